From an optimization exercise on the open Yosys and OpenROAD flow, aimed at small area, a short achievable clock period and few clock cycles per item; shortcuts taken in it are not production practice. RTL that was checked went through simulation tests only; none was proved equivalent to the original. The runs stand in the order in which they began. Some may have run side by side, so a run need not build on the results above it, and the first need not be the original design. Some runs may be left out. An edit can pass the tests and still lose a function that they never use. Function not checked in run 3: the RTL went through the layout flow alone.

File: constraint.sdc
create_clock -name core_clock -period 9.0 [get_ports {clk}]
set_input_delay 1.8000 -clock core_clock [delete_from_list [all_inputs] [get_ports {clk}]]
set_output_delay 1.8000 -clock core_clock [all_outputs]
set_load 0.01 [all_outputs]
File: config.mk
export PLATFORM = sky130hd
export DESIGN_NAME = mont_mul
export DESIGN_NICKNAME = mont_mul
export VERILOG_FILES = /design/flow/design.v
export SDC_FILE = /design/flow/constraint.sdc
export NUM_CORES = 4
export LEC_CHECK = 0
export CAP_MARGIN = 20
export CORE_MARGIN = 2
export CORE_UTILIZATION = 30
export SLEW_MARGIN = 20
File: design.v
module mont_mul (
    input  wire         clk,
    input  wire         rst,
    input  wire         start,
    input  wire [1:0]   op,
    input  wire [259:0] a,
    input  wire [259:0] b,
    output wire         ready,
    output reg          done,
    output reg  [259:0] result
);
    localparam [259:0] L  = 260'h1000000000000000000000000000000014def9dea2f79cd65812631a5cf5d3ed;
    localparam [259:0] RR = 260'h9411b7c309a3dceec73d217f5be65cb687604d63c715bea69f9d265e952d13b;
    localparam [1:0] OP_MMUL = 2'd0, OP_MUL = 2'd1, OP_TOMONT = 2'd2, OP_FROMMONT = 2'd3;
    localparam [1:0] S_IDLE = 2'd0, S_RUN = 2'd1, S_FINAL = 2'd2;
    reg [1:0]   state;
    reg         second;      
    reg [1:0]   op_r;
    reg [8:0]   cnt;         
    reg [259:0] x_r;         
    reg [259:0] y_r;         
    reg [260:0] s;           
    assign ready = (state == S_IDLE);
    wire [261:0] t      = {1'b0, s} + (x_r[0] ? {2'b00, y_r} : 262'd0);
    wire [261:0] tq     = t + (t[0] ? {2'b00, L} : 262'd0);
    wire [260:0] s_next = tq[261:1];
    wire [261:0] u_minus_l = {1'b0, s} - {2'b00, L};
    wire         u_ge_l    = ~u_minus_l[261];
    wire [259:0] red       = u_ge_l ? u_minus_l[259:0] : s[259:0];
    always @(posedge clk) begin
        if (rst) begin
            state  <= S_IDLE;
            done   <= 1'b0;
            second <= 1'b0;
            cnt    <= 9'd0;
        end else begin
            done <= 1'b0;
            case (state)
                S_IDLE: begin
                    if (start) begin
                        op_r   <= op;
                        second <= 1'b0;
                        x_r    <= a;
                        case (op)
                            OP_TOMONT:   y_r <= RR;
                            OP_FROMMONT: y_r <= 260'd1;
                            default:     y_r <= b;
                        endcase
                        s      <= 261'd0;
                        cnt    <= 9'd0;
                        state  <= S_RUN;
                    end
                end
                S_RUN: begin
                    s   <= s_next;
                    x_r <= x_r >> 1;
                    cnt <= cnt + 9'd1;
                    if (cnt == 9'd259)
                        state <= S_FINAL;
                end
                S_FINAL: begin
                    if (op_r == OP_MUL && !second) begin
                        second <= 1'b1;
                        x_r    <= red;
                        y_r    <= RR;
                        s      <= 261'd0;
                        cnt    <= 9'd0;
                        state  <= S_RUN;
                    end else begin
                        result <= red;
                        done   <= 1'b1;
                        state  <= S_IDLE;
                    end
                end
                default: state <= S_IDLE;
            endcase
        end
    end
endmodule
File: run.sh
#!/bin/bash
# synth_recipe.tcl (not shown) runs the flow's synth.tcl, then flattens the netlist and writes it again
# the make line also repeats each setting of config.mk as NAME=value (left out here)
make -C /OpenROAD-flow-scripts/flow DESIGN_CONFIG=/design/flow/config.mk WORK_HOME=/design/flow/orfs CLKGATE_MAP_FILE= SYNTH_SCRIPT=/design/flow/synth_recipe.tcl finish
==> run_results.csv, run 1 <==
group,metric,value,unit
outcome,outcome,"no timing/DRC/antenna violations",
timing,tns,0,ps
worst_setup_path,cp.required,9490,ps
route,wirelength,488,mm
clock_network,post_cts_buffers,0,
worst_setup_path,cp-start-kind,"flip-flop",
timing,finClkSkew,79.2,ps
placed_design,dpl.hpwl,409,mm
timing,slew_viol_final,0,
grt,antenna_found_initial,73,
timing,tightest_slew,1310,ps
route,routedWlPerCell,33.9,um
route,drt-initial-drc-count,12400,
final_layout,drive_gt1_share,10.4,%
logic_synthesis,async_flop_share,0,%
clock_network,ctsHoldBuffers,0,
timing,rsz0062_at_grt,"no",
clock_network,htree_levels,4,
clock_network,ctsResizeCount,0,
worst_setup_path,cp_slowest_stage_delay,630,ps
logic_synthesis,synth_area,82400,um^2
timing,max_freq,117,MHz
worst_setup_path,arrival,9060,ps
die,chipWidth,528,um
flow_run,cap_violations,0,
clock_network,clkTransAtPathRegs,60,ps
clock_network,clockBufferDepth,4,
timing,finalCritPeriodShare,95.2,%
placed_design,placement.io_buffers,786,
timing,period_needed,8570,ps
clock_network,clk-insertion-delay-late,840,ps
final_layout,nets,11500,
timing,hold_viol,0,
logic_synthesis,synth-edff-count,1043,
logic_synthesis,synth-seq-area-share,38.3,%
grt,gr-usage-all-layers,33.4,%
worst_setup_path,cp_max_fo,72,
clock_network,cts.sink_count,1056,
logic_synthesis,syn_avg_cell_area,8.71,um^2
route,via_count,87900,
route,routed_via_density,6.11,
clock_network,cts_buffers,139,
hold_path,hold_depth,2,
logic_synthesis,yosysUniqueCellTypes,115,
worst_setup_path,end_kind,"flip-flop",
logic_synthesis,yosysTopAreaCell,"edfxtp_1",
timing,holdWs,502,ps
hold_path,hold_class,"reg -> reg",
logic_synthesis,synthTopCellsByArea,"edfxtp_1, ha_1, nor2_1, a21oi_1, xnor2_1",
logic_synthesis,synth_top_cell_area_share,38.0,%
route,drc_errors,0,
route,final_antenna_net_count,0,
placed_design,placed_cells,14100,
grt,grt_overflow,0,
worst_setup_path,path_class,"reg -> reg",
die,die_area,279000,um^2
timing,setup_violations,0,
worst_setup_path,crit_path_top_delay_cell,"or4_1",
die,row_count,192,
die,ioPinCount,787,
final_layout,finalNonFillerCells,14400,
logic_synthesis,ys_warn_count,1,
die,die_h,528,um
clock_network,tritoncts,"built",
logic_synthesis,syn_inst,9461,
logic_synthesis,ys.flop_type,"edfxtp_1",
grt,grt_pass1_wl,657,mm
clock_network,clockRootBuffer,"clkbuf_16",
die,initial_utilization,30.2,%
worst_setup_path,crit_top_cell,"buf_4",
die,coreArea,273000,um^2
worst_setup_path,rr_worst_depth,29,
placed_design,gp_congestion,1.07,
final_layout,area_growth,25.4,%
logic_synthesis,synth_nets,10300,
logic_synthesis,synth_seq_cells,1056,
grt,grt_start_max_net_pins,189,
timing,slew-limit-headroom,11.8,%
route,first_pass_iters,6,
grt,grt_pass1_vias,81200,
-- cell type report --
class / instances / area (um^2)
Fill cell: 27900 / 170000
Multi-Input combinational cell: 7649 / 48100
Sequential cell: 1056 / 31600
Timing Repair Buffer: 1544 / 13700
Tap cell: 3589 / 4490
Clock buffer: 170 / 3680
Inverter: 286 / 1080
Clock inverter: 65 / 583
Antenna cell: 27 / 67.6
-- state kept, by name, indices dropped and copies added (netlist names) --
signal,flops
s,261
result,260
x_r,260
y_r,260
cnt,9
op_r,2
state,2
done,1
second,1
-- through the flow --
stage	area [um^2]	utilization, %	worst slack [ps]
floorplan	82500	-	-1320
global placement	99000	36.2	359
detailed placement	99000	36.2	360
CTS	103000	37.8	285
global route	103000	37.8	75.7
finish	103000	37.8	431
-- Yosys cell counts, types with 17 or more instances --
library cell	instances
o41ai_1	17
and3_1	172
a31oi_1	84
o311ai_0	18
edfxtp_1	1043
o21bai_1	65
nand4b_1	30
nor4b_1	21
xor2_1	304
mux2i_1	17
or2_2	55
nor2b_1	101
o211ai_1	65
a21o_1	141
a221oi_1	40
nand2b_1	60
o21ai_0	587
nand4_1	276
a21boi_0	40
nand2_1	748
a211o_1	17
o21a_1	67
nor3_1	269
buf_2	45
and2_1	475
nor2_1	1043
a211oi_1	55
a22oi_1	115
or4_1	77
or3_1	114
nor3b_1	30
inv_1	285
a221o_1	148
clkbuf_1	408
o31ai_1	53
and4_1	83
a31o_2	19
ha_1	339
nor4_1	142
xnor2_1	390
o31a_1	20
o21ai_1	31
nand3_1	266
a21oi_1	776
nand3b_1	26
-- critical path, delay by kind of cell, from the launching register on --
family,cells,cell delay (ps)
AOI/OAI and AO/OA,8,2330
buffers and inverters,6,1030
xor gates and xnor gates,2,600
adders and majority gates,2,550
DFF,1,450
and+or+nand+nor,11,3220
-- cell families after synthesis --
group,synth area share (%)
and+or+nand+nor,25.3
AOI/OAI and AO/OA,19.9
DFF,38.3
buffers and inverters,3.52
xor gates and xnor gates,7.39
adders and majority gates,5.17
muxes,0.329
-- final timing paths --
kind                             start      to  slack [ps]
worst min register to register  cnt[1]  cnt[1]         500
worst max-delay path            x_r[0]  s[236]         430
worst max register to register  x_r[0]  s[236]         430
worst min-delay path            cnt[1]  cnt[1]         500
-- layer usage --
layer | wire length [um] | share of wire [%] | up-vias | GRT usage (%)
met3 | 63000 | 13 | 690 | 10.0
met2 | 182000 | 37 | 5670 | 43.6
li1 | - | - | 37900 | -
met1 | 224000 | 46 | 43500 | 50.9
met4 | 19000 | 3.9 | 30 | 11.0
met5 | 197 | 0.040 | - | 0
-- placed cells by master, fill, tap and decap left out, types with 66 or more instances in the layout --
cell and instances:
nor3_1 269, a21oi_1 774, buf_4 742, or3_1 113
clkdlybuf4s50_1 785, ha_1 335, nand4_1 276, and3_1 172
and2_1 474, nor2b_1 99, nand2_1 748, nand3_1 266
and4_1 83, clkbuf_16 143, o21a_1 66, a22oi_1 115
nor4_1 140, o21ai_0 580, xnor2_1 388, a21o_1 141
inv_1 284, a31oi_1 84, nor2_1 1040, edfxtp_1 1043
or4_1 77, xor2_1 304, a221o_1 148
Testbench counts, summed over its fixed seeds: cycles 146,283, items 384.
Power of run 1 is not shown: the default activity estimate is doubtful for this run.
==> inputs of run 2 (changes only) <==
==> design.v (replaced) <==
module mont_mul (
    input  wire         clk,
    input  wire         rst,
    input  wire         start,
    input  wire [1:0]   op,
    input  wire [259:0] a,
    input  wire [259:0] b,
    output wire         ready,
    output reg          done,
    output wire [259:0] result
);
    localparam [259:0] L  = 260'h1000000000000000000000000000000014def9dea2f79cd65812631a5cf5d3ed;
    localparam [259:0] RR = 260'h9411b7c309a3dceec73d217f5be65cb687604d63c715bea69f9d265e952d13b;
    localparam [260:0] NEGL = (261'd1 << 261) - {1'b0, L};
    localparam [124:0] LC  = L[124:0];
    localparam [1:0] OP_MUL = 2'd1, OP_TOMONT = 2'd2, OP_FROMMONT = 2'd3;
    localparam [1:0] Y_B = 2'd0, Y_RR = 2'd1, Y_ONE = 2'd2;
    reg  [260:0] A;           
    reg  [259:0] B;           
    reg  [1:0]   ysel;        
    reg  [264:0] RS, RC;      
    reg  [6:0]   cnt;
    reg          run, first, cv, sub, pend, p1, op_mul, ready_r;
    assign ready  = ready_r;
    assign result = RS[259:0];
    wire acc = start & ready_r;
    wire [259:0] Y = (ysel == Y_B)  ? B :
                     (ysel == Y_RR) ? RR : 260'd1;
    wire [264:0] s0 = first ? 265'd0 : {4'd0, RS[264:4]};
    wire [264:0] c0 = first ? 265'd0 : {4'd0, RC[264:4]};
    wire [4:0]   x5 = first ? 5'd0 : ({1'b0, RS[3:0]} + {1'b0, RC[3:0]});
    reg  [251:0] wrow;
    always @(*) begin
        case (x5[3:0])
            4'd0: wrow = 252'h000000000000000000000000000000000000000000000000000000000000000;
            4'd1: wrow = 252'hb0000000000000000000000000000000e594bc9100a3bd35c8ca4221fe901b3;
            4'd2: wrow = 252'h600000000000000000000000000000007d39db37d1cdad06106e529e2dc2f79;
            4'd3: wrow = 252'h1000000000000000000000000000000014def9dea2f79cd65812631a5cf5d3f;
            4'd4: wrow = 252'hc0000000000000000000000000000000fa73b66fa39b5a0c20dca53c5b85ef2;
            4'd5: wrow = 252'h700000000000000000000000000000009218d51674c549dc6880b5b88ab8cb8;
            4'd6: wrow = 252'h2000000000000000000000000000000029bdf3bd45ef39acb024c634b9eba7e;
            4'd7: wrow = 252'hd00000000000000000000000000000010f52b04e4692f6e278ef0856b87bc31;
            4'd8: wrow = 252'h80000000000000000000000000000000a6f7cef517bce6b2c09318d2e7ae9f7;
            4'd9: wrow = 252'h300000000000000000000000000000003e9ced9be8e6d6830837294f16e17bd;
            4'd10: wrow = 252'he00000000000000000000000000000012431aa2ce98a93b8d1016b711571970;
            4'd11: wrow = 252'h90000000000000000000000000000000bbd6c8d3bab4838918a57bed44a4736;
            4'd12: wrow = 252'h40000000000000000000000000000000537be77a8bde735960498c6973d74fc;
            4'd13: wrow = 252'hf00000000000000000000000000000013910a40b8c82308f2913ce8b72676af;
            4'd14: wrow = 252'ha0000000000000000000000000000000d0b5c2b25dac205f70b7df07a19a475;
            4'd15: wrow = 252'h50000000000000000000000000000000685ae1592ed6102fb85bef83d0cd23b;
            default: wrow = 252'd0;
        endcase
    end
    wire [3:0]   d  = A[3:0];
    wire [264:0] p0 = d[0] ? {5'd0, Y} : 265'd0;
    wire [264:0] p1r = {4'd0, (d[1] ? Y : 260'd0), x5[4]};
    wire [264:0] p2r = {3'd0, (d[2] ? Y : 260'd0), 2'd0};
    wire [264:0] p3r = {2'd0, (d[3] ? Y : 260'd0), 3'd0};
    wire [264:0] w0 = {13'd0, wrow};
    wire [264:0] s1 = s0 ^ c0 ^ p0;
    wire [264:0] c1 = {((s0 & c0) | (s0 & p0) | (c0 & p0)), 1'b0};
    wire [264:0] s2 = p1r ^ p2r ^ p3r;
    wire [264:0] c2 = {((p1r & p2r) | (p1r & p3r) | (p2r & p3r)), 1'b0};
    wire [264:0] s3 = s1 ^ c1 ^ s2;
    wire [264:0] c3 = {((s1 & c1) | (s1 & s2) | (c1 & s2)), 1'b0};
    wire [264:0] s4 = s3 ^ c3 ^ c2;
    wire [264:0] c4 = {((s3 & c3) | (s3 & c2) | (c3 & c2)), 1'b0};
    wire [264:0] s5 = s4 ^ c4 ^ w0;
    wire [264:0] c5 = {((s4 & c4) | (s4 & w0) | (c4 & w0)), 1'b0};
    wire [260:0] bsum;
    wire [260:0] bcar;
    genvar g;
    generate
        for (g = 0; g < 16; g = g + 1) begin : blk
            wire [16:0] t = {1'b0, RS[16*g +: 16]} + {1'b0, RC[16*g +: 16]};
            assign bsum[16*g +: 16] = t[15:0];
            if (g == 0) begin : c0b
                assign bcar[0] = 1'b0;
            end
            assign bcar[16*g+16] = t[16];
            assign bcar[16*g+15 -: 15] = 15'd0;
        end
    endgenerate
    wire [4:0] ttop = RS[260:256] + RC[260:256];
    assign bsum[260:256] = ttop;
    assign bcar[260:257] = 4'd0;
    wire z  = ~|RC[260:0];
    wire ge = (|RS[260:253]) | (RS[252] & ((|RS[251:125]) | (RS[124:0] >= LC)));
    wire fin_edge = cv & z & ~p1 & (sub | ~ge);    
    wire neg_load = cv & z & ~p1 & ~sub & ge;
    wire p1_edge  = cv & z & p1;
    wire idle     = ~run & ~cv;
    wire [1:0] ysel_op = (op == OP_TOMONT) ? Y_RR : (op == OP_FROMMONT) ? Y_ONE : Y_B;
    always @(posedge clk) begin
        if (cv) begin
            RS <= {4'd0, bsum};
            RC <= neg_load ? {4'd0, NEGL} : {4'd0, bcar};
        end else begin
            RS <= s5;
            RC <= c5;
        end
        if (acc)
            A <= {1'b0, a};
        else if (p1_edge)
            A <= RS[260:0];
        else if (run)
            A <= {4'd0, A[260:4]};
        if (acc)
            B <= b;
        if (rst) begin
            run     <= 1'b0;
            first   <= 1'b0;
            cv      <= 1'b0;
            pend    <= 1'b0;
            done    <= 1'b0;
            ready_r <= 1'b1;
            cnt     <= 7'd0;
        end else begin
            done <= fin_edge;
            if (acc) begin
                ysel    <= ysel_op;
                op_mul  <= (op == OP_MUL);
                ready_r <= 1'b0;
                if (idle) begin
                    run   <= 1'b1;
                    first <= 1'b1;
                    cnt   <= 7'd0;
                    p1    <= (op == OP_MUL);
                end else begin
                    pend <= 1'b1;
                end
            end
            if (run) begin
                first <= 1'b0;
                cnt   <= cnt + 7'd1;
                if (cnt == 7'd64 && !p1)
                    ready_r <= 1'b1;
                if (cnt == 7'd65) begin
                    run <= 1'b0;
                    cv  <= 1'b1;
                    sub <= 1'b0;
                end
            end
            if (p1_edge) begin
                cv    <= 1'b0;
                run   <= 1'b1;
                first <= 1'b1;
                cnt   <= 7'd0;
                p1    <= 1'b0;
                ysel  <= Y_RR;
            end
            if (neg_load)
                sub <= 1'b1;
            if (fin_edge) begin
                cv <= 1'b0;
                if (pend || acc) begin
                    pend  <= 1'b0;
                    run   <= 1'b1;
                    first <= 1'b1;
                    cnt   <= 7'd0;
                    p1    <= acc ? (op == OP_MUL) : op_mul;
                end
            end
        end
    end
endmodule
==> run 2 against run 1 <==
  * Critical path depth decreased by 16
  * Design area increased by 4.8%
  * Fmax increased by 59%
  * Clock skew decreased by 32 ps
  * Core utilization decreased by 2.7 points
  * Routed wire length decreased by 26%
  * First-iteration DRC count decreased by 50%
  * Die area increased by 13%
  * Largest cell class unchanged
==> run_results.csv, run 2 <==
group,metric,value,unit
clock_network,cts_buffers,148,
worst_setup_path,arrival,6080,ps
logic_synthesis,synth_seq_cells,1067,
timing,tns,0,ps
outcome,outcome,"no timing/DRC/antenna violations",
worst_setup_path,cp.required,9690,ps
route,routedWlPerCell,25.5,um
final_layout,reg_top3,"RC x264, RS x264, A x261",
logic_synthesis,synthTopCellsByArea,"fa_1, edfxtp_1, dfxtp_1, ha_1, inv_1",
logic_synthesis,ys.flop_type,"dfxtp_1",
logic_synthesis,synth_compound_area_share,8.20,%
timing,finalCritPeriodShare,59.8,%
final_layout,nets,12000,
clock_network,ctsResizeCount,0,
timing,finalWorstSetupSlack,3620,ps
grt,gr-usage-all-layers,22.6,%
logic_synthesis,synthMuxAreaShare,4.69,%
worst_setup_path,end_kind,"flip-flop",
die,ioPinCount,787,
final_layout,finalNonFillerCells,14100,
logic_synthesis,synth-edff-count,525,
logic_synthesis,synth_comb_area_leader,"adder cells",
grt,grt_pass1_wl,517,mm
logic_synthesis,synth_adder_area_share,30.9,%
die,die_h,561,um
placed_design,pre_cts_ws,3590,ps
logic_synthesis,syn_avg_cell_area,9.79,um^2
clock_network,clkTransAtPathRegs,60,ps
die,initial_utilization,30.1,%
timing,hold_viol,0,
final_layout,final_cell_mix,"inv_1, fa_1, nor2_1",
logic_synthesis,async_flop_share,0,%
logic_synthesis,synth_area,93000,um^2
timing,holdWs,581,ps
timing,period_needed,5380,ps
logic_synthesis,ys_warn_count,1,
route,via_count,70800,
clock_network,post_cts_buffers,0,
logic_synthesis,synth-seq-area-share,28.6,%
logic_synthesis,synth_top_cell_area_share,25.3,%
worst_setup_path,path_class,"reg -> reg",
clock_network,tritoncts,"built",
final_layout,drive_gt1_share,5.38,%
placed_design,placement.io_buffers,786,
final_layout,fillers,31400,
hold_path,hold_class,"reg -> reg",
logic_synthesis,yosysTopAreaCell,"fa_1",
placed_design,gp_congestion,0.922,
grt,antenna_found_initial,83,
clock_network,clockRootBuffer,"clkbuf_16",
grt,grt_overflow,0,
logic_synthesis,ys_top_cells_by_count,"inv_1, fa_1, nor2_1, nor2b_1, dfxtp_1",
logic_synthesis,synth_nets,11600,
logic_synthesis,yosysUniqueCellTypes,80,
route,final_antenna_net_count,0,
timing,setup_violations,0,
die,coreArea,309000,um^2
final_layout,layout_commonest_cell,"inv_1",
die,chipWidth,561,um
timing,max_freq,186,MHz
timing,finClkSkew,47.6,ps
worst_setup_path,cp-start-kind,"flip-flop",
worst_setup_path,cp_max_fo,50,
logic_synthesis,syn_inst,9504,
die,die_area,315000,um^2
placed_design,placed_cells,13800,
clock_network,clockBufferDepth,4,
route,routed_via_density,5.00,
clock_network,ctsHoldBuffers,0,
logic_synthesis,synthSimpleGateAreaFrac,16.5,%
clock_network,cts.sink_count,1067,
grt,grt_start_max_net_pins,197,
timing,slew-limit-headroom,21.0,%
timing,slew_viol_final,0,
timing,rsz0062_at_grt,"no",
logic_synthesis,synth_xor_area_share,1.59,%
route,drc_errors,0,
flow_run,cap_violations,0,
placed_design,dpl.hpwl,277,mm
timing,tightest_slew,1190,ps
grt,grt_pass1_vias,72100,
clock_network,htree_levels,4,
logic_synthesis,yosysMostFrequentCell,"inv_1",
route,first_pass_iters,6,
route,drt-initial-drc-count,6209,
clock_network,clk-insertion-delay-late,850,ps
final_layout,area_growth,16.4,%
route,wirelength,361,mm
die,row_count,204,
## run 2: cell count changes after synthesis, moves of 252 or more
cell      change
a21oi_1     -579
mux2i_1     +252
nor2b_1     +461
fa_1       +1177
inv_1      +1073
nand2_1     -286
xor2_1      -273
o21ai_0     -271
dfxtp_1     +529
buf_4       +284
xnor2_1     -252
edfxtp_1    -518
## run 2: path summary, 6_finish.rpt
kind	from	to	slack (ps)	cells after the start
max reg2reg	ysel[1]	RS[207]	3620	13
max	ysel[1]	RS[207]	3620	13
min	A[21]	A[17]	580	2
min reg2reg	A[21]	A[17]	580	2
## run 2: logic make-up (layout without fill, tap and decap cells)
logic type	Yosys count	count (layout)
XOR/XNOR	169	169
other	0	32
AND/OR/NAND/NOR	3033	3033
flip-flops	1067	1067
AO/OA/AOI/OAI	1206	1206
buffers and inverters	2020	2508
multiplexers	417	417
adder cells (fa/ha/maj)	1592	1592
## run 2: final cells by class
type	count	area (um^2)	share of cell area [%]
Tap cell	4120	5150	4.76
Inverter	1361	5130	4.73
Multi-Input combinational cell	6417	57800	53.3
Clock inverter	64	707	0.653
Timing Repair Buffer	882	8750	8.08
Clock buffer	201	4110	3.79
Sequential cell	1067	26600	24.6
Antenna cell	32	80.1	0.0739
## run 2: stage by stage
stage | instance area (um^2) | util, %
floorplan | 93000 | -
global route | 108000 | 35.1
global placement | 103000 | 33.5
CTS | 108000 | 35.1
detailed placement | 103000 | 33.5
finish | 108000 | 35.1
## run 2: worst max-delay path, stage by stage (launching register included)
cell      delay, ps
edfxtp_1        480
nand2b_4        600
nor2_4          250
buf_4           500
buf_4           790
and2_1          240
fa_1            440
fa_1            540
inv_1            50
fa_1            500
inv_1            50
ha_1            270
a221oi_1        310
o211ai_1        130
## run 2: per-layer routing
metal | part of all wire, % | track usage (%)
met4 | 5.2 | 10.8
met3 | 8.6 | 4.87
met1 | 40 | 29.0
met5 | 0.045 | 0
met2 | 46 | 36.1
Testbench counts for the RTL of run 2, summed over its fixed seeds: cycles 38,501, items 384.
Power of run 2 is not shown: the default activity estimate is doubtful for this run.
--- run 3: outline of the changes from run 2 ---
design.v: 166 -> 1834 lines; modules unchanged: 0
  mont_mul: edited, 166 -> 1834 lines, shown in part
==> module mont_mul, changes in run 3, first 38 of 1858 lines <==
@@ -10,16 +10,17 @@
     output wire [259:0] result
 );
-    localparam [259:0] L  = 260'h1000000000000000000000000000000014def9dea2f79cd65812631a5cf5d3ed;
-    localparam [259:0] RR = 260'h9411b7c309a3dceec73d217f5be65cb687604d63c715bea69f9d265e952d13b;
+    localparam [259:0] L    = 260'h1000000000000000000000000000000014def9dea2f79cd65812631a5cf5d3ed;
+    localparam [259:0] RR   = 260'h9411b7c309a3dceec73d217f5be65cb687604d63c715bea69f9d265e952d13b;
     localparam [260:0] NEGL = (261'd1 << 261) - {1'b0, L};
-    localparam [124:0] LC  = L[124:0];
+    localparam [124:0] LC   = L[124:0];
     localparam [1:0] OP_MUL = 2'd1, OP_TOMONT = 2'd2, OP_FROMMONT = 2'd3;
     localparam [1:0] Y_B = 2'd0, Y_RR = 2'd1, Y_ONE = 2'd2;
     reg  [260:0] A;           
+    reg          xprev;       
     reg  [259:0] B;           
     reg  [1:0]   ysel;        
-    reg  [264:0] RS, RC;      
+    reg  [265:0] RS, RC;      
     reg  [6:0]   cnt;
-    reg          run, first, cv, sub, pend, p1, op_mul, ready_r;
+    reg          run, first, active, sub, pend, p1, op_mul, ready_r;
     assign ready  = ready_r;
     assign result = RS[259:0];
@@ -27,7 +28,17 @@
     wire [259:0] Y = (ysel == Y_B)  ? B :
                      (ysel == Y_RR) ? RR : 260'd1;
-    wire [264:0] s0 = first ? 265'd0 : {4'd0, RS[264:4]};
-    wire [264:0] c0 = first ? 265'd0 : {4'd0, RC[264:4]};
-    wire [4:0]   x5 = first ? 5'd0 : ({1'b0, RS[3:0]} + {1'b0, RC[3:0]});
+    wire [260:0] Y1 = {1'b0, Y};
+    wire [260:0] Y2 = {Y, 1'b0};
+    wire [3:0] d = A[3:0];
+    wire neg0 = d[1];
+    wire one0 = d[0] ^ xprev;
+    wire two0 = (d[1] & ~d[0] & ~xprev) | (~d[1] & d[0] & xprev);
+    wire neg1 = d[3];
+    wire one1 = d[2] ^ d[1];
+    wire two1 = (d[3] & ~d[2] & ~d[1]) | (~d[3] & d[2] & d[1]);
--- a/config.mk
+++ b/config.mk
@@ -9,3 +9,4 @@
 export CORE_MARGIN = 2
 export CORE_UTILIZATION = 30
+export SETUP_SLACK_MARGIN = 5
 export SLEW_MARGIN = 20
==> run 3 against run 2 <==
  * Clock skew rose by 54 ps
  * Largest cell class unchanged
  * Routed wire length rose by 31%
  * Still clean
  * Hold slack got worse by 15 ps
  * Critical path type unchanged
  * Cell count rose by 6.2%
  * Via count rose by 25%
  * Sequential share of layout area fell by 1.2 points
  * Highest routed layer unchanged
  * Design area rose by 5.5%
==> run_results.csv, run 3 <==
group,metric,value,unit
placed_design,dpl.hpwl,318,mm
clock_network,cts.sink_count,1069,
final_layout,top_register,"RC",
outcome,outcome,"no timing/DRC/antenna violations",
hold_path,hold_depth,2,
logic_synthesis,ys_warn_count,1,
worst_setup_path,timing.rr.end,"RC[32]",
logic_synthesis,yosysMostFrequentCell,"nand2_1",
clock_network,tritoncts,"built",
placed_design,placement.io_buffers,786,
route,first_pass_iters,13,
clock_network,clk-insertion-delay-late,920,ps
worst_setup_path,crit_path_top_delay_cell,"a222oi_1",
logic_synthesis,synth_seq_cells,1069,
clock_network,cts_buffers,150,
timing,slew_viol_final,0,
timing,period_needed,4310,ps
grt,grt_pass1_wl,635,mm
die,chipWidth,556,um
clock_network,ctsHoldBuffers,0,
route,drc_errors,0,
logic_synthesis,synth-seq-area-share,29.1,%
clock_network,clkTransAtPathRegs,60,ps
logic_synthesis,synthTopCellsByArea,"edfxtp_1, fa_1, dfxtp_1, ha_1, o21ai_0",
worst_setup_path,cp.required,9790,ps
hold_path,hp-start,"cnt[6]",
die,die_area,309000,um^2
final_layout,area_growth,24.8,%
final_layout,largest_register_ff_count,265,
worst_setup_path,rr_worst_depth,13,
hold_path,hold_class,"reg -> reg",
logic_synthesis,yosysUniqueCellTypes,89,
clock_network,clockBufferDepth,4,
logic_synthesis,syn_inst,10500,
worst_setup_path,cp_max_fo,18,
final_layout,reg_top3,"RC x265, RS x264, A x261",
worst_setup_path,arrival,5110,ps
clock_network,clockRootBuffer,"clkbuf_16",
route,routed_via_density,5.89,
logic_synthesis,async_flop_share,0,%
final_layout,layout_commonest_cell,"nand2_1",
worst_setup_path,cp_cell_sequence,"buf_12 > buf_12 > inv_6 > buf_8 > a221o_1 > a222oi_1 > fa_1 > inv_2 > fa_1 > inv_1 > fa_1 > a21boi_1 > o21ai_1",
logic_synthesis,synth_nets,12100,
logic_synthesis,ys.flop_type,"dfxtp_1",
final_layout,drive_gt1_share,13.4,%
grt,grt_pass1_vias,81100,
die,ioPinCount,787,
logic_synthesis,synth_area,91500,um^2
grt,gr-usage-all-layers,28.7,%
worst_setup_path,timing.reg2reg.setup_slack,4690,ps
timing,finClkSkew,101,ps
grt,antenna_found_initial,81,
timing,tightest_slew,1280,ps
timing,finalCritPeriodShare,47.9,%
logic_synthesis,synth_top_cell_area_share,17.2,%
grt,grt_overflow,0,
clock_network,htree_levels,4,
timing,hold_viol,0,
final_layout,nets,12600,
grt,grt_start_max_net_pins,179,
route,final_antenna_net_count,0,
final_layout,fillers,30400,
timing,max_freq,232,MHz
flow_run,cap_violations,0,
hold_path,min_to,"cnt[6]",
die,initial_utilization,30.2,%
die,coreArea,303000,um^2
worst_setup_path,path_class,"reg -> reg",
placed_design,gp_congestion,0.981,
worst_setup_path,end_kind,"flip-flop",
logic_synthesis,synth-edff-count,525,
timing,rsz0062_at_grt,"yes",
timing,slew-limit-headroom,14.4,%
route,via_count,88500,
logic_synthesis,ys_top_cells_by_count,"nand2_1, o21ai_0, a21oi_1, fa_1, nor2_1",
worst_setup_path,reg2reg_from,"A[0]",
worst_setup_path,cp-start-kind,"flip-flop",
timing,setup_violations,0,
route,drt-initial-drc-count,13100,
final_layout,final_cell_mix,"nand2_1, o21ai_0, clkdlybuf4s50_1",
logic_synthesis,yosysTopAreaCell,"edfxtp_1",
worst_setup_path,crit_top_cell,"fa_1",
route,routedWlPerCell,31.5,um
logic_synthesis,syn_avg_cell_area,8.75,um^2
route,wirelength,473,mm
timing,tns,0,ps
worst_setup_path,cp_slowest_stage_delay,1000,ps
die,die_h,556,um
die,row_count,202,
[run 3: worst max path at each step]
stage	to	startpoint	depth (start not counted)
floorplan	A[0]	start	5
global placement	RC[96]	RS[207]	10
detailed placement	RC[96]	RS[207]	10
CTS	RC[53]	ysel[0]	14
global route	RC[34]	ysel[0]	16
finish	RC[32]	A[0]	13
[run 3: critical path, delay by kind of cell, from the launching register on]
family / cells / cell delay (ps)
buffers and inverters: 6 / 830
adder cells (fa/ha/maj): 3 / 1390
AO/OA/AOI/OAI: 4 / 1590
flip-flops: 1 / 380
[run 3: per-layer routing]
metal | up-vias | track usage [%] | share of wire (%)
met5 | - | 0 | 0.084
met1 | 42900 | 36.2 | 37
met3 | 1579 | 9.33 | 13
met4 | 60 | 18.7 | 8.4
met2 | 6202 | 42.0 | 41
li1 | 37800 | - | -
[run 3: repair_timing]
item                                     CTS  global route
endpoints found under the setup margin  1075           916
resized for setup                        403           599
pin swaps                                 62           197
setup buffers                             98           178
gates cloned                              47            37
[run 3: kinds of logic (layout without fill, tap and decap cells)]
| logic type | Yosys count | count (layout) | share of synthesized area [%] |
|---|---|---|---|
| multiplexers | 283 | 283 | 3.12 |
| other | 0 | 38 | 0 |
| adder cells (fa/ha/maj) | 1184 | 1184 | 21.5 |
| flip-flops | 1069 | 1069 | 29.1 |
| AO/OA/AOI/OAI | 3030 | 3030 | 20.5 |
| buffers and inverters | 1681 | 2215 | 8.18 |
| XOR/XNOR | 310 | 310 | 2.97 |
| AND/OR/NAND/NOR | 2907 | 2918 | 14.6 |
[run 3: through the flow]
stage               area [um^2]  instances  hold slack, ps  setup slack [ps]  utilization [%]
floorplan                 91700      10500             329              4530                -
global placement         101000      14400             550              2780             33.4
detailed placement       101000      14400             549              2720             33.4
CTS                      110000      14800             566              4760             36.3
global route             114000      15000             602              4690             37.6
finish                   114000      15000             566              4690             37.7
[run 3: final cells by class]
type	instances	area (um^2)	area share [%]
inverters	613	2390	2.10
repair buffers	1337	15000	13.1
repair inverters	1	11.3	0.00986
flip-flops and latches	1069	26700	23.4
multi-input cells	7725	60100	52.6
well taps	3978	4980	4.36
clock inverters	66	790	0.691
clock buffers	198	4140	3.62
diodes	38	95.1	0.0833
Power of run 3 is not shown: the default activity estimate is doubtful for this run.
--- run 4: outline of the changes from run 3 ---
design.v: 1834 -> 3143 lines; modules unchanged: 0
  mont_mul: edited, 1834 -> 3143 lines, shown in part
==> module mont_mul, changes in run 4, first 39 of 4841 lines <==
@@ -15,1734 +15,3028 @@
     localparam [124:0] LC   = L[124:0];
     localparam [1:0] OP_MUL = 2'd1, OP_TOMONT = 2'd2, OP_FROMMONT = 2'd3;
-    localparam [1:0] Y_B = 2'd0, Y_RR = 2'd1, Y_ONE = 2'd2;
-    reg  [260:0] A;           
-    reg          xprev;       
+    reg  [264:0] A;           
     reg  [259:0] B;           
-    reg  [1:0]   ysel;        
-    reg  [265:0] RS, RC;      
+    reg          y_rr, y_one;  
+    reg  [269:0] RS, RC;      
     reg  [6:0]   cnt;
-    reg          run, first, active, sub, pend, p1, op_mul, ready_r;
+    reg          run, first, active, sub, pend, p1, op_mul, ready_r, negl;
     assign ready  = ready_r;
     assign result = RS[259:0];
     wire acc = start & ready_r;
-    wire [259:0] Y = (ysel == Y_B)  ? B :
-                     (ysel == Y_RR) ? RR : 260'd1;
+    wire [259:0] Y = B;
     wire [260:0] Y1 = {1'b0, Y};
     wire [260:0] Y2 = {Y, 1'b0};
-    wire [3:0] d = A[3:0];
-    wire neg0 = d[1];
-    wire one0 = d[0] ^ xprev;
-    wire two0 = (d[1] & ~d[0] & ~xprev) | (~d[1] & d[0] & xprev);
-    wire neg1 = d[3];
-    wire one1 = d[2] ^ d[1];
-    wire two1 = (d[3] & ~d[2] & ~d[1]) | (~d[3] & d[2] & d[1]);
-    wire [260:0] pp0 = ((one0 ? Y1 : 261'd0) | (two0 ? Y2 : 261'd0)) ^ {261{neg0}};
-    wire [260:0] pp1 = ((one1 ? Y1 : 261'd0) | (two1 ? Y2 : 261'd0)) ^ {261{neg1}};
-    wire [261:0] gs = first ? (262'd1 << 261) : RS[265:4];
-    wire [4:0]   x5 = (first ? 5'd0 : {1'b0, RS[3:0]}) + {1'b0, RC[3:0]};
-    reg  [251:0] wrow;
-    always @(*) begin
-        case (x5[3:0])
-            4'd0: wrow = 252'h000000000000000000000000000000000000000000000000000000000000000;
-            4'd1: wrow = 252'hb0000000000000000000000000000000e594bc9100a3bd35c8ca4221fe901b3;
--- a/config.mk
+++ b/config.mk
@@ -8,5 +8,5 @@
 export CAP_MARGIN = 20
 export CORE_MARGIN = 2
-export CORE_UTILIZATION = 30
+export CORE_UTILIZATION = 40
 export SETUP_SLACK_MARGIN = 5
 export SLEW_MARGIN = 20
==> run 4 against run 3 <==
  * Still clean on timing, DRC and antenna
  * Critical path depth up 15
  * Synthesized cell count up 14%
  * Cell count up 9.0%
  * Area after synthesis up 21%
  * Core utilization up 14 points
  * Worst setup slack worse by 1900 ps
  * Die area down 8.9%
  * Design area up 24%
  * Clock skew down 29 ps
  * Global-route usage up 7.5 points
  * Critical endpoint unchanged
  * Highest routed layer unchanged
==> run_results.csv, run 4 <==
group,metric,value,unit
flow_run,cap_violations,0,
die,initial_utilization,40.2,%
logic_synthesis,async_flop_share,0,%
route,drc_errors,0,
grt,grt_start_max_net_pins,147,
route,via_count,99200,
logic_synthesis,yosysMostFrequentCell,"inv_1",
grt,grt_pass1_wl,732,mm
timing,setup_violations,0,
timing,finClkSkew,72.5,ps
route,first_pass_iters,8,
logic_synthesis,synth_area,111000,um^2
outcome,outcome,"no timing/DRC/antenna violations",
die,die_area,282000,um^2
final_layout,nets,14800,
worst_setup_path,crit_top_cell,"buf_12",
die,row_count,193,
timing,max_freq,160,MHz
clock_network,clkTransAtPathRegs,70,ps
timing,period_needed,6240,ps
route,routedWlPerCell,33.2,um
worst_setup_path,cp-start-kind,"flip-flop",
worst_setup_path,end_kind,"flip-flop",
final_layout,top_register,"RS",
route,wirelength,543,mm
worst_setup_path,timing.reg2reg.setup_slack,2760,ps
grt,grt_overflow,0,
clock_network,cts.sink_count,1089,
die,coreArea,276000,um^2
grt,grt_pass1_vias,97700,
worst_setup_path,cp_slowest_stage_delay,560,ps
final_layout,reg_top3,"RS x269, RC x268, A x261",
logic_synthesis,yosysUniqueCellTypes,86,
clock_network,tritoncts,"built",
worst_setup_path,arrival,6970,ps
placed_design,dpl.hpwl,364,mm
hold_path,hp-start,"A[0]",
worst_setup_path,reg2reg_from,"first",
hold_path,min_to,"A[0]",
placed_design,placement.io_buffers,786,
logic_synthesis,ys.flop_type,"dfxtp_1",
worst_setup_path,cp.required,9730,ps
clock_network,clk-insertion-delay-late,880,ps
die,chipWidth,531,um
logic_synthesis,synth-edff-count,520,
logic_synthesis,syn_inst,11900,
placed_design,gp_congestion,0.996,
final_layout,drive_gt1_share,19.4,%
final_layout,final_cell_mix,"inv_1, xnor2_1, a22oi_1",
final_layout,final_util,51.5,%
die,ioPinCount,787,
clock_network,cts_buffers,153,
route,drt-initial-drc-count,13400,
hold_path,hold_class,"reg -> reg",
clock_network,clockRootBuffer,"clkbuf_16",
timing,hold_viol,0,
grt,gr-usage-all-layers,36.2,%
timing,slew_viol_final,0,
route,final_antenna_net_count,0,
logic_synthesis,synth_nets,14200,
logic_synthesis,ys_warn_count,1,
logic_synthesis,synth_top_cell_area_share,23.6,%
logic_synthesis,ys_top_cells_by_count,"inv_1, fa_1, a22oi_1, nand2_1, xnor2_1",
timing,finalCritPeriodShare,69.3,%
route,routed_via_density,6.05,
final_layout,area_growth,28.0,%
final_layout,largest_register_ff_count,269,
clock_network,clockBufferDepth,4,
logic_synthesis,synth-seq-area-share,24.3,%
logic_synthesis,yosysTopAreaCell,"fa_1",
timing,slew-limit-headroom,13.6,%
timing,tns,0,ps
final_layout,layout_commonest_cell,"inv_1",
clock_network,htree_levels,4,
timing,rsz0062_at_grt,"yes",
hold_path,hold_depth,2,
worst_setup_path,path_class,"reg -> reg",
worst_setup_path,cp_max_fo,10,
worst_setup_path,crit_path_top_delay_cell,"fa_2",
logic_synthesis,synthTopCellsByArea,"fa_1, edfxtp_1, dfxtp_1, xnor2_1, a22oi_1",
grt,antenna_found_initial,60,
logic_synthesis,synth_seq_cells,1089,
worst_setup_path,rr_worst_depth,28,
die,die_h,531,um
worst_setup_path,timing.rr.end,"RC[32]",
timing,tightest_slew,1280,ps
logic_synthesis,syn_avg_cell_area,9.32,um^2
-- run 4: routing by layer --
metal	share of wire, %	GRT usage (%)
met1	39	49.5
met2	40	49.5
met3	15	13.3
met4	6.3	18.9
met5	0.076	0.376
-- run 4: critical path: cells and delay by family (launching register included) --
kind / cells / cell delay [ps]
adder cells (fa/ha/maj): 9 / 3170
XOR/XNOR: 1 / 180
flip-flops: 1 / 420
buffers and inverters: 10 / 1060
AO/OA/AOI/OAI: 4 / 560
AND/OR/NAND/NOR: 4 / 730
-- run 4: metrics by stage --
stage	hold slack, ps	instance area (um^2)	instances	setup WS, ps
final	539	142000	16400	2760
after detailed placement	486	121000	15400	1320
after floorplan	329	112000	11900	2930
after global routing	575	142000	16300	2650
after global placement	482	121000	15400	1380
after CTS	499	137000	16100	2810
-- run 4: cells by family after synthesis --
logic type               share of synthesized area, %
buffers and inverters                            10.1
AND/OR/NAND/NOR                                  10.9
AO/OA/AOI/OAI                                    15.6
adder cells (fa/ha/maj)                          29.0
XOR/XNOR                                         9.71
flip-flops                                       24.3
multiplexers                                    0.306
-- run 4: worst max path at each step --
stage	start	to	cells past startpoint
2_1_floorplan	first	RC[11]	29
3_5_place_dp	first	RS[110]	20
4_1_cts	first	RS[47]	30
6_report	first	RC[32]	28
5_1_grt	first	RS[47]	29
3_3_place_gp	first	RC[10]	25
-- run 4: cell type report --
class                           count  area [um^2]
Clock buffer                      203         4260
Inverter                         1409         5390
Multi-Input combinational cell   8202        79000
Timing Repair inverter              2         22.5
Antenna cell                       47          118
Timing Repair Buffer             1654        20900
Fill cell                       24800       134000
Clock inverter                     68          656
Sequential cell                  1089        27200
Tap cell                         3705         4640
-- run 4: repair_timing --
item | CTS | global route
cloned | 109 | 61
endpoints found under the hold margin | 0 | 0
pin swaps | 346 | 350
resized for setup | 1561 | 655
setup buffers | 369 | 136
hold buffers | 0 | 0
endpoints found under the setup margin | 1479 | 1250
Testbench counts for the RTL of run 4, summed over its fixed seeds: cycles 20,710, items 384.
Power of run 4 is not shown: default switching activity piles up to over one toggle a cycle in this logic, so the estimate is an artifact.
## Run 5: large edit since run 4, in outline
design.v: 3143 -> 1836 lines; modules unchanged: 0
  mont_mul: edited, 3143 -> 1836 lines, shown in part
==> module mont_mul as of run 5, first 40 of 1836 lines <==
module mont_mul (
    input  wire         clk,
    input  wire         rst,
    input  wire         start,
    input  wire [1:0]   op,
    input  wire [259:0] a,
    input  wire [259:0] b,
    output wire         ready,
    output reg          done,
    output wire [259:0] result
);
    localparam [259:0] L    = 260'h1000000000000000000000000000000014def9dea2f79cd65812631a5cf5d3ed;
    localparam [259:0] RR   = 260'h9411b7c309a3dceec73d217f5be65cb687604d63c715bea69f9d265e952d13b;
    localparam [260:0] NEGL = (261'd1 << 261) - {1'b0, L};
    localparam [124:0] LC   = L[124:0];
    localparam [1:0] OP_MUL = 2'd1, OP_TOMONT = 2'd2, OP_FROMMONT = 2'd3;
    reg  [260:0] A;           
    reg  [259:0] B;           
    reg          y_rr, y_one;  
    reg  [265:0] RS, RC;      
    reg  [6:0]   cnt;
    reg          run, first, active, sub, pend, p1, op_mul, ready_r, negl;
    assign ready  = ready_r;
    assign result = RS[259:0];
    wire acc = start & ready_r;
    wire [259:0] Y = B;
    wire [260:0] Y1 = {1'b0, Y};
    wire [260:0] Y2 = {Y, 1'b0};
    reg  [5:0] bc;
    wire neg0 = bc[0], one0 = bc[1], two0 = bc[2];
    wire neg1 = bc[3], one1 = bc[4], two1 = bc[5];
    wire [260:0] pp0 = ((one0 ? Y1 : 261'd0) | (two0 ? Y2 : 261'd0)) ^ {261{neg0}};
    wire [260:0] pp1 = ((one1 ? Y1 : 261'd0) | (two1 ? Y2 : 261'd0)) ^ {261{neg1}};
    wire [261:0] gs = first ? (262'd1 << 261) : RS[265:4];
    wire [4:0]   x5 = (first ? 5'd0 : {1'b0, RS[3:0]}) + {1'b0, RC[3:0]};
    reg  [251:0] wrow;
    always @(*) begin
        case (x5[3:0])
            4'd0: wrow = 252'h000000000000000000000000000000000000000000000000000000000000000;
            4'd1: wrow = 252'hb0000000000000000000000000000000e594bc9100a3bd35c8ca4221fe901b3;
==> run 5 against run 4 <==
  * Still clean on timing, DRC and antenna
  * Critical path depth down 11
  * Sequential share of layout area up 7.9 points
  * Non-clock buffer count decreased by 603
  * First-iteration DRC count decreased by 42%
  * Core utilization fell by 3.1 points
  * Hold slack gained 14 ps
  * Cell count decreased by 27%
  * Design area shrank 30%
  * Critical endpoint unchanged
==> run_results.csv, run 5 <==
group,metric,value,unit
outcome,outcome,"no timing/DRC/antenna violations",
final_layout,reg_top3,"RC x265, RS x264, B x260",
die,chipWidth,458,um
worst_setup_path,cp.required,9700,ps
final_layout,largest_register_ff_count,265,
route,drc_errors,0,
logic_synthesis,ys.flop_type,"dfxtp_1",
logic_synthesis,synthMuxAreaShare,0.404,%
final_layout,fillers,19000,
die,coreArea,205000,um^2
worst_setup_path,arrival,4920,ps
timing,period_needed,4230,ps
hold_path,hp-start,"cnt[6]",
final_layout,nets,10700,
clock_network,cts_buffers,141,
logic_synthesis,ys_top_cells_by_count,"nand2_1, a22oi_1, fa_1, xnor2_1, dfxtp_1",
logic_synthesis,syn_avg_cell_area,9.55,um^2
worst_setup_path,crit_start,"first",
route,via_count,68900,
final_layout,top_register,"RC",
logic_synthesis,yosysTopAreaCell,"edfxtp_1",
logic_synthesis,async_flop_share,0,%
final_layout,area_growth,20.0,%
timing,slew_viol_final,0,
die,row_count,166,
clock_network,htree_levels,4,
grt,grt_pass1_wl,470,mm
clock_network,clockRootBuffer,"clkbuf_16",
logic_synthesis,synth_nets,10300,
placed_design,gp_congestion,0.962,
grt,antenna_found_initial,27,
route,first_pass_iters,6,
clock_network,clockBufferDepth,3,
die,die_h,458,um
clock_network,tritoncts,"built",
logic_synthesis,synth-edff-count,520,
timing,hold_viol,0,
timing,rsz0062_at_grt,"yes",
logic_synthesis,synth_area,82600,um^2
logic_synthesis,synth-seq-area-share,32.3,%
placed_design,dpl.hpwl,238,mm
worst_setup_path,reg2reg_from,"first",
hold_path,hold_class,"reg -> reg",
grt,gr-usage-all-layers,30.1,%
grt,grt_pass1_vias,68400,
worst_setup_path,cp_max_fo,11,
die,ioPinCount,787,
route,routed_via_density,5.79,
timing,finalCritPeriodShare,47.0,%
logic_synthesis,synth_adder_area_share,23.1,%
clock_network,cts.sink_count,1073,
clock_network,clk-insertion-delay-late,830,ps
logic_synthesis,synthTopCellsByArea,"edfxtp_1, fa_1, dfxtp_1, a22oi_1, ha_1",
worst_setup_path,end_kind,"flip-flop",
clock_network,clkTransAtPathRegs,60,ps
logic_synthesis,syn_inst,8648,
timing,max_freq,237,MHz
logic_synthesis,synth_top_cell_area_share,18.9,%
logic_synthesis,synth_xor_area_share,7.27,%
timing,tns,0,ps
final_layout,layout_commonest_cell,"nand2_1",
timing,tightest_slew,1190,ps
final_layout,drive_gt1_share,8.89,%
route,wirelength,326,mm
grt,grt_start_max_net_pins,204,
die,initial_utilization,40.3,%
worst_setup_path,cp-start-kind,"flip-flop",
die,die_area,210000,um^2
clock_network,ctsHoldBuffers,0,
worst_setup_path,path_class,"reg -> reg",
timing,finClkSkew,49.1,ps
logic_synthesis,synth_comb_area_leader,"adder cells",
placed_design,placement.io_buffers,786,
logic_synthesis,yosysMostFrequentCell,"nand2_1",
route,routedWlPerCell,27.4,um
grt,grt_overflow,0,
flow_run,cap_violations,0,
logic_synthesis,synth_compound_area_share,15.2,%
logic_synthesis,synthSimpleGateAreaFrac,14.7,%
logic_synthesis,ys_warn_count,1,
route,final_antenna_net_count,0,
final_layout,final_cell_mix,"nand2_1, clkdlybuf4s50_1, a22oi_1",
timing,slew-limit-headroom,20.2,%
timing,setup_violations,0,
route,drt-initial-drc-count,7844,
logic_synthesis,yosysUniqueCellTypes,80,
logic_synthesis,synth_seq_cells,1073,
==> run 5: cell count changes in the layout (fill, tap and decap cells not counted), sizes merged, moves of 32 or more <==
cell	change
buf	-551
a22oi	-513
a21oi	+32
xnor2	-579
inv	-896
nand2b	-69
xor2	+33
fa	-643
a211oi	-37
nor2	-116
o21ai	-62
clkbuf	-53
o211ai	-33
nor2b	+91
==> run 5: cell families after synthesis <==
logic type / count (synthesis)
AND/OR/NAND/NOR: 2572
AO/OA/AOI/OAI: 1884
buffers and inverters: 1276
adder cells (fa/ha/maj): 1127
flip-flops: 1073
XOR/XNOR: 686
multiplexers: 30
==> run 5: metrics by stage <==
stage	utilization, %	setup slack [ps]	hold slack (ps)	cell area [um^2]	std cells
after floorplan	-	4630	368	82800	8648
after global placement	44.5	2980	540	91200	11500
after detailed placement	44.5	3010	536	91300	11500
after CTS	47.6	4750	544	97600	11800
after global routing	48.3	4670	572	99100	11900
final	48.4	4770	554	99100	11900
==> run 5: critical path, stage by stage (launching register included) <==
cell and delay [ps]:
dfxtp_4 370, nor2b_4 130, ha_4 150, inv_2 40, fa_2 650, buf_4 300, ha_4 160, nor2_1 50
a21oi_2 230, ha_2 210, inv_1 50, fa_1 470, inv_1 50, fa_1 450, nand2_2 100, nand2_2 80
or4_4 430, o22a_1 170
==> run 5: area by class of cell <==
type                    count  area [um^2]  share of cell area, %
flip-flops and latches   1073        26700                   27.0
inverters                 512         1980                   1.99
well taps                2688         3360                   3.39
diodes                     21         52.6                 0.0530
clock inverters            67          733                  0.740
multi-input cells        6303        51400                   51.9
repair inverters            2         27.5                 0.0278
clock buffers             196         4030                   4.07
repair buffers           1051        10700                   10.8
==> run 5: per-layer routing <==
metal | part of all wire, % | GRT usage (%) | up-vias | routed length (um)
met5 | 0.0092 | 0.390 | - | 30
met4 | 5.9 | 16.5 | 4 | 19300
met3 | 7.9 | 5.95 | 625 | 25600
met2 | 44 | 45.4 | 3148 | 144000
met1 | 42 | 40.6 | 34500 | 137000
li1 | - | - | 30700 | -
==> run 5: final timing paths <==
kind         cells past startpoint     end  slack, ps
max                             17  RC[32]       4770
min                              2  cnt[6]        550
max reg2reg                     17  RC[32]       4770
min reg2reg                      2  cnt[6]        550
==> run 5: what timing repair did <==
action | 4_1_cts | 5_1_grt
resized for setup | 183 | 221
setup endpoints to repair | 1305 | 647
setup buffers | 63 | 78
cloned | 12 | 3
hold endpoints to repair | 0 | 0
pin swaps | 28 | 86
Testbench counts for the RTL of run 5, summed over its fixed seeds: cycles 38,595, items 384.
Power of run 5 is not shown: the default activity estimate is doubtful for this run.
==> inputs of run 6 (changes only) <==
==> flow/run.sh (new file) <==
#!/bin/bash
# Own layout flow: the standard flow, with two changes between synthesis
# and floorplan:
#  1. flow/polarity.py removes the inverters that Yosys' full-adder extraction
#     leaves between full adders (each full adder is built in the polarity
#     that needs no inverter; the netlist's registers are not touched);
#  2. ports are buffered with buf_1 cells instead of the default delay cell.
# Each tool's output goes to a log file of its own in this folder.
set -euo pipefail
R=orfs/results/${FLOW_PLATFORM}/mont_mul/base
LIB=${FLOW_HOME}/platforms/${FLOW_PLATFORM}/lib/sky130_fd_sc_hd__tt_025C_1v80.lib

bash standard.sh synth > synth.log 2>&1
cp ${R}/1_2_yosys.v ${R}/1_2_yosys_std.v
python3 flow/polarity.py ${R}/1_2_yosys_std.v ${R}/1_2_yosys.v ${LIB} > polarity.log 2>&1
rm -f ${R}/1_synth.odb
BUFFER_PORTS_ARGS="-buffer_cell sky130_fd_sc_hd__buf_1" bash standard.sh finish > layout.log 2>&1
==> flow/polarity.py (new file) <==
#!/usr/bin/env python3
"""Removes inverters between full adders of a synthesized netlist.

A full adder is self-dual: FA(~a, ~b, ~c) = (~s, ~co). Every full adder may
therefore be built in either polarity. This pass drops all inverters, picks
a polarity per full adder by local search so that as few nets as possible
are needed in both polarities, and adds one inverter per net that still is.
Registers and all other cells are kept as they are.

usage: polarity.py IN.v OUT.v LIBERTY
"""
import re, sys, collections

src, dst, lib = sys.argv[1], sys.argv[2], sys.argv[3]
text = open(src).read()

# output pins of each library cell
outpins = collections.defaultdict(set)
cell_area = {}
lt = open(lib).read()
for m in re.finditer(r'\bcell\s*\(\s*"?(\w+)"?\s*\)\s*\{', lt):
    start = m.end(); depth = 1; i = start
    while depth and i < len(lt):
        if lt[i] == '{': depth += 1
        elif lt[i] == '}': depth -= 1
        i += 1
    body = lt[start:i]
    am = re.search(r'\barea\s*:\s*([\d.]+)', body)
    if am: cell_area[m.group(1)] = float(am.group(1))
    for pm in re.finditer(r'\bpin\s*\(\s*"?(\w+)"?\s*\)\s*\{([^{}]*)', body):
        if re.search(r'direction\s*:\s*"?output', pm.group(2)):
            outpins[m.group(1)].add(pm.group(1))

mod_start = text.index('module ')
mod_end = text.rindex('endmodule')
body = text[mod_start:mod_end]
cell_re = re.compile(r'(?:\(\*[^*]*\*\)\s*)*\b(sky130_fd_sc_hd__\w+)\s+(\S+)\s*\((.*?)\);', re.S)
pin_re = re.compile(r'\.(\w+)\(\s*((?:[^()]|\([^()]*\))*?)\s*\)')

cells = []
spans = []
for m in cell_re.finditer(body):
    typ, name, pins = m.group(1), m.group(2), m.group(3)
    pl = [(p, n.strip()) for p, n in pin_re.findall(pins)]
    cells.append([typ, name, pl])
    spans.append((m.start(), m.end()))
assert not re.search(r'^\s*assign\b', body, re.M), 'assign statements not handled'

n_ha = 0

def is_inv(t): return re.match(r'sky130_fd_sc_hd__(clk)?inv_\d+$', t) is not None
def is_fa(t): return re.match(r'sky130_fd_sc_hd__fa_\d+$', t) is not None

driver = {}
loads = collections.defaultdict(list)
for ci, (t, n, pl) in enumerate(cells):
    for p, net in pl:
        if p in outpins[t]:
            assert net not in driver, net
            driver[net] = (ci, p)
        else:
            loads[net].append((ci, p))

# output ports
hdr = body[:body.index(');') + 2]
ports_out = set()
for m in re.finditer(r'^\s*output\s+(\[(\d+):(\d+)\]\s*)?(\w+)\s*;', body, re.M):
    if m.group(1):
        hi, lo = int(m.group(2)), int(m.group(3))
        for k in range(min(hi, lo), max(hi, lo) + 1): ports_out.add('%s[%d]' % (m.group(4), k))
    else:
        ports_out.add(m.group(4))

root_memo = {}
def root(net):
    if net in root_memo: return root_memo[net]
    d = driver.get(net)
    if d and is_inv(cells[d[0]][0]):
        inp = dict(cells[d[0]][2])['A']
        r, par = root(inp)
        res = (r, par ^ 1)
    else:
        res = (net, 0)
    root_memo[net] = res
    return res

fa_ids = [ci for ci, c in enumerate(cells) if is_fa(c[0])]
x = {ci: 0 for ci in fa_ids}
# gates whose output may be complemented by swapping to the complementary cell
PAIRS = [('and2', 'nand2'), ('or2', 'nor2'), ('and3', 'nand3'), ('or3', 'nor3'), ('and4', 'nand4'),
         ('or4', 'nor4'), ('a21o', 'a21oi'), ('o21a', 'o21ai'), ('a22o', 'a22oi'), ('o22a', 'o22ai'),
         ('a211o', 'a211oi'), ('o211a', 'o211ai'), ('a31o', 'a31oi'), ('o31a', 'o31ai'), ('a32o', 'a32oi'),
         ('o32a', 'o32ai'), ('a221o', 'a221oi'), ('o221a', 'o221ai'), ('xor2', 'xnor2'), ('xor3', 'xnor3'),
         ('mux2', 'mux2i'), ('or2b', 'nor2b'), ('and2b', 'nand2b'), ('a21bo', 'a21boi'), ('o21ba', 'o21bai'),
         ('a2bb2o', 'a2bb2oi'), ('o2bb2a', 'o2bb2ai'), ('a311o', 'a311oi'), ('o311a', 'o311ai'),
         ('a41o', 'a41oi'), ('o41a', 'o41ai'), ('a2111o', 'a2111oi'), ('o2111a', 'o2111ai')]
comp = {}
for p, q in PAIRS: comp[p] = q; comp[q] = p
area = dict(cell_area)
def comp_cell(t):
    m = re.match(r'sky130_fd_sc_hd__(\w+?)_(\d+)$', t)
    if not m or m.group(1) not in comp: return None
    c = comp[m.group(1)]
    for d in (m.group(2), '1', '2', '0', '4'):
        nm = 'sky130_fd_sc_hd__%s_%s' % (c, d)
        if nm in area and nm in outpins: return nm
    return None
gate_flip = {}
for ci, c in enumerate(cells):
    if is_fa(c[0]) or is_inv(c[0]): continue
    cc = comp_cell(c[0])
    if cc and len(outpins[c[0]]) == 1 and len(outpins[cc]) == 1:
        gate_flip[ci] = (cc, area[cc] - area[c[0]])
        x[ci] = 0
# demands: list of (root, base_par, fa_ci or None)
dem = collections.defaultdict(list)   # root -> list of (par, fa or None)
fa_in = collections.defaultdict(list) # fa -> roots it reads
for ci, (t, n, pl) in enumerate(cells):
    if is_inv(t): continue
    for p, net in pl:
        if p in outpins[t]: continue
        r, par = root(net)
        f = ci if is_fa(t) else None
        dem[r].append((par, f))
        if f is not None: fa_in[f].append(r)
for o in ports_out:
    if o in driver or o in root_memo or True:
        r, par = root(o)
        if (r, par) != (o, 0):
            dem[r].append((par, None))
# availability: root driven by a full adder output
src_fa = {}
for ci in fa_ids + list(gate_flip):
    for p, net in cells[ci][2]:
        if p in outpins[cells[ci][0]]:
            src_fa[net] = ci

def avail(r): return x[src_fa[r]] if r in src_fa else 0
def need(r):
    a = avail(r)
    for par, f in dem[r]:
        w = par ^ (x[f] if f is not None else 0)
        if w != a: return 1
    return 0

def affected(ci):
    s = set(fa_in[ci]) if ci in fa_in else set()
    for p, net in cells[ci][2]:
        if p in outpins[cells[ci][0]]: s.add(net)
    return s

INV = 3.75
def gcost(ci): return gate_flip[ci][1] if (ci in gate_flip and x[ci]) else 0.0
n_inv0 = sum(1 for c in cells if is_inv(c[0]))
cost0 = sum(need(r) for r in list(dem))
# exact start: parity union-find over net connections between flippable cells
flippable = set(fa_ids) | set(gate_flip)
parent = {ci: ci for ci in flippable}; rel = {ci: 0 for ci in flippable}
def find(a):
    if parent[a] == a: return a, 0
    r, p = find(parent[a]); parent[a] = r; rel[a] ^= p; return r, rel[a]
import sys as _s; _s.setrecursionlimit(100000)
bad = 0
for r in dem:
    if r not in src_fa: continue
    g = src_fa[r]
    for par, f in dem[r]:
        if f is None: continue
        # want: x[g] == par ^ x[f]
        ra, pa = find(g); rb, pb = find(f)
        if ra == rb:
            if (pa ^ pb) != par: bad += 1
        else:
            parent[rb] = ra; rel[rb] = pa ^ pb ^ par
for ci in flippable:
    r, p = find(ci); x[ci] = p
comps = collections.defaultdict(list)
for ci in flippable: comps[find(ci)[0]].append(ci)
def total():
    return INV * sum(need(r) for r in dem) + sum(gcost(ci) for ci in gate_flip)
for rt, members in comps.items():
    rs = set()
    for ci in members: rs |= affected(ci)
    c0 = INV * sum(need(r) for r in rs) + sum(gcost(ci) for ci in members)
    for ci in members: x[ci] ^= 1
    c1 = INV * sum(need(r) for r in rs) + sum(gcost(ci) for ci in members)
    if c1 >= c0:
        for ci in members: x[ci] ^= 1
sys.stderr.write('parity conflicts %d, components %d\n' % (bad, len(comps)))
changed = True; rounds = 0
while changed and rounds < 50:
    changed = False; rounds += 1
    for ci in fa_ids + list(gate_flip):
        rs = affected(ci)
        before = INV * sum(need(r) for r in rs) + gcost(ci)
        x[ci] ^= 1
        after = INV * sum(need(r) for r in rs) + gcost(ci)
        if after < before - 1e-9: changed = True
        else: x[ci] ^= 1
cost1 = sum(need(r) for r in list(dem))

# rebuild
newnet = {}
k = 0
new_inv = []
def phys(r, w):
    global k
    if w == avail(r): return r
    if r not in newnet:
        nm = '_pol%d_' % len(newnet)
        newnet[r] = nm
        new_inv.append((r, nm))
    return newnet[r]

out_cells = []
for ci, (t, n, pl) in enumerate(cells):
    if is_inv(t): continue
    conns = []
    t0 = t
    if ci in gate_flip and x[ci]:
        t = gate_flip[ci][0]
    for p, net in pl:
        if p in outpins[t0]:
            conns.append((list(outpins[t])[0] if ci in gate_flip and x[ci] else p, net))
        else:
            r, par = root(net)
            w = par ^ (x[ci] if is_fa(t) else 0)
            conns.append((p, phys(r, w)))
    out_cells.append((t, n, conns))
# output ports driven through inverters: drive them directly
extra = []
for o in sorted(ports_out):
    r, par = root(o)
    if (r, par) != (o, 0):
        extra.append(('sky130_fd_sc_hd__buf_1' if par == 0 else None, o, r, par))
for (r, nm) in new_inv:
    out_cells.append(('sky130_fd_sc_hd__inv_1', '_polinv%s' % nm[4:], [('A', r), ('Y', nm)]))
for t, o, r, par in extra:
    if par == 0:
        out_cells.append(('sky130_fd_sc_hd__buf_1', '_polbuf_%d' % len(out_cells), [('A', r), ('X', o)]))
    else:
        out_cells.append(('sky130_fd_sc_hd__inv_1', '_polpo_%d' % len(out_cells), [('A', phys(r, avail(r))), ('Y', o)]))

# declarations: keep everything before the first cell, add new wires
first = spans[0][0] if spans else len(body)
decl = body[:first]
rest_nonc = []
last = first
for (a, b) in spans:
    chunk = body[last:a]
    if chunk.strip(): rest_nonc.append(chunk)
    last = b
tail = body[last:]
out = [text[:mod_start], decl]
for r, nm in new_inv:
    out.append('  wire %s;\n' % nm)
for t, n, conns in out_cells:
    out.append('  %s %s (\n%s\n  );\n' % (t, n, ',\n'.join('    .%s(%s%s)' % (p, net, ' ' if net.startswith('\\') else '') for p, net in conns)))
for ch in rest_nonc:
    if re.search(r'\b(sky130_fd_sc_hd__)', ch): raise SystemExit('unparsed cell text')
    out.append(ch)
out.append(tail)
out.append(text[mod_end:])
open(dst, 'w').write(''.join(out))
sys.stderr.write('polarity: %d gates swapped; ' % sum(1 for ci in gate_flip if x[ci]) + 'polarity: %d full adders, %d flipped, inverters %d -> %d (nets needing both polarities %d -> %d), %d rounds\n'
                 % (len(fa_ids), sum(x[ci] for ci in fa_ids), n_inv0, len(new_inv) + sum(1 for e in extra if e[3]), cost0, cost1, rounds))
==> standard.sh (new file) <==
#!/bin/bash
# synth_recipe.tcl (not shown) runs the flow's synth.tcl, then flattens the netlist and writes it again
# the make line also repeats each setting of config.mk as NAME=value (left out here)
make -C /OpenROAD-flow-scripts/flow DESIGN_CONFIG=/design/flow/config.mk WORK_HOME=/design/flow/orfs CLKGATE_MAP_FILE= SYNTH_SCRIPT=/design/flow/synth_recipe.tcl "${@:-finish}"
removed: run.sh
==> run 6 against run 5 <==
  * Sequential share of layout area increased by 2.2 points
  * Non-clock buffer count decreased by 54
  * Hold slack got worse by 7.7 ps
  * Via count decreased by 3.1%
  * Die area decreased by 1.7%
  * Clock-buffer cell count decreased by 9
  * Synthesized cell count decreased by 4.5%
  * Global-route usage decreased by 0.56 points
  * Largest cell class unchanged
==> run_results.csv, run 6 <==
group,metric,value,unit
placed_design,dpl.hpwl,229,mm
route,routed_via_density,5.84,
final_layout,fillers,19300,
worst_setup_path,timing.rr.end,"RS[53]",
grt,antenna_found_initial,20,
final_layout,drive_gt1_share,7.46,%
grt,grt_overflow,0,
logic_synthesis,synth_area,81200,um^2
grt,gr-usage-all-layers,29.6,%
timing,finClkSkew,67.6,ps
timing,max_freq,238,MHz
worst_setup_path,timing.reg2reg.setup_slack,4800,ps
worst_setup_path,crit_end,"RS[53]",
worst_setup_path,crit_path_top_delay_cell,"fa_2",
outcome,outcome,"no timing/DRC/antenna violations",
worst_setup_path,crit_buf_inv,4,
placed_design,placement.io_buffers,786,
flow_run,cap_violations,0,
route,first_pass_iters,7,
die,row_count,165,
logic_synthesis,syn_avg_cell_area,9.83,um^2
route,routedWlPerCell,27.5,um
clock_network,clk-insertion-delay-late,860,ps
hold_path,hold_class,"reg -> reg",
route,drc_errors,0,
die,chipWidth,455,um
route,wirelength,314,mm
timing,holdWs,546,ps
die,coreArea,202000,um^2
worst_setup_path,reg2reg_from,"first",
final_layout,area_growth,13.0,%
timing,rsz0062_at_grt,"yes",
die,die_h,455,um
worst_setup_path,crit_start,"first",
timing,hold_viol,0,
final_layout,top_register,"RC",
timing,setup_violations,0,
worst_setup_path,end_kind,"flip-flop",
clock_network,tritoncts,"built",
final_layout,nets,10300,
timing,slew_viol_final,0,
grt,grt_pass1_vias,65200,
die,die_area,207000,um^2
worst_setup_path,cp_cell_sequence,"buf_4 > nor2b_4 > ha_4 > fa_2 > inv_8 > buf_4 > ha_4 > nor2_1 > inv_1 > a21oi_1 > nor2_1 > ha_1 > fa_1 > fa_1 > nand2_1 > o21ai_0",
worst_setup_path,cp-start-kind,"flip-flop",
clock_network,clkTransAtPathRegs,70,ps
grt,grt_start_max_net_pins,238,
route,via_count,66800,
final_layout,largest_register_ff_count,265,
final_layout,multiInputGateArea,51400,um^2
clock_network,htree_levels,4,
route,final_antenna_net_count,0,
final_layout,final_cell_mix,"nand2_1, buf_1, a22oi_1",
logic_synthesis,ys_warn_count,1,
placed_design,gp_congestion,0.963,
final_layout,layout_commonest_cell,"nand2_1",
timing,tightest_slew,1220,ps
timing,period_needed,4200,ps
worst_setup_path,cp_slowest_stage_delay,730,ps
worst_setup_path,rr_worst_depth,16,
worst_setup_path,cp.required,9710,ps
worst_setup_path,cp_max_fo,11,
logic_synthesis,synth_nets,9911,
clock_network,cts_buffers,135,
worst_setup_path,path_class,"reg -> reg",
clock_network,ctsHoldBuffers,0,
worst_setup_path,path_depth,16,
timing,tns,0,ps
grt,grt_pass1_wl,449,mm
worst_setup_path,cp_top_family,"adder cells",
final_layout,final_util,45.4,%
clock_network,cts.sink_count,1073,
route,drt-initial-drc-count,7300,
logic_synthesis,syn_inst,8259,
clock_network,clockBufferDepth,3,
clock_network,clockRootBuffer,"clkbuf_16",
die,initial_utilization,40.2,%
die,ioPinCount,787,
final_layout,regArea,26700,um^2
timing,finalCritPeriodShare,46.6,%
worst_setup_path,arrival,4910,ps
timing,slew-limit-headroom,18.9,%
final_layout,reg_top3,"RC x265, RS x264, B x260",
run 6: through the flow:
| stage | area [um^2] | std cells | setup WS, ps |
|---|---|---|---|
| 2_1_floorplan | 81400 | 8259 | 4900 |
| 3_3_place_gp | 84700 | 11000 | 3120 |
| 3_5_place_dp | 84700 | 11000 | 3170 |
| 4_1_cts | 90500 | 11400 | 4780 |
| 5_1_grt | 91700 | 11400 | 4730 |
| 6_report | 91700 | 11400 | 4800 |
run 6: worst min-delay path: cells and delay by family, from the launching register on:
kind	cells	cell delay [ps]
DFF	1	360
AOI/OAI and AO/OA	1	60
and+or+nand+nor	1	80
run 6: final cells by class:
class / instances / share of cell area, %
antenna: 10 / 0.0273
inverter: 123 / 0.535
multi-input combinational: 6305 / 56.0
clock inverter: 64 / 0.700
sequential: 1073 / 29.1
clock buffer: 187 / 4.18
tap: 2672 / 3.64
timing repair buffer: 997 / 5.78
run 6: what timing repair did:
item                       in CTS  in global routing
setup buffers                  47                 66
pin swaps                      21                 53
gates resized for setup       140                132
gates cloned                   11                  2
setup endpoints to repair    1153                700
run 6: metal layers:
layer	wire [um]	share of wire [%]	GRT usage [%]	up-vias
met1	130000	41	39.7	33300
met4	22000	7.0	18.0	12
met2	139000	44	44.9	3074
met5	54	0.017	0	-
li1	-	-	-	29800
met3	23500	7.5	4.55	643
run 6: how the worst min path moves through the flow:
stage / startpoint / end / slack [ps] / cells past startpoint
6_report: RS[260] / A[260] / 550 / 2
5_1_grt: RS[260] / A[260] / 560 / 2
4_1_cts: RS[260] / A[260] / 540 / 2
3_5_place_dp: RS[260] / A[260] / 530 / 2
3_3_place_gp: RS[260] / A[260] / 540 / 2
2_1_floorplan: run / RC[264] / 380 / 0
Power of run 6 is not shown: the default activity estimate is doubtful for this run.
## Run 7: large edit since run 6, in outline
design.v: 1836 -> 2248 lines; modules unchanged: 0
  mont_mul: edited, 1836 -> 2248 lines, shown in part
==> module mont_mul, changes in run 7, first 53 of 3730 lines <==
@@ -19,4 +19,5 @@
     reg          y_rr, y_one;  
     reg  [265:0] RS, RC;      
+    reg  [16:0]  CR;          
     reg  [6:0]   cnt;
     reg          run, first, active, sub, pend, p1, op_mul, ready_r, negl;
@@ -33,5 +34,522 @@
     wire [260:0] pp1 = ((one1 ? Y1 : 261'd0) | (two1 ? Y2 : 261'd0)) ^ {261{neg1}};
     wire [261:0] gs = first ? (262'd1 << 261) : RS[265:4];
-    wire [4:0]   x5 = (first ? 5'd0 : {1'b0, RS[3:0]}) + {1'b0, RC[3:0]};
+    reg  [4:0]   x5;
+    always @(*) begin
+        case ({first, RS[3:0], RC[3:0]})
+            9'd0: x5 = 5'd0;
+            9'd1: x5 = 5'd1;
+            9'd2: x5 = 5'd2;
+            9'd3: x5 = 5'd3;
+            9'd4: x5 = 5'd4;
+            9'd5: x5 = 5'd5;
+            9'd6: x5 = 5'd6;
+            9'd7: x5 = 5'd7;
+            9'd8: x5 = 5'd8;
+            9'd9: x5 = 5'd9;
+            9'd10: x5 = 5'd10;
+            9'd11: x5 = 5'd11;
+            9'd12: x5 = 5'd12;
+            9'd13: x5 = 5'd13;
+            9'd14: x5 = 5'd14;
+            9'd15: x5 = 5'd15;
+            9'd16: x5 = 5'd1;
+            9'd17: x5 = 5'd2;
+            9'd18: x5 = 5'd3;
+            9'd19: x5 = 5'd4;
+            9'd20: x5 = 5'd5;
+            9'd21: x5 = 5'd6;
+            9'd22: x5 = 5'd7;
+            9'd23: x5 = 5'd8;
+            9'd24: x5 = 5'd9;
+            9'd25: x5 = 5'd10;
+            9'd26: x5 = 5'd11;
+            9'd27: x5 = 5'd12;
+            9'd28: x5 = 5'd13;
+            9'd29: x5 = 5'd14;
+            9'd30: x5 = 5'd15;
+            9'd31: x5 = 5'd16;
+            9'd32: x5 = 5'd2;
+            9'd33: x5 = 5'd3;
+            9'd34: x5 = 5'd4;
+            9'd35: x5 = 5'd5;
+            9'd36: x5 = 5'd6;
+            9'd37: x5 = 5'd7;
+            9'd38: x5 = 5'd8;
+            9'd39: x5 = 5'd9;
removed: flow/run.sh
removed: flow/polarity.py
removed: standard.sh
==> run.sh (new file) <==
#!/bin/bash
# synth_recipe.tcl (not shown) runs the flow's synth.tcl, then flattens the netlist and writes it again
# the make line also repeats each setting of config.mk as NAME=value (left out here)
make -C /OpenROAD-flow-scripts/flow DESIGN_CONFIG=/design/flow/config.mk WORK_HOME=/design/flow/orfs CLKGATE_MAP_FILE= SYNTH_SCRIPT=/design/flow/synth_recipe.tcl finish
==> run 7 against run 6 <==
  * Area after synthesis is 4.7% higher
  * Cell count is 11% higher
  * Routed wire length is 21% higher
  * Critical path type unchanged
  * Die area is 4.7% higher
  * Sequential cell count is 16 higher
  * Fmax is 19% lower
  * Global-route usage is 4.5 points higher
  * Largest cell class unchanged
  * Core utilization is 6.4 points higher
  * Sequential share of layout area is 4.4 points lower
  * Hold slack better by 16 ps
  * Clock-buffer cell count is 15 higher
  * Critical endpoint is now cnt[6]
==> run_results.csv, run 7 <==
group,metric,value,unit
route,final_antenna_net_count,0,
final_layout,reg_top3,"RS x265, RC x264, B x260",
logic_synthesis,synth_top_cell_area_share,18.4,%
die,row_count,169,
worst_setup_path,cp-start-kind,"flip-flop",
worst_setup_path,crit_top_cell,"nor4_4",
route,routed_via_density,5.89,
timing,max_freq,193,MHz
worst_setup_path,cp_max_fo,8,
grt,grt_pass1_vias,73500,
timing,slew-limit-headroom,16.8,%
logic_synthesis,ys_top_cells_by_count,"nand2_1, fa_1, a22oi_1, dfxtp_1, o21ai_0",
timing,tns,0,ps
route,routedWlPerCell,30.1,um
worst_setup_path,cp.required,9690,ps
logic_synthesis,yosysMostFrequentCell,"nand2_1",
clock_network,clockBufferDepth,3,
die,ioPinCount,787,
logic_synthesis,synth_area,85000,um^2
logic_synthesis,syn_inst,9053,
grt,grt_pass1_wl,535,mm
worst_setup_path,reg2reg_from,"RS[240]",
route,first_pass_iters,6,
clock_network,tritoncts,"built",
logic_synthesis,yosysUniqueCellTypes,107,
die,die_h,465,um
final_layout,layout_commonest_cell,"nand2_1",
final_layout,drive_gt1_share,16.0,%
logic_synthesis,synthTopCellsByArea,"edfxtp_1, fa_1, dfxtp_1, nand2_1, a22oi_1",
logic_synthesis,ys.flop_type,"dfxtp_1",
logic_synthesis,synth-edff-count,520,
timing,finalCritPeriodShare,57.4,%
timing,setup_violations,0,
logic_synthesis,ys_warn_count,1,
route,drt-initial-drc-count,9192,
logic_synthesis,yosysTopAreaCell,"edfxtp_1",
worst_setup_path,cp_slowest_stage_delay,640,ps
worst_setup_path,cp_cell_sequence,"inv_2 > fa_2 > inv_2 > fa_2 > nor4_4 > nand4_1 > a2111oi_4 > nand4_1 > or4_4 > nor4_4 > nor4b_4 > and3_4 > a31oi_4 > buf_6 > nor4_4 > buf_6 > nor3_2",
die,die_area,216000,um^2
grt,grt_overflow,0,
die,chipWidth,465,um
timing,slew_viol_final,0,
grt,grt_start_max_net_pins,241,
placed_design,gp_congestion,0.967,
hold_path,hold_class,"reg -> reg",
route,wirelength,380,mm
clock_network,clk-insertion-delay-late,860,ps
clock_network,clockRootBuffer,"clkbuf_16",
clock_network,cts_buffers,138,
clock_network,cts.sink_count,1089,
worst_setup_path,path_class,"reg -> reg",
grt,gr-usage-all-layers,34.0,%
hold_path,min_to,"A[260]",
clock_network,htree_levels,4,
worst_setup_path,timing.reg2reg.setup_slack,3830,ps
die,coreArea,212000,um^2
hold_path,hold_depth,2,
die,initial_utilization,40.2,%
placed_design,placement.io_buffers,786,
logic_synthesis,synth-seq-area-share,31.8,%
worst_setup_path,crit_path_top_delay_cell,"nor4_4",
outcome,outcome,"no timing/DRC/antenna violations",
final_layout,area_growth,29.1,%
final_layout,final_cell_mix,"nand2_1, clkdlybuf4s50_1, fa_1",
hold_path,hp-start,"A[260]",
timing,finClkSkew,63.9,ps
worst_setup_path,end_kind,"flip-flop",
worst_setup_path,timing.rr.end,"cnt[6]",
grt,antenna_found_initial,26,
logic_synthesis,syn_avg_cell_area,9.39,um^2
route,drc_errors,0,
final_layout,largest_register_ff_count,265,
flow_run,cap_violations,0,
logic_synthesis,synth_seq_cells,1089,
clock_network,clkTransAtPathRegs,60,ps
timing,hold_viol,0,
timing,period_needed,5170,ps
timing,tightest_slew,1240,ps
worst_setup_path,arrival,5860,ps
final_layout,top_register,"RS",
logic_synthesis,async_flop_share,0,%
route,via_count,74600,
timing,rsz0062_at_grt,"yes",
logic_synthesis,synth_nets,10700,
final_layout,nets,11300,
placed_design,dpl.hpwl,256,mm
worst_setup_path,rr_worst_depth,17,
run 7: logic make-up after synthesis:
logic type	count (synthesis)	share of synthesized area [%]
compound gates	2014	15.4
simple gates	2730	14.9
flops	1089	31.8
buf+inv	1297	6.93
mux	117	1.54
xor+xnor	722	7.44
fa+ha+maj	1084	22.0
run 7: worst max-delay path: cells and delay by family (launching register included):
family | cells | cell delay, ps
buf+inv | 4 | 480
compound gates | 2 | 590
fa+ha+maj | 2 | 870
flops | 1 | 330
simple gates | 9 | 2750
run 7: cell type report:
| cell class | instances | area, um^2 |
|---|---|---|
| clock buffers | 202 | 3940 |
| clock inverters | 53 | 589 |
| inverters | 504 | 1920 |
| repair buffers | 1292 | 16500 |
| multi-input cells | 6678 | 56200 |
| fillers | 18800 | 102000 |
| well taps | 2821 | 3530 |
| flip-flops and latches | 1089 | 27100 |
| diodes | 15 | 37.5 |
run 7: how the worst max path moves through the flow:
stage,startpoint,to,slack [ps],cells past startpoint
after detailed placement,RS[240],A[164],2370,17
after global routing,RS[208],cnt[1],3790,17
final,RS[240],cnt[6],3830,17
after global placement,RS[240],B[152],2520,17
after CTS,RS[208],cnt[6],4190,17
after floorplan,CR[3],B[0],3570,13
run 7: stage by stage:
step	cell area (um^2)	setup WS (ps)	util, %	hold WS [ps]	instances
3_3_place_gp	93500	2520	44.2	508	12000
2_1_floorplan	85100	3570	-	364	9053
4_1_cts	107000	4190	50.4	561	12600
5_1_grt	110000	3790	51.8	581	12600
3_5_place_dp	93500	2370	44.2	519	12000
6_report	110000	3830	51.8	563	12700
run 7: routing by layer:
layer / vias up / share of wire [%] / GRT usage (%)
met5: - / 0.016 / 0
met4: 10 / 7.3 / 20.4
met3: 896 / 10 / 8.03
met2: 4126 / 43 / 50.4
met1: 37200 / 40 / 45.1
li1: 32400 / - / -
run 7: what timing repair did:
item,in CTS,in global routing
setup buffers,214,72
pin swaps,191,279
gates resized for setup,1095,474
endpoints found under the setup margin,1422,1103
hold buffers,0,0
gates cloned,124,16
Testbench counts for the RTL of run 7, summed over its fixed seeds: cycles 38,033, items 384.
Power of run 7 is not shown: the default activity estimate is doubtful for this run.
==> inputs of run 8 (changes only) <==
==> flow/run.sh (new file) <==
#!/bin/bash
# Own layout flow: the standard flow, with two changes between synthesis
# and floorplan:
#  1. flow/polarity.py removes the inverters that Yosys' full-adder extraction
#     leaves between full adders (each full adder is built in the polarity
#     that needs no inverter; the netlist's registers are not touched);
#  2. ports are buffered with buf_1 cells instead of the default delay cell.
# Each tool's output goes to a log file of its own in this folder.
set -euo pipefail
R=orfs/results/${FLOW_PLATFORM}/mont_mul/base
LIB=${FLOW_HOME}/platforms/${FLOW_PLATFORM}/lib/sky130_fd_sc_hd__tt_025C_1v80.lib

bash standard.sh synth > synth.log 2>&1
cp ${R}/1_2_yosys.v ${R}/1_2_yosys_std.v
python3 flow/polarity.py ${R}/1_2_yosys_std.v ${R}/1_2_yosys.v ${LIB} > polarity.log 2>&1
rm -f ${R}/1_synth.odb
BUFFER_PORTS_ARGS="-buffer_cell sky130_fd_sc_hd__buf_1" bash standard.sh finish > layout.log 2>&1
==> flow/polarity.py: back to that of run 6 <==
==> standard.sh (new file) <==
#!/bin/bash
# synth_recipe.tcl (not shown) runs the flow's synth.tcl, then flattens the netlist and writes it again
# the make line also repeats each setting of config.mk as NAME=value (left out here)
make -C /OpenROAD-flow-scripts/flow DESIGN_CONFIG=/design/flow/config.mk WORK_HOME=/design/flow/orfs CLKGATE_MAP_FILE= SYNTH_SCRIPT=/design/flow/synth_recipe.tcl "${@:-finish}"
removed: run.sh
==> run 8 against run 7 <==
  * Register-to-register slack improved by 170 ps
  * Via count is 2.1% lower
  * Clock skew is 20 ps lower
  * Design area down 6.1%
  * Critical endpoint is now pend
  * Clock-buffer cell count increased by 2
  * Die area down 1.4%
  * Routed wire length decreased by 3.5%
  * Critical path depth is 1 lower
  * First-iteration DRC count down 12%
  * Sequential share of layout area rose by 1.6 points
  * Core utilization is 2.6 points lower
  * Non-clock buffer count is 50 lower
==> run_results.csv, run 8 <==
group,metric,value,unit
route,wirelength,367,mm
final_layout,multiInputGateArea,56700,um^2
logic_synthesis,ys_warn_count,1,
die,initial_utilization,40.1,%
logic_synthesis,syn_inst,8699,
logic_synthesis,syn_avg_cell_area,9.64,um^2
die,row_count,168,
clock_network,clk-insertion-delay-late,850,ps
grt,gr-usage-all-layers,33.4,%
placed_design,dpl.hpwl,249,mm
timing,slew-limit-headroom,12.2,%
placed_design,placed_area,87300,um^2
die,chipWidth,462,um
worst_setup_path,cp-start-kind,"flip-flop",
flow_run,cap_violations,0,
timing,setup_violations,0,
grt,grt_start_max_net_pins,221,
timing,period_needed,5000,ps
final_layout,fin_area,103000,um^2
die,die_area,213000,um^2
route,routedWlPerCell,30.0,um
final_layout,fillers,19200,
final_layout,nets,10900,
worst_setup_path,arrival,5690,ps
clock_network,cts_buffers,139,
final_layout,regArea,27100,um^2
die,coreArea,209000,um^2
worst_setup_path,cp_max_fo,8,
timing,max_freq,200,MHz
clock_network,ctsHoldBuffers,0,
grt,use_met1,44.4,%
clock_network,cts.sink_count,1089,
hold_path,hold_class,"reg -> reg",
clock_network,clkTransAtPathRegs,60,ps
final_layout,layout_commonest_cell,"nand2_1",
die,die_h,462,um
grt,busiest_layer,"met2",
die,ioPinCount,787,
route,routed_via_density,5.97,
clock_network,clockRootBuffer,"clkbuf_16",
timing,slew_viol_final,0,
final_layout,drive_gt1_share,16.5,%
placed_design,placement.io_buffers,786,
final_layout,reg_top3,"RS x265, RC x264, B x260",
route,via_count,73000,
final_layout,final_cell_mix,"nand2_1, buf_1, fa_1",
final_layout,top_register,"RS",
worst_setup_path,path_class,"reg -> reg",
timing,tightest_slew,1300,ps
placed_design,gp_congestion,0.997,
logic_synthesis,synth_area,83800,um^2
outcome,outcome,"no timing/DRC/antenna violations",
clock_network,clockBufferDepth,3,
grt,grt_overflow,0,
final_layout,area_growth,22.9,%
timing,tns,0,ps
worst_setup_path,end_kind,"flip-flop",
route,final_antenna_net_count,0,
worst_setup_path,cp.required,9700,ps
grt,grt_util_met3,8.83,%
timing,finalWorstSetupSlack,4000,ps
timing,finalCritPeriodShare,55.5,%
grt,grtUsageMet2,48.9,%
clock_network,htree_levels,4,
logic_synthesis,synth_nets,10300,
timing,rsz0062_at_grt,"yes",
route,drt-initial-drc-count,8130,
grt,grt_pass1_vias,70300,
clock_network,tritoncts,"built",
placed_design,pre_cts_ws,2870,ps
route,first_pass_iters,7,
grt,grt_pass1_wl,515,mm
timing,hold_viol,0,
final_layout,finalNonFillerCells,12200,
grt,antenna_found_initial,15,
timing,finClkSkew,43.8,ps
route,drc_errors,0,
placed_design,placed_cells,11600,
final_layout,largest_register_ff_count,265,
[run 8: worst paths after layout]
kind	from	end	slack, ps	cells past startpoint
hold reg to reg	cnt[6]	cnt[6]	570	2
setup / recovery	CR[10]	pend	4000	16
setup reg to reg	CR[10]	pend	4000	16
hold / removal	cnt[6]	cnt[6]	570	2
[run 8: stage by stage]
stage	hold slack (ps)	util (%)
4_1_cts	565	48.0
3_3_place_gp	534	41.8
3_5_place_dp	536	41.8
5_1_grt	604	49.3
6_report	568	49.3
2_1_floorplan	364	-
[run 8: worst max-delay path, stage by stage (launching register included)]
cell and delay (ps):
dfxtp_2 420, fa_2 260, inv_1 60, nand2b_1 160, a21oi_1 150, o21ai_0 90
o21ai_0 1010, nand3b_1 450, or4_4 650, nor4_4 170, nor4b_4 230, and3_4 260
a31o_4 180, inv_6 40, or4_4 560, inv_8 110, nor4_1 50
[run 8: metal layers]
metal	vias up	part of all wire (%)	wire length [um]
met4	12	7.0	25700
met5	-	0.025	92
met2	4155	42	156000
met3	845	11	39900
li1	31500	-	-
met1	36500	40	145000
[run 8: repair_timing]
action,CTS,global route
pin swaps,247,322
resized for setup,1138,413
setup buffers,186,89
endpoints found under the setup margin,1194,1096
hold endpoints to repair,0,0
cloned,101,11
[run 8: area by class of cell]
type                       count  share of cell area, %
antenna                        6                 0.0146
timing repair buffer        1242                   10.0
clock buffer                 204                   3.93
sequential                  1089                   26.3
tap                         2805                   3.41
multi-input combinational   6676                   55.1
inverter                     150                  0.617
clock inverter                56                  0.577
timing repair inverter         6                  0.109
Power of run 8 is not shown: the default activity estimate is doubtful for this run.
==> inputs of run 9 (changes only) <==
--- a/design.v
+++ b/design.v
@@ -21,5 +21,5 @@
     reg  [16:0]  CR;          
     reg  [6:0]   cnt;
-    reg          run, first, active, sub, pend, p1, op_mul, ready_r, negl;
+    reg          run, first, active, sub, pend, p1, op_mul, ready_r, negl, settled;
     assign ready  = ready_r;
     assign result = RS[259:0];
@@ -2155,5 +2155,5 @@
     generate
         for (g = 0; g < 16; g = g + 1) begin : blk
-            wire [16:0] t = {1'b0, RS[16*g +: 16]} + {1'b0, RC[16*g +: 16]} + {16'd0, CR[g]};
+            wire [16:0] t = {1'b0, RS[16*g +: 16]} + {1'b0, RC[16*g+15 : 16*g+1], RC[16*g] | CR[g]};
             assign bsum[16*g +: 16] = t[15:0];
             assign bcar[g+1] = t[16];
@@ -2161,15 +2161,16 @@
     endgenerate
     assign bcar[0] = 1'b0;
-    assign bsum[260:256] = RS[260:256] + RC[260:256] + {4'd0, CR[16]};
+    assign bsum[260:256] = RS[260:256] + {RC[260:257], RC[256] | CR[16]};
     wire z  = ~|RC & ~|CR;
     wire zn = z | ~|bcar;
-    wire ge = (|bsum[260:253]) | (bsum[252] & ((|bsum[251:125]) | (bsum[124:0] >= LC)));
-    wire zr       = ~run & zn & ~negl;
-    wire p1_edge  = zr & active & p1;
+    wire ge = (|RS[260:253]) | (RS[252] & ((|RS[251:125]) | (RS[124:0] >= LC)));
+    wire p1_edge  = ~run & zn & active & p1;
+    wire zr       = ~run & settled & ~negl;
     wire fin_edge = zr & active & ~p1 & (sub | ~ge);
     wire neg_load = zr & active & ~p1 & ~sub & ge;
-    wire go       = zr & (fin_edge | ~active) & pend;    
+    wire go       = ((zr & (fin_edge | ~active)) | (~run & ~active & zn)) & pend;    
+    wire cvp1 = ~run & active & p1;
     wire [260:0] A_d = ready_r ? {1'b0, a} :
-                       p1_edge ? bsum :
+                       cvp1    ? bsum :
                        run     ? {4'd0, A[260:4]} : A;
     wire         xp_d = run & A[3];
@@ -2190,5 +2191,5 @@
         if (ready_r)
             B <= b;
-        else if (p1_edge | y_rr)
+        else if (cvp1 | y_rr)
             B <= RR;
         else if (y_one)
@@ -2200,4 +2201,5 @@
         end
         negl <= ~rst & neg_load;
+        settled <= ~rst & ~run & zn & ~negl & ~neg_load & ~fin_edge;
         if (rst) begin
             run     <= 1'b0;
==> run 9 against run 8 <==
  * Die area down 3.1%
  * Area after synthesis down 3.2%
  * Hold slack worse by 63 ps
  * Routed wire length down 9.4%
  * Sequential cell count up 1
  * Register-to-register slack better by 1000 ps
  * Core utilization down 4.2 points
  * Critical endpoint is now cnt[3]
==> run_results.csv, run 9 <==
group,metric,value,unit
outcome,outcome,"no timing/DRC/antenna violations",
clock_network,clockBufferDepth,3,
route,final_antenna_net_count,0,
clock_network,cts_buffers,138,
logic_synthesis,syn_avg_cell_area,9.97,um^2
final_layout,fillers,19500,
hold_path,hold_depth,2,
hold_path,hp-start,"A[260]",
worst_setup_path,cp-start-kind,"flip-flop",
worst_setup_path,timing.reg2reg.setup_slack,5000,ps
final_layout,reg_top3,"RS x265, RC x264, B x260",
final_layout,drive_gt1_share,8.32,%
clock_network,htree_levels,4,
timing,tns,0,ps
clock_network,tritoncts,"built",
grt,grt_pass1_wl,472,mm
logic_synthesis,syn_inst,8137,
clock_network,clk-insertion-delay-late,830,ps
placed_design,gp_congestion,0.952,
final_layout,regArea,27100,um^2
die,row_count,165,
logic_synthesis,synth_nets,9746,
placed_design,dpl.hpwl,248,mm
hold_path,hold_class,"reg -> reg",
timing,finClkSkew,32.3,ps
worst_setup_path,timing.rr.end,"cnt[3]",
timing,setup_violations,0,
route,routed_via_density,5.83,
route,routedWlPerCell,29.5,um
grt,antenna_found_initial,38,
timing,tightest_slew,1120,ps
hold_path,min_to,"A[260]",
grt,grt_pass1_vias,66300,
final_layout,largest_register_ff_count,265,
timing,period_needed,4000,ps
timing,max_freq,250,MHz
clock_network,clockRootBuffer,"clkbuf_16",
final_layout,finalNonFillerCells,11300,
die,chipWidth,454,um
route,wirelength,333,mm
final_layout,nets,10100,
flow_run,cap_violations,0,
die,coreArea,202000,um^2
worst_setup_path,path_class,"reg -> reg",
placed_design,placed_cells,10900,
final_layout,final_cell_mix,"nand2_1, buf_1, fa_1",
worst_setup_path,arrival,4700,ps
die,initial_utilization,40.2,%
timing,rsz0062_at_grt,"yes",
final_layout,top_register,"RS",
worst_setup_path,reg2reg_from,"RC[17]",
logic_synthesis,ys_warn_count,1,
die,die_h,454,um
route,drc_errors,0,
worst_setup_path,cp.required,9700,ps
timing,hold_viol,0,
clock_network,clkTransAtPathRegs,60,ps
worst_setup_path,end_kind,"flip-flop",
clock_network,cts.sink_count,1090,
grt,grt_overflow,0,
die,ioPinCount,787,
placed_design,placement.io_buffers,786,
route,drt-initial-drc-count,6327,
die,die_area,207000,um^2
route,first_pass_iters,6,
route,via_count,65800,
final_layout,multiInputGateArea,51000,um^2
placed_design,pre_cts_ws,3270,ps
timing,finalWorstSetupSlack,5000,ps
timing,slew-limit-headroom,25.1,%
timing,slew_viol_final,0,
grt,gr-usage-all-layers,31.5,%
grt,grt_start_max_net_pins,194,
final_layout,area_growth,12.2,%
final_layout,layout_commonest_cell,"nand2_1",
timing,finalCritPeriodShare,44.4,%
worst_setup_path,cp_max_fo,7,
logic_synthesis,synth_area,81200,um^2
worst_setup_path,rr_worst_depth,10,
## run 9: what timing repair did
action                                  in CTS  in global routing
pin swaps                                   23                 57
resized for setup                          148                107
endpoints found under the setup margin     371                366
cloned                                       4                  3
setup buffers                               26                 37
hold buffers                                 0                  0
## run 9: metal layers
metal  up-vias  wire [um]  track usage, %
met5         -         94               0
met4        14      24500            19.9
met3       761      24000            5.56
met2      3062     155000            50.9
met1     33000     129000            38.8
li1      28900          -               -
## run 9: area by class of cell
type | instances | area share (%)
diodes | 23 | 0.0632
clock buffers | 193 | 4.21
clock inverters | 60 | 0.758
inverters | 107 | 0.490
multi-input cells | 6189 | 55.9
flip-flops and latches | 1090 | 29.7
well taps | 2672 | 3.67
repair buffers | 949 | 5.14
repair inverters | 1 | 0.00824
## run 9: through the flow
| stage | utilization, % | area [um^2] | hold WS, ps |
|---|---|---|---|
| 5_1_grt | 45.1 | 91100 | 547 |
| 3_5_place_dp | 41.9 | 84700 | 501 |
| 2_1_floorplan | - | 81200 | 372 |
| 4_1_cts | 44.6 | 90100 | 509 |
| 3_3_place_gp | 41.9 | 84600 | 500 |
| 6_report | 45.1 | 91100 | 505 |
## run 9: worst max path at each step
stage	from	endpoint	depth (start not counted)
2_1_floorplan	RC[2]	RS[0]	17
3_3_place_gp	RC[2]	CR[2]	11
3_5_place_dp	RC[1]	CR[2]	11
4_1_cts	RC[0]	RC[105]	16
5_1_grt	RC[192]	cnt[1]	14
6_report	RC[17]	cnt[3]	10
## run 9: worst max-delay path, cell delays in order (launching register included)
cell and delay [ps]:
dfxtp_1 590, nor4_4 470, nand4_1 560, nor4_4 710, nand4_1 160, or4_2 580
inv_2 160, o21ai_2 110, a32o_4 340, clkinvlp_4 130, nor2_1 70
Testbench counts for the RTL of run 9, summed over its fixed seeds: cycles 38,420, items 384.
Power of run 9 is not shown: the default activity estimate is doubtful for this run.
==> inputs of run 10 (changes only) <==
--- a/config.mk
+++ b/config.mk
@@ -11,2 +11,3 @@
 export SETUP_SLACK_MARGIN = 5
 export SLEW_MARGIN = 20
+export TNS_END_PERCENT = 10
==> run 10 against run 9 <==
  * Worst setup slack worse by 120 ps
  * First-iteration DRC count up 7.0%
  * Cell count barely moved
  * Area after synthesis unchanged
==> run_results.csv, run 10 <==
group,metric,value,unit
outcome,outcome,"no timing/DRC/antenna violations",
timing,tns,0,ps
worst_setup_path,cp-start-kind,"flip-flop",
grt,grt_pass1_vias,64800,
timing,hold_viol,0,
logic_synthesis,synth_area,81200,um^2
hold_path,min_to,"A[260]",
worst_setup_path,rr_worst_depth,6,
final_layout,area_growth,11.9,%
placed_design,placement.io_buffers,786,
route,final_antenna_net_count,0,
final_layout,drive_gt1_share,8.07,%
die,row_count,165,
final_layout,top_register,"RS",
clock_network,ctsHoldBuffers,0,
timing,slew_viol_final,0,
route,routed_via_density,5.81,
placed_design,pre_cts_ws,3230,ps
worst_setup_path,crit_start,"active",
placed_design,placed_cells,10900,
timing,finClkSkew,45.2,ps
final_layout,largest_register_ff_count,265,
die,initial_utilization,40.2,%
logic_synthesis,ys_warn_count,1,
worst_setup_path,timing.reg2reg.setup_slack,4880,ps
worst_setup_path,reg2reg_from,"active",
route,via_count,65500,
hold_path,hold_depth,2,
final_layout,nets,10100,
worst_setup_path,cp.required,9700,ps
grt,grt_start_max_net_pins,179,
die,die_h,454,um
route,drt-initial-drc-count,6767,
logic_synthesis,syn_inst,8137,
hold_path,hp-start,"A[260]",
worst_setup_path,path_class,"reg -> reg",
final_layout,final_cell_mix,"nand2_1, buf_1, fa_1",
grt,gr-usage-all-layers,31.3,%
final_layout,fillers,19400,
die,coreArea,202000,um^2
timing,setup_violations,0,
worst_setup_path,end_kind,"flip-flop",
die,die_area,207000,um^2
clock_network,clockBufferDepth,3,
clock_network,clockRootBuffer,"clkbuf_16",
clock_network,clkTransAtPathRegs,60,ps
logic_synthesis,synth_nets,9746,
timing,period_needed,4120,ps
logic_synthesis,syn_avg_cell_area,9.97,um^2
clock_network,clk-insertion-delay-late,830,ps
clock_network,tritoncts,"built",
flow_run,cap_violations,0,
grt,grt_pass1_wl,468,mm
timing,finalWorstSetupSlack,4880,ps
route,drc_errors,0,
route,routedWlPerCell,29.5,um
route,wirelength,333,mm
final_layout,reg_top3,"RS x265, RC x264, B x260",
clock_network,cts.sink_count,1090,
die,ioPinCount,787,
hold_path,hold_class,"reg -> reg",
worst_setup_path,cp_max_fo,84,
timing,max_freq,243,MHz
placed_design,gp_congestion,0.966,
worst_setup_path,arrival,4820,ps
grt,antenna_found_initial,29,
route,first_pass_iters,6,
die,chipWidth,454,um
grt,grt_overflow,0,
final_layout,layout_commonest_cell,"nand2_1",
final_layout,finalNonFillerCells,11300,
placed_design,dpl.hpwl,249,mm
worst_setup_path,timing.rr.end,"A[139]",
timing,rsz0062_at_grt,"yes",
timing,finalCritPeriodShare,45.8,%
timing,slew-limit-headroom,21.5,%
timing,tightest_slew,1180,ps
clock_network,cts_buffers,138,
clock_network,htree_levels,4,
## run 10: worst max-delay path by stage
stage	to	slack, ps	cells past startpoint
floorplan	A[100]	4470	4
global placement	CR[12]	2000	10
detailed placement	RS[0]	3230	15
CTS	RS[208]	4840	7
global route	RC[37]	4840	13
finish	A[139]	4880	6
## run 10: stage by stage
step	util (%)	hold WS [ps]	instance area (um^2)
2_1_floorplan	-	372	81200
3_3_place_gp	41.9	495	84600
3_5_place_dp	41.9	498	84700
4_1_cts	44.6	505	90000
5_1_grt	45.0	546	90800
6_report	45.0	507	90800
## run 10: timing repair
action / CTS / global route
cloned: 3 / 3
endpoints found under the setup margin: 406 / 441
endpoints found under the hold margin: 0 / 0
gates resized for setup: 109 / 91
setup buffers: 33 / 32
pin swaps: 21 / 51
## run 10: critical path: stages (launching register included)
cell and delay [ps]:
dfxtp_1 410, and2_2 880, buf_4 590, nand2_4 500, buf_12 410, o21ai_0 610
mux2_2 260
## run 10: cell type report
class	instances	area (um^2)	share of cell area, %
diodes	20	50.0	0.0551
clock buffers	188	3860	4.25
clock inverters	66	593	0.653
inverters	107	447	0.492
multi-input cells	6188	50800	55.9
flip-flops and latches	1090	27100	29.8
well taps	2672	3340	3.68
repair buffers	957	4630	5.10
## run 10: layer usage
metal / part of all wire (%) / up-vias / global-route usage (%)
met4: 6.8 / 6 / 18.2
met1: 39 / 33000 / 38.8
met2: 47 / 2943 / 51.3
met3: 7.2 / 682 / 5.55
li1: - / 28900 / -
met5: 0.012 / - / 0
Power of run 10 is not shown: the default activity estimate is doubtful for this run.
==> inputs of run 11 (changes only) <==
==> flow/run.sh (replaced) <==
#!/bin/bash
# Own layout flow: the standard flow, with these changes
# (1 and 2 between synthesis and floorplan):
#  1. flow/polarity.py removes the inverters that Yosys' full-adder extraction
#     leaves between full adders (each full adder is built in the polarity
#     that needs no inverter; the netlist's registers are not touched);
#  2. ports are buffered with buf_1 cells instead of the default delay cell;
#  3. timing repair aims at a setup slack of 6 ns (the period is unchanged).
# Each tool's output goes to a log file of its own in this folder.
set -euo pipefail
R=orfs/results/${FLOW_PLATFORM}/mont_mul/base
LIB=${FLOW_HOME}/platforms/${FLOW_PLATFORM}/lib/sky130_fd_sc_hd__tt_025C_1v80.lib

bash standard.sh synth > synth.log 2>&1
cp ${R}/1_2_yosys.v ${R}/1_2_yosys_std.v
python3 flow/polarity.py ${R}/1_2_yosys_std.v ${R}/1_2_yosys.v ${LIB} > polarity.log 2>&1
rm -f ${R}/1_synth.odb
bash standard.sh "BUFFER_PORTS_ARGS=-buffer_cell sky130_fd_sc_hd__buf_1" SETUP_SLACK_MARGIN=6 finish > layout.log 2>&1
--- a/config.mk
+++ b/config.mk
@@ -11,3 +11,2 @@
 export SETUP_SLACK_MARGIN = 5
 export SLEW_MARGIN = 20
-export TNS_END_PERCENT = 10
==> run 11 against run 10 <==
  * Non-clock buffer count rose by 533
  * Register-to-register slack better by 190 ps
  * Core utilization is 6.3 points higher
  * Sequential share of layout area is 2.7 points lower
  * Critical endpoint is now p1
  * Largest cell class unchanged
==> run_results.csv, run 11 <==
group,metric,value,unit
clock_network,clk-insertion-delay-late,850,ps
timing,rsz0062_at_grt,"yes",
clock_network,cts.sink_count,1090,
placed_design,pre_cts_ws,3590,ps
route,drt-initial-drc-count,7459,
route,drc_errors,0,
final_layout,fillers,18000,
placed_design,placed_area,85200,um^2
hold_path,hold_class,"reg -> reg",
route,routedWlPerCell,30.9,um
clock_network,clkTransAtPathRegs,60,ps
worst_setup_path,crit_top_cell,"nand4_1",
grt,grt_pass1_vias,69600,
die,chipWidth,454,um
die,coreArea,202000,um^2
timing,slew_viol_final,0,
placed_design,gp_congestion,0.943,
final_layout,final_cell_mix,"nand2_1, a22oi_1, fa_1",
final_layout,largest_register_ff_count,265,
die,die_h,454,um
timing,slew-limit-headroom,30.5,%
timing,period_needed,3930,ps
die,row_count,165,
timing,finalCritPeriodShare,43.7,%
grt,grt_overflow,0,
die,initial_utilization,40.2,%
worst_setup_path,path_class,"reg -> reg",
final_layout,final_util,51.3,%
logic_synthesis,syn_avg_cell_area,9.97,um^2
logic_synthesis,synth_nets,9746,
worst_setup_path,cp_cell_sequence,"inv_6 > ha_4 > buf_6 > nor4b_4 > nand4_1 > nor4_4 > nand4_1 > or4_4 > inv_4 > nor2_2 > o22ai_2 > and2_1",
worst_setup_path,end_kind,"flip-flop",
route,routed_via_density,5.90,
worst_setup_path,cp_max_fo,5,
timing,tightest_slew,1040,ps
clock_network,htree_levels,4,
logic_synthesis,ys_warn_count,1,
final_layout,layout_commonest_cell,"nand2_1",
timing,finClkSkew,66.1,ps
final_layout,drive_gt1_share,25.3,%
worst_setup_path,cp-start-kind,"flip-flop",
final_layout,nets,10600,
grt,gr-usage-all-layers,33.9,%
route,wirelength,365,mm
logic_synthesis,synth_area,81200,um^2
clock_network,clockRootBuffer,"clkbuf_16",
timing,tns,0,ps
die,die_area,207000,um^2
timing,setup_violations,0,
clock_network,tritoncts,"built",
final_layout,reg_top3,"RS x265, RC x264, B x260",
clock_network,cts_buffers,136,
route,first_pass_iters,8,
worst_setup_path,cp_slowest_stage_delay,680,ps
timing,hold_viol,0,
final_layout,top_register,"RS",
final_layout,area_growth,27.5,%
logic_synthesis,syn_inst,8137,
outcome,outcome,"no timing/DRC/antenna violations",
timing,max_freq,255,MHz
placed_design,placement.io_buffers,786,
route,final_antenna_net_count,0,
timing,finalWorstSetupSlack,5070,ps
die,ioPinCount,787,
worst_setup_path,cp.required,9540,ps
grt,grt_start_max_net_pins,185,
grt,antenna_found_initial,39,
clock_network,clockBufferDepth,3,
route,via_count,69800,
worst_setup_path,arrival,4470,ps
flow_run,cap_violations,0,
grt,grt_pass1_wl,504,mm
final_layout,fin_area,103000,um^2
worst_setup_path,crit_path_top_delay_cell,"nor4_4",
placed_design,dpl.hpwl,243,mm
-- run 11: cell count changes in the layout (fill, tap and decap cells not counted), moves of 41 or more --
cell / delta
dfxtp_4: +251
a21oi_1: -83
fa_1: -114
buf_4: +314
a21oi_2: +51
buf_12: +41
o21ai_1: +45
fa_2: +114
buf_1: -262
dfxtp_1: -289
buf_6: +363
o21ai_0: -88
-- run 11: worst paths after layout --
kind	from	to	slack, ps	cells after the start
max reg2reg	RC[1]	p1	5070	12
max	RC[1]	p1	5070	12
min reg2reg	A[260]	A[260]	510	2
min	A[260]	A[260]	510	2
-- run 11: critical path, delay by kind of cell, from the launching register on --
kind / cells / cell delay (ps)
fa+ha+maj: 1 / 170
buf+inv: 3 / 290
compound gates: 1 / 150
simple gates: 7 / 2640
flops: 1 / 380
-- run 11: final cells by class --
type	instances	area [um^2]	area share (%)
Antenna cell	24	60.1	0.0580
Clock buffer	195	3880	3.75
Clock inverter	57	611	0.590
Inverter	107	488	0.472
Multi-Input combinational cell	6193	54600	52.7
Sequential cell	1090	28100	27.1
Tap cell	2672	3340	3.23
Timing Repair Buffer	1490	12400	12.0
Timing Repair inverter	4	33.8	0.0326
-- run 11: through the flow --
stage	cells	hold slack, ps
finish	11800	511
global placement	10900	497
CTS	11700	514
floorplan	8137	372
detailed placement	10900	506
global route	11800	536
-- run 11: repair_timing --
item,in CTS,in global routing
hold buffers,0,0
gates cloned,31,12
resized for setup,1953,378
hold endpoints to repair,0,0
setup buffers,472,123
pin swaps,321,258
endpoints found under the setup margin,1501,938
-- run 11: metal layers --
| metal | wire (um) | global-route usage, % | share of wire, % |
|---|---|---|---|
| met5 | 88 | 0 | 0.024 |
| met4 | 32300 | 24.6 | 8.9 |
| met3 | 33300 | 8.08 | 9.1 |
| met2 | 163000 | 52.4 | 45 |
| met1 | 136000 | 41.3 | 37 |
Power of run 11 is not shown: the default activity estimate is doubtful for this run.
==> inputs of run 12 (changes only) <==
==> flow/run.sh (replaced) <==
#!/bin/bash
# Own layout flow: the standard flow, with two changes between synthesis
# and floorplan:
#  1. flow/polarity.py removes the inverters that Yosys' full-adder extraction
#     leaves between full adders (each full adder is built in the polarity
#     that needs no inverter; the netlist's registers are not touched);
#  2. ports are buffered with buf_1 cells instead of the default delay cell.
# Each tool's output goes to a log file of its own in this folder.
set -euo pipefail
R=orfs/results/${FLOW_PLATFORM}/mont_mul/base
LIB=${FLOW_HOME}/platforms/${FLOW_PLATFORM}/lib/sky130_fd_sc_hd__tt_025C_1v80.lib

bash standard.sh synth > synth.log 2>&1
cp ${R}/1_2_yosys.v ${R}/1_2_yosys_std.v
python3 flow/polarity.py ${R}/1_2_yosys_std.v ${R}/1_2_yosys.v ${LIB} > polarity.log 2>&1
rm -f ${R}/1_synth.odb
BUFFER_PORTS_ARGS="-buffer_cell sky130_fd_sc_hd__buf_1" bash standard.sh finish > layout.log 2>&1
--- a/config.mk
+++ b/config.mk
@@ -8,5 +8,5 @@
 export CAP_MARGIN = 20
 export CORE_MARGIN = 2
-export CORE_UTILIZATION = 40
+export CORE_UTILIZATION = 55
 export SETUP_SLACK_MARGIN = 5
 export SLEW_MARGIN = 20
==> run 12 against run 11 <==
  * Still clean
  * Register-to-register slack got worse by 80 ps
  * Critical path depth fell by 4
  * Core utilization increased by 10 points
  * Synthesized cell count stayed put
  * Fmax shrank 1.9%
  * Hold slack worse by 4.8 ps
  * Area after synthesis stayed put
  * Global-route usage up 6.8 points
  * Clock skew decreased by 38 ps
  * Sequential share of layout area grew 3.0 points
  * Cell count shrank 11%
  * Design area fell by 13%
==> run_results.csv, run 12 <==
group,metric,value,unit
final_layout,final_cell_mix,"nand2_1, buf_1, fa_1",
placed_design,dpl.hpwl,229,mm
timing,period_needed,4010,ps
logic_synthesis,syn_inst,8137,
die,chipWidth,388,um
worst_setup_path,arrival,4540,ps
worst_setup_path,end_kind,"flip-flop",
die,die_h,388,um
clock_network,clockRootBuffer,"clkbuf_16",
route,drt-initial-drc-count,7216,
flow_run,cap_violations,0,
hold_path,hp-start,"A[260]",
die,coreArea,146000,um^2
grt,gr-usage-all-layers,40.7,%
timing,hold_viol,0,
outcome,outcome,"no timing/DRC/antenna violations",
clock_network,htree_levels,4,
placed_design,gp_congestion,0.974,
timing,slew_viol_final,0,
die,ioPinCount,787,
clock_network,clk-insertion-delay-late,790,ps
grt,grt_pass1_wl,451,mm
final_layout,final_util,61.5,%
route,drc_errors,0,
timing,finalCritPeriodShare,44.5,%
logic_synthesis,ys_warn_count,1,
final_layout,drive_gt1_share,8.32,%
grt,grt_overflow,0,
grt,antenna_found_initial,16,
final_layout,regArea,27100,um^2
worst_setup_path,cp_max_fo,48,
timing,setup_violations,0,
final_layout,largest_register_ff_count,265,
worst_setup_path,timing.reg2reg.setup_slack,4990,ps
grt,grt_pass1_vias,65600,
hold_path,min_to,"A[260]",
final_layout,top_register,"RS",
route,final_antenna_net_count,0,
clock_network,clkTransAtPathRegs,60,ps
route,wirelength,311,mm
worst_setup_path,timing.rr.end,"RS[212]",
timing,rsz0062_at_grt,"yes",
die,die_area,151000,um^2
clock_network,cts.sink_count,1090,
clock_network,tritoncts,"built",
placed_design,placement.io_buffers,786,
route,routed_via_density,6.24,
final_layout,reg_top3,"RS x265, RC x264, B x260",
worst_setup_path,cp-start-kind,"flip-flop",
route,routedWlPerCell,29.6,um
worst_setup_path,rr_worst_depth,8,
worst_setup_path,cp.required,9530,ps
hold_path,hold_depth,2,
timing,tns,0,ps
final_layout,layout_commonest_cell,"nand2_1",
logic_synthesis,syn_avg_cell_area,9.97,um^2
worst_setup_path,reg2reg_from,"bc[1]",
route,first_pass_iters,6,
die,initial_utilization,55.6,%
final_layout,multiInputGateArea,50900,um^2
logic_synthesis,synth_area,81200,um^2
grt,grt_start_max_net_pins,181,
final_layout,fillers,12500,
die,row_count,140,
timing,slew-limit-headroom,20.4,%
clock_network,clockBufferDepth,3,
clock_network,cts_buffers,134,
timing,max_freq,250,MHz
logic_synthesis,synth_nets,9746,
worst_setup_path,path_class,"reg -> reg",
hold_path,hold_class,"reg -> reg",
timing,tightest_slew,1190,ps
timing,finClkSkew,28.5,ps
final_layout,nets,10100,
final_layout,area_growth,10.6,%
route,via_count,65500,
==> run 12: critical path, stage by stage (launching register included) <==
cell and delay [ps]:
dfxtp_4 880, buf_4 530, buf_6 470, a22oi_1 170, xnor2_1 210, fa_1 560
fa_1 430, nand2_1 70, o21ai_0 300
==> run 12: per-stage QoR <==
stage | hold slack (ps) | instance area (um^2) | instances | setup slack, ps
finish | 506 | 89800 | 10500 | 4990
global route | 540 | 89800 | 10500 | 4950
CTS | 511 | 89100 | 10500 | 4950
detailed placement | 503 | 83600 | 10200 | 3360
global placement | 485 | 83600 | 10200 | 2680
floorplan | 372 | 81200 | 8137 | 5100
==> run 12: repair_timing <==
action                                  4_1_cts  5_1_grt
endpoints found under the setup margin      544      403
setup buffers                                39       35
gates cloned                                  1        2
hold buffers                                  0        0
pin swaps                                    33       59
resized for setup                           161       84
==> run 12: final cells by class <==
cell class	instances	area share, %
clock inverters	58	0.587
repair buffers	954	5.09
clock buffers	191	4.24
inverters	107	0.495
diodes	3	0.00836
flip-flops and latches	1090	30.2
multi-input cells	6189	56.7
well taps	1917	2.67
==> run 12: worst max-delay path by stage <==
| stage | cells after the start | slack, ps | from | endpoint |
|---|---|---|---|---|
| after detailed placement | 14 | 3360 | RC[3] | RS[0] |
| after floorplan | 17 | 5100 | RC[2] | RS[0] |
| final | 8 | 4990 | bc[1] | RS[212] |
| after global placement | 11 | 2680 | RC[3] | CR[7] |
| after global routing | 5 | 4950 | active | B[143] |
| after CTS | 16 | 4950 | RC[1] | RC[92] |
==> run 12: routing by layer <==
metal / GRT usage [%] / part of all wire (%) / vias up
met5: 0 / 0.038 / -
met4: 21.6 / 6.4 / 20
met3: 10.7 / 10 / 730
met2: 62.9 / 45 / 3454
met1: 52.3 / 39 / 32400
li1: - / - / 28900
Power of run 12 is not shown: the default activity estimate is doubtful for this run.
==> inputs of run 13 (changes only) <==
--- a/config.mk
+++ b/config.mk
@@ -8,5 +8,7 @@
 export CAP_MARGIN = 20
 export CORE_MARGIN = 2
-export CORE_UTILIZATION = 55
+export CORE_UTILIZATION = 40
+export CTS_BUF_LIST = sky130_fd_sc_hd__clkbuf_8
+export CTS_CLUSTER_SIZE = 30
 export SETUP_SLACK_MARGIN = 5
 export SLEW_MARGIN = 20
==> run 13 against run 12 <==
  * Area after synthesis is the same
  * Non-clock buffer count shrank 8
  * Clock-buffer cell count grew 57
  * Fmax is essentially flat
  * Hold slack gained 1.9 ps
  * Via count grew 1.3%
  * Critical endpoint is now cnt[4]
==> run_results.csv, run 13 <==
group,metric,value,unit
outcome,outcome,"no timing/DRC/antenna violations",
worst_setup_path,cp-start-kind,"flip-flop",
worst_setup_path,cp.required,9920,ps
worst_setup_path,reg2reg_from,"RC[17]",
worst_setup_path,arrival,4930,ps
logic_synthesis,synth_nets,9746,
route,routedWlPerCell,29.2,um
timing,hold_viol,0,
final_layout,area_growth,12.0,%
worst_setup_path,cp_cell_sequence,"nor4_4 > nand4_1 > nor4_4 > nand4_1 > or4_2 > inv_1 > o21ai_2 > a32o_4 > clkinvlp_4 > nor2_1",
route,drc_errors,0,
worst_setup_path,path_class,"reg -> reg",
flow_run,cap_violations,0,
grt,grt_pass1_wl,472,mm
clock_network,clockBufferDepth,3,
timing,tns,0,ps
final_layout,reg_top3,"RS x265, RC x264, B x260",
die,initial_utilization,40.2,%
clock_network,clockRootBuffer,"clkbuf_8",
grt,antenna_found_initial,37,
logic_synthesis,synth_area,81200,um^2
final_layout,final_cell_mix,"nand2_1, buf_1, fa_1",
final_layout,largest_register_ff_count,265,
route,via_count,66400,
clock_network,cts.sink_count,1090,
placed_design,dpl.hpwl,248,mm
worst_setup_path,timing.rr.end,"cnt[4]",
route,drt-initial-drc-count,6424,
timing,finalWorstSetupSlack,4990,ps
hold_path,hp-start,"A[260]",
worst_setup_path,cp_slowest_stage_delay,670,ps
clock_network,htree_levels,4,
worst_setup_path,crit_path_top_delay_cell,"nor4_4",
placed_design,gp_congestion,0.952,
grt,grt_start_max_net_pins,194,
route,wirelength,334,mm
grt,use_met1,38.3,%
worst_setup_path,end_kind,"flip-flop",
placed_design,pre_cts_ws,3270,ps
grt,grt_pass1_vias,66800,
clock_network,clkTransAtPathRegs,60,ps
route,routed_via_density,5.81,
worst_setup_path,path_depth,10,
final_layout,top_register,"RS",
hold_path,hold_class,"reg -> reg",
logic_synthesis,syn_avg_cell_area,9.97,um^2
timing,rsz0062_at_grt,"yes",
final_layout,final_util,45.0,%
timing,slew-limit-headroom,24.4,%
die,die_area,207000,um^2
die,ioPinCount,787,
worst_setup_path,timing.reg2reg.setup_slack,4990,ps
final_layout,layout_commonest_cell,"nand2_1",
placed_design,placement.io_buffers,786,
timing,slew_viol_final,0,
timing,max_freq,250,MHz
logic_synthesis,syn_inst,8137,
clock_network,cts_buffers,207,
worst_setup_path,crit_start,"RC[17]",
timing,setup_violations,0,
die,coreArea,202000,um^2
grt,grt_overflow,0,
timing,finClkSkew,88.1,ps
die,die_h,454,um
grt,grt_util_met3,6.48,%
timing,finalCritPeriodShare,44.5,%
final_layout,fillers,19600,
grt,grtUsageMet2,50.2,%
worst_setup_path,cp_top_family,"simple AND/OR/NAND/NOR gates",
clock_network,clk-insertion-delay-late,1060,ps
clock_network,tritoncts,"built",
worst_setup_path,cp_max_fo,7,
die,chipWidth,454,um
worst_setup_path,crit_buf_inv,2,
grt,busiest_layer,"met2",
final_layout,nets,10200,
final_layout,drive_gt1_share,9.10,%
logic_synthesis,ys_warn_count,1,
route,final_antenna_net_count,0,
grt,gr-usage-all-layers,31.5,%
route,first_pass_iters,6,
worst_setup_path,crit_end,"cnt[4]",
timing,tightest_slew,1130,ps
timing,period_needed,4010,ps
worst_setup_path,rr_worst_depth,10,
die,row_count,165,
timing,holdWs,508,ps
==> run 13: final cells by class <==
class | instances | area (um^2) | share of cell area, %
clock buffer | 248 | 3410 | 3.75
inverter | 107 | 447 | 0.491
multi-input combinational | 6189 | 50900 | 56.0
clock inverter | 145 | 1000 | 1.10
antenna | 29 | 72.6 | 0.0798
timing repair buffer | 946 | 4640 | 5.10
tap | 2672 | 3340 | 3.68
sequential | 1090 | 27100 | 29.8
==> run 13: worst register-to-register path: stages, from the launching register on <==
cell	delay (ps)
dfxtp_1	590
nor4_4	490
nand4_1	520
nor4_4	680
nand4_1	150
or4_2	570
inv_1	250
o21ai_2	130
a32o_4	330
clkinvlp_4	130
nor2_1	60
==> run 13: worst min-delay path by stage <==
stage	endpoint	cells after the start	slack (ps)
4_1_cts	A[260]	2	510
3_3_place_gp	settled	2	500
6_report	A[260]	2	510
2_1_floorplan	RS[264]	0	370
5_1_grt	pend	2	550
3_5_place_dp	A[260]	2	500
==> run 13: what timing repair did <==
| action | 4_1_cts | 5_1_grt |
|---|---|---|
| pin swaps | 20 | 52 |
| gates resized for setup | 148 | 86 |
| setup buffers | 26 | 35 |
| setup endpoints to repair | 371 | 352 |
| cloned | 1 | 4 |
| hold buffers | 0 | 0 |
==> run 13: through the flow <==
step / instances / cell area, um^2
after floorplan: 8137 / 81200
after global placement: 10900 / 84600
after detailed placement: 10900 / 84700
after CTS: 11400 / 90000
after global routing: 11400 / 90900
final: 11400 / 90900
==> run 13: per-layer routing <==
layer	vias to the layer above	part of all wire [%]
met5	-	0.037
met4	18	7.6
met3	828	7.8
met2	3186	46
met1	33300	38
li1	29100	-
Power of run 13 is not shown: the default activity estimate is doubtful for this run.
==> inputs of run 14 (changes only) <==
--- a/design.v
+++ b/design.v
@@ -2165,9 +2165,22 @@
     wire zn = z | ~|bcar;
     wire ge = (|RS[260:253]) | (RS[252] & ((|RS[251:125]) | (RS[124:0] >= LC)));
+    wire rc0   = ~|RC;
+    wire top   = |bsum[260:253];
+    wire mid   = (|bsum[127:125]) | (|bsum[251:240]) | (|CR[14:8]);
+    wire [6:0] blk_nz;
+    generate
+        for (g = 8; g < 15; g = g + 1) begin : mz
+            assign blk_nz[g-8] = |RS[16*g +: 16];
+        end
+    endgenerate
+    wire midrs = |blk_nz;
+    wire lt_now = ~top & ~bsum[252];                     
+    wire ge_now = top | (bsum[252] & (mid | midrs));      
+    wire quick  = ~run & zn & rc0 & ~negl & active & ~p1 & ~settled;
     wire p1_edge  = ~run & zn & active & p1;
     wire zr       = ~run & settled & ~negl;
-    wire fin_edge = zr & active & ~p1 & (sub | ~ge);
-    wire neg_load = zr & active & ~p1 & ~sub & ge;
-    wire go       = ((zr & (fin_edge | ~active)) | (~run & ~active & zn)) & pend;    
+    wire fin_edge = (zr & active & ~p1 & (sub | ~ge)) | (quick & (sub | lt_now));
+    wire neg_load = (zr & active & ~p1 & ~sub & ge) | (quick & ~sub & ge_now);
+    wire go       = (fin_edge | (~run & ~active & zn)) & pend;    
     wire cvp1 = ~run & active & p1;
     wire [260:0] A_d = ready_r ? {1'b0, a} :
--- a/config.mk
+++ b/config.mk
@@ -9,6 +9,4 @@
 export CORE_MARGIN = 2
 export CORE_UTILIZATION = 40
-export CTS_BUF_LIST = sky130_fd_sc_hd__clkbuf_8
-export CTS_CLUSTER_SIZE = 30
 export SETUP_SLACK_MARGIN = 5
 export SLEW_MARGIN = 20
==> run 14 against run 13 <==
  * Sequential share of layout area down 0.56 points
  * Core utilization rose by 0.80 points
  * Still clean
  * Hold slack got worse by 24 ps
  * Worst setup slack got worse by 140 ps
  * Fmax shrank 3.4%
  * Cell count about the same
  * Sequential cell count did not move
  * Critical path depth rose by 4
  * First-iteration DRC count increased by 5.9%
==> run_results.csv, run 14 <==
group,metric,value,unit
grt,grt_overflow,0,
hold_path,hold_class,"reg -> reg",
hold_path,hp-start,"A[260]",
final_layout,final_util,45.8,%
die,die_area,208000,um^2
timing,finalWorstSetupSlack,4850,ps
route,wirelength,334,mm
die,die_h,456,um
timing,period_needed,4150,ps
grt,grt_pass1_wl,475,mm
worst_setup_path,cp-start-kind,"flip-flop",
final_layout,fillers,19400,
clock_network,clkTransAtPathRegs,60,ps
final_layout,nets,10200,
timing,max_freq,241,MHz
die,chipWidth,456,um
worst_setup_path,rr_worst_depth,14,
timing,hold_viol,0,
route,wl_met3,27.6,mm
clock_network,ctsHoldBuffers,0,
outcome,outcome,"no timing/DRC/antenna violations",
grt,grt_start_max_net_pins,154,
clock_network,htree_levels,4,
clock_network,cts.sink_count,1090,
route,drt-initial-drc-count,6805,
final_layout,multiInputGateArea,52000,um^2
clock_network,clk-insertion-delay-late,820,ps
route,final_antenna_net_count,0,
final_layout,fin_area,92800,um^2
route,routed_via_density,5.83,
logic_synthesis,syn_avg_cell_area,9.94,um^2
logic_synthesis,synth_nets,9829,
worst_setup_path,arrival,4660,ps
worst_setup_path,timing.rr.end,"p1",
placed_design,placement.io_buffers,786,
final_layout,layout_commonest_cell,"nand2_1",
logic_synthesis,synth_area,81700,um^2
worst_setup_path,path_class,"reg -> reg",
timing,finalCritPeriodShare,46.1,%
placed_design,dpl.hpwl,248,mm
final_layout,regArea,27100,um^2
timing,finClkSkew,44.1,ps
timing,tns,0,ps
logic_synthesis,ys_warn_count,1,
timing,tightest_slew,1210,ps
timing,rsz0062_at_grt,"yes",
route,via_count,66600,
hold_path,min_to,"A[260]",
route,top_layer,"met5",
die,row_count,165,
logic_synthesis,syn_inst,8220,
die,initial_utilization,40.3,%
timing,setup_violations,0,
final_layout,largest_register_ff_count,265,
die,coreArea,203000,um^2
die,ioPinCount,787,
worst_setup_path,crit_start,"RC[64]",
timing,slew_viol_final,0,
worst_setup_path,reg2reg_from,"RC[64]",
placed_design,placed_area,85100,um^2
grt,antenna_found_initial,29,
timing,slew-limit-headroom,19.0,%
clock_network,cts_buffers,136,
route,m1WireLength,125,mm
route,routedWlPerCell,29.2,um
clock_network,clockBufferDepth,3,
grt,gr-usage-all-layers,31.2,%
worst_setup_path,cp_max_fo,5,
worst_setup_path,cp.required,9510,ps
route,met2WireLength,154,mm
flow_run,cap_violations,0,
final_layout,top_register,"RS",
final_layout,reg_top3,"RS x265, RC x264, B x260",
worst_setup_path,timing.reg2reg.setup_slack,4850,ps
route,drc_errors,0,
route,first_pass_iters,10,
placed_design,gp_congestion,0.967,
clock_network,tritoncts,"built",
final_layout,drive_gt1_share,10.4,%
final_layout,final_cell_mix,"nand2_1, buf_1, fa_1",
final_layout,area_growth,13.6,%
clock_network,clockRootBuffer,"clkbuf_16",
worst_setup_path,end_kind,"flip-flop",
grt,grt_pass1_vias,66700,
placed_design,pre_cts_ws,3300,ps
hold_path,hold_depth,2,
run 14: repair_timing:
| action | CTS | global route |
|---|---|---|
| pin swaps | 63 | 72 |
| gates cloned | 8 | 3 |
| setup endpoints to repair | 1155 | 289 |
| resized for setup | 245 | 165 |
| setup buffers | 57 | 78 |
run 14: area by class of cell:
class,instances,area share [%]
antenna,12,0.0324
clock buffer,178,4.11
clock inverter,73,0.878
inverter,101,0.472
multi-input combinational,6287,56.0
sequential,1090,29.2
tap,2672,3.60
timing repair buffer,1014,5.65
timing repair inverter,1,0.00809
run 14: routing by layer:
| layer | global-route usage, % | vias up |
|---|---|---|
| met3 | 6.75 | 736 |
| met2 | 50.3 | 3167 |
| met1 | 37.4 | 33300 |
| met4 | 21.3 | 10 |
| li1 | - | 29500 |
| met5 | 0 | - |
run 14: critical path: stages (launching register included):
cell	delay, ps
dfxtp_1	380
or2_2	340
ha_1	220
fa_1	420
a211o_1	350
a21oi_2	200
o21ai_1	120
a2111oi_0	460
o21bai_1	190
a21o_1	240
a21oi_4	160
buf_12	150
a31oi_4	100
o32a_1	380
nor2_1	120
run 14: through the flow:
step	hold WS, ps	std cells
2_1_floorplan	329	8220
5_1_grt	522	11400
3_3_place_gp	460	11000
6_report	483	11400
3_5_place_dp	465	11000
4_1_cts	477	11300
run 14: worst max path at each step:
stage / cells past startpoint / endpoint
floorplan: 15 / p1
global placement: 16 / RC[4]
detailed placement: 14 / RS[0]
CTS: 15 / p1
global route: 14 / p1
finish: 14 / p1
Testbench counts for the RTL of run 14, summed over its fixed seeds: cycles 38,034, items 384.
Power of run 14 is not shown: the default activity estimate is doubtful for this run.
==> inputs of run 15 (changes only) <==
--- a/design.v
+++ b/design.v
@@ -2165,22 +2165,9 @@
     wire zn = z | ~|bcar;
     wire ge = (|RS[260:253]) | (RS[252] & ((|RS[251:125]) | (RS[124:0] >= LC)));
-    wire rc0   = ~|RC;
-    wire top   = |bsum[260:253];
-    wire mid   = (|bsum[127:125]) | (|bsum[251:240]) | (|CR[14:8]);
-    wire [6:0] blk_nz;
-    generate
-        for (g = 8; g < 15; g = g + 1) begin : mz
-            assign blk_nz[g-8] = |RS[16*g +: 16];
-        end
-    endgenerate
-    wire midrs = |blk_nz;
-    wire lt_now = ~top & ~bsum[252];                     
-    wire ge_now = top | (bsum[252] & (mid | midrs));      
-    wire quick  = ~run & zn & rc0 & ~negl & active & ~p1 & ~settled;
     wire p1_edge  = ~run & zn & active & p1;
     wire zr       = ~run & settled & ~negl;
-    wire fin_edge = (zr & active & ~p1 & (sub | ~ge)) | (quick & (sub | lt_now));
-    wire neg_load = (zr & active & ~p1 & ~sub & ge) | (quick & ~sub & ge_now);
-    wire go       = (fin_edge | (~run & ~active & zn)) & pend;    
+    wire fin_edge = zr & active & ~p1 & (sub | ~ge);
+    wire neg_load = zr & active & ~p1 & ~sub & ge;
+    wire go       = ((zr & (fin_edge | ~active)) | (~run & ~active & zn)) & pend;    
     wire cvp1 = ~run & active & p1;
     wire [260:0] A_d = ready_r ? {1'b0, a} :
--- a/config.mk
+++ b/config.mk
@@ -6,4 +6,5 @@
 export NUM_CORES = 4
 export LEC_CHECK = 0
+export ABC_AREA = 1
 export CAP_MARGIN = 20
 export CORE_MARGIN = 2
==> run 15 against run 14 <==
  * Cell count rose by 8.8%
  * First-iteration DRC count decreased by 8.2%
  * Critical endpoint is now CR[10]
  * Still clean
  * Largest cell class unchanged
  * Critical path depth fell by 4
  * Non-clock buffer count shrank 151
  * Clock skew rose by 3.9 ps
==> run_results.csv, run 15 <==
group,metric,value,unit
timing,setup_violations,0,
worst_setup_path,crit_path_top_delay_cell,"nor2_1",
final_layout,fin_area,90600,um^2
final_layout,final_cell_mix,"nand2_1, buf_1, inv_1",
placed_design,dpl.hpwl,232,mm
die,ioPinCount,787,
grt,gr-usage-all-layers,29.3,%
final_layout,reg_top3,"RS x265, RC x264, B x260",
logic_synthesis,ys_warn_count,1,
die,initial_utilization,40.2,%
clock_network,clockRootBuffer,"clkbuf_16",
worst_setup_path,crit_top_cell,"nor2_1",
clock_network,clockBufferDepth,3,
timing,max_freq,254,MHz
worst_setup_path,cp.required,9680,ps
route,final_antenna_net_count,0,
route,wirelength,313,mm
die,chipWidth,458,um
clock_network,cts.sink_count,1090,
final_layout,area_growth,9.97,%
timing,finalCritPeriodShare,43.7,%
worst_setup_path,cp-start-kind,"flip-flop",
final_layout,drive_gt1_share,4.64,%
placed_design,gp_congestion,0.955,
route,via_count,68900,
clock_network,ctsHoldBuffers,0,
timing,rsz0062_at_grt,"no",
route,first_pass_iters,6,
route,drt-initial-drc-count,6246,
grt,grt_overflow,0,
grt,grt_pass1_wl,458,mm
timing,tightest_slew,1200,ps
clock_network,htree_levels,4,
final_layout,finalNonFillerCells,12400,
outcome,outcome,"no timing/DRC/antenna violations",
worst_setup_path,arrival,4610,ps
placed_design,placement.io_buffers,786,
die,row_count,166,
worst_setup_path,path_class,"reg -> reg",
final_layout,nets,11200,
final_layout,largest_register_ff_count,265,
flow_run,cap_violations,0,
clock_network,clk-insertion-delay-late,830,ps
clock_network,cts_buffers,137,
logic_synthesis,syn_inst,9335,
final_layout,top_register,"RS",
clock_network,clkTransAtPathRegs,60,ps
placed_design,placed_cells,12100,
clock_network,tritoncts,"built",
final_layout,layout_commonest_cell,"nand2_1",
worst_setup_path,end_kind,"flip-flop",
timing,hold_viol,0,
hold_path,hold_class,"reg -> reg",
logic_synthesis,synth_area,82400,um^2
timing,slew-limit-headroom,20.3,%
worst_setup_path,cp_slowest_stage_delay,740,ps
worst_setup_path,cp_max_fo,10,
timing,period_needed,3930,ps
grt,grt_start_max_net_pins,179,
logic_synthesis,synth_nets,10900,
die,die_h,458,um
timing,tns,0,ps
route,routedWlPerCell,25.2,um
die,die_area,210000,um^2
timing,finClkSkew,47.9,ps
grt,grt_pass1_vias,69800,
grt,antenna_found_initial,20,
logic_synthesis,syn_avg_cell_area,8.83,um^2
die,coreArea,205000,um^2
route,drc_errors,0,
worst_setup_path,cp_cell_sequence,"nor2_1 > nand4_1 > nand3b_1 > nor2_1 > nand2_1 > nor2_1 > nand3_1 > nand2_4 > buf_4 > a21oi_1",
placed_design,placed_area,85600,um^2
route,routed_via_density,5.54,
timing,slew_viol_final,0,
## run 15: per-layer routing
| metal | up-vias | GRT usage [%] | wire [um] | part of all wire (%) |
|---|---|---|---|---|
| met5 | - | 0 | 60 | 0.019 |
| met4 | 10 | 19.8 | 24600 | 7.9 |
| met3 | 725 | 5.76 | 23700 | 7.6 |
| met2 | 2976 | 46.1 | 141000 | 45 |
| met1 | 33900 | 36.3 | 123000 | 39 |
| li1 | 31300 | - | - | - |
## run 15: final timing paths
kind,cells after the start,slack [ps],to,startpoint
worst max register to register,10,5070,CR[10],RC[59]
worst min register to register,2,500,pend,pend
worst min-delay path,2,500,pend,pend
worst max-delay path,10,5070,CR[10],RC[59]
## run 15: final cells by class
cell class	instances	area, um^2
antenna	9	22.5
clock buffer	199	3950
clock inverter	56	656
fill	20200	114000
inverter	720	2790
multi-input combinational	6802	49100
sequential	1090	27100
tap	2688	3360
timing repair buffer	863	3740
timing repair inverter	1	7.51
## run 15: critical path, delay by kind of cell, from the launching register on
kind | cells | cell delay, ps
and+or+nand+nor | 8 | 2850
buffers and inverters | 1 | 390
DFF | 1 | 370
AOI/OAI and AO/OA | 1 | 140
## run 15: stage by stage
| step | hold slack (ps) | setup slack (ps) | util (%) |
|---|---|---|---|
| floorplan | 347 | 5470 | - |
| global placement | 474 | 4020 | 41.8 |
| detailed placement | 480 | 4050 | 41.8 |
| CTS | 493 | 4950 | 44.2 |
| global route | 545 | 5000 | 44.3 |
| finish | 496 | 5070 | 44.3 |
## run 15: what timing repair did
action / 4_1_cts / 5_1_grt
setup endpoints to repair: 470 / 255
pin swaps: 3 / 0
resized for setup: 32 / 29
cloned: 3 / 0
setup buffers: 13 / 3
Testbench counts for the RTL of run 15, summed over its fixed seeds: cycles 38,420, items 384.
Power of run 15 is not shown: the default activity estimate is doubtful for this run.
==> inputs of run 16 (changes only) <==
--- a/design.v
+++ b/design.v
@@ -19,5 +19,5 @@
     reg          y_rr, y_one;  
     reg  [265:0] RS, RC;      
-    reg  [16:0]  CR;          
+    reg  [32:0]  CR;          
     reg  [6:0]   cnt;
     reg          run, first, active, sub, pend, p1, op_mul, ready_r, negl, settled;
@@ -2151,23 +2151,36 @@
     wire [265:0] nc = {1'b0, hc659, fc658, fc656, fs656, fs653, fs650, fs647, fs644, fs641, fs638, fs635, fc629, fs629, fs1786, fs1785, fs1784, fc618, fs618, fs615, fs612, fs609, fs606, fs603, fs600, fs597, fs594, fs591, fs588, fs585, fs582, fs579, fs576, fs573, fs570, fs567, fs564, fs561, fs558, fs555, fs552, fs549, fs546, fs543, fs540, fs537, fs534, fs531, fs528, fs525, fs522, fs519, fs516, fs513, fs510, fs507, fs504, fs501, fs498, fs495, fs492, fs489, fs486, fs483, fs480, fs477, fs474, fs471, fs468, fs465, fs462, fs459, fs456, fs453, fs450, fs447, fs444, fs441, fs438, fs435, fs432, fs429, fs426, fs423, fs420, fs417, fs414, fs411, fs408, fs405, fs402, fs399, fs396, fs393, fs390, fs387, fs384, fs381, fs378, fs375, fs372, fs369, fs366, fs363, fs360, fs357, fs354, fs351, fs348, fs345, fs342, fs339, fs336, fs333, fs330, fs327, fs324, fs321, fs318, fs315, fs312, fs309, fs306, fs303, fs300, fs297, fs294, fs291, fs288, fs285, fs282, fs279, fs276, fs273, fs270, fs267, fs264, fs261, fs258, fc252, fs252, fs1782, fs1781, fs1780, fs1779, fs1778, fs1777, fs1776, fs1775, fs1774, fs1773, fs1772, fs1771, fs1770, fs1769, fs1768, fs1767, fs1766, fs1765, fs1764, fs1763, fs1762, fs1761, fs1760, fs1759, fs1758, fs1757, fs1756, fs1755, fs1754, fs1753, fs1752, fs1751, fs1750, fs1749, fs1748, fs1747, fs1746, fs1745, fs1744, fs1743, fs1742, fs1741, fs1740, fs1739, fs1738, fs1737, fs1736, fs1735, fs1734, fs1733, fs1732, fs1731, fs1730, fs1729, fs1728, fs1727, fs1726, fs1725, fs1724, fs1723, fs1722, fs1721, fs1720, fs1719, fs1718, fs1717, fs1716, fs1715, fs1714, fc109, fc106, fs106, fs1712, fs1711, fs1710, fs1709, fs1708, fs1707, fs1706, fs1705, fs1704, fs1703, fs1702, fs1701, fs1700, fs1699, fs1698, fs1697, fs1696, fs1695, fs1694, fs1693, fs1692, fs1691, fs1690, fs1689, fs1688, fs1687, fs1686, fs1685, fs1684, fs1683, fs1682, fs1681, fs1680, fs1679, fs1678, fs1677, fs1676, fs1675, fs1674, fs1673, fs1672, fs1671, fs1670, fs1669, fs1668, fs1667, fs1666, fs1665, fs1664, fs1663, fs1662, fs1661, fs0};
     wire [260:0] bsum;
-    wire [16:0]  bcar;
+    wire [32:0]  bcar;
     genvar g;
     generate
-        for (g = 0; g < 16; g = g + 1) begin : blk
-            wire [16:0] t = {1'b0, RS[16*g +: 16]} + {1'b0, RC[16*g+15 : 16*g+1], RC[16*g] | CR[g]};
-            assign bsum[16*g +: 16] = t[15:0];
-            assign bcar[g+1] = t[16];
+        for (g = 0; g < 32; g = g + 1) begin : blk
+            wire [8:0] t = {1'b0, RS[8*g +: 8]} + {1'b0, RC[8*g+7 : 8*g+1], RC[8*g] | CR[g]};
+            assign bsum[8*g +: 8] = t[7:0];
+            assign bcar[g+1] = t[8];
         end
     endgenerate
     assign bcar[0] = 1'b0;
-    assign bsum[260:256] = RS[260:256] + {RC[260:257], RC[256] | CR[16]};
+    assign bsum[260:256] = RS[260:256] + {RC[260:257], RC[256] | CR[32]};
     wire z  = ~|RC & ~|CR;
     wire zn = z | ~|bcar;
     wire ge = (|RS[260:253]) | (RS[252] & ((|RS[251:125]) | (RS[124:0] >= LC)));
+    wire rc0   = ~|RC;
+    wire top   = |bsum[260:253];
+    wire mid   = (|bsum[127:125]) | (|bsum[251:248]) | (|CR[30:16]);
+    wire [14:0] blk_nz;
+    generate
+        for (g = 16; g < 31; g = g + 1) begin : mz
+            assign blk_nz[g-16] = |RS[8*g +: 8];
+        end
+    endgenerate
+    wire midrs = |blk_nz;
+    wire lt_now = ~top & ~bsum[252];                     
+    wire ge_now = top | (bsum[252] & (mid | midrs));      
+    wire quick  = ~run & zn & rc0 & ~negl & active & ~p1 & ~settled;
     wire p1_edge  = ~run & zn & active & p1;
     wire zr       = ~run & settled & ~negl;
-    wire fin_edge = zr & active & ~p1 & (sub | ~ge);
-    wire neg_load = zr & active & ~p1 & ~sub & ge;
-    wire go       = ((zr & (fin_edge | ~active)) | (~run & ~active & zn)) & pend;    
+    wire fin_edge = (zr & active & ~p1 & (sub | ~ge)) | (quick & (sub | lt_now));
+    wire neg_load = (zr & active & ~p1 & ~sub & ge) | (quick & ~sub & ge_now);
+    wire go       = (fin_edge | (~run & ~active & zn)) & pend;    
     wire cvp1 = ~run & active & p1;
     wire [260:0] A_d = ready_r ? {1'b0, a} :
@@ -2186,5 +2199,5 @@
             RC <= negl ? {5'd0, NEGL} : 266'd0;
         end
-        CR <= run ? 17'd0 : (bcar & {17{~(rst | z)}});
+        CR <= run ? 33'd0 : (bcar & {33{~(rst | z)}});
         A  <= A_d;
         bc <= bc_d;
--- a/config.mk
+++ b/config.mk
@@ -6,5 +6,4 @@
 export NUM_CORES = 4
 export LEC_CHECK = 0
-export ABC_AREA = 1
 export CAP_MARGIN = 20
 export CORE_MARGIN = 2
==> run 16 against run 15 <==
  * First-iteration DRC count is 5.0% higher
  * Hold slack worse by 39 ps
  * Cell count is 11% lower
  * Die area is 2.0% lower
  * Register-to-register slack worse by 96 ps
  * Still clean
  * Via count is 7.4% lower
  * Clock-buffer cell count is 3 lower
==> run_results.csv, run 16 <==
group,metric,value,unit
outcome,outcome,"no timing/DRC/antenna violations",
timing,rsz0062_at_grt,"yes",
timing,tightest_slew,1120,ps
final_layout,largest_register_ff_count,265,
timing,hold_viol,0,
route,routedWlPerCell,29.7,um
timing,setup_violations,0,
clock_network,cts_buffers,139,
worst_setup_path,path_class,"reg -> reg",
worst_setup_path,timing.rr.end,"cnt[6]",
worst_setup_path,cp_max_fo,7,
worst_setup_path,cp_slowest_stage_delay,700,ps
route,via_count,63800,
hold_path,min_to,"A[260]",
logic_synthesis,synth_nets,9487,
grt,antenna_found_initial,29,
worst_setup_path,timing.reg2reg.setup_slack,4970,ps
die,die_area,205000,um^2
route,wirelength,328,mm
worst_setup_path,crit_buf_inv,2,
timing,slew-limit-headroom,24.9,%
final_layout,top_register,"RS",
worst_setup_path,crit_top_cell,"nor4_1",
flow_run,cap_violations,0,
worst_setup_path,end_kind,"flip-flop",
die,row_count,164,
clock_network,clockRootBuffer,"clkbuf_16",
die,ioPinCount,787,
route,first_pass_iters,6,
logic_synthesis,synth_area,80700,um^2
worst_setup_path,crit_path_top_delay_cell,"nor4_1",
final_layout,final_cell_mix,"nand2_1, buf_1, fa_1",
die,chipWidth,453,um
grt,grt_overflow,0,
final_layout,drive_gt1_share,10.6,%
worst_setup_path,crit_start,"RS[204]",
clock_network,clockBufferDepth,3,
placed_design,placed_area,84300,um^2
logic_synthesis,ys_warn_count,1,
final_layout,layout_commonest_cell,"nand2_1",
hold_path,hold_class,"reg -> reg",
worst_setup_path,cp_top_family,"simple AND/OR/NAND/NOR gates",
final_layout,nets,9851,
worst_setup_path,cp-start-kind,"flip-flop",
clock_network,tritoncts,"built",
grt,grt_pass1_vias,64200,
worst_setup_path,arrival,4660,ps
route,routed_via_density,5.79,
placed_design,gp_congestion,0.987,
timing,finClkSkew,48.9,ps
clock_network,clkTransAtPathRegs,60,ps
timing,slew_viol_final,0,
die,coreArea,200000,um^2
die,die_h,453,um
die,initial_utilization,40.3,%
clock_network,htree_levels,4,
route,final_antenna_net_count,0,
hold_path,hp-start,"A[260]",
grt,gr-usage-all-layers,31.2,%
timing,period_needed,4030,ps
route,drt-initial-drc-count,6556,
clock_network,cts.sink_count,1106,
placed_design,placement.io_buffers,786,
route,drc_errors,0,
timing,max_freq,248,MHz
worst_setup_path,cp_cell_sequence,"buf_4 > nor4_1 > nand4_1 > nor4_4 > nand2_1 > nand3b_1 > o31ai_1 > or2b_4 > inv_1 > and2_0 > nor4_1",
grt,grt_start_max_net_pins,186,
grt,grt_pass1_wl,463,mm
worst_setup_path,cp.required,9640,ps
logic_synthesis,syn_inst,7862,
final_layout,reg_top3,"RS x265, RC x264, B x260",
clock_network,clk-insertion-delay-late,830,ps
final_layout,area_growth,12.5,%
final_layout,fin_area,90900,um^2
timing,finalCritPeriodShare,44.7,%
logic_synthesis,syn_avg_cell_area,10.3,um^2
timing,tns,0,ps
placed_design,dpl.hpwl,251,mm
worst_setup_path,reg2reg_from,"RS[204]",
worst_setup_path,rr_worst_depth,11,
hold_path,hold_depth,2,
==> run 16: worst register-to-register path, delay by kind of cell, from the launching register on <==
kind	cells	cell delay [ps]
flip-flops	1	300
buffers and inverters	2	340
AND/OR/NAND/NOR	8	2830
AO/OA/AOI/OAI	1	380
==> run 16: cell type report <==
cell class	instances	area [um^2]
Timing Repair Buffer	962	4570
Inverter	124	488
Fill cell	19200	109000
Clock inverter	63	723
Clock buffer	196	3940
Tap cell	2656	3320
Sequential cell	1106	27500
Multi-Input combinational cell	5893	50300
Antenna cell	17	42.5
==> run 16: through the flow <==
stage | hold slack (ps) | util [%] | setup slack (ps) | cells
after floorplan | 401 | - | 5010 | 7862
final | 457 | 45.4 | 4970 | 11000
after global routing | 469 | 45.4 | 4950 | 11000
after detailed placement | 441 | 42.1 | 3620 | 10700
after CTS | 451 | 45.0 | 5000 | 11000
after global placement | 437 | 42.1 | 3630 | 10700
==> run 16: worst max-delay path by stage <==
stage | to | slack [ps] | cells past startpoint
6_report | cnt[6] | 4970 | 11
5_1_grt | cnt[1] | 4950 | 11
4_1_cts | sub | 5000 | 13
3_5_place_dp | RC[30] | 3620 | 15
3_3_place_gp | RC[30] | 3630 | 15
2_1_floorplan | RC[108] | 5010 | 14
==> run 16: routing by layer <==
layer  global-route usage, %  wire (um)  vias up
met3                    6.24      24900      790
met5                       0         68        -
met4                    22.0      27500       10
li1                        -          -    28000
met2                    49.7     150000     3083
met1                    37.9     125000    31900
==> run 16: what timing repair did <==
action                                  in CTS  in global routing
pin swaps                                   64                 21
hold buffers                                 0                  0
endpoints found under the setup margin     428                127
cloned                                       0                  1
setup buffers                               53                 26
gates resized for setup                    203                102
Testbench counts for the RTL of run 16, summed over its fixed seeds: cycles 38,042, items 384.
Power of run 16 is not shown: the default activity estimate is doubtful for this run.
==> inputs of run 17 (changes only) <==
--- a/design.v
+++ b/design.v
@@ -2165,22 +2165,9 @@
     wire zn = z | ~|bcar;
     wire ge = (|RS[260:253]) | (RS[252] & ((|RS[251:125]) | (RS[124:0] >= LC)));
-    wire rc0   = ~|RC;
-    wire top   = |bsum[260:253];
-    wire mid   = (|bsum[127:125]) | (|bsum[251:248]) | (|CR[30:16]);
-    wire [14:0] blk_nz;
-    generate
-        for (g = 16; g < 31; g = g + 1) begin : mz
-            assign blk_nz[g-16] = |RS[8*g +: 8];
-        end
-    endgenerate
-    wire midrs = |blk_nz;
-    wire lt_now = ~top & ~bsum[252];                     
-    wire ge_now = top | (bsum[252] & (mid | midrs));      
-    wire quick  = ~run & zn & rc0 & ~negl & active & ~p1 & ~settled;
     wire p1_edge  = ~run & zn & active & p1;
     wire zr       = ~run & settled & ~negl;
-    wire fin_edge = (zr & active & ~p1 & (sub | ~ge)) | (quick & (sub | lt_now));
-    wire neg_load = (zr & active & ~p1 & ~sub & ge) | (quick & ~sub & ge_now);
-    wire go       = (fin_edge | (~run & ~active & zn)) & pend;    
+    wire fin_edge = zr & active & ~p1 & (sub | ~ge);
+    wire neg_load = zr & active & ~p1 & ~sub & ge;
+    wire go       = ((zr & (fin_edge | ~active)) | (~run & ~active & zn)) & pend;    
     wire cvp1 = ~run & active & p1;
     wire [260:0] A_d = ready_r ? {1'b0, a} :
--- a/config.mk
+++ b/config.mk
@@ -6,4 +6,5 @@
 export NUM_CORES = 4
 export LEC_CHECK = 0
+export ABC_AREA = 1
 export CAP_MARGIN = 20
 export CORE_MARGIN = 2
==> run 17 against run 16 <==
  * Still clean
  * Clock skew decreased by 12 ps
  * Synthesized cell count increased by 13%
  * Area after synthesis increased by 0.33%
==> run_results.csv, run 17 <==
group,metric,value,unit
grt,grt_start_max_net_pins,161,
final_layout,nets,10800,
route,routed_via_density,5.56,
timing,tns,0,ps
worst_setup_path,arrival,4640,ps
outcome,outcome,"no timing/DRC/antenna violations",
grt,grt_pass1_vias,67000,
logic_synthesis,syn_inst,8918,
placed_design,pre_cts_ws,3950,ps
route,drt-initial-drc-count,6430,
final_layout,drive_gt1_share,4.68,%
final_layout,area_growth,10.4,%
timing,hold_viol,0,
clock_network,clockRootBuffer,"clkbuf_16",
timing,finClkSkew,36.9,ps
route,routedWlPerCell,26.7,um
worst_setup_path,cp_top_family,"buffers and inverters",
timing,finalCritPeriodShare,44.1,%
route,via_count,66700,
grt,grt_overflow,0,
timing,finalWorstSetupSlack,5030,ps
clock_network,clockBufferDepth,3,
final_layout,top_register,"RS",
worst_setup_path,cp.required,9670,ps
clock_network,cts_buffers,139,
grt,grt_pass1_wl,462,mm
logic_synthesis,syn_avg_cell_area,9.08,um^2
die,die_area,206000,um^2
flow_run,cap_violations,0,
grt,gr-usage-all-layers,30.6,%
die,coreArea,202000,um^2
final_layout,final_util,44.3,%
logic_synthesis,synth_area,81000,um^2
route,first_pass_iters,6,
clock_network,cts.sink_count,1106,
route,wirelength,321,mm
worst_setup_path,cp_cell_sequence,"inv_8 > buf_6 > o22ai_1 > xnor2_1 > fa_1 > fa_1 > nor2_1 > nor2_1",
route,drc_errors,0,
worst_setup_path,end_kind,"flip-flop",
timing,setup_violations,0,
placed_design,dpl.hpwl,242,mm
worst_setup_path,crit_path_top_delay_cell,"buf_6",
route,final_antenna_net_count,0,
die,chipWidth,454,um
final_layout,fillers,19800,
timing,max_freq,252,MHz
placed_design,placement.io_buffers,786,
die,ioPinCount,787,
worst_setup_path,crit_buf_inv,2,
logic_synthesis,synth_nets,10500,
clock_network,htree_levels,4,
timing,slew_viol_final,0,
worst_setup_path,cp_slowest_stage_delay,730,ps
grt,antenna_found_initial,18,
clock_network,tritoncts,"built",
clock_network,clk-insertion-delay-late,830,ps
die,row_count,165,
timing,tightest_slew,1280,ps
timing,rsz0062_at_grt,"yes",
final_layout,final_cell_mix,"nand2_1, buf_1, inv_1",
die,initial_utilization,40.2,%
timing,slew-limit-headroom,14.9,%
final_layout,largest_register_ff_count,265,
final_layout,layout_commonest_cell,"nand2_1",
final_layout,reg_top3,"RS x265, RC x264, B x260",
placed_design,gp_congestion,0.944,
logic_synthesis,ys_warn_count,1,
worst_setup_path,path_class,"reg -> reg",
clock_network,clkTransAtPathRegs,60,ps
worst_setup_path,cp-start-kind,"flip-flop",
worst_setup_path,cp_max_fo,108,
timing,period_needed,3970,ps
hold_path,hold_class,"reg -> reg",
die,die_h,454,um
==> run 17: cell types whose count changed in the layout (fill, tap and decap cells not counted), moves of 150 or more <==
cell,previous run,this run
nor2b_1,164,0
xnor2_1,497,338
inv_1,117,691
nand2_1,1123,1811
mux2_2,216,0
o22ai_1,6,519
and2_1,202,352
o21ai_0,467,314
a21oi_1,203,403
a22oi_1,622,24
nor2_1,143,524
xor2_1,224,388
==> run 17: cell type report <==
type / instances / area, um^2 / share of cell area [%]
timing repair inverter: 2 / 12.5 / 0.0140
clock inverter: 77 / 846 / 0.946
timing repair buffer: 865 / 3730 / 4.17
clock buffer: 182 / 3970 / 4.43
inverter: 707 / 2730 / 3.06
multi-input combinational: 6381 / 47400 / 53.0
sequential: 1106 / 27400 / 30.6
tap: 2672 / 3340 / 3.74
antenna: 15 / 37.5 / 0.0420
==> run 17: tightest hold or removal path, stage by stage, from the launching register on <==
cell	delay [ps]
dfxtp_1	340
a21oi_1	40
nor2_1	90
==> run 17: per-layer routing <==
layer  GRT usage [%]  up-vias  wire length [um]
li1                -    29800                 -
met1            39.6    33200            129000
met2            47.0     3054            143000
met3            6.22      666             25800
met4            19.0        8             22800
met5               0        -                54
==> run 17: stage by stage <==
stage          area, um^2  instances  hold slack, ps
2_1_floorplan       81000       8918             326
3_3_place_gp        84200      11700             490
3_5_place_dp        84200      11700             498
4_1_cts             89200      12000             512
5_1_grt             89400      12000             538
6_report            89400      12000             516
==> run 17: repair_timing <==
action / in CTS / in global routing
resized for setup: 29 / 30
setup buffers: 10 / 5
hold buffers: 0 / 0
gates cloned: 3 / 2
setup endpoints to repair: 251 / 154
==> run 17: final timing paths <==
| path | start | to | slack, ps | depth (start not counted) |
|---|---|---|---|---|
| max | bc[5] | RS[55] | 5030 | 8 |
| min | pend | pend | 520 | 2 |
| max reg2reg | bc[5] | RS[55] | 5030 | 8 |
| min reg2reg | pend | pend | 520 | 2 |
Testbench counts for the RTL of run 17, summed over its fixed seeds: cycles 38,428, items 384.
Power of run 17 is not shown: the default activity estimate is doubtful for this run.
==> inputs of run 18 (changes only) <==
--- a/config.mk
+++ b/config.mk
@@ -7,7 +7,7 @@
 export LEC_CHECK = 0
 export ABC_AREA = 1
-export CAP_MARGIN = 20
+export CAP_MARGIN = 10
 export CORE_MARGIN = 2
 export CORE_UTILIZATION = 40
 export SETUP_SLACK_MARGIN = 5
-export SLEW_MARGIN = 20
+export SLEW_MARGIN = 10
==> run 18 against run 17 <==
  * Non-clock buffer count did not move
  * Sequential share of layout area barely moved
  * Register-to-register slack barely moved
  * Synthesized cell count did not move
  * Area after synthesis did not move
  * Design area fell by 0.11%
  * Clock-buffer cell count rose by 13
  * Core utilization barely moved
  * Global-route usage fell by 0.068 points
  * Via count fell by 0.15%
  * Hold slack barely moved
  * Cell count did not move
==> run_results.csv, run 18 <==
group,metric,value,unit
outcome,outcome,"no timing/DRC/antenna violations",
final_layout,multiInputGateArea,47400,um^2
final_layout,final_cell_mix,"nand2_1, buf_1, inv_1",
clock_network,cts.sink_count,1106,
die,initial_utilization,40.2,%
worst_setup_path,reg2reg_from,"bc[5]",
worst_setup_path,cp-start-kind,"flip-flop",
worst_setup_path,path_class,"reg -> reg",
logic_synthesis,syn_inst,8918,
die,die_area,206000,um^2
grt,grt_overflow,0,
clock_network,htree_levels,4,
grt,grt_pass1_vias,67000,
timing,finalCritPeriodShare,44.0,%
timing,tns,0,ps
final_layout,area_growth,10.3,%
clock_network,ctsHoldBuffers,0,
timing,finClkSkew,35.0,ps
worst_setup_path,cp.required,9700,ps
timing,rsz0062_at_grt,"no",
clock_network,tritoncts,"built",
hold_path,hp-start,"pend",
placed_design,placement.io_buffers,786,
worst_setup_path,cp_max_fo,108,
final_layout,largest_register_ff_count,265,
hold_path,hold_depth,2,
die,row_count,165,
die,coreArea,202000,um^2
die,die_h,454,um
final_layout,top_register,"RS",
clock_network,clkTransAtPathRegs,60,ps
logic_synthesis,syn_avg_cell_area,9.08,um^2
route,wirelength,321,mm
clock_network,cts_buffers,140,
worst_setup_path,timing.rr.end,"RS[55]",
die,chipWidth,454,um
grt,grt_pass1_wl,461,mm
route,routed_via_density,5.55,
final_layout,fillers,19800,
route,first_pass_iters,8,
timing,hold_viol,0,
grt,grt_start_max_net_pins,161,
timing,holdWs,517,ps
clock_network,clk-insertion-delay-late,840,ps
logic_synthesis,synth_area,81000,um^2
timing,tightest_slew,1160,ps
route,final_antenna_net_count,0,
placed_design,gp_congestion,0.944,
route,via_count,66600,
route,routedWlPerCell,26.7,um
timing,slew_viol_final,0,
logic_synthesis,synth_nets,10500,
worst_setup_path,rr_worst_depth,8,
worst_setup_path,end_kind,"flip-flop",
route,drc_errors,0,
hold_path,min_to,"pend",
clock_network,clockRootBuffer,"clkbuf_16",
timing,slew-limit-headroom,22.6,%
final_layout,nets,10800,
flow_run,cap_violations,0,
final_layout,drive_gt1_share,4.55,%
final_layout,regArea,27400,um^2
timing,period_needed,3960,ps
worst_setup_path,arrival,4650,ps
final_layout,reg_top3,"RS x265, RC x264, B x260",
final_layout,layout_commonest_cell,"nand2_1",
hold_path,hold_class,"reg -> reg",
timing,setup_violations,0,
timing,max_freq,253,MHz
grt,gr-usage-all-layers,30.6,%
grt,antenna_found_initial,19,
placed_design,dpl.hpwl,242,mm
die,ioPinCount,787,
logic_synthesis,ys_warn_count,1,
clock_network,clockBufferDepth,3,
worst_setup_path,timing.reg2reg.setup_slack,5040,ps
route,drt-initial-drc-count,6306,
## run 18: cell type report
type                    instances  area share [%]
diodes                         15          0.0420
flip-flops and latches       1106            30.6
clock inverters                64           0.744
clock buffers                 195            4.52
repair buffers                865            4.19
repair inverters                2          0.0140
well taps                    2672            3.74
inverters                     707            3.06
multi-input cells            6381            53.0
## run 18: stage by stage
stage | utilization [%] | std cells | cell area (um^2) | worst slack [ps]
finish | 44.3 | 12000 | 89300 | 5040
global route | 44.3 | 12000 | 89300 | 5000
CTS | 44.2 | 12000 | 89100 | 5000
detailed placement | 41.7 | 11700 | 84200 | 3970
global placement | 41.7 | 11700 | 84200 | 3900
floorplan | - | 8918 | 81000 | 5510
## run 18: worst max-delay path, stage by stage, from the launching register on
cell and delay [ps]:
dfxtp_1 440, inv_8 560, buf_6 740, o22ai_1 260, xnor2_1 280, fa_1 500
fa_1 510, nor2_1 280, nor2_1 80
## run 18: how the worst max path moves through the flow
stage	start	end	slack, ps
after floorplan	ready_r	B[0]	5510
after global placement	RC[2]	RC[124]	3900
after detailed placement	RC[2]	RC[124]	3970
after CTS	first	RC[83]	5000
after global routing	bc[5]	RS[55]	5000
final	bc[5]	RS[55]	5040
## run 18: timing repair
item,in CTS,in global routing
cloned,3,2
resized for setup,25,34
endpoints found under the setup margin,252,212
setup buffers,11,4
## run 18: per-layer routing
metal	share of wire (%)	GRT usage, %
met1	40	39.0
met2	44	46.1
met3	8.5	6.84
met4	7.8	20.8
met5	0.021	0
Power of run 18 is not shown: the default activity estimate is doubtful for this run.
## Run 19: large edit since run 18, in outline
design.v: 2250 -> 6046 lines; modules unchanged: 0
  mont_mul: edited, 2250 -> 6046 lines, shown in part
==> module mont_mul, changes in run 19, first 49 of 7061 lines <==
@@ -15,8 +15,8 @@
     localparam [124:0] LC   = L[124:0];
     localparam [1:0] OP_MUL = 2'd1, OP_TOMONT = 2'd2, OP_FROMMONT = 2'd3;
-    reg  [260:0] A;           
+    reg  [264:0] A;           
     reg  [259:0] B;           
     reg          y_rr, y_one;  
-    reg  [265:0] RS, RC;      
+    reg  [269:0] RS, RC;      
     reg  [32:0]  CR;          
     reg  [6:0]   cnt;
@@ -28,11 +28,19 @@
     wire [260:0] Y1 = {1'b0, Y};
     wire [260:0] Y2 = {Y, 1'b0};
-    reg  [5:0] bc;
-    wire neg0 = bc[0], one0 = bc[1], two0 = bc[2];
-    wire neg1 = bc[3], one1 = bc[4], two1 = bc[5];
-    wire [260:0] pp0 = ((one0 ? Y1 : 261'd0) | (two0 ? Y2 : 261'd0)) ^ {261{neg0}};
-    wire [260:0] pp1 = ((one1 ? Y1 : 261'd0) | (two1 ? Y2 : 261'd0)) ^ {261{neg1}};
-    wire [261:0] gs = first ? (262'd1 << 261) : RS[265:4];
+    reg  [11:0] bc;
+    wire [3:0] neg, one, two;
+    wire [260:0] pp [0:3];
+    genvar gi;
+    generate
+        for (gi = 0; gi < 4; gi = gi + 1) begin : bth
+            assign neg[gi] = bc[3*gi];
+            assign one[gi] = bc[3*gi+1];
+            assign two[gi] = bc[3*gi+2];
+            assign pp[gi] = ((one[gi] ? Y1 : 261'd0) | (two[gi] ? Y2 : 261'd0)) ^ {261{neg[gi]}};
+        end
+    endgenerate
+    wire [261:0] gs = first ? (262'd1 << 261) : RS[269:8];
     reg  [4:0]   x5;
+    reg  [4:0]   uh;
     always @(*) begin
         case ({first, RS[3:0], RC[3:0]})
@@ -551,1603 +559,5385 @@
             default: x5 = 5'd0;
         endcase
+        case ({first, x5[4], RS[7:4], RC[7:4]})
+            10'd0: uh = 5'd0;
+            10'd1: uh = 5'd1;
+            10'd2: uh = 5'd2;
+            10'd3: uh = 5'd3;
+            10'd4: uh = 5'd4;
+            10'd5: uh = 5'd5;
+            10'd6: uh = 5'd6;
+            10'd7: uh = 5'd7;
--- a/config.mk
+++ b/config.mk
@@ -7,7 +7,8 @@
 export LEC_CHECK = 0
 export ABC_AREA = 1
-export CAP_MARGIN = 10
+export CAP_MARGIN = 20
 export CORE_MARGIN = 2
 export CORE_UTILIZATION = 40
 export SETUP_SLACK_MARGIN = 5
-export SLEW_MARGIN = 10
+export SLEW_MARGIN = 20
+export SYNTH_MEMORY_MAX_BITS = 16384
==> run 19 against run 18 <==
  * Area after synthesis rose by 33%
  * Clock-buffer cell count up 11
  * Worst setup slack lost 700 ps
  * Sequential cell count up 16
  * Highest routed layer unchanged
  * Synthesized cell count up 31%
  * Still clean
  * Largest cell class unchanged
  * Critical path type unchanged
==> run_results.csv, run 19 <==
group,metric,value,unit
worst_setup_path,cp-start-kind,"flip-flop",
final_layout,layout_commonest_cell,"nand2_1",
hold_path,hold_depth,2,
worst_setup_path,cp_max_fo,27,
grt,grt_pass1_wl,678,mm
clock_network,clkTransAtPathRegs,70,ps
grt,grt_overflow,0,
die,coreArea,267000,um^2
timing,setup_violations,0,
timing,tightest_slew,1180,ps
clock_network,clockBufferDepth,4,
timing,tns,0,ps
route,drc_errors,0,
timing,finClkSkew,118,ps
worst_setup_path,end_kind,"flip-flop",
logic_synthesis,syn_inst,11700,
timing,period_needed,4660,ps
route,wirelength,486,mm
clock_network,tritoncts,"built",
flow_run,cap_violations,0,
clock_network,clockRootBuffer,"clkbuf_16",
final_layout,top_register,"RS",
route,via_count,93900,
logic_synthesis,synth_area,107000,um^2
final_layout,final_cell_mix,"nand2_1, o22ai_1, fa_1",
die,row_count,190,
hold_path,min_to,"pend",
die,die_h,522,um
timing,finalCritPeriodShare,51.8,%
route,routed_via_density,5.91,
timing,max_freq,215,MHz
clock_network,clk-insertion-delay-late,890,ps
placed_design,placed_area,112000,um^2
final_layout,drive_gt1_share,14.4,%
clock_network,htree_levels,4,
route,drt-initial-drc-count,10600,
worst_setup_path,cp.required,9730,ps
clock_network,cts.sink_count,1122,
worst_setup_path,arrival,5390,ps
die,die_area,273000,um^2
final_layout,largest_register_ff_count,269,
hold_path,hold_class,"reg -> reg",
timing,rsz0062_at_grt,"yes",
grt,gr-usage-all-layers,34.5,%
placed_design,dpl.hpwl,350,mm
grt,antenna_found_initial,32,
hold_path,hp-start,"pend",
die,chipWidth,522,um
grt,grt_pass1_vias,91500,
final_layout,area_growth,17.5,%
route,first_pass_iters,7,
outcome,outcome,"no timing/DRC/antenna violations",
logic_synthesis,ys_warn_count,1,
logic_synthesis,syn_avg_cell_area,9.18,um^2
placed_design,placement.io_buffers,786,
clock_network,cts_buffers,152,
final_layout,nets,14600,
worst_setup_path,reg2reg_from,"RC[0]",
final_layout,fin_area,126000,um^2
timing,hold_viol,0,
grt,grt_start_max_net_pins,167,
worst_setup_path,path_class,"reg -> reg",
placed_design,gp_congestion,0.998,
logic_synthesis,synth_nets,14100,
route,routedWlPerCell,30.6,um
timing,slew-limit-headroom,21.3,%
route,final_antenna_net_count,0,
die,initial_utilization,40.2,%
worst_setup_path,timing.reg2reg.setup_slack,4340,ps
worst_setup_path,timing.rr.end,"RS[248]",
worst_setup_path,rr_worst_depth,17,
clock_network,ctsHoldBuffers,0,
die,ioPinCount,787,
final_layout,reg_top3,"RS x269, RC x268, A x261",
timing,slew_viol_final,0,
==> run 19: cell count changes in the layout (fill, tap and decap cells not counted), moves of 64 or more <==
cell	before	now
and2_1	352	282
and2_4	1	65
buf_4	55	248
buf_6	11	104
fa_1	681	991
fa_2	0	332
inv_1	692	761
nand2_2	9	77
nand2_4	3	91
o22ai_1	519	1039
xnor2_1	338	640
xor2_1	388	606
==> run 19: area by class of cell <==
type,count,area [um^2]
fill,25600,141000
timing repair buffer,1252,8400
timing repair inverter,22,206
antenna,15,37.5
clock inverter,62,736
inverter,842,3570
tap,3552,4440
clock buffer,206,4240
sequential,1122,27800
multi-input combinational,8816,76800
==> run 19: per-layer routing <==
metal	GRT usage [%]	wire, um	vias to the layer above
li1	-	-	40000
met1	45.2	187000	46600
met2	49.3	200000	5896
met3	10.9	59600	1390
met4	21.7	38700	36
met5	0	243	-
==> run 19: worst max-delay path by stage <==
stage | start | endpoint
finish | RC[0] | RS[248]
global route | RC[1] | RC[58]
CTS | RC[0] | RC[24]
detailed placement | RS[0] | RC[41]
global placement | RS[0] | RC[41]
floorplan | RC[1] | RC[38]
==> run 19: metrics by stage <==
stage	utilization, %	worst slack [ps]	std cells	hold WS (ps)
2_1_floorplan	-	4740	11700	350
3_3_place_gp	41.9	2350	15200	472
3_5_place_dp	41.9	2330	15200	477
4_1_cts	46.2	4410	15700	497
5_1_grt	47.2	4220	15900	525
6_report	47.2	4340	15900	501
==> run 19: critical path, cell delays in order, from the launching register on <==
cell and delay, ps:
dfxtp_4 390, ha_2 210, or2_1 230, nor2_1 80, o21ai_0 90, nand2_1 90, nand3_2 100, nand3_4 130
and2_4 300, buf_12 150, inv_12 80, o311ai_4 480, fa_2 560, fa_2 430, fa_2 550, fa_2 450
nor2_4 130, nor2_1 50
==> run 19: repair_timing <==
action / 4_1_cts / 5_1_grt
setup endpoints to repair: 581 / 445
gates resized for setup: 1081 / 374
setup buffers: 235 / 117
gates cloned: 40 / 9
pin swaps: 329 / 228
Testbench counts for the RTL of run 19, summed over its fixed seeds: cycles 20,546, items 384.
Power of run 19 is not shown: default switching activity piles up to over one toggle a cycle in this logic, so the estimate is an artifact.
==> run 20: too many edits to list; what changed since run 19 <==
design.v: 6046 -> 2255 lines; modules unchanged: 0
  mont_mul: edited, 6046 -> 2255 lines, shown in part
==> module mont_mul, changes in run 20, first 41 of 7070 lines <==
@@ -15,8 +15,8 @@
     localparam [124:0] LC   = L[124:0];
     localparam [1:0] OP_MUL = 2'd1, OP_TOMONT = 2'd2, OP_FROMMONT = 2'd3;
-    reg  [264:0] A;           
+    reg  [260:0] A;           
     reg  [259:0] B;           
     reg          y_rr, y_one;  
-    reg  [269:0] RS, RC;      
+    reg  [265:0] RS, RC;      
     reg  [32:0]  CR;          
     reg  [6:0]   cnt;
@@ -28,19 +28,15 @@
     wire [260:0] Y1 = {1'b0, Y};
     wire [260:0] Y2 = {Y, 1'b0};
-    reg  [11:0] bc;
-    wire [3:0] neg, one, two;
-    wire [260:0] pp [0:3];
-    genvar gi;
-    generate
-        for (gi = 0; gi < 4; gi = gi + 1) begin : bth
-            assign neg[gi] = bc[3*gi];
-            assign one[gi] = bc[3*gi+1];
-            assign two[gi] = bc[3*gi+2];
-            assign pp[gi] = ((one[gi] ? Y1 : 261'd0) | (two[gi] ? Y2 : 261'd0)) ^ {261{neg[gi]}};
-        end
-    endgenerate
-    wire [261:0] gs = first ? (262'd1 << 261) : RS[269:8];
+    reg  [5:0] bc, bcn;
+    wire neg0 = bc[0], one0 = bc[1], two0 = bc[2];
+    wire neg1 = bc[3], one1 = bc[4], two1 = bc[5];
+    wire neg0h = ~bcn[0], one0h = ~bcn[1], two0h = ~bcn[2];
+    wire neg1h = ~bcn[3], one1h = ~bcn[4], two1h = ~bcn[5];
+    wire [260:0] pp0 = {((one0h ? Y1[260:130] : 131'd0) | (two0h ? Y2[260:130] : 131'd0)) ^ {131{neg0h}},
+                        ((one0  ? Y1[129:0]   : 130'd0) | (two0  ? Y2[129:0]   : 130'd0)) ^ {130{neg0}}};
+    wire [260:0] pp1 = {((one1h ? Y1[260:130] : 131'd0) | (two1h ? Y2[260:130] : 131'd0)) ^ {131{neg1h}},
+                        ((one1  ? Y1[129:0]   : 130'd0) | (two1  ? Y2[129:0]   : 130'd0)) ^ {130{neg1}}};
+    wire [261:0] gs = first ? (262'd1 << 261) : RS[265:4];
     reg  [4:0]   x5;
-    reg  [4:0]   uh;
     always @(*) begin
         case ({first, RS[3:0], RC[3:0]})
--- a/config.mk
+++ b/config.mk
@@ -12,3 +12,2 @@
 export SETUP_SLACK_MARGIN = 5
 export SLEW_MARGIN = 20
-export SYNTH_MEMORY_MAX_BITS = 16384
==> run 20 against run 19 <==
  * Hold slack worse by 28 ps
  * Core utilization is 2.9 points lower
  * Sequential share of layout area is 8.8 points higher
  * Largest cell class unchanged
==> run_results.csv, run 20 <==
group,metric,value,unit
worst_setup_path,timing.rr.end,"CR[27]",
die,coreArea,202000,um^2
flow_run,cap_violations,0,
timing,period_needed,3980,ps
grt,antenna_found_initial,28,
grt,grt_start_max_net_pins,204,
clock_network,clockRootBuffer,"clkbuf_16",
die,chipWidth,454,um
clock_network,cts_buffers,140,
worst_setup_path,cp-start-kind,"flip-flop",
grt,grtUsageMet2,47.7,%
worst_setup_path,cp_cell_sequence,"or2_2 > nor3_1 > nand2_1 > nor3_1 > nand2_1 > nor2_1 > nand2_1 > nand2_2 > buf_4 > nor2_1",
timing,tns,0,ps
die,row_count,165,
worst_setup_path,cp_top_family,"simple AND/OR/NAND/NOR gates",
final_layout,final_util,44.3,%
logic_synthesis,synth_nets,10600,
timing,finClkSkew,39.9,ps
route,final_antenna_net_count,0,
die,ioPinCount,787,
timing,slew_viol_final,0,
route,via_count,66300,
clock_network,clockBufferDepth,3,
timing,tightest_slew,1190,ps
worst_setup_path,cp_slowest_stage_delay,920,ps
final_layout,area_growth,10.2,%
die,die_area,206000,um^2
die,die_h,454,um
worst_setup_path,cp.required,9660,ps
hold_path,hold_class,"reg -> reg",
timing,max_freq,251,MHz
timing,setup_violations,0,
outcome,outcome,"no timing/DRC/antenna violations",
route,drc_errors,0,
grt,gr-usage-all-layers,29.8,%
timing,slew-limit-headroom,19.9,%
final_layout,reg_top3,"RS x265, RC x264, B x260",
timing,rsz0062_at_grt,"yes",
worst_setup_path,crit_end,"CR[27]",
route,wirelength,314,mm
final_layout,drive_gt1_share,4.38,%
final_layout,fillers,19800,
worst_setup_path,cp_max_fo,22,
placed_design,gp_congestion,0.937,
worst_setup_path,crit_buf_inv,1,
logic_synthesis,syn_avg_cell_area,9.07,um^2
clock_network,cts.sink_count,1112,
clock_network,clkTransAtPathRegs,60,ps
clock_network,htree_levels,4,
logic_synthesis,synth_area,81100,um^2
worst_setup_path,arrival,4640,ps
placed_design,dpl.hpwl,237,mm
route,routedWlPerCell,26.1,um
die,initial_utilization,40.2,%
final_layout,nets,10800,
worst_setup_path,rr_worst_depth,10,
final_layout,largest_register_ff_count,265,
route,first_pass_iters,5,
route,routed_via_density,5.51,
clock_network,tritoncts,"built",
logic_synthesis,syn_inst,8942,
timing,finalCritPeriodShare,44.2,%
worst_setup_path,path_class,"reg -> reg",
grt,grt_pass1_vias,66000,
worst_setup_path,path_depth,10,
final_layout,layout_commonest_cell,"nand2_1",
worst_setup_path,crit_top_cell,"nand2_1",
grt,grt_pass1_wl,451,mm
grt,grt_util_met3,6.18,%
worst_setup_path,crit_start,"RC[8]",
clock_network,clk-insertion-delay-late,830,ps
final_layout,final_cell_mix,"nand2_1, buf_1, inv_1",
grt,use_met1,37.1,%
worst_setup_path,end_kind,"flip-flop",
route,drt-initial-drc-count,6059,
grt,busiest_layer,"met2",
worst_setup_path,crit_path_top_delay_cell,"nor3_1",
grt,grt_overflow,0,
logic_synthesis,ys_warn_count,1,
worst_setup_path,reg2reg_from,"RC[8]",
placed_design,placement.io_buffers,786,
timing,hold_viol,0,
worst_setup_path,timing.reg2reg.setup_slack,5020,ps
final_layout,top_register,"RS",
clock_network,ctsHoldBuffers,0,
[run 20: layer usage]
| metal | wire length [um] | share of wire [%] |
|---|---|---|
| met1 | 122000 | 39 |
| met2 | 145000 | 46 |
| met3 | 26100 | 8.3 |
| met4 | 21500 | 6.8 |
| met5 | 48 | 0.015 |
[run 20: worst min-delay path by stage]
stage                       from      end  cells past startpoint
after global routing      A[260]   A[260]                      2
after detailed placement  A[260]   A[260]                      2
final                     A[260]   A[260]                      2
after CTS                 A[260]   A[260]                      2
after global placement    A[260]   A[260]                      2
after floorplan              run  RS[264]                      0
[run 20: metrics by stage]
stage | cell area, um^2 | hold slack, ps | cells | worst slack, ps
finish | 89400 | 473 | 12000 | 5020
global route | 89400 | 503 | 12000 | 5000
CTS | 89200 | 473 | 12000 | 5000
detailed placement | 84300 | 464 | 11700 | 3840
global placement | 84300 | 463 | 11700 | 3880
floorplan | 81100 | 326 | 8942 | 5120
[run 20: cell type report]
class                      count  area, um^2  share of cell area (%)
antenna                       19        47.5                  0.0532
clock buffer                 186        3870                    4.33
clock inverter                76         875                   0.978
inverter                     760        2930                    3.28
multi-input combinational   6345       47200                    52.8
sequential                  1112       27500                    30.8
tap                         2672        3340                    3.74
timing repair buffer         857        3660                    4.09
timing repair inverter         2        12.5                  0.0140
[run 20: repair_timing]
item / CTS / global route
setup buffers: 4 / 10
gates resized for setup: 39 / 27
cloned: 3 / 1
setup endpoints to repair: 264 / 216
pin swaps: 2 / 2
[run 20: worst reg2reg max path, delay by kind of cell (launching register included)]
kind / cells / cell delay [ps]
buffers and inverters: 1 / 660
DFF: 1 / 330
and+or+nand+nor: 9 / 2860
Testbench counts for the RTL of run 20, summed over its fixed seeds: cycles 38,428, items 384.
Power of run 20 is not shown: the default activity estimate is doubtful for this run.
--- run 21: outline of the changes from run 20 ---
design.v: 2255 -> 6046 lines; modules unchanged: 0
  mont_mul: edited, 2255 -> 6046 lines, shown in part
==> module mont_mul, changes in run 21, first 41 of 7070 lines <==
@@ -15,8 +15,8 @@
     localparam [124:0] LC   = L[124:0];
     localparam [1:0] OP_MUL = 2'd1, OP_TOMONT = 2'd2, OP_FROMMONT = 2'd3;
-    reg  [260:0] A;           
+    reg  [264:0] A;           
     reg  [259:0] B;           
     reg          y_rr, y_one;  
-    reg  [265:0] RS, RC;      
+    reg  [269:0] RS, RC;      
     reg  [32:0]  CR;          
     reg  [6:0]   cnt;
@@ -28,15 +28,19 @@
     wire [260:0] Y1 = {1'b0, Y};
     wire [260:0] Y2 = {Y, 1'b0};
-    reg  [5:0] bc, bcn;
-    wire neg0 = bc[0], one0 = bc[1], two0 = bc[2];
-    wire neg1 = bc[3], one1 = bc[4], two1 = bc[5];
-    wire neg0h = ~bcn[0], one0h = ~bcn[1], two0h = ~bcn[2];
-    wire neg1h = ~bcn[3], one1h = ~bcn[4], two1h = ~bcn[5];
-    wire [260:0] pp0 = {((one0h ? Y1[260:130] : 131'd0) | (two0h ? Y2[260:130] : 131'd0)) ^ {131{neg0h}},
-                        ((one0  ? Y1[129:0]   : 130'd0) | (two0  ? Y2[129:0]   : 130'd0)) ^ {130{neg0}}};
-    wire [260:0] pp1 = {((one1h ? Y1[260:130] : 131'd0) | (two1h ? Y2[260:130] : 131'd0)) ^ {131{neg1h}},
-                        ((one1  ? Y1[129:0]   : 130'd0) | (two1  ? Y2[129:0]   : 130'd0)) ^ {130{neg1}}};
-    wire [261:0] gs = first ? (262'd1 << 261) : RS[265:4];
+    reg  [11:0] bc;
+    wire [3:0] neg, one, two;
+    wire [260:0] pp [0:3];
+    genvar gi;
+    generate
+        for (gi = 0; gi < 4; gi = gi + 1) begin : bth
+            assign neg[gi] = bc[3*gi];
+            assign one[gi] = bc[3*gi+1];
+            assign two[gi] = bc[3*gi+2];
+            assign pp[gi] = ((one[gi] ? Y1 : 261'd0) | (two[gi] ? Y2 : 261'd0)) ^ {261{neg[gi]}};
+        end
+    endgenerate
+    wire [261:0] gs = first ? (262'd1 << 261) : RS[269:8];
     reg  [4:0]   x5;
+    reg  [4:0]   uh;
     always @(*) begin
         case ({first, RS[3:0], RC[3:0]})
--- a/config.mk
+++ b/config.mk
@@ -12,2 +12,3 @@
 export SETUP_SLACK_MARGIN = 5
 export SLEW_MARGIN = 20
+export SYNTH_MEMORY_MAX_BITS = 16384
==> run 21 against run 20 <==
  * Sequential share of layout area shrank 8.6 points
  * Global-route usage rose by 4.1 points
  * Clock skew grew 25 ps
  * Sequential cell count rose by 10
  * Still clean
  * Fmax decreased by 16%
  * Area after synthesis is 33% higher
  * Critical path depth rose by 9
  * Synthesized cell count grew 32%
  * Worst setup slack worse by 740 ps
  * Core utilization is 2.4 points higher
==> run_results.csv, run 21 <==
group,metric,value,unit
outcome,outcome,"no timing/DRC/antenna violations",
timing,period_needed,4720,ps
final_layout,nets,14600,
hold_path,hp-start,"A[264]",
timing,holdWs,476,ps
flow_run,cap_violations,0,
worst_setup_path,cp_slowest_stage_delay,690,ps
logic_synthesis,ys_warn_count,1,
route,via_count,92800,
final_layout,layout_commonest_cell,"nand2_1",
grt,antenna_found_initial,42,
timing,slew_viol_final,0,
timing,rsz0062_at_grt,"yes",
final_layout,reg_top3,"RS x269, RC x268, A x261",
placed_design,gp_congestion,1.03,
timing,finalCritPeriodShare,52.5,%
clock_network,clkTransAtPathRegs,60,ps
timing,max_freq,212,MHz
grt,gr-usage-all-layers,34.0,%
grt,grt_overflow,0,
die,die_area,273000,um^2
clock_network,clk-insertion-delay-late,860,ps
die,row_count,190,
final_layout,top_register,"RS",
clock_network,cts.sink_count,1122,
clock_network,cts_buffers,147,
timing,slew-limit-headroom,17.1,%
die,initial_utilization,40.2,%
die,ioPinCount,787,
logic_synthesis,syn_inst,11800,
die,die_h,523,um
logic_synthesis,synth_nets,14100,
clock_network,clockBufferDepth,3,
grt,grt_start_max_net_pins,158,
die,chipWidth,523,um
final_layout,final_util,46.7,%
final_layout,fillers,26200,
worst_setup_path,reg2reg_from,"RC[2]",
hold_path,hold_depth,2,
worst_setup_path,cp_max_fo,7,
worst_setup_path,cp.required,9750,ps
grt,grtUsageMet2,48.0,%
clock_network,clockRootBuffer,"clkbuf_16",
route,final_antenna_net_count,0,
clock_network,htree_levels,4,
logic_synthesis,synth_area,108000,um^2
timing,tightest_slew,1240,ps
route,drc_errors,0,
route,drt-initial-drc-count,11300,
die,coreArea,268000,um^2
timing,setup_violations,0,
worst_setup_path,timing.rr.end,"RC[62]",
grt,busiest_layer,"met2",
clock_network,ctsHoldBuffers,0,
route,wirelength,478,mm
route,routed_via_density,5.83,
worst_setup_path,crit_top_cell,"fa_2",
route,first_pass_iters,10,
worst_setup_path,crit_path_top_delay_cell,"o211ai_1",
hold_path,min_to,"A[264]",
logic_synthesis,syn_avg_cell_area,9.14,um^2
timing,hold_viol,0,
grt,use_met1,46.6,%
worst_setup_path,timing.reg2reg.setup_slack,4280,ps
worst_setup_path,path_class,"reg -> reg",
final_layout,largest_register_ff_count,269,
worst_setup_path,rr_worst_depth,19,
final_layout,drive_gt1_share,12.9,%
worst_setup_path,end_kind,"flip-flop",
timing,finClkSkew,65.2,ps
worst_setup_path,cp_cell_sequence,"clkinvlp_4 > buf_6 > ha_4 > nor2_4 > nor2_2 > nand2_1 > nand2_1 > nor2_2 > nand2_4 > buf_12 > buf_4 > and2_4 > buf_4 > o211ai_1 > fa_2 > fa_2 > fa_2 > fa_1 > and2_1",
worst_setup_path,cp-start-kind,"flip-flop",
final_layout,area_growth,16.1,%
final_layout,final_cell_mix,"nand2_1, fa_1, o22ai_1",
placed_design,placement.io_buffers,786,
grt,grt_pass1_vias,90200,
placed_design,dpl.hpwl,354,mm
grt,grt_util_met3,11.1,%
clock_network,tritoncts,"built",
grt,grt_pass1_wl,669,mm
timing,tns,0,ps
hold_path,hold_class,"reg -> reg",
route,routedWlPerCell,30.0,um
worst_setup_path,arrival,5480,ps
## run 21: layer usage
metal  share of wire [%]  wire, um
met5                0.10       483
met4                 5.8     27600
met3                  13     60200
met2                  41    197000
met1                  40    193000
## run 21: cell type report
type                    count  area [um^2]  share of cell area (%)
multi-input cells        8879        76100                    60.9
flip-flops and latches   1122        27700                    22.2
repair buffers           1218         8040                    6.43
well taps                3552         4440                    3.56
clock buffers             206         4060                    3.25
inverters                 848         3580                    2.86
clock inverters            67          812                   0.650
repair inverters           15          153                   0.122
diodes                     17         42.5                  0.0340
## run 21: timing repair
item                       in CTS  in global routing
setup endpoints to repair     532                380
setup buffers                 223                 93
gates resized for setup       880                307
gates cloned                   32                 11
hold endpoints to repair        0                  0
pin swaps                     303                176
## run 21: how the worst max path moves through the flow
| stage | start | endpoint | slack [ps] | cells past startpoint |
|---|---|---|---|---|
| after floorplan | RC[2] | RC[38] | 4500 | 23 |
| after global placement | RC[2] | RC[17] | 2770 | 27 |
| after detailed placement | RC[2] | RC[17] | 2820 | 27 |
| after CTS | RC[2] | RC[68] | 4360 | 24 |
| after global routing | RC[2] | RC[77] | 4200 | 34 |
| final | RC[2] | RC[62] | 4280 | 19 |
## run 21: worst max-delay path, delay by kind of cell, from the launching register on
kind	cells	cell delay, ps
compound gates	1	690
fa+ha+maj	5	2050
buf+inv	5	700
flops	1	370
simple gates	8	840
## run 21: through the flow
stage	cell area, um^2	setup WS [ps]	cells
after CTS	123000	4360	15800
after detailed placement	112000	2820	15300
final	125000	4280	15900
after global placement	112000	2770	15300
after floorplan	108000	4500	11800
after global routing	125000	4200	15900
Testbench counts for the RTL of run 21, summed over its fixed seeds: cycles 20,544, items 384.
Power of run 21 is left out: the tool's default activity adds up to more than one toggle a clock period on the data nets, which glitch-free logic cannot reach.
==> inputs of run 22 (changes only) <==
--- a/config.mk
+++ b/config.mk
@@ -10,5 +10,5 @@
 export CORE_MARGIN = 2
 export CORE_UTILIZATION = 40
-export SETUP_SLACK_MARGIN = 5
+export SETUP_SLACK_MARGIN = 4.5
 export SLEW_MARGIN = 20
 export SYNTH_MEMORY_MAX_BITS = 16384
==> run 22 against run 21 <==
  * Still clean
  * Register-to-register slack barely moved
  * Via count fell by 0.51%
  * Non-clock buffer count fell by 24
  * Clock skew fell by 29 ps
  * Fmax barely moved
  * Worst setup slack got worse by 1.4 ps
  * Die area did not move
  * Design area fell by 0.69%
==> run_results.csv, run 22 <==
group,metric,value,unit
die,coreArea,268000,um^2
route,final_antenna_net_count,0,
clock_network,clockRootBuffer,"clkbuf_16",
clock_network,clkTransAtPathRegs,60,ps
worst_setup_path,path_class,"reg -> reg",
placed_design,placed_cells,15300,
timing,tightest_slew,1170,ps
final_layout,top_register,"RS",
clock_network,cts.sink_count,1122,
logic_synthesis,synth_area,108000,um^2
logic_synthesis,syn_inst,11800,
worst_setup_path,cp_cell_sequence,"buf_12 > clkinvlp_2 > nand2_1 > a21boi_2 > nor2_2 > nand2_4 > and2_4 > inv_12 > buf_12 > nor2_4 > nor2_4 > inv_2 > o21ai_4 > nand2_8 > buf_12 > buf_12 > fa_2 > fa_2 > fa_1 > fa_2 > and2_1",
final_layout,reg_top3,"RS x269, RC x268, A x261",
worst_setup_path,cp_slowest_stage_delay,540,ps
die,die_h,523,um
grt,grt_pass1_vias,89100,
placed_design,dpl.hpwl,354,mm
worst_setup_path,rr_worst_depth,21,
worst_setup_path,cp.required,9770,ps
route,first_pass_iters,6,
clock_network,cts_buffers,145,
final_layout,layout_commonest_cell,"nand2_1",
worst_setup_path,crit_start,"RS[0]",
final_layout,final_cell_mix,"nand2_1, fa_1, o22ai_1",
route,routedWlPerCell,29.7,um
worst_setup_path,path_depth,21,
timing,hold_viol,0,
clock_network,clk-insertion-delay-late,850,ps
timing,setup_violations,0,
logic_synthesis,synth_nets,14100,
die,initial_utilization,40.2,%
placed_design,placed_area,112000,um^2
route,routed_via_density,5.81,
clock_network,clockBufferDepth,3,
worst_setup_path,arrival,5500,ps
flow_run,cap_violations,0,
timing,max_freq,212,MHz
hold_path,hold_class,"reg -> reg",
timing,slew_viol_final,0,
worst_setup_path,cp-start-kind,"flip-flop",
timing,tns,0,ps
worst_setup_path,cp_max_fo,13,
timing,finClkSkew,36.1,ps
final_layout,area_growth,15.3,%
clock_network,htree_levels,4,
outcome,outcome,"no timing/DRC/antenna violations",
die,ioPinCount,787,
final_layout,largest_register_ff_count,269,
final_layout,drive_gt1_share,12.0,%
placed_design,gp_congestion,1.00,
die,chipWidth,523,um
route,drc_errors,0,
grt,grt_overflow,0,
grt,antenna_found_initial,31,
grt,grt_start_max_net_pins,181,
worst_setup_path,crit_buf_inv,7,
route,drt-initial-drc-count,11100,
timing,period_needed,4720,ps
placed_design,placement.io_buffers,786,
worst_setup_path,crit_end,"RC[76]",
worst_setup_path,crit_top_cell,"buf_12",
worst_setup_path,reg2reg_from,"RS[0]",
logic_synthesis,ys_warn_count,1,
final_layout,fin_area,124000,um^2
worst_setup_path,crit_path_top_delay_cell,"fa_2",
logic_synthesis,syn_avg_cell_area,9.14,um^2
die,die_area,273000,um^2
timing,finalCritPeriodShare,52.5,%
timing,rsz0062_at_grt,"yes",
route,wirelength,472,mm
worst_setup_path,end_kind,"flip-flop",
die,row_count,190,
worst_setup_path,timing.rr.end,"RC[76]",
final_layout,nets,14600,
route,via_count,92300,
worst_setup_path,cp_top_family,"adder cells",
worst_setup_path,timing.reg2reg.setup_slack,4280,ps
grt,gr-usage-all-layers,33.6,%
clock_network,tritoncts,"built",
final_layout,finalNonFillerCells,15900,
grt,grt_pass1_wl,662,mm
timing,slew-limit-headroom,22.2,%
==> run 22: cell types whose count changed in the layout (fill, tap and decap cells not counted), moves of 12 or more <==
| cell | delta |
|---|---|
| a21oi_2 | -16 |
| o21ai_1 | -18 |
| buf_4 | -24 |
| fa_2 | -51 |
| fa_1 | +51 |
| o21ai_4 | -13 |
| buf_6 | +25 |
| buf_12 | -14 |
| o21ai_0 | +23 |
| a21oi_1 | +22 |
| nand2_4 | +12 |
==> run 22: worst min-delay path by stage <==
stage,cells after the start,from,endpoint,slack [ps]
after detailed placement,2,A[264],A[264],470
after CTS,2,A[264],A[264],480
final,2,A[264],A[264],480
after global routing,2,A[264],A[264],510
after floorplan,0,run,RS[268],370
after global placement,2,A[264],A[264],460
==> run 22: timing repair <==
item                       CTS  global route
pin swaps                  214           331
cloned                      25            10
setup buffers              167           124
hold buffers                 0             0
resized for setup          655           581
setup endpoints to repair  477           388
==> run 22: per-stage QoR <==
stage / hold WS (ps) / util (%) / worst slack [ps]
after floorplan: 374 / - / 4410
after global placement: 461 / 41.7 / 2670
after detailed placement: 473 / 41.7 / 2650
after CTS: 482 / 45.1 / 4400
after global routing: 513 / 46.3 / 4190
final: 482 / 46.4 / 4280
==> run 22: layout make-up <==
cell class / count / area [um^2]
Multi-Input combinational cell: 8876 / 75900
Tap cell: 3552 / 4440
Clock inverter: 70 / 736
Fill cell: 26100 / 144000
Clock buffer: 201 / 4080
Timing Repair Buffer: 1194 / 7610
Inverter: 848 / 3520
Sequential cell: 1122 / 27700
Timing Repair inverter: 8 / 66.3
Antenna cell: 12 / 30.0
==> run 22: metal layers <==
layer | track usage, % | up-vias | wire length, um
met2 | 47.2 | 5358 | 194000
li1 | - | 39900 | -
met5 | 0 | - | 133
met3 | 9.57 | 962 | 55600
met1 | 46.8 | 46100 | 193000
met4 | 17.2 | 20 | 29100
==> run 22: worst register-to-register path, cell delays in order (launching register included) <==
cell and delay (ps):
dfxtp_2 370, buf_12 170, clkinvlp_2 290, nand2_1 180
a21boi_2 70, nor2_2 140, nand2_4 80, and2_4 210
inv_12 100, buf_12 120, nor2_4 60, nor2_4 140
inv_2 80, o21ai_4 250, nand2_8 130, buf_12 170
buf_12 130, fa_2 360, fa_2 540, fa_1 450
fa_2 530, and2_1 110
Power of run 22 is left out for the same reason.

separate check: timing with driven ports:
The results above use ideal ports. As a check the final layouts listed here were re-extracted and re-timed, cells and wires unchanged. Step 1 assumes that a clkbuf_16 drives the clock port and a buf_2 every other input. Step 2 adds t to the input delays and takes it off the output delays; t is the mean of the earliest and latest rising clock arrival at the registers after step 1. Input paths then give back, and output paths get back, about the clock's delay inside the block. Three values: ideal, step 1, step 2; two values: the first two.
run | shift t [ns] | setup slack, ns | latest minus earliest clock arrival (ns) | worst data-port slew with drivers (ns)
run 1 | 0.901 | 0.431 / 0.431 / 0.431 | 0.079 / 0.079 | 0.17
run 2 | 0.922 | 3.615 / 3.615 / 3.456 | 0.049 / 0.049 | 0.24
run 3 | 0.972 | 4.688 / 4.688 / 4.207 | 0.102 / 0.101 | 0.34
run 4 | 0.947 | 2.764 / 2.764 / 2.764 | 0.074 / 0.074 | 0.22
run 5 | 0.908 | 4.772 / 4.772 / 4.772 | 0.052 / 0.052 | 0.22
run 6 | 0.902 | 4.802 / 4.802 / 4.802 | 0.068 / 0.068 | 0.26
run 7 | 0.924 | 3.831 / 3.831 / 3.831 | 0.064 / 0.064 | 0.26
run 8 | 0.921 | 4.003 / 4.003 / 4.003 | 0.044 / 0.044 | 0.19
run 9 | 0.897 | 5.003 / 5.003 / 5.003 | 0.041 / 0.040 | 0.28
run 10 | 0.901 | 4.879 / 4.879 / 4.879 | 0.047 / 0.047 | 0.22
run 11 | 0.913 | 5.071 / 5.071 / 5.071 | 0.067 / 0.068 | 0.28
run 12 | 0.871 | 4.993 / 4.954 / 4.993 | 0.029 / 0.029 | 0.24
run 13 | 1.103 | 4.994 / 4.980 / 4.994 | 0.107 / 0.107 | 0.26
run 14 | 0.889 | 4.853 / 4.853 / 4.853 | 0.045 / 0.045 | 0.25
run 15 | 0.901 | 5.069 / 5.014 / 5.069 | 0.049 / 0.049 | 0.24
run 16 | 0.901 | 4.973 / 4.972 / 4.972 | 0.051 / 0.051 | 0.24
run 17 | 0.893 | 5.029 / 5.029 / 5.029 | 0.040 / 0.040 | 0.20
run 18 | 0.905 | 5.041 / 5.041 / 5.041 | 0.036 / 0.036 | 0.20
run 19 | 0.936 | 4.338 / 4.338 / 4.338 | 0.121 / 0.120 | 0.35
run 20 | 0.895 | 5.021 / 5.021 / 5.021 | 0.042 / 0.043 | 0.28
run 21 | 0.921 | 4.278 / 4.278 / 4.278 | 0.071 / 0.072 | 0.38
run 22 | 0.942 | 4.277 / 4.277 / 4.277 | 0.044 / 0.044 | 0.25
After both steps every run listed still meets setup and hold. The setup slack of run 3, which loses most, moves by 0.000 ns with the drivers and by -0.481 ns with both steps.
